Background: an optimization exercise with open tools, aiming at small area, a short achievable clock period and few clock cycles per item. Do not read the settings as production practice. The RTL was checked by simulation tests, not by an equivalence proof against the original design. Runs are listed by start time; runs that overlapped did not see each other's results, and the first one shown may already differ from the original design. The series may have gaps, and a smaller design here may also do less where the tests do not look.

`flow/run.sh`:
```
#!/bin/bash
# synth_recipe.tcl (not shown) runs the flow's synth.tcl, then flattens the netlist and writes it again
# the make line also repeats each setting of config.mk as NAME=value (left out here)
make -C /OpenROAD-flow-scripts/flow DESIGN_CONFIG=/design/flow/config.mk WORK_HOME=/design/flow/orfs CLKGATE_MAP_FILE= SYNTH_SCRIPT=/design/flow/synth_recipe.tcl finish
```
`flow/config.mk`:
```
export PLATFORM = sky130hd
export DESIGN_NAME = hann_dft64
export DESIGN_NICKNAME = hann_dft64
export VERILOG_FILES = /design/flow/design.v
export SDC_FILE = /design/flow/constraint.sdc
export NUM_CORES = 4
export LEC_CHECK = 0
export CAP_MARGIN = 20
export CORE_MARGIN = 2
export CORE_UTILIZATION = 40
export SLEW_MARGIN = 20
```
`flow/constraint.sdc`:
```
create_clock -name core_clock -period 12.0 [get_ports {clk}]
set_input_delay 2.4000 -clock core_clock [delete_from_list [all_inputs] [get_ports {clk}]]
set_output_delay 2.4000 -clock core_clock [all_outputs]
set_load 0.01 [all_outputs]
```
`flow/design.v`:
```
module dft_tables (
    input  wire [5:0]         w_addr,
    output reg  [15:0]        w_val,
    input  wire [5:0]         tw_addr,
    output reg  signed [15:0] tw_cos,
    output reg  signed [15:0] tw_sin
);
    always @(*) begin
        case (w_addr)
            6'd0: w_val = 16'd0;
            6'd1: w_val = 16'd79;
            6'd2: w_val = 16'd315;
            6'd3: w_val = 16'd705;
            6'd4: w_val = 16'd1247;
            6'd5: w_val = 16'd1935;
            6'd6: w_val = 16'd2761;
            6'd7: w_val = 16'd3719;
            6'd8: w_val = 16'd4799;
            6'd9: w_val = 16'd5990;
            6'd10: w_val = 16'd7282;
            6'd11: w_val = 16'd8661;
            6'd12: w_val = 16'd10114;
            6'd13: w_val = 16'd11628;
            6'd14: w_val = 16'd13188;
            6'd15: w_val = 16'd14778;
            6'd16: w_val = 16'd16384;
            6'd17: w_val = 16'd17990;
            6'd18: w_val = 16'd19580;
            6'd19: w_val = 16'd21140;
            6'd20: w_val = 16'd22654;
            6'd21: w_val = 16'd24107;
            6'd22: w_val = 16'd25486;
            6'd23: w_val = 16'd26778;
            6'd24: w_val = 16'd27969;
            6'd25: w_val = 16'd29049;
            6'd26: w_val = 16'd30007;
            6'd27: w_val = 16'd30833;
            6'd28: w_val = 16'd31521;
            6'd29: w_val = 16'd32063;
            6'd30: w_val = 16'd32453;
            6'd31: w_val = 16'd32689;
            6'd32: w_val = 16'd32768;
            6'd33: w_val = 16'd32689;
            6'd34: w_val = 16'd32453;
            6'd35: w_val = 16'd32063;
            6'd36: w_val = 16'd31521;
            6'd37: w_val = 16'd30833;
            6'd38: w_val = 16'd30007;
            6'd39: w_val = 16'd29049;
            6'd40: w_val = 16'd27969;
            6'd41: w_val = 16'd26778;
            6'd42: w_val = 16'd25486;
            6'd43: w_val = 16'd24107;
            6'd44: w_val = 16'd22654;
            6'd45: w_val = 16'd21140;
            6'd46: w_val = 16'd19580;
            6'd47: w_val = 16'd17990;
            6'd48: w_val = 16'd16384;
            6'd49: w_val = 16'd14778;
            6'd50: w_val = 16'd13188;
            6'd51: w_val = 16'd11628;
            6'd52: w_val = 16'd10114;
            6'd53: w_val = 16'd8661;
            6'd54: w_val = 16'd7282;
            6'd55: w_val = 16'd5990;
            6'd56: w_val = 16'd4799;
            6'd57: w_val = 16'd3719;
            6'd58: w_val = 16'd2761;
            6'd59: w_val = 16'd1935;
            6'd60: w_val = 16'd1247;
            6'd61: w_val = 16'd705;
            6'd62: w_val = 16'd315;
            6'd63: w_val = 16'd79;
            default: w_val = 16'd0;
        endcase
    end
    always @(*) begin
        case (tw_addr)
            6'd0: begin tw_cos = 16'sd16384; tw_sin = 16'sd0; end
            6'd1: begin tw_cos = 16'sd16305; tw_sin = 16'sd1606; end
            6'd2: begin tw_cos = 16'sd16069; tw_sin = 16'sd3196; end
            6'd3: begin tw_cos = 16'sd15679; tw_sin = 16'sd4756; end
            6'd4: begin tw_cos = 16'sd15137; tw_sin = 16'sd6270; end
            6'd5: begin tw_cos = 16'sd14449; tw_sin = 16'sd7723; end
            6'd6: begin tw_cos = 16'sd13623; tw_sin = 16'sd9102; end
            6'd7: begin tw_cos = 16'sd12665; tw_sin = 16'sd10394; end
            6'd8: begin tw_cos = 16'sd11585; tw_sin = 16'sd11585; end
            6'd9: begin tw_cos = 16'sd10394; tw_sin = 16'sd12665; end
            6'd10: begin tw_cos = 16'sd9102; tw_sin = 16'sd13623; end
            6'd11: begin tw_cos = 16'sd7723; tw_sin = 16'sd14449; end
            6'd12: begin tw_cos = 16'sd6270; tw_sin = 16'sd15137; end
            6'd13: begin tw_cos = 16'sd4756; tw_sin = 16'sd15679; end
            6'd14: begin tw_cos = 16'sd3196; tw_sin = 16'sd16069; end
            6'd15: begin tw_cos = 16'sd1606; tw_sin = 16'sd16305; end
            6'd16: begin tw_cos = 16'sd0; tw_sin = 16'sd16384; end
            6'd17: begin tw_cos = -16'sd1606; tw_sin = 16'sd16305; end
            6'd18: begin tw_cos = -16'sd3196; tw_sin = 16'sd16069; end
            6'd19: begin tw_cos = -16'sd4756; tw_sin = 16'sd15679; end
            6'd20: begin tw_cos = -16'sd6270; tw_sin = 16'sd15137; end
            6'd21: begin tw_cos = -16'sd7723; tw_sin = 16'sd14449; end
            6'd22: begin tw_cos = -16'sd9102; tw_sin = 16'sd13623; end
            6'd23: begin tw_cos = -16'sd10394; tw_sin = 16'sd12665; end
            6'd24: begin tw_cos = -16'sd11585; tw_sin = 16'sd11585; end
            6'd25: begin tw_cos = -16'sd12665; tw_sin = 16'sd10394; end
            6'd26: begin tw_cos = -16'sd13623; tw_sin = 16'sd9102; end
            6'd27: begin tw_cos = -16'sd14449; tw_sin = 16'sd7723; end
            6'd28: begin tw_cos = -16'sd15137; tw_sin = 16'sd6270; end
            6'd29: begin tw_cos = -16'sd15679; tw_sin = 16'sd4756; end
            6'd30: begin tw_cos = -16'sd16069; tw_sin = 16'sd3196; end
            6'd31: begin tw_cos = -16'sd16305; tw_sin = 16'sd1606; end
            6'd32: begin tw_cos = -16'sd16384; tw_sin = 16'sd0; end
            6'd33: begin tw_cos = -16'sd16305; tw_sin = -16'sd1606; end
            6'd34: begin tw_cos = -16'sd16069; tw_sin = -16'sd3196; end
            6'd35: begin tw_cos = -16'sd15679; tw_sin = -16'sd4756; end
            6'd36: begin tw_cos = -16'sd15137; tw_sin = -16'sd6270; end
            6'd37: begin tw_cos = -16'sd14449; tw_sin = -16'sd7723; end
            6'd38: begin tw_cos = -16'sd13623; tw_sin = -16'sd9102; end
            6'd39: begin tw_cos = -16'sd12665; tw_sin = -16'sd10394; end
            6'd40: begin tw_cos = -16'sd11585; tw_sin = -16'sd11585; end
            6'd41: begin tw_cos = -16'sd10394; tw_sin = -16'sd12665; end
            6'd42: begin tw_cos = -16'sd9102; tw_sin = -16'sd13623; end
            6'd43: begin tw_cos = -16'sd7723; tw_sin = -16'sd14449; end
            6'd44: begin tw_cos = -16'sd6270; tw_sin = -16'sd15137; end
            6'd45: begin tw_cos = -16'sd4756; tw_sin = -16'sd15679; end
            6'd46: begin tw_cos = -16'sd3196; tw_sin = -16'sd16069; end
            6'd47: begin tw_cos = -16'sd1606; tw_sin = -16'sd16305; end
            6'd48: begin tw_cos = 16'sd0; tw_sin = -16'sd16384; end
            6'd49: begin tw_cos = 16'sd1606; tw_sin = -16'sd16305; end
            6'd50: begin tw_cos = 16'sd3196; tw_sin = -16'sd16069; end
            6'd51: begin tw_cos = 16'sd4756; tw_sin = -16'sd15679; end
            6'd52: begin tw_cos = 16'sd6270; tw_sin = -16'sd15137; end
            6'd53: begin tw_cos = 16'sd7723; tw_sin = -16'sd14449; end
            6'd54: begin tw_cos = 16'sd9102; tw_sin = -16'sd13623; end
            6'd55: begin tw_cos = 16'sd10394; tw_sin = -16'sd12665; end
            6'd56: begin tw_cos = 16'sd11585; tw_sin = -16'sd11585; end
            6'd57: begin tw_cos = 16'sd12665; tw_sin = -16'sd10394; end
            6'd58: begin tw_cos = 16'sd13623; tw_sin = -16'sd9102; end
            6'd59: begin tw_cos = 16'sd14449; tw_sin = -16'sd7723; end
            6'd60: begin tw_cos = 16'sd15137; tw_sin = -16'sd6270; end
            6'd61: begin tw_cos = 16'sd15679; tw_sin = -16'sd4756; end
            6'd62: begin tw_cos = 16'sd16069; tw_sin = -16'sd3196; end
            6'd63: begin tw_cos = 16'sd16305; tw_sin = -16'sd1606; end
            default: begin tw_cos = 16'sd0; tw_sin = 16'sd0; end
        endcase
    end
endmodule
module hann_dft64 (
    input  wire               clk,
    input  wire               rst,
    input  wire               in_valid,
    output wire               in_ready,
    input  wire signed [15:0] in_data,
    output wire               out_valid,
    input  wire               out_ready,
    output wire signed [23:0] out_re,
    output wire signed [23:0] out_im
);
    localparam S_IN  = 2'd0;
    localparam S_MAC = 2'd1;
    localparam S_OUT = 2'd2;
    reg [1:0] state;
    reg [5:0] n_cnt;      
    reg [5:0] k_cnt;      
    reg [5:0] tw_idx;     
    reg signed [15:0] xw_mem [0:63];
    reg signed [37:0] acc_re;
    reg signed [37:0] acc_im;
    wire [15:0]        w_val;
    wire signed [15:0] tw_cos;
    wire signed [15:0] tw_sin;
    dft_tables u_tables (
        .w_addr (n_cnt),
        .w_val  (w_val),
        .tw_addr(tw_idx),
        .tw_cos (tw_cos),
        .tw_sin (tw_sin)
    );
    wire signed [32:0] win_prod = in_data * $signed({1'b0, w_val});
    wire signed [32:0] win_rnd  = win_prod + 33'sd16384;
    wire signed [15:0] xw_new   = win_rnd[30:15];
    wire signed [15:0] xw_cur  = xw_mem[n_cnt];
    wire signed [31:0] prod_re = xw_cur * tw_cos;
    wire signed [31:0] prod_im = xw_cur * tw_sin;
    assign in_ready  = (state == S_IN);
    assign out_valid = (state == S_OUT);
    wire signed [37:0] re_rnd = acc_re + 38'sd8192;
    wire signed [37:0] im_rnd = acc_im + 38'sd8192;
    assign out_re = re_rnd[37:14];
    assign out_im = im_rnd[37:14];
    always @(posedge clk) begin
        if (state == S_IN && in_valid)
            xw_mem[n_cnt] <= xw_new;
    end
    always @(posedge clk) begin
        if (rst) begin
            state  <= S_IN;
            n_cnt  <= 6'd0;
            k_cnt  <= 6'd0;
            tw_idx <= 6'd0;
            acc_re <= 38'sd0;
            acc_im <= 38'sd0;
        end else begin
            case (state)
                S_IN: begin
                    if (in_valid) begin
                        n_cnt <= n_cnt + 6'd1;
                        if (n_cnt == 6'd63) begin
                            state  <= S_MAC;
                            k_cnt  <= 6'd0;
                            tw_idx <= 6'd0;
                            acc_re <= 38'sd0;
                            acc_im <= 38'sd0;
                        end
                    end
                end
                S_MAC: begin
                    acc_re <= acc_re + prod_re;
                    acc_im <= acc_im - prod_im;
                    tw_idx <= tw_idx + k_cnt;
                    n_cnt  <= n_cnt + 6'd1;
                    if (n_cnt == 6'd63)
                        state <= S_OUT;
                end
                S_OUT: begin
                    if (out_ready) begin
                        tw_idx <= 6'd0;
                        acc_re <= 38'sd0;
                        acc_im <= 38'sd0;
                        if (k_cnt == 6'd32) begin
                            state <= S_IN;
                            k_cnt <= 6'd0;
                        end else begin
                            state <= S_MAC;
                            k_cnt <= k_cnt + 6'd1;
                        end
                    end
                end
                default: state <= S_IN;
            endcase
        end
    end
endmodule
```
==> results of run 1 <==
[per-stage QoR]
step	setup WS, ns	hold slack [ns]	cells	area [um2]	utilization (%)
2_1_floorplan	1.82	0.436	6204	79700	-
3_3_place_gp	1.68	0.460	8763	83900	42.4
3_5_place_dp	1.54	0.465	8763	83900	42.4
4_1_cts	1.80	0.472	8986	87800	44.4
5_1_grt	1.45	0.493	8986	87800	44.4
6_report	1.89	0.471	8992	87800	44.4
[worst paths after layout]
path                                 start         end  slack, ns  cells past startpoint
worst max-delay path              register  acc_re[37]       1.89                     28
worst max register to register    register  acc_re[37]       1.89                     28
worst min register to register  acc_re[12]  acc_re[12]       0.47                      2
worst min-delay path            acc_re[12]  acc_re[12]       0.47                      2
[registers in the layout (all words and copies together), names as in the netlist, named ones only]
register / flops
tw_cos: 16
n_cnt: 6
tw_sin: 16
k_cnt: 6
acc_im: 38
xw_mem: 1024
state: 2
acc_re: 38
w_val: 16
tw_idx: 6
[worst max-delay path, delay by kind of cell, from the launching register on]
family / cells / cell delay, ns
adder cells (fa/ha/maj): 7 / 3.31
AO/OA/AOI/OAI: 10 / 2.47
multiplexers: 4 / 2.36
flip-flops: 1 / 0.78
buffers and inverters: 5 / 0.59
AND/OR/NAND/NOR: 2 / 0.44
[layout make-up]
cell class,count,area [um2]
antenna,6,15.0
clock buffer,152,3130
clock inverter,71,739
fill,17700,110000
inverter,954,3580
multi-input combinational,3782,41300
sequential,1174,33800
tap,2640,3300
timing repair buffer,213,1880
[cell families after synthesis]
kind of cell	after synthesis	synth area share, %
buffers and inverters	1248	5.95
multiplexers	353	9.55
flip-flops	1174	42.4
AO/OA/AOI/OAI	622	5.00
AND/OR/NAND/NOR	1452	8.60
adder cells (fa/ha/maj)	1194	26.8
XOR/XNOR	161	1.77
[layer usage]
layer | global-route usage [%] | vias up | part of all wire [%]
li1 | - | 21100 | -
met1 | 26.9 | 25400 | 42
met2 | 34.1 | 1337 | 50
met3 | 2.86 | 262 | 5.8
met4 | 4.49 | 2 | 2.2
met5 | 0 | - | 0.0065
[cells in the final DEF, fill, tap and decap left out, types with 11 or more instances in the layout]
| master | Yosys | routed |
|---|---|---|
| nand2_1 | 563 | 563 |
| clkdlybuf4s50_1 | 0 | 68 |
| a31oi_1 | 26 | 26 |
| nor3_1 | 29 | 29 |
| o21bai_1 | 18 | 18 |
| nor2b_1 | 32 | 30 |
| mux4_2 | 325 | 325 |
| nand3_1 | 56 | 56 |
| xor2_1 | 55 | 54 |
| o21a_1 | 18 | 18 |
| a22oi_1 | 61 | 61 |
| ha_1 | 344 | 344 |
| inv_1 | 947 | 947 |
| nand2b_1 | 35 | 35 |
| nand4_1 | 16 | 16 |
| clkinv_2 | 0 | 13 |
| o21ai_0 | 119 | 119 |
| o211ai_1 | 23 | 23 |
| a21oi_1 | 174 | 173 |
| buf_4 | 5 | 136 |
| clkbuf_1 | 235 | 31 |
| mux2i_1 | 26 | 26 |
| o22ai_1 | 20 | 20 |
| clkbuf_16 | 0 | 120 |
| o21ai_1 | 11 | 11 |
| fa_1 | 850 | 849 |
| edfxtp_1 | 1024 | 1024 |
| a211oi_1 | 17 | 17 |
| xnor2_1 | 106 | 96 |
| and2_1 | 356 | 356 |
| nor2_1 | 299 | 295 |
| dfxtp_1 | 150 | 146 |
| clkinv_1 | 5 | 36 |
| a21o_1 | 49 | 49 |
| and3_1 | 25 | 25 |
| o31ai_1 | 13 | 12 |
==> impl_metrics.env, run 1 <==
export IMPL_status="no timing/DRC/antenna violations"
export IMPL_track_usage_pct=19.9
export IMPL_seq_area_frac_synth_pct=42.4
export IMPL_first_global_vias=51000
export IMPL_worstPathRequired_ns=12.65
export IMPL_dieArea_um2=203000
export IMPL_layout_drive_gt1_share_pct=10.7
export IMPL_fmax_ghz=0.0989
export IMPL_syn_num_nets=7418
export IMPL_ys_types=77
export IMPL_arrival_ns=10.77
export IMPL_yosysWarnings=2
export IMPL_grt_overflow=0
export IMPL_grt_pass1_wl_um=310000
export IMPL_finalSetupViolCount=0
export IMPL_avgSynthCellArea_um2=12.8
export IMPL_timing_hold_violations_final=0
export IMPL_die_h_um=450
export IMPL_wl_per_cell_um=22.1
export IMPL_min_delay_path_class="reg2reg"
export IMPL_ys_ff_latch=1174
export IMPL_ys_flop_type="edfxtp_1"
export IMPL_end_kind="register"
export IMPL_chipWidth_um=450
export IMPL_synth_area_leaders="edfxtp_1, fa_1, mux4_2"
export IMPL_cp_common_cell="fa_1"
export IMPL_numCtsBuffers=119
export IMPL_crit_type="reg2reg"
export IMPL_tightest_slew_ns=1.15
export IMPL_cts_buffer_depth=3
export IMPL_clk_pin_slew_ns=0.06
export IMPL_fin_nets=7458
export IMPL_core_area_um2=198000
export IMPL_synth_commonest_cells="edfxtp_1, inv_1, fa_1, nand2_1, and2_1"
export IMPL_clock_skew_ns=0.0962
export IMPL_max_slew_margin_rel_pct=23.2
export IMPL_grt_max_degree=65
export IMPL_antenna_found_initial=13
export IMPL_start_util_pct=40.3
export IMPL_cp_max_fo=40
export IMPL_cts_sinks=1174
export IMPL_viasPerCell=5.35
export IMPL_synthDominantCellAreaShare_pct=38.6
export IMPL_rsz0062_at_grt="no"
export IMPL_cts_hold_buf=0
export IMPL_fin_setup_tns_ns=0
export IMPL_crit_path_start_kind="register"
export IMPL_area_delta_synth_final_pct=10.2
export IMPL_finalCriticalPeriod_ns=10.11
export IMPL_synth_async_sr_flop_share_pct=0
export IMPL_cts_resized=0
export IMPL_slew_viol_final=0
export IMPL_port_buffers=69
export IMPL_slowest_delay_ns=0.88
export IMPL_num_rows=163
export IMPL_fin_crit_sh_pct=84.3
export IMPL_io_pins=70
export IMPL_dp_hpwl_um=135000
export IMPL_cts_max_level=3
export IMPL_slowest_stage="mux4_2"
export IMPL_gp_congestion=0.851
export IMPL_via_count=48100
export IMPL_syn_cell_area_um2=79700
export IMPL_cts_setup_buffers=0
export IMPL_syn_inst=6204
export IMPL_synth_edff_count=1024
export IMPL_cap_violations=0
export IMPL_synth_top_area_cell="edfxtp_1"
export IMPL_cts_tree="done"
export IMPL_drtIter0Drc=3919
export IMPL_routed_wl_um=199000
export IMPL_cts_root_buffer="clkbuf_16"
export IMPL_yosys_cell_count_top_type="edfxtp_1"
export IMPL_remaining_drc_errors=0
export IMPL_firstDrtPassIters=5
export IMPL_clk_latency_ns=0.79
export IMPL_ant_nets=0
Testbench counts, summed over its fixed seeds: cycles 106,032, frames 48.
Power of run 1 is not shown: the default activity estimate is doubtful for this run.
==> inputs of run 2 (changes only) <==
==> flow/design.v (replaced) <==
module dft_tables (
    input  wire [5:0]  w_addr,
    output reg  [15:0] w_val
);
    always @(*) begin
        case (w_addr)
            6'd0: w_val = 16'd0;
            6'd1: w_val = 16'd79;
            6'd2: w_val = 16'd315;
            6'd3: w_val = 16'd705;
            6'd4: w_val = 16'd1247;
            6'd5: w_val = 16'd1935;
            6'd6: w_val = 16'd2761;
            6'd7: w_val = 16'd3719;
            6'd8: w_val = 16'd4799;
            6'd9: w_val = 16'd5990;
            6'd10: w_val = 16'd7282;
            6'd11: w_val = 16'd8661;
            6'd12: w_val = 16'd10114;
            6'd13: w_val = 16'd11628;
            6'd14: w_val = 16'd13188;
            6'd15: w_val = 16'd14778;
            6'd16: w_val = 16'd16384;
            6'd17: w_val = 16'd17990;
            6'd18: w_val = 16'd19580;
            6'd19: w_val = 16'd21140;
            6'd20: w_val = 16'd22654;
            6'd21: w_val = 16'd24107;
            6'd22: w_val = 16'd25486;
            6'd23: w_val = 16'd26778;
            6'd24: w_val = 16'd27969;
            6'd25: w_val = 16'd29049;
            6'd26: w_val = 16'd30007;
            6'd27: w_val = 16'd30833;
            6'd28: w_val = 16'd31521;
            6'd29: w_val = 16'd32063;
            6'd30: w_val = 16'd32453;
            6'd31: w_val = 16'd32689;
            6'd32: w_val = 16'd32768;
            6'd33: w_val = 16'd32689;
            6'd34: w_val = 16'd32453;
            6'd35: w_val = 16'd32063;
            6'd36: w_val = 16'd31521;
            6'd37: w_val = 16'd30833;
            6'd38: w_val = 16'd30007;
            6'd39: w_val = 16'd29049;
            6'd40: w_val = 16'd27969;
            6'd41: w_val = 16'd26778;
            6'd42: w_val = 16'd25486;
            6'd43: w_val = 16'd24107;
            6'd44: w_val = 16'd22654;
            6'd45: w_val = 16'd21140;
            6'd46: w_val = 16'd19580;
            6'd47: w_val = 16'd17990;
            6'd48: w_val = 16'd16384;
            6'd49: w_val = 16'd14778;
            6'd50: w_val = 16'd13188;
            6'd51: w_val = 16'd11628;
            6'd52: w_val = 16'd10114;
            6'd53: w_val = 16'd8661;
            6'd54: w_val = 16'd7282;
            6'd55: w_val = 16'd5990;
            6'd56: w_val = 16'd4799;
            6'd57: w_val = 16'd3719;
            6'd58: w_val = 16'd2761;
            6'd59: w_val = 16'd1935;
            6'd60: w_val = 16'd1247;
            6'd61: w_val = 16'd705;
            6'd62: w_val = 16'd315;
            6'd63: w_val = 16'd79;
            default: w_val = 16'd0;
        endcase
    end
endmodule
module hann_dft64 (
    input  wire               clk,
    input  wire               rst,
    input  wire               in_valid,
    output wire               in_ready,
    input  wire signed [15:0] in_data,
    output wire               out_valid,
    input  wire               out_ready,
    output wire signed [23:0] out_re,
    output wire signed [23:0] out_im
);
    reg  [5:0] n_in;       
    reg  [5:0] eb;         
    reg        in_ready_r;
    reg  [5:0] eb_nx;
    wire take = in_valid & in_ready_r;
    wire [5:0] n_in_nx = n_in + {5'd0, take};
    wire in_ready_nx = ~(n_in_nx[5] & n_in_nx[4]) | ((n_in_nx == 6'd63) ? (eb_nx == 6'd33) : (eb_nx[5] | eb_nx[4]));
    assign in_ready = in_ready_r;
    wire [15:0] w_rom;
    dft_tables u_tables (.w_addr(n_in), .w_val(w_rom));
    reg               v0;
    reg        [5:0]  n0;
    reg signed [15:0] x0;
    reg        [15:0] w0;
    always @(posedge clk) begin
        if (rst) begin
            n_in <= 6'd0;
            v0   <= 1'b0;
            in_ready_r <= 1'b1;
        end else begin
            v0 <= take;
            n_in <= n_in_nx;
            in_ready_r <= in_ready_nx;
        end
        if (take) begin
            x0 <= in_data;
            n0 <= n_in;
            w0 <= w_rom;
        end
    end
    reg               v1;
    reg        [5:0]  n1;
    reg signed [19:0] pp0, pp1, pp2, pp3;
    always @(posedge clk) begin
        v1 <= v0 & ~rst;
        if (v0) begin
            n1 <= n0;
            pp0 <= x0 * $signed({1'b0, w0[3:0]});
            pp1 <= x0 * $signed({1'b0, w0[7:4]});
            pp2 <= x0 * $signed({1'b0, w0[11:8]});
            pp3 <= x0 * $signed({1'b0, w0[15:12]});
        end
    end
    wire signed [32:0] wsum = {{13{pp0[19]}}, pp0} + {{9{pp1[19]}}, pp1, 4'd0} + {{5{pp2[19]}}, pp2, 8'd0} + {pp3[19], pp3, 12'd0} + 33'sd16384;
    reg               v2;
    reg        [5:0]  n2;
    reg signed [15:0] xw;
    always @(posedge clk) begin
        v2 <= v1 & ~rst;
        if (v1) begin
            n2 <= n1;
            xw <= wsum[30:15];
        end
    end
    reg signed [21:0] acc0, accn, cap0, capn;
    wire signed [21:0] acc0_nx = (n2 == 6'd0 ? 22'sd0 : acc0) + xw;
    wire signed [21:0] accn_nx = n2[0] ? accn - xw : (n2 == 6'd0 ? 22'sd0 : accn) + xw;
    always @(posedge clk) begin
        if (v2) begin
            acc0 <= acc0_nx;
            accn <= accn_nx;
            if (n2 == 6'd63) begin
                cap0 <= acc0_nx;
                capn <= accn_nx;
            end
        end
    end
    reg signed [16:0] d1 [0:31];
    wire signed [16:0] b1_new = d1[31] - xw;
    integer i1;
    always @(posedge clk) begin
        if (v2) begin
            d1[0] <= n2[5] ? b1_new : {xw[15], xw};
            for (i1 = 1; i1 < 32; i1 = i1 + 1) d1[i1] <= d1[i1-1];
        end
    end
    reg               vl1;
    reg        [4:0]  ml1;
    reg signed [16:0] al1, bl1;
    always @(posedge clk) begin
        vl1 <= v2 & n2[5] & ~rst;
        if (v2 & n2[5]) begin
            ml1 <= n2[4:0];
            al1 <= d1[31] + xw;
            bl1 <= b1_new;
        end
    end
    reg signed [17:0] f1_0;
    reg signed [17:0] f1_1;
    reg signed [17:0] f1_2;
    reg signed [17:0] f1_3;
    reg signed [17:0] f1_4;
    reg signed [17:0] f1_5;
    reg signed [17:0] f1_6;
    reg signed [17:0] f1_7;
    reg signed [17:0] f1_8;
    reg signed [17:0] f1_9;
    reg signed [17:0] f1_10;
    reg signed [17:0] f1_11;
    reg signed [17:0] f1_12;
    reg signed [17:0] f1_13;
    reg signed [17:0] f1_14;
    reg signed [17:0] f1_15;
    reg signed [17:0] f1_16;
    reg signed [17:0] f1_17;
    reg signed [17:0] f1_18;
    reg signed [17:0] f1_19;
    reg signed [17:0] f1_20;
    reg signed [17:0] f1_21;
    reg signed [17:0] f1_22;
    reg signed [17:0] f1_23;
    reg signed [17:0] f1_24;
    reg signed [17:0] f1_25;
    reg signed [17:0] f1_26;
    reg signed [17:0] f1_27;
    reg signed [17:0] f1_28;
    reg signed [17:0] f1_29;
    reg signed [17:0] f1_30;
    reg signed [17:0] f1_31;
    reg signed [17:0] raw1;
    always @(*) begin
        case (ml1)
            17: raw1 = d1[2];
            18: raw1 = d1[4];
            19: raw1 = d1[6];
            20: raw1 = d1[8];
            21: raw1 = d1[10];
            22: raw1 = d1[12];
            23: raw1 = d1[14];
            24: raw1 = d1[16];
            25: raw1 = d1[18];
            26: raw1 = d1[20];
            27: raw1 = d1[22];
            28: raw1 = d1[24];
            29: raw1 = d1[26];
            30: raw1 = d1[28];
            31: raw1 = d1[30];
            default: raw1 = {18{1'bx}};
        endcase
    end
    reg signed [17:0] rw1;
    always @(posedge clk) rw1 <= raw1;
    wire signed [17:0] pv1 = rw1 - bw1;
    wire signed [17:0] qv1 = rw1 + bw1;
    reg signed [16:0] hold1;    
    reg vw1; reg [4:0] mw1; reg signed [16:0] bw1;
    always @(posedge clk) begin
        vw1 <= vl1 & ~rst;
        mw1 <= ml1;
        bw1 <= bl1;
    end
    always @(posedge clk) begin
        if (vw1) begin
            case (mw1)
                0: hold1 <= bw1;
                16: begin f1_16 <= bw1; f1_0 <= hold1; end
                17: begin f1_15 <= pv1; f1_17 <= qv1; end
                18: begin f1_14 <= pv1; f1_18 <= qv1; end
                19: begin f1_13 <= pv1; f1_19 <= qv1; end
                20: begin f1_12 <= pv1; f1_20 <= qv1; end
                21: begin f1_11 <= pv1; f1_21 <= qv1; end
                22: begin f1_10 <= pv1; f1_22 <= qv1; end
                23: begin f1_9 <= pv1; f1_23 <= qv1; end
                24: begin f1_8 <= pv1; f1_24 <= qv1; end
                25: begin f1_7 <= pv1; f1_25 <= qv1; end
                26: begin f1_6 <= pv1; f1_26 <= qv1; end
                27: begin f1_5 <= pv1; f1_27 <= qv1; end
                28: begin f1_4 <= pv1; f1_28 <= qv1; end
                29: begin f1_3 <= pv1; f1_29 <= qv1; end
                30: begin f1_2 <= pv1; f1_30 <= qv1; end
                31: begin f1_1 <= pv1; f1_31 <= qv1; end
                default: ;
            endcase
        end
    end
    reg signed [16:0] d2 [0:15];
    integer i2;
    always @(posedge clk) begin
        if (vl1) begin
            d2[0] <= al1;
            for (i2 = 1; i2 < 16; i2 = i2 + 1) d2[i2] <= d2[i2-1];
        end
    end
    reg               vl2;
    reg        [3:0]  ml2;
    reg signed [17:0] al2, bl2;
    always @(posedge clk) begin
        vl2 <= vl1 & ml1[4] & ~rst;
        if (vl1 & ml1[4]) begin
            ml2 <= ml1[3:0];
            al2 <= d2[15] + al1;
            bl2 <= d2[15] - al1;
        end
    end
    reg signed [18:0] f2_0;
    reg signed [18:0] f2_1;
    reg signed [18:0] f2_2;
    reg signed [18:0] f2_3;
    reg signed [18:0] f2_4;
    reg signed [18:0] f2_5;
    reg signed [18:0] f2_6;
    reg signed [18:0] f2_7;
    reg signed [18:0] f2_8;
    reg signed [18:0] f2_9;
    reg signed [18:0] f2_10;
    reg signed [18:0] f2_11;
    reg signed [18:0] f2_12;
    reg signed [18:0] f2_13;
    reg signed [18:0] f2_14;
    reg signed [18:0] f2_15;
    reg signed [18:0] raw2;
    always @(*) begin
        case (ml2)
            9: raw2 = f2_7;
            10: raw2 = f2_6;
            11: raw2 = f2_5;
            12: raw2 = f2_4;
            13: raw2 = f2_3;
            14: raw2 = f2_2;
            15: raw2 = f2_1;
            default: raw2 = {19{1'bx}};
        endcase
    end
    reg signed [18:0] rw2;
    always @(posedge clk) rw2 <= raw2;
    wire signed [18:0] pv2 = rw2 - bw2;
    wire signed [18:0] qv2 = rw2 + bw2;
    reg vw2; reg [3:0] mw2; reg signed [17:0] bw2;
    always @(posedge clk) begin
        vw2 <= vl2 & ~rst;
        mw2 <= ml2;
        bw2 <= bl2;
    end
    always @(posedge clk) begin
        if (vw2) begin
            case (mw2)
                0: f2_0 <= bw2;
                1: f2_1 <= bw2;
                2: f2_2 <= bw2;
                3: f2_3 <= bw2;
                4: f2_4 <= bw2;
                5: f2_5 <= bw2;
                6: f2_6 <= bw2;
                7: f2_7 <= bw2;
                8: f2_8 <= bw2;
                9: begin f2_7 <= pv2; f2_9 <= qv2; end
                10: begin f2_6 <= pv2; f2_10 <= qv2; end
                11: begin f2_5 <= pv2; f2_11 <= qv2; end
                12: begin f2_4 <= pv2; f2_12 <= qv2; end
                13: begin f2_3 <= pv2; f2_13 <= qv2; end
                14: begin f2_2 <= pv2; f2_14 <= qv2; end
                15: begin f2_1 <= pv2; f2_15 <= qv2; end
                default: ;
            endcase
        end
    end
    reg signed [17:0] d3 [0:7];
    integer i3;
    always @(posedge clk) begin
        if (vl2) begin
            d3[0] <= al2;
            for (i3 = 1; i3 < 8; i3 = i3 + 1) d3[i3] <= d3[i3-1];
        end
    end
    reg               vl3;
    reg        [2:0]  ml3;
    reg signed [18:0] al3, bl3;
    always @(posedge clk) begin
        vl3 <= vl2 & ml2[3] & ~rst;
        if (vl2 & ml2[3]) begin
            ml3 <= ml2[2:0];
            al3 <= d3[7] + al2;
            bl3 <= d3[7] - al2;
        end
    end
    reg signed [19:0] f3_0;
    reg signed [19:0] f3_1;
    reg signed [19:0] f3_2;
    reg signed [19:0] f3_3;
    reg signed [19:0] f3_4;
    reg signed [19:0] f3_5;
    reg signed [19:0] f3_6;
    reg signed [19:0] f3_7;
    reg signed [19:0] raw3;
    always @(*) begin
        case (ml3)
            5: raw3 = f3_3;
            6: raw3 = f3_2;
            7: raw3 = f3_1;
            default: raw3 = {20{1'bx}};
        endcase
    end
    reg signed [19:0] rw3;
    always @(posedge clk) rw3 <= raw3;
    wire signed [19:0] pv3 = rw3 - bw3;
    wire signed [19:0] qv3 = rw3 + bw3;
    reg vw3; reg [2:0] mw3; reg signed [18:0] bw3;
    always @(posedge clk) begin
        vw3 <= vl3 & ~rst;
        mw3 <= ml3;
        bw3 <= bl3;
    end
    always @(posedge clk) begin
        if (vw3) begin
            case (mw3)
                0: f3_0 <= bw3;
                1: f3_1 <= bw3;
                2: f3_2 <= bw3;
                3: f3_3 <= bw3;
                4: f3_4 <= bw3;
                5: begin f3_3 <= pv3; f3_5 <= qv3; end
                6: begin f3_2 <= pv3; f3_6 <= qv3; end
                7: begin f3_1 <= pv3; f3_7 <= qv3; end
                default: ;
            endcase
        end
    end
    reg signed [18:0] d4 [0:3];
    integer i4;
    always @(posedge clk) begin
        if (vl3) begin
            d4[0] <= al3;
            for (i4 = 1; i4 < 4; i4 = i4 + 1) d4[i4] <= d4[i4-1];
        end
    end
    reg               vl4;
    reg        [1:0]  ml4;
    reg signed [19:0] al4, bl4;
    always @(posedge clk) begin
        vl4 <= vl3 & ml3[2] & ~rst;
        if (vl3 & ml3[2]) begin
            ml4 <= ml3[1:0];
            al4 <= d4[3] + al3;
            bl4 <= d4[3] - al3;
        end
    end
    reg signed [20:0] f4_0;
    reg signed [20:0] f4_1;
    reg signed [20:0] f4_2;
    reg signed [20:0] f4_3;
    reg signed [20:0] raw4;
    always @(*) begin
        case (ml4)
            3: raw4 = f4_1;
            default: raw4 = {21{1'bx}};
        endcase
    end
    reg signed [20:0] rw4;
    always @(posedge clk) rw4 <= raw4;
    wire signed [20:0] pv4 = rw4 - bw4;
    wire signed [20:0] qv4 = rw4 + bw4;
    reg vw4; reg [1:0] mw4; reg signed [19:0] bw4;
    always @(posedge clk) begin
        vw4 <= vl4 & ~rst;
        mw4 <= ml4;
        bw4 <= bl4;
    end
    always @(posedge clk) begin
        if (vw4) begin
            case (mw4)
                0: f4_0 <= bw4;
                1: f4_1 <= bw4;
                2: f4_2 <= bw4;
                3: begin f4_1 <= pv4; f4_3 <= qv4; end
                default: ;
            endcase
        end
    end
    reg signed [19:0] d5 [0:1];
    integer i5;
    always @(posedge clk) begin
        if (vl4) begin
            d5[0] <= al4;
            for (i5 = 1; i5 < 2; i5 = i5 + 1) d5[i5] <= d5[i5-1];
        end
    end
    reg               vl5;
    reg        [0:0]  ml5;
    reg signed [20:0] al5, bl5;
    always @(posedge clk) begin
        vl5 <= vl4 & ml4[1] & ~rst;
        if (vl4 & ml4[1]) begin
            ml5 <= ml4[0:0];
            al5 <= d5[1] + al4;
            bl5 <= d5[1] - al4;
        end
    end
    reg signed [20:0] f5_0;
    reg signed [20:0] f5_1;
    reg vw5; reg [0:0] mw5; reg signed [20:0] bw5;
    always @(posedge clk) begin
        vw5 <= vl5 & ~rst;
        mw5 <= ml5;
        bw5 <= bl5;
    end
    always @(posedge clk) begin
        if (vw5) begin
            case (mw5)
                0: f5_0 <= bw5;
                1: f5_1 <= bw5;
                default: ;
            endcase
        end
    end
    reg  [4:0] rp;         
    reg        vc, vz, va, vb, out_valid_r;
    reg  [4:0] tc, tz, ta, tb;
    wire       out_free = ~out_valid_r | out_ready;
    wire [3:0] pb = tb[4:1] + 4'd1;           
    wire       tree_bin = (eb != 6'd0) & (eb[5:4] == 2'b00);    
    wire       hit = vb & tb[0] & tree_bin & ({2'b00, pb} == eb);
    wire       dir_bin = (eb == 6'd0) | (eb[5:4] == 2'b01) | (eb == 6'd32);
    wire       load_t = hit & out_free;
    wire       miss = hit & ~out_free;
    wire       load_d = dir_bin & out_free;
    wire       load = load_t | load_d;
    reg        start;    
    always @(*) begin
        if (rst) eb_nx = 6'd33;
        else if (start) eb_nx = 6'd0;
        else if (load) eb_nx = eb + 6'd1;
        else eb_nx = eb;
    end
    always @(posedge clk) eb <= eb_nx;
    always @(posedge clk) start <= v2 & (n2 == 6'd63) & ~rst;
    always @(posedge clk) begin
        if (rst) begin
            rp <= 5'd30;
            vc <= 1'b0;
            vz <= 1'b0;
            va <= 1'b0;
            vb <= 1'b0;
            out_valid_r <= 1'b0;
        end else begin
            vc <= (rp < 5'd30);
            vz <= vc;
            va <= vz;
            vb <= va;
            if (load_d && eb == 6'd0) rp <= 5'd0;       
            else if (miss) rp <= {eb[3:0] - 4'd1, 1'b0};
            else if (rp < 5'd30) rp <= rp + 5'd1;
            if (load) out_valid_r <= 1'b1;
            else if (out_ready) out_valid_r <= 1'b0;
        end
        tc <= rp;
        tz <= tc;
        ta <= tz;
        tb <= ta;
    end
    reg c0_en; reg [0:0] c0_lv; reg [2:0] c0_rot; reg [7:0] c0_sg;
    reg c1_en; reg [1:0] c1_lv; reg [1:0] c1_rot; reg [3:0] c1_sg;
    reg c2_en; reg [2:0] c2_lv; reg [0:0] c2_rot; reg [1:0] c2_sg;
    reg c3_en; reg [2:0] c3_lv; reg [0:0] c3_rot; reg [0:0] c3_sg;
    reg c_z0sg; reg [2:0] c_z0;
    reg [37:0] ck1, ck2; reg [4:0] cmk;
    always @(posedge clk) begin
        case (rp)
            0: begin c0_en <= 1; c0_lv <= 0; c0_rot <= 0; c0_sg <= 0; end
            1: begin c0_en <= 1; c0_lv <= 1; c0_rot <= 4; c0_sg <= 255; end
            2: begin c0_en <= 0; c0_lv <= 0; c0_rot <= 0; c0_sg <= 0; end
            3: begin c0_en <= 0; c0_lv <= 0; c0_rot <= 0; c0_sg <= 0; end
            4: begin c0_en <= 1; c0_lv <= 0; c0_rot <= 1; c0_sg <= 233; end
            5: begin c0_en <= 1; c0_lv <= 1; c0_rot <= 5; c0_sg <= 233; end
            6: begin c0_en <= 0; c0_lv <= 0; c0_rot <= 0; c0_sg <= 0; end
            7: begin c0_en <= 0; c0_lv <= 0; c0_rot <= 0; c0_sg <= 0; end
            8: begin c0_en <= 1; c0_lv <= 0; c0_rot <= 3; c0_sg <= 98; end
            9: begin c0_en <= 1; c0_lv <= 1; c0_rot <= 7; c0_sg <= 157; end
            10: begin c0_en <= 0; c0_lv <= 0; c0_rot <= 0; c0_sg <= 0; end
            11: begin c0_en <= 0; c0_lv <= 0; c0_rot <= 0; c0_sg <= 0; end
            12: begin c0_en <= 1; c0_lv <= 0; c0_rot <= 6; c0_sg <= 142; end
            13: begin c0_en <= 1; c0_lv <= 1; c0_rot <= 2; c0_sg <= 142; end
            14: begin c0_en <= 0; c0_lv <= 0; c0_rot <= 0; c0_sg <= 0; end
            15: begin c0_en <= 0; c0_lv <= 0; c0_rot <= 0; c0_sg <= 0; end
            16: begin c0_en <= 1; c0_lv <= 0; c0_rot <= 2; c0_sg <= 58; end
            17: begin c0_en <= 1; c0_lv <= 1; c0_rot <= 6; c0_sg <= 197; end
            18: begin c0_en <= 0; c0_lv <= 0; c0_rot <= 0; c0_sg <= 0; end
            19: begin c0_en <= 0; c0_lv <= 0; c0_rot <= 0; c0_sg <= 0; end
            20: begin c0_en <= 1; c0_lv <= 0; c0_rot <= 7; c0_sg <= 11; end
            21: begin c0_en <= 1; c0_lv <= 1; c0_rot <= 3; c0_sg <= 11; end
            22: begin c0_en <= 0; c0_lv <= 0; c0_rot <= 0; c0_sg <= 0; end
            23: begin c0_en <= 0; c0_lv <= 0; c0_rot <= 0; c0_sg <= 0; end
            24: begin c0_en <= 1; c0_lv <= 0; c0_rot <= 5; c0_sg <= 76; end
            25: begin c0_en <= 1; c0_lv <= 1; c0_rot <= 1; c0_sg <= 179; end
            26: begin c0_en <= 0; c0_lv <= 0; c0_rot <= 0; c0_sg <= 0; end
            27: begin c0_en <= 0; c0_lv <= 0; c0_rot <= 0; c0_sg <= 0; end
            28: begin c0_en <= 1; c0_lv <= 0; c0_rot <= 4; c0_sg <= 45; end
            29: begin c0_en <= 1; c0_lv <= 1; c0_rot <= 0; c0_sg <= 45; end
            default: begin c0_en <= 0; c0_lv <= 0; c0_rot <= 0; c0_sg <= 0; end
        endcase
    end
    always @(posedge clk) begin
        case (rp)
            0: begin c1_en <= 1; c1_lv <= 0; c1_rot <= 0; c1_sg <= 0; end
            1: begin c1_en <= 1; c1_lv <= 1; c1_rot <= 2; c1_sg <= 15; end
            2: begin c1_en <= 1; c1_lv <= 2; c1_rot <= 0; c1_sg <= 0; end
            3: begin c1_en <= 1; c1_lv <= 3; c1_rot <= 2; c1_sg <= 15; end
            4: begin c1_en <= 1; c1_lv <= 0; c1_rot <= 1; c1_sg <= 13; end
            5: begin c1_en <= 1; c1_lv <= 1; c1_rot <= 3; c1_sg <= 13; end
            6: begin c1_en <= 0; c1_lv <= 0; c1_rot <= 0; c1_sg <= 0; end
            7: begin c1_en <= 0; c1_lv <= 0; c1_rot <= 0; c1_sg <= 0; end
            8: begin c1_en <= 1; c1_lv <= 0; c1_rot <= 3; c1_sg <= 1; end
            9: begin c1_en <= 1; c1_lv <= 1; c1_rot <= 1; c1_sg <= 14; end
            10: begin c1_en <= 1; c1_lv <= 2; c1_rot <= 1; c1_sg <= 13; end
            11: begin c1_en <= 1; c1_lv <= 3; c1_rot <= 3; c1_sg <= 13; end
            12: begin c1_en <= 1; c1_lv <= 0; c1_rot <= 2; c1_sg <= 9; end
            13: begin c1_en <= 1; c1_lv <= 1; c1_rot <= 0; c1_sg <= 9; end
            14: begin c1_en <= 0; c1_lv <= 0; c1_rot <= 0; c1_sg <= 0; end
            15: begin c1_en <= 0; c1_lv <= 0; c1_rot <= 0; c1_sg <= 0; end
            16: begin c1_en <= 1; c1_lv <= 0; c1_rot <= 2; c1_sg <= 6; end
            17: begin c1_en <= 1; c1_lv <= 1; c1_rot <= 0; c1_sg <= 9; end
            18: begin c1_en <= 1; c1_lv <= 2; c1_rot <= 3; c1_sg <= 1; end
            19: begin c1_en <= 1; c1_lv <= 3; c1_rot <= 1; c1_sg <= 14; end
            20: begin c1_en <= 1; c1_lv <= 0; c1_rot <= 3; c1_sg <= 14; end
            21: begin c1_en <= 1; c1_lv <= 1; c1_rot <= 1; c1_sg <= 14; end
            22: begin c1_en <= 0; c1_lv <= 0; c1_rot <= 0; c1_sg <= 0; end
            23: begin c1_en <= 0; c1_lv <= 0; c1_rot <= 0; c1_sg <= 0; end
            24: begin c1_en <= 1; c1_lv <= 0; c1_rot <= 1; c1_sg <= 2; end
            25: begin c1_en <= 1; c1_lv <= 1; c1_rot <= 3; c1_sg <= 13; end
            26: begin c1_en <= 1; c1_lv <= 2; c1_rot <= 2; c1_sg <= 9; end
            27: begin c1_en <= 1; c1_lv <= 3; c1_rot <= 0; c1_sg <= 9; end
            28: begin c1_en <= 1; c1_lv <= 0; c1_rot <= 0; c1_sg <= 15; end
            29: begin c1_en <= 1; c1_lv <= 1; c1_rot <= 2; c1_sg <= 15; end
            default: begin c1_en <= 0; c1_lv <= 0; c1_rot <= 0; c1_sg <= 0; end
        endcase
    end
    always @(posedge clk) begin
        case (rp)
            0: begin c2_en <= 1; c2_lv <= 0; c2_rot <= 0; c2_sg <= 0; end
            1: begin c2_en <= 1; c2_lv <= 1; c2_rot <= 1; c2_sg <= 3; end
            2: begin c2_en <= 1; c2_lv <= 2; c2_rot <= 0; c2_sg <= 0; end
            3: begin c2_en <= 1; c2_lv <= 3; c2_rot <= 1; c2_sg <= 3; end
            4: begin c2_en <= 1; c2_lv <= 0; c2_rot <= 1; c2_sg <= 1; end
            5: begin c2_en <= 1; c2_lv <= 1; c2_rot <= 0; c2_sg <= 1; end
            6: begin c2_en <= 1; c2_lv <= 4; c2_rot <= 0; c2_sg <= 0; end
            7: begin c2_en <= 1; c2_lv <= 5; c2_rot <= 1; c2_sg <= 3; end
            8: begin c2_en <= 1; c2_lv <= 0; c2_rot <= 1; c2_sg <= 2; end
            9: begin c2_en <= 1; c2_lv <= 1; c2_rot <= 0; c2_sg <= 1; end
            10: begin c2_en <= 1; c2_lv <= 2; c2_rot <= 1; c2_sg <= 1; end
            11: begin c2_en <= 1; c2_lv <= 3; c2_rot <= 0; c2_sg <= 1; end
            12: begin c2_en <= 1; c2_lv <= 0; c2_rot <= 0; c2_sg <= 3; end
            13: begin c2_en <= 1; c2_lv <= 1; c2_rot <= 1; c2_sg <= 3; end
            14: begin c2_en <= 0; c2_lv <= 0; c2_rot <= 0; c2_sg <= 0; end
            15: begin c2_en <= 0; c2_lv <= 0; c2_rot <= 0; c2_sg <= 0; end
            16: begin c2_en <= 1; c2_lv <= 0; c2_rot <= 0; c2_sg <= 3; end
            17: begin c2_en <= 1; c2_lv <= 1; c2_rot <= 1; c2_sg <= 0; end
            18: begin c2_en <= 1; c2_lv <= 2; c2_rot <= 1; c2_sg <= 2; end
            19: begin c2_en <= 1; c2_lv <= 3; c2_rot <= 0; c2_sg <= 1; end
            20: begin c2_en <= 1; c2_lv <= 0; c2_rot <= 1; c2_sg <= 2; end
            21: begin c2_en <= 1; c2_lv <= 1; c2_rot <= 0; c2_sg <= 2; end
            22: begin c2_en <= 1; c2_lv <= 4; c2_rot <= 1; c2_sg <= 1; end
            23: begin c2_en <= 1; c2_lv <= 5; c2_rot <= 0; c2_sg <= 1; end
            24: begin c2_en <= 1; c2_lv <= 0; c2_rot <= 1; c2_sg <= 1; end
            25: begin c2_en <= 1; c2_lv <= 1; c2_rot <= 0; c2_sg <= 2; end
            26: begin c2_en <= 1; c2_lv <= 2; c2_rot <= 0; c2_sg <= 3; end
            27: begin c2_en <= 1; c2_lv <= 3; c2_rot <= 1; c2_sg <= 3; end
            28: begin c2_en <= 1; c2_lv <= 0; c2_rot <= 0; c2_sg <= 0; end
            29: begin c2_en <= 1; c2_lv <= 1; c2_rot <= 1; c2_sg <= 0; end
            default: begin c2_en <= 0; c2_lv <= 0; c2_rot <= 0; c2_sg <= 0; end
        endcase
    end
    always @(posedge clk) begin
        case (rp)
            0: begin c3_en <= 1; c3_lv <= 0; c3_rot <= 0; c3_sg <= 0; end
            1: begin c3_en <= 1; c3_lv <= 1; c3_rot <= 0; c3_sg <= 1; end
            2: begin c3_en <= 1; c3_lv <= 2; c3_rot <= 0; c3_sg <= 0; end
            3: begin c3_en <= 1; c3_lv <= 3; c3_rot <= 0; c3_sg <= 1; end
            4: begin c3_en <= 1; c3_lv <= 0; c3_rot <= 0; c3_sg <= 1; end
            5: begin c3_en <= 1; c3_lv <= 1; c3_rot <= 0; c3_sg <= 1; end
            6: begin c3_en <= 1; c3_lv <= 4; c3_rot <= 0; c3_sg <= 0; end
            7: begin c3_en <= 1; c3_lv <= 5; c3_rot <= 0; c3_sg <= 1; end
            8: begin c3_en <= 1; c3_lv <= 0; c3_rot <= 0; c3_sg <= 1; end
            9: begin c3_en <= 1; c3_lv <= 1; c3_rot <= 0; c3_sg <= 0; end
            10: begin c3_en <= 1; c3_lv <= 2; c3_rot <= 0; c3_sg <= 1; end
            11: begin c3_en <= 1; c3_lv <= 3; c3_rot <= 0; c3_sg <= 1; end
            12: begin c3_en <= 1; c3_lv <= 0; c3_rot <= 0; c3_sg <= 0; end
            13: begin c3_en <= 1; c3_lv <= 1; c3_rot <= 0; c3_sg <= 0; end
            14: begin c3_en <= 1; c3_lv <= 6; c3_rot <= 0; c3_sg <= 0; end
            15: begin c3_en <= 1; c3_lv <= 7; c3_rot <= 0; c3_sg <= 1; end
            16: begin c3_en <= 1; c3_lv <= 0; c3_rot <= 0; c3_sg <= 0; end
            17: begin c3_en <= 1; c3_lv <= 1; c3_rot <= 0; c3_sg <= 1; end
            18: begin c3_en <= 1; c3_lv <= 2; c3_rot <= 0; c3_sg <= 1; end
            19: begin c3_en <= 1; c3_lv <= 3; c3_rot <= 0; c3_sg <= 0; end
            20: begin c3_en <= 1; c3_lv <= 0; c3_rot <= 0; c3_sg <= 1; end
            21: begin c3_en <= 1; c3_lv <= 1; c3_rot <= 0; c3_sg <= 1; end
            22: begin c3_en <= 1; c3_lv <= 4; c3_rot <= 0; c3_sg <= 1; end
            23: begin c3_en <= 1; c3_lv <= 5; c3_rot <= 0; c3_sg <= 1; end
            24: begin c3_en <= 1; c3_lv <= 0; c3_rot <= 0; c3_sg <= 1; end
            25: begin c3_en <= 1; c3_lv <= 1; c3_rot <= 0; c3_sg <= 0; end
            26: begin c3_en <= 1; c3_lv <= 2; c3_rot <= 0; c3_sg <= 0; end
            27: begin c3_en <= 1; c3_lv <= 3; c3_rot <= 0; c3_sg <= 0; end
            28: begin c3_en <= 1; c3_lv <= 0; c3_rot <= 0; c3_sg <= 0; end
            29: begin c3_en <= 1; c3_lv <= 1; c3_rot <= 0; c3_sg <= 0; end
            default: begin c3_en <= 0; c3_lv <= 0; c3_rot <= 0; c3_sg <= 0; end
        endcase
    end
    always @(posedge clk) begin
        case (rp)
            0: begin c_z0 <= 0; c_z0sg <= 0; cmk <= 1; end
            1: begin c_z0 <= 1; c_z0sg <= 1; cmk <= 30; end
            2: begin c_z0 <= 2; c_z0sg <= 0; cmk <= 2; end
            3: begin c_z0 <= 3; c_z0sg <= 1; cmk <= 29; end
            4: begin c_z0 <= 0; c_z0sg <= 0; cmk <= 1; end
            5: begin c_z0 <= 1; c_z0sg <= 0; cmk <= 30; end
            6: begin c_z0 <= 4; c_z0sg <= 0; cmk <= 4; end
            7: begin c_z0 <= 5; c_z0sg <= 1; cmk <= 27; end
            8: begin c_z0 <= 0; c_z0sg <= 0; cmk <= 1; end
            9: begin c_z0 <= 1; c_z0sg <= 1; cmk <= 30; end
            10: begin c_z0 <= 2; c_z0sg <= 0; cmk <= 2; end
            11: begin c_z0 <= 3; c_z0sg <= 0; cmk <= 29; end
            12: begin c_z0 <= 0; c_z0sg <= 0; cmk <= 1; end
            13: begin c_z0 <= 1; c_z0sg <= 0; cmk <= 30; end
            14: begin c_z0 <= 6; c_z0sg <= 0; cmk <= 8; end
            15: begin c_z0 <= 7; c_z0sg <= 1; cmk <= 23; end
            16: begin c_z0 <= 0; c_z0sg <= 0; cmk <= 1; end
            17: begin c_z0 <= 1; c_z0sg <= 1; cmk <= 30; end
            18: begin c_z0 <= 2; c_z0sg <= 0; cmk <= 2; end
            19: begin c_z0 <= 3; c_z0sg <= 1; cmk <= 29; end
            20: begin c_z0 <= 0; c_z0sg <= 0; cmk <= 1; end
            21: begin c_z0 <= 1; c_z0sg <= 0; cmk <= 30; end
            22: begin c_z0 <= 4; c_z0sg <= 0; cmk <= 4; end
            23: begin c_z0 <= 5; c_z0sg <= 0; cmk <= 27; end
            24: begin c_z0 <= 0; c_z0sg <= 0; cmk <= 1; end
            25: begin c_z0 <= 1; c_z0sg <= 1; cmk <= 30; end
            26: begin c_z0 <= 2; c_z0sg <= 0; cmk <= 2; end
            27: begin c_z0 <= 3; c_z0sg <= 0; cmk <= 29; end
            28: begin c_z0 <= 0; c_z0sg <= 0; cmk <= 1; end
            29: begin c_z0 <= 1; c_z0sg <= 0; cmk <= 30; end
            default: begin c_z0 <= 0; c_z0sg <= 0; cmk <= 0; end
        endcase
    end
    always @(posedge clk) begin
        case (rp)
            0: begin ck1 <= 38'd423897; end
            1: begin ck1 <= 38'd598840; end
            2: begin ck1 <= 38'd423897; end
            3: begin ck1 <= 38'd515263; end
            4: begin ck1 <= 38'd534884; end
            5: begin ck1 <= 38'd534884; end
            6: begin ck1 <= 38'd423897; end
            7: begin ck1 <= 38'd473273; end
            8: begin ck1 <= 38'd490921; end
            9: begin ck1 <= 38'd531816; end
            10: begin ck1 <= 38'd478986; end
            11: begin ck1 <= 38'd478986; end
            12: begin ck1 <= 38'd518720; end
            13: begin ck1 <= 38'd518720; end
            14: begin ck1 <= 38'd423897; end
            15: begin ck1 <= 38'd451866; end
            16: begin ck1 <= 38'd498613; end
            17: begin ck1 <= 38'd524124; end
            18: begin ck1 <= 38'd457821; end
            19: begin ck1 <= 38'd481339; end
            20: begin ck1 <= 38'd514106; end
            21: begin ck1 <= 38'd514106; end
            22: begin ck1 <= 38'd450619; end
            23: begin ck1 <= 38'd450619; end
            24: begin ck1 <= 38'd501750; end
            25: begin ck1 <= 38'd520987; end
            26: begin ck1 <= 38'd470475; end
            27: begin ck1 <= 38'd470475; end
            28: begin ck1 <= 38'd511791; end
            29: begin ck1 <= 38'd511791; end
            default: begin ck1 <= 0; end
        endcase
    end
    always @(posedge clk) begin
        case (rp)
            0: begin ck2 <= 38'd202154587594; end
            1: begin ck2 <= 38'd72723327950; end
            2: begin ck2 <= 38'd203681057852; end
            3: begin ck2 <= 38'd71196858095; end
            4: begin ck2 <= 38'd202154586785; end
            5: begin ck2 <= 38'd72723336548; end
            6: begin ck2 <= 38'd205242392022; end
            7: begin ck2 <= 38'd69635524749; end
            8: begin ck2 <= 38'd202154588418; end
            9: begin ck2 <= 38'd72723328774; end
            10: begin ck2 <= 38'd203681056207; end
            11: begin ck2 <= 38'd71196867126; end
            12: begin ck2 <= 38'd202154585927; end
            13: begin ck2 <= 38'd72723337406; end
            14: begin ck2 <= 38'd221582348250; end
            15: begin ck2 <= 38'd53295570284; end
            16: begin ck2 <= 38'd202154589330; end
            17: begin ck2 <= 38'd72723329686; end
            18: begin ck2 <= 38'd203681059638; end
            19: begin ck2 <= 38'd71196859881; end
            20: begin ck2 <= 38'd202154584937; end
            21: begin ck2 <= 38'd72723338396; end
            22: begin ck2 <= 38'd205242388470; end
            23: begin ck2 <= 38'd69635534863; end
            24: begin ck2 <= 38'd202154590431; end
            25: begin ck2 <= 38'd72723330787; end
            26: begin ck2 <= 38'd203681054088; end
            27: begin ck2 <= 38'd71196869245; end
            28: begin ck2 <= 38'd202154583680; end
            29: begin ck2 <= 38'd72723339653; end
            default: begin ck2 <= 0; end
        endcase
    end
    reg [17:0] l0_0;
    reg [17:0] l0_1;
    reg [17:0] l0_2;
    reg [17:0] l0_3;
    reg [17:0] l0_4;
    reg [17:0] l0_5;
    reg [17:0] l0_6;
    reg [17:0] l0_7;
    always @(*) begin
        case (c0_lv)
            0: l0_0 = f1_1;
            1: l0_0 = f1_31;
            default: l0_0 = {18{1'bx}};
        endcase
        case (c0_lv)
            0: l0_1 = f1_3;
            1: l0_1 = f1_29;
            default: l0_1 = {18{1'bx}};
        endcase
        case (c0_lv)
            0: l0_2 = f1_9;
            1: l0_2 = f1_23;
            default: l0_2 = {18{1'bx}};
        endcase
        case (c0_lv)
            0: l0_3 = f1_5;
            1: l0_3 = f1_27;
            default: l0_3 = {18{1'bx}};
        endcase
        case (c0_lv)
            0: l0_4 = f1_15;
            1: l0_4 = f1_17;
            default: l0_4 = {18{1'bx}};
        endcase
        case (c0_lv)
            0: l0_5 = f1_13;
            1: l0_5 = f1_19;
            default: l0_5 = {18{1'bx}};
        endcase
        case (c0_lv)
            0: l0_6 = f1_7;
            1: l0_6 = f1_25;
            default: l0_6 = {18{1'bx}};
        endcase
        case (c0_lv)
            0: l0_7 = f1_11;
            1: l0_7 = f1_21;
            default: l0_7 = {18{1'bx}};
        endcase
    end
    wire [17:0] r0_0_0 = c0_rot[0] ? l0_7 : l0_0;
    wire [17:0] r0_0_1 = c0_rot[0] ? l0_0 : l0_1;
    wire [17:0] r0_0_2 = c0_rot[0] ? l0_1 : l0_2;
    wire [17:0] r0_0_3 = c0_rot[0] ? l0_2 : l0_3;
    wire [17:0] r0_0_4 = c0_rot[0] ? l0_3 : l0_4;
    wire [17:0] r0_0_5 = c0_rot[0] ? l0_4 : l0_5;
    wire [17:0] r0_0_6 = c0_rot[0] ? l0_5 : l0_6;
    wire [17:0] r0_0_7 = c0_rot[0] ? l0_6 : l0_7;
    wire [17:0] r0_1_0 = c0_rot[1] ? r0_0_6 : r0_0_0;
    wire [17:0] r0_1_1 = c0_rot[1] ? r0_0_7 : r0_0_1;
    wire [17:0] r0_1_2 = c0_rot[1] ? r0_0_0 : r0_0_2;
    wire [17:0] r0_1_3 = c0_rot[1] ? r0_0_1 : r0_0_3;
    wire [17:0] r0_1_4 = c0_rot[1] ? r0_0_2 : r0_0_4;
    wire [17:0] r0_1_5 = c0_rot[1] ? r0_0_3 : r0_0_5;
    wire [17:0] r0_1_6 = c0_rot[1] ? r0_0_4 : r0_0_6;
    wire [17:0] r0_1_7 = c0_rot[1] ? r0_0_5 : r0_0_7;
    wire [17:0] r0_2_0 = c0_rot[2] ? r0_1_4 : r0_1_0;
    wire [17:0] r0_2_1 = c0_rot[2] ? r0_1_5 : r0_1_1;
    wire [17:0] r0_2_2 = c0_rot[2] ? r0_1_6 : r0_1_2;
    wire [17:0] r0_2_3 = c0_rot[2] ? r0_1_7 : r0_1_3;
    wire [17:0] r0_2_4 = c0_rot[2] ? r0_1_0 : r0_1_4;
    wire [17:0] r0_2_5 = c0_rot[2] ? r0_1_1 : r0_1_5;
    wire [17:0] r0_2_6 = c0_rot[2] ? r0_1_2 : r0_1_6;
    wire [17:0] r0_2_7 = c0_rot[2] ? r0_1_3 : r0_1_7;
    wire [17:0] s1 = ({18{c0_en}} & (r0_2_0[17:0] ^ {18{c0_sg[0]}})) ^ {1'b1, 17'd0};
    wire [17:0] s3 = ({18{c0_en}} & (r0_2_1[17:0] ^ {18{c0_sg[1]}})) ^ {1'b1, 17'd0};
    wire [17:0] s9 = ({18{c0_en}} & (r0_2_2[17:0] ^ {18{c0_sg[2]}})) ^ {1'b1, 17'd0};
    wire [17:0] s5 = ({18{c0_en}} & (r0_2_3[17:0] ^ {18{c0_sg[3]}})) ^ {1'b1, 17'd0};
    wire [17:0] s15 = ({18{c0_en}} & (r0_2_4[17:0] ^ {18{c0_sg[4]}})) ^ {1'b1, 17'd0};
    wire [17:0] s13 = ({18{c0_en}} & (r0_2_5[17:0] ^ {18{c0_sg[5]}})) ^ {1'b1, 17'd0};
    wire [17:0] s7 = ({18{c0_en}} & (r0_2_6[17:0] ^ {18{c0_sg[6]}})) ^ {1'b1, 17'd0};
    wire [17:0] s11 = ({18{c0_en}} & (r0_2_7[17:0] ^ {18{c0_sg[7]}})) ^ {1'b1, 17'd0};
    reg [18:0] l1_0;
    reg [18:0] l1_1;
    reg [18:0] l1_2;
    reg [18:0] l1_3;
    always @(*) begin
        case (c1_lv)
            0: l1_0 = {{1{f1_2[17]}}, f1_2};
            1: l1_0 = {{1{f1_30[17]}}, f1_30};
            2: l1_0 = f2_1;
            3: l1_0 = f2_15;
            default: l1_0 = {19{1'bx}};
        endcase
        case (c1_lv)
            0: l1_1 = {{1{f1_6[17]}}, f1_6};
            1: l1_1 = {{1{f1_26[17]}}, f1_26};
            2: l1_1 = f2_3;
            3: l1_1 = f2_13;
            default: l1_1 = {19{1'bx}};
        endcase
        case (c1_lv)
            0: l1_2 = {{1{f1_14[17]}}, f1_14};
            1: l1_2 = {{1{f1_18[17]}}, f1_18};
            2: l1_2 = f2_7;
            3: l1_2 = f2_9;
            default: l1_2 = {19{1'bx}};
        endcase
        case (c1_lv)
            0: l1_3 = {{1{f1_10[17]}}, f1_10};
            1: l1_3 = {{1{f1_22[17]}}, f1_22};
            2: l1_3 = f2_5;
            3: l1_3 = f2_11;
            default: l1_3 = {19{1'bx}};
        endcase
    end
    wire [18:0] r1_0_0 = c1_rot[0] ? l1_3 : l1_0;
    wire [18:0] r1_0_1 = c1_rot[0] ? l1_0 : l1_1;
    wire [18:0] r1_0_2 = c1_rot[0] ? l1_1 : l1_2;
    wire [18:0] r1_0_3 = c1_rot[0] ? l1_2 : l1_3;
    wire [18:0] r1_1_0 = c1_rot[1] ? r1_0_2 : r1_0_0;
    wire [18:0] r1_1_1 = c1_rot[1] ? r1_0_3 : r1_0_1;
    wire [18:0] r1_1_2 = c1_rot[1] ? r1_0_0 : r1_0_2;
    wire [18:0] r1_1_3 = c1_rot[1] ? r1_0_1 : r1_0_3;
    wire [18:0] s2 = ({19{c1_en}} & (r1_1_0[18:0] ^ {19{c1_sg[0]}})) ^ {1'b1, 18'd0};
    wire [18:0] s6 = ({19{c1_en}} & (r1_1_1[18:0] ^ {19{c1_sg[1]}})) ^ {1'b1, 18'd0};
    wire [18:0] s14 = ({19{c1_en}} & (r1_1_2[18:0] ^ {19{c1_sg[2]}})) ^ {1'b1, 18'd0};
    wire [18:0] s10 = ({19{c1_en}} & (r1_1_3[18:0] ^ {19{c1_sg[3]}})) ^ {1'b1, 18'd0};
    reg [19:0] l2_0;
    reg [19:0] l2_1;
    always @(*) begin
        case (c2_lv)
            0: l2_0 = {{2{f1_4[17]}}, f1_4};
            1: l2_0 = {{2{f1_28[17]}}, f1_28};
            2: l2_0 = {{1{f2_2[18]}}, f2_2};
            3: l2_0 = {{1{f2_14[18]}}, f2_14};
            4: l2_0 = f3_1;
            5: l2_0 = f3_7;
            default: l2_0 = {20{1'bx}};
        endcase
        case (c2_lv)
            0: l2_1 = {{2{f1_12[17]}}, f1_12};
            1: l2_1 = {{2{f1_20[17]}}, f1_20};
            2: l2_1 = {{1{f2_6[18]}}, f2_6};
            3: l2_1 = {{1{f2_10[18]}}, f2_10};
            4: l2_1 = f3_3;
            5: l2_1 = f3_5;
            default: l2_1 = {20{1'bx}};
        endcase
    end
    wire [19:0] r2_0_0 = c2_rot[0] ? l2_1 : l2_0;
    wire [19:0] r2_0_1 = c2_rot[0] ? l2_0 : l2_1;
    wire [19:0] s4 = ({20{c2_en}} & (r2_0_0[19:0] ^ {20{c2_sg[0]}})) ^ {1'b1, 19'd0};
    wire [19:0] s12 = ({20{c2_en}} & (r2_0_1[19:0] ^ {20{c2_sg[1]}})) ^ {1'b1, 19'd0};
    reg [20:0] l3_0;
    always @(*) begin
        case (c3_lv)
            0: l3_0 = {{3{f1_8[17]}}, f1_8};
            1: l3_0 = {{3{f1_24[17]}}, f1_24};
            2: l3_0 = {{2{f2_4[18]}}, f2_4};
            3: l3_0 = {{2{f2_12[18]}}, f2_12};
            4: l3_0 = {{1{f3_2[19]}}, f3_2};
            5: l3_0 = {{1{f3_6[19]}}, f3_6};
            6: l3_0 = f4_1;
            7: l3_0 = f4_3;
            default: l3_0 = {21{1'bx}};
        endcase
    end
    wire [20:0] s8 = ({21{c3_en}} & (l3_0[20:0] ^ {21{c3_sg[0]}})) ^ {1'b1, 20'd0};
    reg [21:0] x0v;
    always @(*) begin
        case (c_z0)
            0: x0v = {{4{f1_0[17]}}, f1_0};
            1: x0v = {{4{f1_16[17]}}, f1_16};
            2: x0v = {{3{f2_0[18]}}, f2_0};
            3: x0v = {{3{f2_8[18]}}, f2_8};
            4: x0v = {{2{f3_0[19]}}, f3_0};
            5: x0v = {{2{f3_4[19]}}, f3_4};
            6: x0v = {{1{f4_0[20]}}, f4_0};
            7: x0v = {{1{f4_2[20]}}, f4_2};
            default: x0v = {22{1'bx}};
        endcase
    end
    wire [21:0] s0 = (x0v ^ {22{c_z0sg}}) ^ {1'b1, 21'd0};
    reg [21:0] z0;
    reg [17:0] z1;
    reg [18:0] z2;
    reg [17:0] z3;
    reg [19:0] z4;
    reg [17:0] z5;
    reg [18:0] z6;
    reg [17:0] z7;
    reg [20:0] z8;
    reg [17:0] z9;
    reg [18:0] z10;
    reg [17:0] z11;
    reg [19:0] z12;
    reg [17:0] z13;
    reg [18:0] z14;
    reg [17:0] z15;
    reg [37:0] zk1, zk2; reg [4:0] zmk;
    always @(posedge clk) begin
        z0 <= s0;
        z1 <= s1;
        z2 <= s2;
        z3 <= s3;
        z4 <= s4;
        z5 <= s5;
        z6 <= s6;
        z7 <= s7;
        z8 <= s8;
        z9 <= s9;
        z10 <= s10;
        z11 <= s11;
        z12 <= s12;
        z13 <= s13;
        z14 <= s14;
        z15 <= s15;
        zk1 <= ck1; zk2 <= ck2; zmk <= cmk;
    end
    wire [17:0] nz1 = ~z1;
    wire [18:0] nz2 = ~z2;
    wire [17:0] nz3 = ~z3;
    wire [19:0] nz4 = ~z4;
    wire [17:0] nz5 = ~z5;
    wire [18:0] nz6 = ~z6;
    wire [17:0] nz7 = ~z7;
    wire [20:0] nz8 = ~z8;
    wire [17:0] nz9 = ~z9;
    wire [18:0] nz10 = ~z10;
    wire [17:0] nz11 = ~z11;
    wire [19:0] nz12 = ~z12;
    wire [18:0] nz14 = ~z14;
    wire [17:0] nz15 = ~z15;
    wire [35:0] hz0 = {z0, 14'd0};
    reg  [35:0] p0;
    wire [32:0] hz1 = {z1} + {nz1, 4'd0} + {nz1, 6'd0} + {z1, 14'd0};
    reg  [32:0] p1;
    wire [33:0] hz2 = {z2} + {z2, 2'd0} + {nz2, 6'd0} + {nz2, 8'd0} + {z2, 14'd0};
    reg  [33:0] p2;
    wire [32:0] hz3 = {nz3} + {z3, 6'd0} + {z3, 8'd0} + {nz3, 10'd0} + {z3, 14'd0};
    reg  [32:0] p3;
    wire [34:0] hz4 = {z4} + {z4, 5'd0} + {nz4, 8'd0} + {nz4, 10'd0} + {z4, 14'd0};
    reg  [34:0] p4;
    wire [32:0] hz5 = {z5} + {nz5, 4'd0} + {z5, 7'd0} + {nz5, 11'd0} + {z5, 14'd0};
    reg  [32:0] p5;
    wire [33:0] hz6 = {nz6} + {nz6, 3'd0} + {z6, 6'd0} + {z6, 8'd0} + {z6, 10'd0} + {nz6, 12'd0} + {z6, 14'd0};
    reg  [33:0] p6;
    wire [32:0] hz7 = {z7} + {nz7, 3'd0} + {nz7, 7'd0} + {z7, 9'd0} + {nz7, 12'd0} + {z7, 14'd0};
    reg  [32:0] p7;
    wire [35:0] hz8 = {z8} + {z8, 6'd0} + {z8, 8'd0} + {nz8, 10'd0} + {nz8, 12'd0} + {z8, 14'd0};
    reg  [35:0] p8;
    wire [31:0] hz9 = {z9, 1'd0} + {nz9, 3'd0} + {z9, 5'd0} + {z9, 7'd0} + {z9, 11'd0} + {z9, 13'd0};
    reg  [31:0] p9;
    wire [32:0] hz10 = {nz10, 1'd0} + {z10, 4'd0} + {nz10, 7'd0} + {z10, 10'd0} + {z10, 13'd0};
    reg  [32:0] p10;
    wire [31:0] hz11 = {nz11} + {nz11, 2'd0} + {nz11, 4'd0} + {z11, 6'd0} + {nz11, 9'd0} + {z11, 13'd0};
    reg  [31:0] p11;
    wire [33:0] hz12 = {nz12, 1'd0} + {z12, 7'd0} + {nz12, 11'd0} + {z12, 13'd0};
    reg  [33:0] p12;
    wire [30:0] hz13 = {z13, 2'd0} + {z13, 4'd0} + {z13, 7'd0} + {z13, 9'd0} + {z13, 12'd0};
    reg  [30:0] p13;
    wire [31:0] hz14 = {nz14, 2'd0} + {z14, 7'd0} + {nz14, 10'd0} + {z14, 12'd0};
    reg  [31:0] p14;
    wire [29:0] hz15 = {nz15, 1'd0} + {z15, 3'd0} + {z15, 6'd0} + {nz15, 9'd0} + {z15, 11'd0};
    reg  [29:0] p15;
    reg [37:0] ak1, ak2; reg [4:0] amk;
    always @(posedge clk) begin
        p0 <= hz0;
        p1 <= hz1;
        p2 <= hz2;
        p3 <= hz3;
        p4 <= hz4;
        p5 <= hz5;
        p6 <= hz6;
        p7 <= hz7;
        p8 <= hz8;
        p9 <= hz9;
        p10 <= hz10;
        p11 <= hz11;
        p12 <= hz12;
        p13 <= hz13;
        p14 <= hz14;
        p15 <= hz15;
        ak1 <= zk1; ak2 <= zk2; amk <= zmk;
    end
    wire [35:0] u0 = p1 + p3 + p5 + p7 + p9 + p11 + p13 + p15;
    reg  [35:0] e0;
    wire [35:0] u1 = p2 + p6 + p10 + p14;
    reg  [35:0] e1;
    wire [35:0] u2 = p4 + p12;
    reg  [35:0] e2;
    wire [35:0] u3 = p8;
    reg  [35:0] e3;
    wire [35:0] u4 = p0;
    reg  [35:0] e4;
    reg [37:0] bk1, bk2; reg [4:0] bmk;
    always @(posedge clk) begin
        e0 <= u0;
        e1 <= u1;
        e2 <= u2;
        e3 <= u3;
        e4 <= u4;
        bk1 <= ak1; bk2 <= ak2; bmk <= amk;
    end
    wire [37:0] t1 = e0 + e1 + e2 + e3 + e4 + (bk1 | 38'd175811592192);
    wire [37:0] t2 = (38'd0 + e0 ^ {38{bmk[0]}}) + (38'd0 + e1 ^ {38{bmk[1]}}) + (38'd0 + e2 ^ {38{bmk[2]}}) + (38'd0 + e3 ^ {38{bmk[3]}}) + (38'd0 + e4 ^ {38{bmk[4]}}) + (bk2 | 38'd0);
    reg [23:0] hr1, hr2; reg [3:0] hp;
    always @(posedge clk) begin
        if (vb & ~tb[0]) begin
            hr1 <= t1[37:14];
            hr2 <= t2[37:14];
            hp <= pb;
        end
    end
    reg [47:0] q17;
    reg [47:0] q18;
    reg [47:0] q19;
    reg [47:0] q20;
    reg [47:0] q21;
    reg [47:0] q22;
    reg [47:0] q23;
    reg [47:0] q24;
    reg [47:0] q25;
    reg [47:0] q26;
    reg [47:0] q27;
    reg [47:0] q28;
    reg [47:0] q29;
    reg [47:0] q30;
    reg [47:0] q31;
    always @(posedge clk) begin
        if (vb & tb[0] & (hp == pb)) begin
            case (pb)
                4'd1: q31 <= {hr2, t2[37:14]};
                4'd2: q30 <= {hr2, t2[37:14]};
                4'd3: q29 <= {hr2, t2[37:14]};
                4'd4: q28 <= {hr2, t2[37:14]};
                4'd5: q27 <= {hr2, t2[37:14]};
                4'd6: q26 <= {hr2, t2[37:14]};
                4'd7: q25 <= {hr2, t2[37:14]};
                4'd8: q24 <= {hr2, t2[37:14]};
                4'd9: q23 <= {hr2, t2[37:14]};
                4'd10: q22 <= {hr2, t2[37:14]};
                4'd11: q21 <= {hr2, t2[37:14]};
                4'd12: q20 <= {hr2, t2[37:14]};
                4'd13: q19 <= {hr2, t2[37:14]};
                4'd14: q18 <= {hr2, t2[37:14]};
                4'd15: q17 <= {hr2, t2[37:14]};
                default: ;
            endcase
        end
    end
    reg [47:0] dsrc;
    always @(*) begin
        case (eb)
            6'd0: dsrc = {{2{cap0[21]}}, cap0, 24'd0};
            6'd16: dsrc = {{3{f5_0[20]}}, f5_0, -{{3{f5_1[20]}}, f5_1}};
            6'd17: dsrc = q17;
            6'd18: dsrc = q18;
            6'd19: dsrc = q19;
            6'd20: dsrc = q20;
            6'd21: dsrc = q21;
            6'd22: dsrc = q22;
            6'd23: dsrc = q23;
            6'd24: dsrc = q24;
            6'd25: dsrc = q25;
            6'd26: dsrc = q26;
            6'd27: dsrc = q27;
            6'd28: dsrc = q28;
            6'd29: dsrc = q29;
            6'd30: dsrc = q30;
            6'd31: dsrc = q31;
            6'd32: dsrc = {{2{capn[21]}}, capn, 24'd0};
            default: dsrc = {48{1'bx}};
        endcase
    end
    reg signed [23:0] ore, oim;
    always @(posedge clk) begin
        if (load_t) begin
            ore <= hr1;
            oim <= t1[37:14];
        end else if (load_d) begin
            ore <= dsrc[47:24];
            oim <= dsrc[23:0];
        end
    end
    assign out_valid = out_valid_r;
    assign out_re = ore;
    assign out_im = oim;
endmodule
--- a/flow/config.mk
+++ b/flow/config.mk
@@ -7,5 +7,6 @@
 export LEC_CHECK = 0
 export CAP_MARGIN = 20
 export CORE_MARGIN = 2
-export CORE_UTILIZATION = 40
+export CORE_UTILIZATION = 35
+export PLACE_DENSITY = 0.45
 export SLEW_MARGIN = 20
==> run 2 against run 1 <==
Clock skew fell by 0.016 ns. Core utilization fell by 4.7 points. Synthesized cell count rose to 3.2 times the previous value. Die area rose to 3.6 times the previous value. Clock-buffer cell count rose by 597. Via count rose to 3.3 times the previous value. Final cell count rose to 3.4 times the previous value. Hold slack got worse by 0.16 ns. Critical endpoint is now q17[23]. Still clean on timing, DRC and antenna.
==> impl_metrics.env, run 2 <==
export IMPL_status="no timing/DRC/antenna violations"
export IMPL_clock_skew_ns=0.0806
export IMPL_port_buffers=69
export IMPL_num_rows=313
export IMPL_yosys_cell_count_top_type="edfxtp_1"
export IMPL_track_usage_pct=22.0
export IMPL_ant_nets=0
export IMPL_synth_commonest_cells="edfxtp_1, inv_1, ha_1, dfxtp_1, fa_1"
export IMPL_end_kind="register"
export IMPL_chipWidth_um=858
export IMPL_layout_drive_gt1_share_pct=9.41
export IMPL_whs_ns=0.309
export IMPL_r2r_start="bmk[1]"
export IMPL_max_slew_margin_rel_pct=16.8
export IMPL_synth_area_leaders="edfxtp_1, dfxtp_1, fa_1"
export IMPL_core_area_um2=727000
export IMPL_worstReg2RegEnd="q17[23]"
export IMPL_synth_edff_count=3465
export IMPL_clk_latency_ns=1.13
export IMPL_numCtsBuffers=565
export IMPL_ys_ff_latch=4917
export IMPL_arrival_ns=7.69
export IMPL_rrSetupSlack_ns=5.15
export IMPL_dpl_worst_slack_ns=4.86
export IMPL_drt_met1_wl_um=397000
export IMPL_dieArea_um2=737000
export IMPL_crit_start="bmk[1]"
export IMPL_grt_max_degree=171
export IMPL_wl_per_cell_um=27.5
export IMPL_reg_largest_list="d1: 544 flops, d2: 272 flops, d3: 144 flops"
export IMPL_cts_sinks=4917
export IMPL_remaining_drc_errors=0
export IMPL_drtIter0Drc=15800
export IMPL_largest_register_ffs=544
export IMPL_cts_setup_buffers=0
export IMPL_ys_flop_type="edfxtp_1"
export IMPL_worstPathRequired_ns=12.83
export IMPL_syn_num_nets=22800
export IMPL_seq_area_frac_synth_pct=52.1
export IMPL_viasPerCell=5.19
export IMPL_utilization_pct=39.7
export IMPL_fmax_ghz=0.146
export IMPL_synth_top_area_cell="edfxtp_1"
export IMPL_start_util_pct=35.1
export IMPL_synthDominantCellAreaShare_pct=40.7
export IMPL_cp_max_fo=22
export IMPL_cts_max_level=6
export IMPL_die_h_um=858
export IMPL_r2r_cells=18
export IMPL_slew_viol_final=0
export IMPL_cts_hold_buf=0
export IMPL_fin_nets=23100
export IMPL_fin_crit_sh_pct=57.1
export IMPL_crit_path_start_kind="register"
export IMPL_cts_resized=0
export IMPL_rsz0062_at_grt="no"
export IMPL_tightest_slew_ns=1.24
export IMPL_io_pins=70
export IMPL_routed_wl_um=830000
export IMPL_final_common_cell="edfxtp_1"
export IMPL_grt_overflow=0
export IMPL_final_cell_mix="edfxtp_1, inv_1, ha_1, dfxtp_1, fa_1"
export IMPL_cts_tree="done"
export IMPL_avgSynthCellArea_um2=12.9
export IMPL_crit_type="reg2reg"
export IMPL_antenna_found_initial=128
export IMPL_yosysWarnings=7
export IMPL_gp_congestion=0.878
export IMPL_firstDrtPassIters=8
export IMPL_synth_async_sr_flop_share_pct=0
export IMPL_grt_pass1_wl_um=1170000
export IMPL_cts_root_buffer="clkbuf_16"
export IMPL_syn_cell_area_um2=255000
export IMPL_timing_hold_violations_final=0
export IMPL_via_count=157000
export IMPL_met3_length_um=51300
export IMPL_top_layer_used="met5"
export IMPL_ys_types=92
export IMPL_cap_violations=0
export IMPL_fin_setup_tns_ns=0
export IMPL_dp_hpwl_um=623000
export IMPL_regMostFlops="d1"
export IMPL_cts_buffer_depth=4
export IMPL_crit_path_end="q17[23]"
export IMPL_finalCriticalPeriod_ns=6.85
export IMPL_min_delay_path_class="reg2reg"
export IMPL_syn_inst=19800
export IMPL_clk_pin_slew_ns=0.07
export IMPL_wl_met2_um=359000
export IMPL_first_global_vias=154000
export IMPL_finalWorstSetupSlack_ns=5.15
export IMPL_area_delta_synth_final_pct=12.9
export IMPL_finalSetupViolCount=0
run 2: worst min path at each step:
stage             from  endpoint  slack (ns)  depth (start not counted)
6_report       zk2[28]   ak2[28]        0.31                          0
5_1_grt        ak2[26]   bk2[26]        0.31                          0
4_1_cts        zk2[28]   ak2[28]        0.31                          0
3_5_place_dp    amk[0]    bmk[0]        0.31                          0
3_3_place_gp    ak1[3]    bk1[3]        0.31                          0
2_1_floorplan   zk1[0]    ak1[0]        0.31                          0
run 2: cell families (layout without fill, tap and decap cells):
| family | after synthesis | count (layout) | share of synthesized area, % |
|---|---|---|---|
| flip-flops | 4917 | 4917 | 52.1 |
| AND/OR/NAND/NOR | 3376 | 3376 | 6.49 |
| AO/OA/AOI/OAI | 3348 | 3348 | 8.69 |
| buffers and inverters | 3118 | 3872 | 4.58 |
| adder cells (fa/ha/maj) | 3012 | 3012 | 18.6 |
| XOR/XNOR | 1332 | 1332 | 4.57 |
| multiplexers | 675 | 675 | 4.93 |
| other | 0 | 73 | 0 |
run 2: layer usage:
metal,vias up,track usage [%]
li1,70600,-
met5,-,0
met2,4885,32.9
met3,867,3.16
met1,80500,33.5
met4,10,5.45
run 2: critical path, stage by stage, from the launching register on:
cell       delay, ns
dfxtp_2         0.82
buf_4           0.47
xor2_1          0.25
fa_1            0.45
fa_1            0.49
inv_1           0.05
fa_1            0.47
inv_1           0.04
ha_1            0.27
o21a_1          0.20
o2111ai_1       0.27
a31o_2          0.20
a21oi_1         0.15
o21bai_1        0.30
nand2_1         0.23
a211o_1         0.37
a221oi_1        0.52
o221ai_1        0.28
xnor2_2         0.63
run 2: cell type report:
class,count,area [um2]
Clock inverter,276,3150
Tap cell,9607,12000
Timing Repair Buffer,368,3000
Sequential cell,4917,133000
Fill cell,68600,438000
Antenna cell,73,183
Multi-Input combinational cell,11700,112000
Clock buffer,749,15600
Inverter,2479,9310
run 2: stage by stage:
stage / area, um2 / instances
3_3_place_gp: 269000 / 29100
6_report: 288000 / 30200
4_1_cts: 288000 / 30100
3_5_place_dp: 269000 / 29100
5_1_grt: 288000 / 30200
2_1_floorplan: 255000 / 19800
Testbench counts for the RTL of run 2, summed over its fixed seeds: cycles 3,528, frames 48.
Power of run 2 is not shown: default switching activity piles up to over one toggle a cycle in this logic, so the estimate is an artifact.
## Run 3: large edit since run 2, in outline
flow/design.v: 1175 -> 5780 lines; modules unchanged: 0
  dft_tables: edited, 74 -> 75 lines
  hann_dft64: edited, 1101 -> 5705 lines, shown in part
==> module dft_tables as of run 3 <==
module dft_tables (
    input  wire [5:0]  w_addr,
    output reg  [15:0] w_val,
    output reg  [30:0] kw_val      
);
    always @(*) begin
        case (w_addr)
            6'd0: begin w_val = 16'd0; kw_val = 31'd16384; end
            6'd1: begin w_val = 16'd79; kw_val = 31'd2144911360; end
            6'd2: begin w_val = 16'd315; kw_val = 31'd2137178112; end
            6'd3: begin w_val = 16'd705; kw_val = 31'd2124398592; end
            6'd4: begin w_val = 16'd1247; kw_val = 31'd2106638336; end
            6'd5: begin w_val = 16'd1935; kw_val = 31'd2084093952; end
            6'd6: begin w_val = 16'd2761; kw_val = 31'd2057027584; end
            6'd7: begin w_val = 16'd3719; kw_val = 31'd2025635840; end
            6'd8: begin w_val = 16'd4799; kw_val = 31'd1990246400; end
            6'd9: begin w_val = 16'd5990; kw_val = 31'd1951219712; end
            6'd10: begin w_val = 16'd7282; kw_val = 31'd1908883456; end
            6'd11: begin w_val = 16'd8661; kw_val = 31'd1863696384; end
            6'd12: begin w_val = 16'd10114; kw_val = 31'd1816084480; end
            6'd13: begin w_val = 16'd11628; kw_val = 31'd1766473728; end
            6'd14: begin w_val = 16'd13188; kw_val = 31'd1715355648; end
            6'd15: begin w_val = 16'd14778; kw_val = 31'd1663254528; end
            6'd16: begin w_val = 16'd16384; kw_val = 31'd1610629120; end
            6'd17: begin w_val = 16'd17990; kw_val = 31'd1558003712; end
            6'd18: begin w_val = 16'd19580; kw_val = 31'd1505902592; end
            6'd19: begin w_val = 16'd21140; kw_val = 31'd1454784512; end
            6'd20: begin w_val = 16'd22654; kw_val = 31'd1405173760; end
            6'd21: begin w_val = 16'd24107; kw_val = 31'd1357561856; end
            6'd22: begin w_val = 16'd25486; kw_val = 31'd1312374784; end
            6'd23: begin w_val = 16'd26778; kw_val = 31'd1270038528; end
            6'd24: begin w_val = 16'd27969; kw_val = 31'd1231011840; end
            6'd25: begin w_val = 16'd29049; kw_val = 31'd1195622400; end
            6'd26: begin w_val = 16'd30007; kw_val = 31'd1164230656; end
            6'd27: begin w_val = 16'd30833; kw_val = 31'd1137164288; end
            6'd28: begin w_val = 16'd31521; kw_val = 31'd1114619904; end
            6'd29: begin w_val = 16'd32063; kw_val = 31'd1096859648; end
            6'd30: begin w_val = 16'd32453; kw_val = 31'd1084080128; end
            6'd31: begin w_val = 16'd32689; kw_val = 31'd1076346880; end
            6'd32: begin w_val = 16'd32768; kw_val = 31'd1073758208; end
            6'd33: begin w_val = 16'd32689; kw_val = 31'd1076346880; end
            6'd34: begin w_val = 16'd32453; kw_val = 31'd1084080128; end
            6'd35: begin w_val = 16'd32063; kw_val = 31'd1096859648; end
            6'd36: begin w_val = 16'd31521; kw_val = 31'd1114619904; end
            6'd37: begin w_val = 16'd30833; kw_val = 31'd1137164288; end
            6'd38: begin w_val = 16'd30007; kw_val = 31'd1164230656; end
            6'd39: begin w_val = 16'd29049; kw_val = 31'd1195622400; end
            6'd40: begin w_val = 16'd27969; kw_val = 31'd1231011840; end
            6'd41: begin w_val = 16'd26778; kw_val = 31'd1270038528; end
            6'd42: begin w_val = 16'd25486; kw_val = 31'd1312374784; end
            6'd43: begin w_val = 16'd24107; kw_val = 31'd1357561856; end
            6'd44: begin w_val = 16'd22654; kw_val = 31'd1405173760; end
            6'd45: begin w_val = 16'd21140; kw_val = 31'd1454784512; end
            6'd46: begin w_val = 16'd19580; kw_val = 31'd1505902592; end
            6'd47: begin w_val = 16'd17990; kw_val = 31'd1558003712; end
            6'd48: begin w_val = 16'd16384; kw_val = 31'd1610629120; end
            6'd49: begin w_val = 16'd14778; kw_val = 31'd1663254528; end
            6'd50: begin w_val = 16'd13188; kw_val = 31'd1715355648; end
            6'd51: begin w_val = 16'd11628; kw_val = 31'd1766473728; end
            6'd52: begin w_val = 16'd10114; kw_val = 31'd1816084480; end
            6'd53: begin w_val = 16'd8661; kw_val = 31'd1863696384; end
            6'd54: begin w_val = 16'd7282; kw_val = 31'd1908883456; end
            6'd55: begin w_val = 16'd5990; kw_val = 31'd1951219712; end
            6'd56: begin w_val = 16'd4799; kw_val = 31'd1990246400; end
            6'd57: begin w_val = 16'd3719; kw_val = 31'd2025635840; end
            6'd58: begin w_val = 16'd2761; kw_val = 31'd2057027584; end
            6'd59: begin w_val = 16'd1935; kw_val = 31'd2084093952; end
            6'd60: begin w_val = 16'd1247; kw_val = 31'd2106638336; end
            6'd61: begin w_val = 16'd705; kw_val = 31'd2124398592; end
            6'd62: begin w_val = 16'd315; kw_val = 31'd2137178112; end
            6'd63: begin w_val = 16'd79; kw_val = 31'd2144911360; end
            default: begin w_val = 16'd0; kw_val = 31'd0; end
        endcase
    end
endmodule
==> module hann_dft64, changes in run 3, first 51 of 5313 lines <==
@@ -18,11 +18,13 @@
     wire in_ready_nx = ~(n_in_nx[5] & n_in_nx[4]) | ((n_in_nx == 6'd63) ? (eb_nx == 6'd33) : (eb_nx[5] | eb_nx[4]));
     assign in_ready = in_ready_r;
     wire [15:0] w_rom;
-    dft_tables u_tables (.w_addr(n_in), .w_val(w_rom));
+    wire [30:0] kw_rom;
+    dft_tables u_tables (.w_addr(n_in), .w_val(w_rom), .kw_val(kw_rom));
     reg               v0;
     reg        [5:0]  n0;
     reg signed [15:0] x0;
     reg        [15:0] w0;
+    reg        [30:0] k0;
     always @(posedge clk) begin
         if (rst) begin
             n_in <= 6'd0;
@@ -33,39 +35,533 @@
             n_in <= n_in_nx;
             in_ready_r <= in_ready_nx;
         end
-        if (take) begin
-            x0 <= in_data;
-            n0 <= n_in;
-            w0 <= w_rom;
-        end
+        x0 <= in_data;
+        n0 <= n_in;
+        w0 <= w_rom;
+        k0 <= kw_rom;
     end
     reg               v1;
     reg        [5:0]  n1;
-    reg signed [19:0] pp0, pp1, pp2, pp3;
+    wire [15:0] xx0 = x0 ^ 16'h8000;
+    wire [15:0] mr0 = {16{w0[0]}} & xx0;
+    wire [15:0] mr1 = {16{w0[1]}} & xx0;
+    wire [15:0] mr2 = {16{w0[2]}} & xx0;
+    wire [15:0] mr3 = {16{w0[3]}} & xx0;
+    wire [15:0] mr4 = {16{w0[4]}} & xx0;
+    wire [15:0] mr5 = {16{w0[5]}} & xx0;
+    wire [15:0] mr6 = {16{w0[6]}} & xx0;
+    wire [15:0] mr7 = {16{w0[7]}} & xx0;
+    wire [15:0] mr8 = {16{w0[8]}} & xx0;
+    wire [15:0] mr9 = {16{w0[9]}} & xx0;
+    wire [15:0] mr10 = {16{w0[10]}} & xx0;
+    wire [15:0] mr11 = {16{w0[11]}} & xx0;
+    wire [15:0] mr12 = {16{w0[12]}} & xx0;
+    wire [15:0] mr13 = {16{w0[13]}} & xx0;
+    wire [15:0] mr14 = {16{w0[14]}} & xx0;
+    wire [15:0] mr15 = {16{w0[15]}} & xx0;
+    wire mw_1 = mr0[12] ^ mr1[11];
+    wire mw_2 = mr0[12] & mr1[11];
==> run 3 against run 2 <==
Still clean. Via count fell by 12%. Critical path depth fell by 8. Global-route usage rose by 1.2 points. Non-clock buffer count fell by 25. Wire length fell by 0.77%. First-iteration DRC count fell by 10%. Clock-buffer cell count rose by 56. Synthesized cell count fell by 11%. Final cell count fell by 8.0%. Core utilization barely moved. Worst setup slack improved by 1.6 ns. Hold slack improved by 0.0053 ns.
==> impl_metrics.env, run 3 <==
export IMPL_status="no timing/DRC/antenna violations"
export IMPL_clock_skew_ns=0.0934
export IMPL_drtIter0Drc=14200
export IMPL_r2r_cells=11
export IMPL_cts_max_level=6
export IMPL_synthDominantCellAreaShare_pct=39.1
export IMPL_grt_pass1_wl_um=1140000
export IMPL_cts_tree="done"
export IMPL_gp_congestion=0.946
export IMPL_reg_largest_list="d1: 544 flops, d2: 288 flops, d3: 152 flops"
export IMPL_ys_types=92
export IMPL_num_rows=306
export IMPL_fmax_ghz=0.190
export IMPL_io_pins=70
export IMPL_synth_area_leaders="edfxtp_1, fa_1, dfxtp_1"
export IMPL_fin_nets=20700
export IMPL_cts_hold_buf=0
export IMPL_min_delay_path_class="reg2reg"
export IMPL_clk_pin_slew_ns=0.06
export IMPL_start_util_pct=35.1
export IMPL_end_kind="register"
export IMPL_rsz0062_at_grt="no"
export IMPL_ant_nets=0
export IMPL_cts_resized=0
export IMPL_first_global_vias=141000
export IMPL_fin_crit_sh_pct=43.8
export IMPL_avgSynthCellArea_um2=13.8
export IMPL_synth_edff_count=3163
export IMPL_firstDrtPassIters=8
export IMPL_syn_inst=17600
export IMPL_path_cells="clkdlybuf4s50_1, nor2b_1, nor2_4, buf_4, nand4_1, nor4b_1, o21ai_0, a211oi_1, o22ai_2, nand3_1"
export IMPL_remaining_drc_errors=0
export IMPL_ys_ff_latch=5005
export IMPL_finalSetupViolCount=0
export IMPL_crit_path_start_kind="primary input"
export IMPL_crit_type="in2reg"
export IMPL_track_usage_pct=23.2
export IMPL_chipWidth_um=837
export IMPL_cp_max_fo=57
export IMPL_viasPerCell=4.96
export IMPL_synth_commonest_cells="edfxtp_1, inv_1, fa_1, dfxtp_1, ha_1"
export IMPL_cts_setup_buffers=0
export IMPL_worstPathRequired_ns=12.98
export IMPL_wl_per_cell_um=29.6
export IMPL_finalCriticalPeriod_ns=5.25
export IMPL_die_h_um=837
export IMPL_via_count=138000
export IMPL_regMostFlops="d1"
export IMPL_synth_async_sr_flop_share_pct=0
export IMPL_clk_latency_ns=1.13
export IMPL_layout_drive_gt1_share_pct=9.96
export IMPL_routed_wl_um=824000
export IMPL_slowest_stage="clkdlybuf4s50_1"
export IMPL_crit_path_end="in_ready_r"
export IMPL_largest_register_ffs=544
export IMPL_syn_num_nets=20400
export IMPL_port_buffers=69
export IMPL_cts_sinks=5005
export IMPL_area_delta_synth_final_pct=13.2
export IMPL_rrSetupSlack_ns=6.82
export IMPL_final_common_cell="edfxtp_1"
export IMPL_crit_cells=10
export IMPL_fin_setup_tns_ns=0
export IMPL_slowest_delay_ns=1.04
export IMPL_cts_root_buffer="clkbuf_16"
export IMPL_dp_hpwl_um=623000
export IMPL_slew_viol_final=0
export IMPL_core_area_um2=693000
export IMPL_tightest_slew_ns=1.36
export IMPL_max_slew_margin_rel_pct=8.81
export IMPL_yosys_cell_count_top_type="edfxtp_1"
export IMPL_syn_cell_area_um2=243000
export IMPL_numCtsBuffers=571
export IMPL_multiInputGateArea_um2=97900
export IMPL_dieArea_um2=701000
export IMPL_fillers=65600
export IMPL_cp_buffers_inverters=2
export IMPL_cap_violations=0
export IMPL_arrival_ns=6.23
export IMPL_worstReg2RegEnd="tc2[33]"
export IMPL_grt_overflow=0
export IMPL_crit_start="out_ready"
export IMPL_r2r_start="amk[0]"
export IMPL_synth_top_area_cell="edfxtp_1"
export IMPL_cts_buffer_depth=4
export IMPL_crit_family="buffers and inverters"
export IMPL_grt_max_degree=179
export IMPL_antenna_found_initial=158
export IMPL_yosysWarnings=7
export IMPL_timing_hold_violations_final=0
export IMPL_seq_area_frac_synth_pct=54.3
export IMPL_final_cell_mix="edfxtp_1, inv_1, fa_1, dfxtp_1, ha_1"
export IMPL_ys_flop_type="edfxtp_1"
export IMPL_regArea_um2=132000
-- run 3: changes by cell type in the layout (fill, tap and decap cells not counted), sizes merged, moves of 106 or more --
cell / previous run / this run
xnor2: 740 / 580
nand2: 889 / 553
dfxtp: 1452 / 1842
edfxtp: 3465 / 3163
diode: 73 / 190
o21ai: 768 / 462
and2: 543 / 437
a21o: 219 / 63
xor2: 592 / 471
nor2: 769 / 539
a21oi: 751 / 512
ha: 1690 / 717
inv: 2500 / 3069
fa: 1322 / 2039
-- run 3: kinds of logic after synthesis --
group	count (synthesis)	share of synthesized area (%)
flip-flops	5005	54.3
buffers and inverters	3661	5.67
adder cells (fa/ha/maj)	2756	20.5
AND/OR/NAND/NOR	2298	4.71
AO/OA/AOI/OAI	2139	5.91
XOR/XNOR	1051	3.79
multiplexers	685	5.16
-- run 3: how the worst min path moves through the flow --
stage | slack, ns | startpoint | endpoint | cells after the start
floorplan | 0.31 | zk1[10] | ak1[10] | 0
finish | 0.31 | bw5[6] | bx5[6] | 0
detailed placement | 0.31 | zk1[15] | ak1[15] | 0
global placement | 0.31 | bl3[12] | bw3[12] | 0
CTS | 0.30 | bl2[17] | bw2[17] | 0
global route | 0.32 | bl4[17] | bw4[17] | 0
-- run 3: layout make-up --
cell class / count / share of cell area (%)
Inverter: 3036 / 4.14
Sequential cell: 5005 / 48.0
Clock inverter: 246 / 0.973
Timing Repair Buffer: 343 / 1.03
Clock buffer: 805 / 5.90
Multi-Input combinational cell: 8929 / 35.6
Tap cell: 9240 / 4.20
Antenna cell: 190 / 0.173
-- run 3: layer usage --
layer | vias up | global-route usage, % | wire, um
met3 | 944 | 4.82 | 59600
met4 | 44 | 7.55 | 28900
met2 | 4322 | 35.8 | 370000
met5 | - | 0 | 272
li1 | 60200 | - | -
met1 | 72200 | 32.6 | 365000
-- run 3: metrics by stage --
step	cell area, um2	hold slack [ns]	instances	setup WS, ns	util [%]
2_1_floorplan	243000	0.310	17600	1.64	-
3_3_place_gp	256000	0.311	26600	5.44	36.9
3_5_place_dp	256000	0.312	26600	5.51	36.9
4_1_cts	275000	0.302	27600	6.74	39.6
5_1_grt	275000	0.318	27800	6.50	39.7
6_report	275000	0.314	27800	6.75	39.7
Testbench counts for the RTL of run 3, summed over its fixed seeds: cycles 3,536, frames 48.
Power of run 3 is not shown: the default activity estimate is doubtful for this run.
==> inputs of run 4 (changes only) <==
--- a/flow/design.v
+++ b/flow/design.v
@@ -90,7 +90,7 @@
     reg  [5:0] eb_nx;
     wire take = in_valid & in_ready_r;
     wire [5:0] n_in_nx = n_in + {5'd0, take};
-    wire in_ready_nx = ~(n_in_nx[5] & n_in_nx[4]) | ((n_in_nx == 6'd63) ? (eb_nx == 6'd33) : (eb_nx[5] | eb_nx[4]));
+    wire in_ready_nx = ~(n_in_nx[5] & n_in_nx[4]) | ((n_in_nx == 6'd63) ? (eb == 6'd33) : (eb[5] | eb[4]));
     assign in_ready = in_ready_r;
     wire [15:0] w_rom;
     wire [30:0] kw_rom;
@@ -1062,7 +1062,6 @@
     reg c2_en; reg [2:0] c2_lv; reg [0:0] c2_rot; reg [1:0] c2_sg;
     reg c3_en; reg [2:0] c3_lv; reg [0:0] c3_rot; reg [0:0] c3_sg;
     reg c_z0sg; reg [2:0] c_z0;
-    reg [37:0] ck1, ck2; reg [4:0] cmk;
     always @(posedge clk) begin
         case (rp)
             0: begin c0_en <= 1; c0_lv <= 0; c0_rot <= 0; c0_sg <= 0; end
@@ -1205,107 +1204,37 @@
     end
     always @(posedge clk) begin
         case (rp)
-            0: begin c_z0 <= 0; c_z0sg <= 0; cmk <= 1; end
-            1: begin c_z0 <= 1; c_z0sg <= 1; cmk <= 30; end
-            2: begin c_z0 <= 2; c_z0sg <= 0; cmk <= 2; end
-            3: begin c_z0 <= 3; c_z0sg <= 1; cmk <= 29; end
-            4: begin c_z0 <= 0; c_z0sg <= 0; cmk <= 1; end
-            5: begin c_z0 <= 1; c_z0sg <= 0; cmk <= 30; end
-            6: begin c_z0 <= 4; c_z0sg <= 0; cmk <= 4; end
-            7: begin c_z0 <= 5; c_z0sg <= 1; cmk <= 27; end
-            8: begin c_z0 <= 0; c_z0sg <= 0; cmk <= 1; end
-            9: begin c_z0 <= 1; c_z0sg <= 1; cmk <= 30; end
-            10: begin c_z0 <= 2; c_z0sg <= 0; cmk <= 2; end
-            11: begin c_z0 <= 3; c_z0sg <= 0; cmk <= 29; end
-            12: begin c_z0 <= 0; c_z0sg <= 0; cmk <= 1; end
-            13: begin c_z0 <= 1; c_z0sg <= 0; cmk <= 30; end
-            14: begin c_z0 <= 6; c_z0sg <= 0; cmk <= 8; end
-            15: begin c_z0 <= 7; c_z0sg <= 1; cmk <= 23; end
-            16: begin c_z0 <= 0; c_z0sg <= 0; cmk <= 1; end
-            17: begin c_z0 <= 1; c_z0sg <= 1; cmk <= 30; end
-            18: begin c_z0 <= 2; c_z0sg <= 0; cmk <= 2; end
-            19: begin c_z0 <= 3; c_z0sg <= 1; cmk <= 29; end
-            20: begin c_z0 <= 0; c_z0sg <= 0; cmk <= 1; end
-            21: begin c_z0 <= 1; c_z0sg <= 0; cmk <= 30; end
-            22: begin c_z0 <= 4; c_z0sg <= 0; cmk <= 4; end
-            23: begin c_z0 <= 5; c_z0sg <= 0; cmk <= 27; end
-            24: begin c_z0 <= 0; c_z0sg <= 0; cmk <= 1; end
-            25: begin c_z0 <= 1; c_z0sg <= 1; cmk <= 30; end
-            26: begin c_z0 <= 2; c_z0sg <= 0; cmk <= 2; end
-            27: begin c_z0 <= 3; c_z0sg <= 0; cmk <= 29; end
-            28: begin c_z0 <= 0; c_z0sg <= 0; cmk <= 1; end
-            29: begin c_z0 <= 1; c_z0sg <= 0; cmk <= 30; end
-            default: begin c_z0 <= 0; c_z0sg <= 0; cmk <= 0; end
-        endcase
-    end
-    always @(posedge clk) begin
-        case (rp)
-            0: begin ck1 <= 38'd423897; end
-            1: begin ck1 <= 38'd598840; end
-            2: begin ck1 <= 38'd423897; end
-            3: begin ck1 <= 38'd515263; end
-            4: begin ck1 <= 38'd534884; end
-            5: begin ck1 <= 38'd534884; end
-            6: begin ck1 <= 38'd423897; end
-            7: begin ck1 <= 38'd473273; end
-            8: begin ck1 <= 38'd490921; end
-            9: begin ck1 <= 38'd531816; end
-            10: begin ck1 <= 38'd478986; end
-            11: begin ck1 <= 38'd478986; end
-            12: begin ck1 <= 38'd518720; end
-            13: begin ck1 <= 38'd518720; end
-            14: begin ck1 <= 38'd423897; end
-            15: begin ck1 <= 38'd451866; end
-            16: begin ck1 <= 38'd498613; end
-            17: begin ck1 <= 38'd524124; end
-            18: begin ck1 <= 38'd457821; end
-            19: begin ck1 <= 38'd481339; end
-            20: begin ck1 <= 38'd514106; end
-            21: begin ck1 <= 38'd514106; end
-            22: begin ck1 <= 38'd450619; end
-            23: begin ck1 <= 38'd450619; end
-            24: begin ck1 <= 38'd501750; end
-            25: begin ck1 <= 38'd520987; end
-            26: begin ck1 <= 38'd470475; end
-            27: begin ck1 <= 38'd470475; end
-            28: begin ck1 <= 38'd511791; end
-            29: begin ck1 <= 38'd511791; end
-            default: begin ck1 <= 0; end
-        endcase
-    end
-    always @(posedge clk) begin
-        case (rp)
-            0: begin ck2 <= 38'd202154587597; end
-            1: begin ck2 <= 38'd72723327954; end
-            2: begin ck2 <= 38'd203681057853; end
-            3: begin ck2 <= 38'd71196858101; end
-            4: begin ck2 <= 38'd202154586788; end
-            5: begin ck2 <= 38'd72723336552; end
-            6: begin ck2 <= 38'd205242392023; end
-            7: begin ck2 <= 38'd69635524755; end
-            8: begin ck2 <= 38'd202154588421; end
-            9: begin ck2 <= 38'd72723328778; end
-            10: begin ck2 <= 38'd203681056208; end
-            11: begin ck2 <= 38'd71196867132; end
-            12: begin ck2 <= 38'd202154585930; end
-            13: begin ck2 <= 38'd72723337410; end
-            14: begin ck2 <= 38'd221582348251; end
-            15: begin ck2 <= 38'd53295570290; end
-            16: begin ck2 <= 38'd202154589333; end
-            17: begin ck2 <= 38'd72723329690; end
-            18: begin ck2 <= 38'd203681059639; end
-            19: begin ck2 <= 38'd71196859887; end
-            20: begin ck2 <= 38'd202154584940; end
-            21: begin ck2 <= 38'd72723338400; end
-            22: begin ck2 <= 38'd205242388471; end
-            23: begin ck2 <= 38'd69635534869; end
-            24: begin ck2 <= 38'd202154590434; end
-            25: begin ck2 <= 38'd72723330791; end
-            26: begin ck2 <= 38'd203681054089; end
-            27: begin ck2 <= 38'd71196869251; end
-            28: begin ck2 <= 38'd202154583683; end
-            29: begin ck2 <= 38'd72723339657; end
-            default: begin ck2 <= 0; end
+            0: begin c_z0 <= 0; c_z0sg <= 0; end
+            1: begin c_z0 <= 1; c_z0sg <= 1; end
+            2: begin c_z0 <= 2; c_z0sg <= 0; end
+            3: begin c_z0 <= 3; c_z0sg <= 1; end
+            4: begin c_z0 <= 0; c_z0sg <= 0; end
+            5: begin c_z0 <= 1; c_z0sg <= 0; end
+            6: begin c_z0 <= 4; c_z0sg <= 0; end
+            7: begin c_z0 <= 5; c_z0sg <= 1; end
+            8: begin c_z0 <= 0; c_z0sg <= 0; end
+            9: begin c_z0 <= 1; c_z0sg <= 1; end
+            10: begin c_z0 <= 2; c_z0sg <= 0; end
+            11: begin c_z0 <= 3; c_z0sg <= 0; end
+            12: begin c_z0 <= 0; c_z0sg <= 0; end
+            13: begin c_z0 <= 1; c_z0sg <= 0; end
+            14: begin c_z0 <= 6; c_z0sg <= 0; end
+            15: begin c_z0 <= 7; c_z0sg <= 1; end
+            16: begin c_z0 <= 0; c_z0sg <= 0; end
+            17: begin c_z0 <= 1; c_z0sg <= 1; end
+            18: begin c_z0 <= 2; c_z0sg <= 0; end
+            19: begin c_z0 <= 3; c_z0sg <= 1; end
+            20: begin c_z0 <= 0; c_z0sg <= 0; end
+            21: begin c_z0 <= 1; c_z0sg <= 0; end
+            22: begin c_z0 <= 4; c_z0sg <= 0; end
+            23: begin c_z0 <= 5; c_z0sg <= 0; end
+            24: begin c_z0 <= 0; c_z0sg <= 0; end
+            25: begin c_z0 <= 1; c_z0sg <= 1; end
+            26: begin c_z0 <= 2; c_z0sg <= 0; end
+            27: begin c_z0 <= 3; c_z0sg <= 0; end
+            28: begin c_z0 <= 0; c_z0sg <= 0; end
+            29: begin c_z0 <= 1; c_z0sg <= 0; end
+            default: begin c_z0 <= 0; c_z0sg <= 0; end
         endcase
     end
     reg [17:0] l0_0;
@@ -1508,7 +1437,6 @@
     reg [17:0] z13;
     reg [18:0] z14;
     reg [17:0] z15;
-    reg [37:0] zk1, zk2; reg [4:0] zmk;
     always @(posedge clk) begin
         z0 <= s0;
         z1 <= s1;
@@ -1526,7 +1454,6 @@
         z13 <= s13;
         z14 <= s14;
         z15 <= s15;
-        zk1 <= ck1; zk2 <= ck2; zmk <= cmk;
     end
     wire [17:0] nz1 = ~z1;
     wire [18:0] nz2 = ~z2;
@@ -3998,7 +3925,6 @@
     wire [37:0] cs5_n = {1'b0, 1'b0, 1'b0, 1'b0, 1'b0, 1'b0, tc_2438, tc_2436, tc_2434, tc_2432, tc_2430, tc_2428, tc_2426, tc_2424, tc_2422, tc_2420, tc_2418, tc_2416, tc_2414, tc_2412, tc_2410, tc_2408, tc_2406, tc_2404, tc_2402, tc_2400, tc_2398, tc_2396, tc_2394, tc_2392, tc_2390, tc_2388, tc_2386, tc_2384, tc_2382, tc_2380, tc_2379, nz11[0]};
     wire [37:0] cc5_n = {1'b0, 1'b0, 1'b0, 1'b0, 1'b0, 1'b0, tc_2378, tc_2437, tc_2435, tc_2433, tc_2431, tc_2429, tc_2427, tc_2425, tc_2423, tc_2421, tc_2419, tc_2417, tc_2415, tc_2413, tc_2411, tc_2409, tc_2407, tc_2405, tc_2403, tc_2401, tc_2399, tc_2397, tc_2395, tc_2393, tc_2391, tc_2389, tc_2387, tc_2385, tc_2383, tc_2381, nz15[0], 1'b0};
     reg [37:0] cs5, cc5;
-    reg [37:0] ak1, ak2; reg [4:0] amk;
     always @(posedge clk) begin
         cs0 <= cs0_n;
         cc0 <= cc0_n;
@@ -4012,10 +3938,78 @@
         cc4 <= cc4_n;
         cs5 <= cs5_n;
         cc5 <= cc5_n;
-        ak1 <= zk1; ak2 <= zk2; amk <= zmk;
     end
-    wire [37:0] kk1 = ak1 | 38'd175811592192;
-    wire [37:0] kk2 = ak2 | 38'd0;
+    reg [37:0] kk1, kk2; reg [4:0] amk;
+    always @(*) begin
+        case (ta)
+            0: begin kk1 = 38'd175812016089; kk2 = 38'd202154587597; end
+            1: begin kk1 = 38'd175812191032; kk2 = 38'd72723327954; end
+            2: begin kk1 = 38'd175812016089; kk2 = 38'd203681057853; end
+            3: begin kk1 = 38'd175812107455; kk2 = 38'd71196858101; end
+            4: begin kk1 = 38'd175812127076; kk2 = 38'd202154586788; end
+            5: begin kk1 = 38'd175812127076; kk2 = 38'd72723336552; end
+            6: begin kk1 = 38'd175812016089; kk2 = 38'd205242392023; end
+            7: begin kk1 = 38'd175812065465; kk2 = 38'd69635524755; end
+            8: begin kk1 = 38'd175812083113; kk2 = 38'd202154588421; end
+            9: begin kk1 = 38'd175812124008; kk2 = 38'd72723328778; end
+            10: begin kk1 = 38'd175812071178; kk2 = 38'd203681056208; end
+            11: begin kk1 = 38'd175812071178; kk2 = 38'd71196867132; end
+            12: begin kk1 = 38'd175812110912; kk2 = 38'd202154585930; end
+            13: begin kk1 = 38'd175812110912; kk2 = 38'd72723337410; end
+            14: begin kk1 = 38'd175812016089; kk2 = 38'd221582348251; end
+            15: begin kk1 = 38'd175812044058; kk2 = 38'd53295570290; end
+            16: begin kk1 = 38'd175812090805; kk2 = 38'd202154589333; end
+            17: begin kk1 = 38'd175812116316; kk2 = 38'd72723329690; end
+            18: begin kk1 = 38'd175812050013; kk2 = 38'd203681059639; end
+            19: begin kk1 = 38'd175812073531; kk2 = 38'd71196859887; end
+            20: begin kk1 = 38'd175812106298; kk2 = 38'd202154584940; end
+            21: begin kk1 = 38'd175812106298; kk2 = 38'd72723338400; end
+            22: begin kk1 = 38'd175812042811; kk2 = 38'd205242388471; end
+            23: begin kk1 = 38'd175812042811; kk2 = 38'd69635534869; end
+            24: begin kk1 = 38'd175812093942; kk2 = 38'd202154590434; end
+            25: begin kk1 = 38'd175812113179; kk2 = 38'd72723330791; end
+            26: begin kk1 = 38'd175812062667; kk2 = 38'd203681054089; end
+            27: begin kk1 = 38'd175812062667; kk2 = 38'd71196869251; end
+            28: begin kk1 = 38'd175812103983; kk2 = 38'd202154583683; end
+            29: begin kk1 = 38'd175812103983; kk2 = 38'd72723339657; end
+            default: begin kk1 = 38'd0; kk2 = 38'd0; end
+        endcase
+    end
+    always @(posedge clk) begin
+        case (tz)
+            0: amk <= 5'd1;
+            1: amk <= 5'd30;
+            2: amk <= 5'd2;
+            3: amk <= 5'd29;
+            4: amk <= 5'd1;
+            5: amk <= 5'd30;
+            6: amk <= 5'd4;
+            7: amk <= 5'd27;
+            8: amk <= 5'd1;
+            9: amk <= 5'd30;
+            10: amk <= 5'd2;
+            11: amk <= 5'd29;
+            12: amk <= 5'd1;
+            13: amk <= 5'd30;
+            14: amk <= 5'd8;
+            15: amk <= 5'd23;
+            16: amk <= 5'd1;
+            17: amk <= 5'd30;
+            18: amk <= 5'd2;
+            19: amk <= 5'd29;
+            20: amk <= 5'd1;
+            21: amk <= 5'd30;
+            22: amk <= 5'd4;
+            23: amk <= 5'd27;
+            24: amk <= 5'd1;
+            25: amk <= 5'd30;
+            26: amk <= 5'd2;
+            27: amk <= 5'd29;
+            28: amk <= 5'd1;
+            29: amk <= 5'd30;
+            default: amk <= 5'd0;
+        endcase
+    end
     wire [37:0] xs0 = cs0 ^ {38{amk[0]}};
     wire [37:0] xc0 = cc0 ^ {38{amk[0]}};
     wire [37:0] xs1 = cs1 ^ {38{amk[1]}};
==> flow/flow/run.sh (new file) <==
#!/bin/bash
# The standard layout (standard.sh: the standard synthesis and ORFS flow,
# unchanged), with a larger setup margin for ORFS's repair_timing so that the
# optimiser also works on paths that already meet the 12 ns clock.  The SDC,
# clock period and all constraints are the standard flow's own.
set -euo pipefail
export SETUP_SLACK_MARGIN=7.5
bash standard.sh > standard_flow.log 2>&1
==> flow/standard.sh (new file) <==
#!/bin/bash
# synth_recipe.tcl (not shown) runs the flow's synth.tcl, then flattens the netlist and writes it again
# the make line also repeats each setting of config.mk as NAME=value (left out here)
make -C /OpenROAD-flow-scripts/flow DESIGN_CONFIG=/design/flow/config.mk WORK_HOME=/design/flow/orfs CLKGATE_MAP_FILE= SYNTH_SCRIPT=/design/flow/synth_recipe.tcl "${@:-finish}"
removed: flow/run.sh
==> run 4 against run 3 <==
Still clean on timing, DRC and antenna. Worst setup slack improved by 0.54 ns. Critical path depth decreased by 9. Clock skew decreased by 0.019 ns. Area after synthesis decreased by 0.75%. Sequential share of layout area decreased by 0.38 points. Final area decreased by 0.66%. First-iteration DRC count decreased by 3.4%. Flip-flop and latch count decreased by 98. Final cell count decreased by 0.24%. Synthesized cell count decreased by 0.74%. Register-to-register slack improved by 0.76 ns. Highest routed layer unchanged.
==> impl_metrics.env, run 4 <==
export IMPL_status="no timing/DRC/antenna violations"
export IMPL_clk_latency_ns=1.11
export IMPL_chipWidth_um=834
export IMPL_crit_type="reg2out"
export IMPL_slowest_stage="edfxtp_1"
export IMPL_grt_pass1_wl_um=1140000
export IMPL_path_cells="buf_2"
export IMPL_busiest_layer="met2"
export IMPL_synth_commonest_cells="edfxtp_1, inv_1, fa_1, dfxtp_1, ha_1"
export IMPL_port_buffers=69
export IMPL_cap_violations=0
export IMPL_num_rows=304
export IMPL_cts_max_level=6
export IMPL_final_common_cell="edfxtp_1"
export IMPL_regMostFlops="d1"
export IMPL_r2r_start="z3[13]"
export IMPL_cts_tree="done"
export IMPL_dieArea_um2=696000
export IMPL_seq_area_frac_synth_pct=53.9
export IMPL_cts_root_buffer="clkbuf_16"
export IMPL_first_global_vias=141000
export IMPL_via_count=139000
export IMPL_end_kind="output pin"
export IMPL_largest_register_ffs=544
export IMPL_grt_overflow=0
export IMPL_fin_nets=20500
export IMPL_slowest_delay_ns=0.97
export IMPL_ys_types=94
export IMPL_crit_path_start_kind="register"
export IMPL_ys_ff_latch=4907
export IMPL_synth_edff_count=3163
export IMPL_synth_async_sr_flop_share_pct=0
export IMPL_met1_usage_pct=33.3
export IMPL_syn_inst=17500
export IMPL_syn_num_nets=20200
export IMPL_area_delta_synth_final_pct=13.3
export IMPL_ant_nets=0
export IMPL_core_area_um2=686000
export IMPL_use_met2_pct=36.4
export IMPL_track_usage_pct=23.3
export IMPL_r2r_cells=10
export IMPL_routed_wl_um=824000
export IMPL_finalCriticalPeriod_ns=4.72
export IMPL_yosysWarnings=7
export IMPL_synth_area_leaders="edfxtp_1, fa_1, dfxtp_1"
export IMPL_cts_buffer_depth=4
export IMPL_start_util_pct=35.2
export IMPL_holdPathEnd="cs4[20]"
export IMPL_met3_usage_pct=3.31
export IMPL_clk_pin_slew_ns=0.06
export IMPL_cp_max_fo=12
export IMPL_rrSetupSlack_ns=7.58
export IMPL_numCtsBuffers=562
export IMPL_cp_buffers_inverters=1
export IMPL_grt_max_degree=188
export IMPL_dp_hpwl_um=621000
export IMPL_gp_congestion=0.931
export IMPL_finalSetupViolCount=0
export IMPL_rsz0062_at_grt="yes"
export IMPL_yosys_cell_count_top_type="edfxtp_1"
export IMPL_firstDrtPassIters=8
export IMPL_clock_skew_ns=0.0742
export IMPL_avgSynthCellArea_um2=13.8
export IMPL_synthDominantCellAreaShare_pct=39.4
export IMPL_hold_start="z0[6]"
export IMPL_die_h_um=834
export IMPL_fin_crit_sh_pct=39.3
export IMPL_layout_drive_gt1_share_pct=10.8
export IMPL_io_pins=70
export IMPL_max_slew_margin_rel_pct=19.0
export IMPL_worstReg2RegEnd="cs0[23]"
export IMPL_slew_viol_final=0
export IMPL_arrival_ns=2.32
export IMPL_min_delay_path_class="reg2reg"
export IMPL_reg_largest_list="d1: 544 flops, d2: 288 flops, d3: 152 flops"
export IMPL_synth_top_area_cell="edfxtp_1"
export IMPL_worstPathRequired_ns=9.60
export IMPL_remaining_drc_errors=0
export IMPL_ys_flop_type="edfxtp_1"
export IMPL_crit_family="flip-flops"
export IMPL_fmax_ghz=0.212
export IMPL_cts_sinks=4907
export IMPL_cts_hold_buf=0
export IMPL_timing_hold_violations_final=0
export IMPL_tightest_slew_ns=1.21
export IMPL_fin_setup_tns_ns=0
export IMPL_viasPerCell=5.00
export IMPL_wl_per_cell_um=29.7
export IMPL_antenna_found_initial=100
export IMPL_syn_cell_area_um2=241000
export IMPL_drtIter0Drc=13700
export IMPL_worst_hold_path_num_cells=0
export IMPL_final_cell_mix="edfxtp_1, inv_1, fa_1, dfxtp_1, ha_1"
[run 4: changes by cell type after synthesis, sizes merged, moves of 32 or more]
cell and change:
a31oi +34, dfxtp -98, o21ai -73, a21oi -49, and3 -37, inv -64
nand2 +32, nor2 +35
[run 4: logic make-up (layout without fill, tap and decap cells)]
kind of cell             Yosys count  after routing  share of synthesized area, %
XOR/XNOR                        1075           1075                          3.90
other                              0            323                             0
flip-flops                      4907           4907                          53.9
multiplexers                     659            659                          5.12
AO/OA/AOI/OAI                   2138           2138                          6.07
buffers and inverters           3603           4361                          5.62
AND/OR/NAND/NOR                 2324           2324                          4.74
adder cells (fa/ha/maj)         2759           2759                          20.7
[run 4: how the worst max path moves through the flow]
stage,from,endpoint,slack [ns],depth (start not counted)
3_3_place_gp,in_valid,in_ready_r,5.15,9
4_1_cts,oim[7],out_im[7],7.25,1
6_report,oim[7],out_im[7],7.28,1
5_1_grt,oim[7],out_im[7],7.23,1
3_5_place_dp,out_ready,ore[22],6.36,9
2_1_floorplan,v2,cap0[0],5.86,2
[run 4: layer usage]
layer	routed length [um]	vias to the layer above
met4	35200	14
met5	100	-
met2	372000	4255
li1	-	60100
met3	46200	910
met1	370000	73400
[run 4: metrics by stage]
step / std cells / hold WS, ns / utilization (%) / worst slack [ns] / area [um2]
after floorplan: 17500 / 0.310 / - / 5.86 / 241000
after global placement: 26400 / 0.310 / 37.0 / 5.15 / 254000
after detailed placement: 26400 / 0.312 / 37.0 / 6.36 / 254000
after CTS: 27400 / 0.314 / 39.7 / 7.25 / 272000
after global routing: 27700 / 0.317 / 39.8 / 7.23 / 273000
final: 27700 / 0.310 / 39.9 / 7.28 / 273000
[run 4: layout make-up]
type                       instances  area [um2]
fill                           64600      413000
sequential                      4907      130000
multi-input combinational       8955       98500
clock buffer                     767       15700
tap                             9180       11500
inverter                        2974       11200
timing repair buffer             356        2910
clock inverter                   264        2580
antenna                          323         808
[run 4: timing repair]
item                       in CTS  in global routing
cloned                          0                  0
setup endpoints to repair     134                106
pin swaps                       0                  1
resized for setup             253                 55
setup buffers                   2                 11
Testbench counts for the RTL of run 4, summed over its fixed seeds: cycles 3,536, frames 48.
Power of run 4 is not shown: the default activity estimate is doubtful for this run.
==> inputs of run 5 (changes only) <==
--- a/flow/design.v
+++ b/flow/design.v
@@ -5758,7 +5758,8 @@
             default: dsrc = {48{1'bx}};
         endcase
     end
-    reg signed [23:0] ore, oim;
+    reg signed [23:0] ore, oim, ore_o, oim_o;
+    wire [47:0] onx = load_t ? {hr1, r1} : load_d ? dsrc : {ore, oim};
     always @(posedge clk) begin
         if (load_t) begin
             ore <= hr1;
@@ -5767,8 +5768,10 @@
             ore <= dsrc[47:24];
             oim <= dsrc[23:0];
         end
+        ore_o <= onx[47:24];
+        oim_o <= onx[23:0];
     end
     assign out_valid = out_valid_r;
-    assign out_re = ore;
-    assign out_im = oim;
+    assign out_re = ore_o;
+    assign out_im = oim_o;
 endmodule
==> run 5 against run 4 <==
Critical path type is now reg2reg. Final area up 0.70%. Worst setup slack better by 0.27 ns. Critical path depth up 9.
==> impl_metrics.env, run 5 <==
export IMPL_final_common_cell="edfxtp_1"
export IMPL_core_area_um2=690000
export IMPL_cp_common_cell="fa_1"
export IMPL_dieArea_um2=698000
export IMPL_cts_buffer_depth=4
export IMPL_crit_path_start_kind="register"
export IMPL_path_cells="inv_1, fa_1, inv_1, fa_1, fa_1, inv_1, fa_1, fa_1, inv_1, fa_1"
export IMPL_min_delay_path_class="reg2reg"
export IMPL_cts_tree="done"
export IMPL_viasPerCell=4.97
export IMPL_reg_largest_list="d1: 544 flops, d2: 288 flops, d3: 152 flops"
export IMPL_fin_nets=20700
export IMPL_numCtsBuffers=567
export IMPL_port_buffers=69
export IMPL_cts_sinks=4955
export IMPL_synthDominantCellAreaShare_pct=39.2
export IMPL_cts_root_buffer="clkbuf_16"
export IMPL_remaining_drc_errors=0
export IMPL_syn_inst=17500
export IMPL_clk_latency_ns=1.12
export IMPL_firstDrtPassIters=6
export IMPL_grt_overflow=0
export IMPL_multiInputGateArea_um2=98200
export IMPL_cap_violations=0
export IMPL_fillers=64700
export IMPL_final_cell_mix="edfxtp_1, inv_1, fa_1, dfxtp_1, ha_1"
export IMPL_start_util_pct=35.1
export IMPL_dp_hpwl_um=618000
export IMPL_r2r_start="z13[7]"
export IMPL_synth_top_area_cell="edfxtp_1"
export IMPL_worstPathRequired_ns=12.91
export IMPL_synth_async_sr_flop_share_pct=0
export IMPL_synth_edff_count=3163
export IMPL_yosysWarnings=7
export IMPL_cts_max_level=6
export IMPL_layout_drive_gt1_share_pct=10.8
export IMPL_slowest_stage="fa_1"
export IMPL_routed_wl_um=822000
export IMPL_regMostFlops="d1"
export IMPL_first_global_vias=140000
export IMPL_grt_pass1_wl_um=1130000
export IMPL_chipWidth_um=836
export IMPL_hold_start="bl5[14]"
export IMPL_syn_cell_area_um2=242000
export IMPL_clk_pin_slew_ns=0.06
export IMPL_clock_skew_ns=0.0914
export IMPL_tightest_slew_ns=1.21
export IMPL_track_usage_pct=23.1
export IMPL_largest_register_ffs=544
export IMPL_fin_crit_sh_pct=37.1
export IMPL_slew_viol_final=0
export IMPL_seq_area_frac_synth_pct=54.1
export IMPL_area_delta_synth_final_pct=13.7
export IMPL_wl_per_cell_um=29.4
export IMPL_synth_area_leaders="edfxtp_1, fa_1, dfxtp_1"
export IMPL_crit_type="reg2reg"
export IMPL_antenna_found_initial=125
export IMPL_drtIter0Drc=14300
export IMPL_gp_congestion=0.912
export IMPL_finalCriticalPeriod_ns=4.45
export IMPL_timing_hold_violations_final=0
export IMPL_syn_num_nets=20300
export IMPL_ys_types=92
export IMPL_avgSynthCellArea_um2=13.8
export IMPL_grt_max_degree=204
export IMPL_fmax_ghz=0.225
export IMPL_regArea_um2=131000
export IMPL_crit_family="adder cells"
export IMPL_num_rows=305
export IMPL_io_pins=70
export IMPL_status="no timing/DRC/antenna violations"
export IMPL_yosys_cell_count_top_type="edfxtp_1"
export IMPL_synth_commonest_cells="edfxtp_1, inv_1, fa_1, dfxtp_1, ha_1"
export IMPL_finalSetupViolCount=0
export IMPL_max_slew_margin_rel_pct=18.3
export IMPL_crit_start="z13[7]"
export IMPL_end_kind="register"
export IMPL_cp_buffers_inverters=4
export IMPL_via_count=139000
export IMPL_arrival_ns=5.36
export IMPL_slowest_delay_ns=0.72
export IMPL_ys_flop_type="edfxtp_1"
export IMPL_ant_nets=0
export IMPL_fin_setup_tns_ns=0
export IMPL_cp_max_fo=3
export IMPL_ys_ff_latch=4955
export IMPL_rsz0062_at_grt="no"
export IMPL_die_h_um=836
[run 5: worst paths after layout]
check,to,slack [ns],cells after the start
hold / removal,bw5[14],0.32,0
setup reg to reg,cc5[20],7.55,10
hold reg to reg,bw5[14],0.32,0
setup / recovery,cc5[20],7.55,10
[run 5: cells by family (layout without fill, tap and decap cells)]
logic type / after synthesis / count (layout) / synth area share (%)
AOI/OAI and AO/OA: 2185 / 2185 / 6.07
other: 0 / 367 / 0
muxes: 712 / 712 / 5.33
DFF: 4955 / 4955 / 54.1
buffers and inverters: 3638 / 4445 / 5.64
xor gates and xnor gates: 1015 / 1015 / 3.67
and+or+nand+nor: 2282 / 2282 / 4.60
adders and majority gates: 2759 / 2759 / 20.6
[run 5: area by class of cell]
| type | count | share of cell area [%] |
|---|---|---|
| Antenna cell | 367 | 0.334 |
| Multi-Input combinational cell | 8953 | 35.7 |
| Sequential cell | 4955 | 47.7 |
| Inverter | 3043 | 4.16 |
| Clock inverter | 237 | 1.01 |
| Tap cell | 9210 | 4.19 |
| Timing Repair Buffer | 355 | 1.11 |
| Clock buffer | 810 | 5.83 |
[run 5: layer usage]
layer  up-vias  GRT usage (%)  share of wire, %
met5         -              0             0.017
met4        22           7.62               3.7
met3       850           3.64               6.4
met2      4399           35.6                45
met1     73100           33.4                45
li1      60300              -                 -
[run 5: worst register-to-register path, stage by stage (launching register included)]
cell	delay [ns]
dfxtp_1	0.68
inv_1	0.31
fa_1	0.72
inv_1	0.09
fa_1	0.46
fa_1	0.52
inv_1	0.06
fa_1	0.44
fa_1	0.52
inv_1	0.05
fa_1	0.46
[run 5: repair_timing]
item                                    4_1_cts  5_1_grt
setup buffers                                 4       17
resized for setup                           184       85
hold buffers                                  0        0
endpoints found under the hold margin         0        0
pin swaps                                     1        6
endpoints found under the setup margin      176      400
[run 5: through the flow]
step	cell area [um2]	instances	util (%)	setup slack (ns)	hold WS, ns
after CTS	274000	27500	39.7	7.25	0.324
after detailed placement	255000	26500	36.9	6.09	0.312
after floorplan	242000	17500	-	5.86	0.310
after global routing	275000	27900	39.9	7.43	0.327
after global placement	255000	26500	36.9	6.16	0.310
final	275000	27900	39.9	7.55	0.320
Testbench counts for the RTL of run 5, summed over its fixed seeds: cycles 3,536, frames 48.
Power of run 5 is not shown: the default activity estimate is doubtful for this run.
==> inputs of run 6 (changes only) <==
--- a/flow/config.mk
+++ b/flow/config.mk
@@ -7,6 +7,6 @@
 export LEC_CHECK = 0
 export CAP_MARGIN = 20
 export CORE_MARGIN = 2
-export CORE_UTILIZATION = 35
-export PLACE_DENSITY = 0.45
+export CORE_UTILIZATION = 55
+export PLACE_DENSITY = 0.65
 export SLEW_MARGIN = 20
==> run 6 against run 5 <==
Final area decreased by 2.2%. Via count grew 1.8%. Clock skew shrank 0.036 ns. Critical path depth down 9. Register-to-register slack is essentially flat. Area after synthesis unchanged. Highest routed layer unchanged.
==> impl_metrics.env, run 6 <==
export IMPL_cap_violations=0
export IMPL_firstDrtPassIters=6
export IMPL_chipWidth_um=667
export IMPL_fin_setup_tns_ns=0
export IMPL_finalCriticalPeriod_ns=4.48
export IMPL_status="no timing/DRC/antenna violations"
export IMPL_drtIter0Drc=17500
export IMPL_finalSetupViolCount=0
export IMPL_seq_area_frac_synth_pct=54.1
export IMPL_yosysWarnings=7
export IMPL_final_cell_mix="edfxtp_1, inv_1, fa_1, dfxtp_1, ha_1"
export IMPL_wl_per_cell_um=30.0
export IMPL_cts_buffer_depth=4
export IMPL_synth_async_sr_flop_share_pct=0
export IMPL_reg_largest_list="d1: 544 flops, d2: 288 flops, d3: 152 flops"
export IMPL_rsz0062_at_grt="no"
export IMPL_clock_skew_ns=0.0550
export IMPL_hold_start="z0[2]"
export IMPL_fillers=33600
export IMPL_dieArea_um2=445000
export IMPL_ys_types=92
export IMPL_slew_viol_final=0
export IMPL_cp_buffers_inverters=1
export IMPL_slowest_delay_ns=0.59
export IMPL_fmax_ghz=0.223
export IMPL_die_h_um=667
export IMPL_cts_root_buffer="clkbuf_16"
export IMPL_core_area_um2=438000
export IMPL_regArea_um2=131000
export IMPL_cts_sinks=4955
export IMPL_via_count=141000
export IMPL_arrival_ns=2.08
export IMPL_holdPathEnd="cs4[16]"
export IMPL_synth_edff_count=3163
export IMPL_gp_congestion=1.00
export IMPL_min_delay_path_class="reg2reg"
export IMPL_final_common_cell="edfxtp_1"
export IMPL_dp_hpwl_um=547000
export IMPL_crit_path_start_kind="register"
export IMPL_remaining_drc_errors=0
export IMPL_syn_inst=17500
export IMPL_fin_crit_sh_pct=37.3
export IMPL_clk_pin_slew_ns=0.06
export IMPL_r2r_start="z6[17]"
export IMPL_grt_pass1_wl_um=1030000
export IMPL_ys_flop_type="edfxtp_1"
export IMPL_fin_nets=20600
export IMPL_ant_nets=0
export IMPL_syn_num_nets=20300
export IMPL_worstReg2RegEnd="cc1[18]"
export IMPL_multiInputGateArea_um2=98200
export IMPL_path_cells="dlygate4sd2_1"
export IMPL_antenna_found_initial=97
export IMPL_tightest_slew_ns=1.45
export IMPL_first_global_vias=140000
export IMPL_synth_area_leaders="edfxtp_1, fa_1, dfxtp_1"
export IMPL_grt_overflow=0
export IMPL_clk_latency_ns=1.07
export IMPL_crit_family="flip-flops"
export IMPL_slowest_stage="dfxtp_2"
export IMPL_cts_hold_buf=0
export IMPL_viasPerCell=5.78
export IMPL_regMostFlops="d1"
export IMPL_num_rows=243
export IMPL_timing_hold_violations_final=0
export IMPL_ys_ff_latch=4955
export IMPL_grt_max_degree=162
export IMPL_end_kind="output pin"
export IMPL_rrSetupSlack_ns=7.54
export IMPL_synth_top_area_cell="edfxtp_1"
export IMPL_worstPathRequired_ns=9.60
export IMPL_syn_cell_area_um2=242000
export IMPL_numCtsBuffers=522
export IMPL_start_util_pct=55.2
export IMPL_port_buffers=69
export IMPL_max_slew_margin_rel_pct=2.79
export IMPL_io_pins=70
export IMPL_track_usage_pct=32.9
export IMPL_cts_tree="done"
export IMPL_largest_register_ffs=544
export IMPL_worst_hold_path_num_cells=0
export IMPL_crit_type="reg2out"
export IMPL_cp_max_fo=14
export IMPL_routed_wl_um=733000
export IMPL_r2r_cells=12
export IMPL_cts_max_level=6
export IMPL_layout_drive_gt1_share_pct=10.3
export IMPL_area_delta_synth_final_pct=11.2
export IMPL_yosys_cell_count_top_type="edfxtp_1"
export IMPL_synthDominantCellAreaShare_pct=39.2
export IMPL_avgSynthCellArea_um2=13.8
export IMPL_synth_commonest_cells="edfxtp_1, inv_1, fa_1, dfxtp_1, ha_1"
-- run 6: cell count changes in the layout (fill, tap and decap cells not counted), moves of 22 or more --
cell	previous run	this run
diode_2	367	326
clkbuf_16	580	541
clkbuf_1	159	121
dfxtp_1	1632	1663
clkbuf_8	67	45
dfxtp_4	72	50
-- run 6: per-stage QoR --
step	hold slack [ns]	cell area [um2]	instances	worst slack, ns	util [%]
after floorplan	0.310	242000	17500	5.86	-
after global placement	0.310	250000	23100	6.03	57.1
after detailed placement	0.312	250000	23100	6.05	57.2
after CTS	0.280	268000	24100	7.50	61.2
after global routing	0.307	269000	24400	7.48	61.4
final	0.294	269000	24400	7.52	61.4
-- run 6: routing by layer --
metal | GRT usage, % | wire length [um]
met4 | 15.3 | 39600
met3 | 6.94 | 71700
met2 | 48.6 | 321000
met1 | 47.0 | 300000
met5 | 0 | 148
-- run 6: how the worst max path moves through the flow --
stage          cells after the start          to  slack, ns      start
4_1_cts                            1  out_im[11]       7.50  oim_o[11]
3_3_place_gp                      11       eb[4]       6.03  out_ready
5_1_grt                           12     cc1[18]       7.48     z6[17]
2_1_floorplan                      2     cap0[0]       5.86         v2
6_report                           1   out_re[1]       7.52   ore_o[1]
3_5_place_dp                      11       eb[4]       6.05  out_ready
-- run 6: kinds of logic after synthesis --
kind of cell	after synthesis	share of synthesized area, %
fa+ha+maj	2759	20.6
flops	4955	54.1
mux	712	5.33
simple gates	2282	4.60
compound gates	2185	6.07
buf+inv	3638	5.64
xor+xnor	1015	3.67
-- run 6: area by class of cell --
| class | instances | area share, % |
|---|---|---|
| inverter | 3043 | 4.25 |
| tap | 5880 | 2.73 |
| multi-input combinational | 8953 | 36.5 |
| clock inverter | 246 | 1.05 |
| timing repair buffer | 338 | 1.05 |
| antenna | 326 | 0.303 |
| sequential | 4955 | 48.7 |
| clock buffer | 706 | 5.42 |
-- run 6: repair_timing --
item	in CTS	in global routing
setup buffers	4	16
endpoints found under the setup margin	170	88
gates resized for setup	142	75
hold endpoints to repair	0	0
pin swaps	0	1
Power of run 6 is not shown: the default activity estimate is doubtful for this run.
==> inputs of run 7 (changes only) <==
==> flow/flow/run.sh (replaced) <==
#!/bin/bash
# The standard layout (standard.sh), in two calls:
#  1. the standard synthesis, unchanged;
#  2. the rest of the ORFS flow with
#     - a larger setup margin for repair_timing, so that the optimiser also
#       works on paths that already meet the 12 ns clock,
#     - cell resizing not limited to cells of the same footprint,
#     - the slow delay buffer clkdlybuf4s50_1 not used (so the port buffers
#       that buffer_ports inserts are ordinary buffers).
# The SDC, clock period and all constraints are the standard flow's own.
set -euo pipefail
export SETUP_SLACK_MARGIN=7.5
bash standard.sh synth > flow_synth.log 2>&1
export DONT_USE_CELLS="sky130_fd_sc_hd__clkdlybuf4s50_1"
bash standard.sh MATCH_CELL_FOOTPRINT=0 finish > flow_layout.log 2>&1
--- a/flow/config.mk
+++ b/flow/config.mk
@@ -7,6 +7,6 @@
 export LEC_CHECK = 0
 export CAP_MARGIN = 20
 export CORE_MARGIN = 2
-export CORE_UTILIZATION = 55
-export PLACE_DENSITY = 0.65
+export CORE_UTILIZATION = 35
+export PLACE_DENSITY = 0.45
 export SLEW_MARGIN = 20
==> run 7 against run 6 <==
Critical path type is now reg2reg. Still clean on timing, DRC and antenna. Die area is 57% higher. Largest cell class unchanged. Sequential share of layout area fell by 1.2 points. Clock skew up 0.0066 ns. Wire length is 12% higher.
==> impl_metrics.env, run 7 <==
export IMPL_clk_pin_slew_ns=0.06
export IMPL_finalSetupViolCount=0
export IMPL_chipWidth_um=836
export IMPL_cp_common_cell="fa_1"
export IMPL_crit_path_start_kind="register"
export IMPL_reg_largest_list="d1: 544 flops, d2: 288 flops, d3: 152 flops"
export IMPL_fin_crit_sh_pct=36.8
export IMPL_ys_types=92
export IMPL_wl_per_cell_um=29.1
export IMPL_cts_max_level=6
export IMPL_finalCriticalPeriod_ns=4.41
export IMPL_syn_cell_area_um2=242000
export IMPL_area_delta_synth_final_pct=14.0
export IMPL_end_kind="register"
export IMPL_slowest_stage="fa_1"
export IMPL_timing_hold_violations_final=0
export IMPL_clk_latency_ns=1.11
export IMPL_placed_area_um2=255000
export IMPL_via_count=139000
export IMPL_antenna_found_initial=116
export IMPL_dieArea_um2=698000
export IMPL_die_h_um=836
export IMPL_cts_root_buffer="clkbuf_16"
export IMPL_max_slew_margin_rel_pct=11.8
export IMPL_yosysWarnings=7
export IMPL_remaining_drc_errors=0
export IMPL_cp_max_fo=4
export IMPL_clock_skew_ns=0.0617
export IMPL_path_cells="inv_1, fa_1, inv_1, fa_1, inv_1, fa_1, inv_1, fa_1, inv_1, fa_1, fa_1, inv_1, fa_1"
export IMPL_cts_sinks=4955
export IMPL_syn_inst=17500
export IMPL_grt_overflow=0
export IMPL_finalWorstSetupSlack_ns=7.59
export IMPL_status="no timing/DRC/antenna violations"
export IMPL_fillers=65000
export IMPL_synth_top_area_cell="edfxtp_1"
export IMPL_multiInputGateArea_um2=98200
export IMPL_seq_area_frac_synth_pct=54.1
export IMPL_synthDominantCellAreaShare_pct=39.2
export IMPL_avgSynthCellArea_um2=13.8
export IMPL_fmax_ghz=0.227
export IMPL_layout_drive_gt1_share_pct=10.9
export IMPL_syn_num_nets=20300
export IMPL_cap_violations=0
export IMPL_final_cell_mix="edfxtp_1, inv_1, fa_1, dfxtp_1, ha_1"
export IMPL_arrival_ns=5.36
export IMPL_viasPerCell=4.96
export IMPL_crit_family="adder cells"
export IMPL_fin_setup_tns_ns=0
export IMPL_regArea_um2=131000
export IMPL_dp_hpwl_um=614000
export IMPL_crit_type="reg2reg"
export IMPL_start_util_pct=35.1
export IMPL_final_common_cell="edfxtp_1"
export IMPL_dpl_worst_slack_ns=5.19
export IMPL_tightest_slew_ns=1.32
export IMPL_numCtsBuffers=565
export IMPL_track_usage_pct=23.0
export IMPL_worstPathRequired_ns=12.95
export IMPL_ys_ff_latch=4955
export IMPL_routed_wl_um=818000
export IMPL_fin_area_um2=276000
export IMPL_firstDrtPassIters=6
export IMPL_cts_hold_buf=0
export IMPL_slew_viol_final=0
export IMPL_num_rows=305
export IMPL_synth_edff_count=3163
export IMPL_slowest_delay_ns=0.55
export IMPL_largest_register_ffs=544
export IMPL_ys_flop_type="edfxtp_1"
export IMPL_yosys_cell_count_top_type="edfxtp_1"
export IMPL_gp_congestion=0.920
export IMPL_cts_buffer_depth=4
export IMPL_regMostFlops="d1"
export IMPL_cts_tree="done"
export IMPL_synth_area_leaders="edfxtp_1, fa_1, dfxtp_1"
export IMPL_min_delay_path_class="reg2reg"
export IMPL_first_global_vias=141000
export IMPL_grt_pass1_wl_um=1130000
export IMPL_cp_buffers_inverters=6
export IMPL_utilization_pct=40.0
export IMPL_core_area_um2=690000
export IMPL_synth_commonest_cells="edfxtp_1, inv_1, fa_1, dfxtp_1, ha_1"
export IMPL_drtIter0Drc=13900
export IMPL_rsz0062_at_grt="yes"
export IMPL_port_buffers=69
export IMPL_grt_max_degree=175
export IMPL_io_pins=70
export IMPL_fin_nets=20700
export IMPL_synth_async_sr_flop_share_pct=0
export IMPL_ant_nets=0
-- run 7: kinds of logic (layout without fill, tap and decap cells) --
group	Yosys count	after routing	share of synthesized area, %
AOI/OAI and AO/OA	2185	2185	6.07
xor gates and xnor gates	1015	1015	3.67
adders and majority gates	2759	2759	20.6
buffers and inverters	3638	4445	5.64
DFF	4955	4955	54.1
muxes	712	712	5.33
other	0	507	0
and+or+nand+nor	2282	2282	4.60
-- run 7: worst paths after layout --
kind | start | endpoint | slack, ns | cells past startpoint
min | bl4[6] | bw4[6] | 0.31 | 0
max | z1[15] | cc0[16] | 7.59 | 13
max reg2reg | z1[15] | cc0[16] | 7.59 | 13
min reg2reg | bl4[6] | bw4[6] | 0.31 | 0
-- run 7: final cells by class --
class / instances / share of cell area, %
sequential: 4955 / 47.6
antenna: 507 / 0.460
timing repair buffer: 354 / 1.16
tap: 9210 / 4.18
inverter: 3043 / 4.16
multi-input combinational: 8953 / 35.6
clock inverter: 262 / 1.08
clock buffer: 785 / 5.80
timing repair inverter: 1 / 0.00272
-- run 7: metrics by stage --
stage,hold WS [ns],cells
3_3_place_gp,0.310,26500
4_1_cts,0.321,27500
5_1_grt,0.328,28000
3_5_place_dp,0.312,26500
6_report,0.314,28100
2_1_floorplan,0.310,17500
-- run 7: routing by layer --
| layer | GRT usage [%] | share of wire [%] | wire, um |
|---|---|---|---|
| met1 | 33.3 | 46 | 373000 |
| met2 | 35.4 | 45 | 366000 |
| met3 | 3.46 | 5.9 | 48200 |
| met4 | 7.82 | 3.7 | 30600 |
| met5 | 0 | 0.036 | 296 |
-- run 7: repair_timing --
item | 4_1_cts | 5_1_grt
pin swaps | 0 | 8
gates resized for setup | 183 | 74
endpoints found under the setup margin | 217 | 239
setup buffers | 8 | 24
cloned | 1 | 0
endpoints found under the hold margin | 0 | 0
Power of run 7 is not shown: the default activity estimate is doubtful for this run.
==> inputs of run 8 (changes only) <==
==> flow/flow/run.sh (replaced) <==
#!/bin/bash
# The standard layout (standard.sh: the standard synthesis and ORFS flow,
# unchanged), with a larger setup margin for ORFS's repair_timing so that the
# optimiser also works on paths that already meet the 12 ns clock.  The SDC,
# clock period and all constraints are the standard flow's own.
set -euo pipefail
export SETUP_SLACK_MARGIN=9
bash standard.sh > standard_flow.log 2>&1
==> run 8 against run 7 <==
Fmax rose by 3.3%. Hold slack got worse by 0.035 ns. Core utilization rose by 2.6 points. Area after synthesis did not move. Worst setup slack improved by 0.14 ns. Highest routed layer unchanged. Critical path type unchanged.
==> impl_metrics.env, run 8 <==
export IMPL_via_count=143000
export IMPL_syn_num_nets=20300
export IMPL_r2r_cells=12
export IMPL_tightest_slew_ns=1.28
export IMPL_slew_viol_final=0
export IMPL_final_cell_mix="edfxtp_1, inv_1, fa_1, dfxtp_1, buf_4"
export IMPL_status="no timing/DRC/antenna violations"
export IMPL_first_global_vias=146000
export IMPL_seq_area_frac_synth_pct=54.1
export IMPL_finalCriticalPeriod_ns=4.27
export IMPL_crit_type="reg2reg"
export IMPL_viasPerCell=5.04
export IMPL_antenna_found_initial=74
export IMPL_synth_commonest_cells="edfxtp_1, inv_1, fa_1, dfxtp_1, ha_1"
export IMPL_yosysWarnings=7
export IMPL_ant_nets=0
export IMPL_cts_root_buffer="clkbuf_16"
export IMPL_num_rows=305
export IMPL_crit_path_start_kind="register"
export IMPL_final_common_cell="edfxtp_1"
export IMPL_grt_overflow=0
export IMPL_dp_hpwl_um=617000
export IMPL_port_buffers=69
export IMPL_cts_buffer_depth=4
export IMPL_min_delay_path_class="reg2reg"
export IMPL_regMostFlops="d1"
export IMPL_fillers=63400
export IMPL_cts_tree="done"
export IMPL_dieArea_um2=698000
export IMPL_arrival_ns=5.27
export IMPL_placed_area_um2=255000
export IMPL_cts_max_level=6
export IMPL_grt_max_degree=180
export IMPL_ys_ff_latch=4955
export IMPL_fin_setup_tns_ns=0
export IMPL_finalSetupViolCount=0
export IMPL_routed_wl_um=850000
export IMPL_synth_edff_count=3163
export IMPL_grt_pass1_wl_um=1170000
export IMPL_yosys_cell_count_top_type="edfxtp_1"
export IMPL_rsz0062_at_grt="yes"
export IMPL_remaining_drc_errors=0
export IMPL_slowest_stage="fa_2"
export IMPL_fin_area_um2=294000
export IMPL_slowest_delay_ns=0.57
export IMPL_clock_skew_ns=0.0948
export IMPL_cap_violations=0
export IMPL_end_kind="register"
export IMPL_core_area_um2=690000
export IMPL_synth_top_area_cell="edfxtp_1"
export IMPL_area_delta_synth_final_pct=21.5
export IMPL_drtIter0Drc=14400
export IMPL_firstDrtPassIters=7
export IMPL_numCtsBuffers=567
export IMPL_clk_pin_slew_ns=0.06
export IMPL_layout_drive_gt1_share_pct=28.0
export IMPL_worst_hold_path_num_cells=0
export IMPL_track_usage_pct=23.8
export IMPL_fmax_ghz=0.234
export IMPL_max_slew_margin_rel_pct=14.1
export IMPL_io_pins=70
export IMPL_clk_latency_ns=1.14
export IMPL_synth_area_leaders="edfxtp_1, fa_1, dfxtp_1"
export IMPL_die_h_um=836
export IMPL_regArea_um2=132000
export IMPL_worstPathRequired_ns=12.99
export IMPL_syn_inst=17500
export IMPL_fin_crit_sh_pct=35.6
export IMPL_fin_nets=21500
export IMPL_ys_types=92
export IMPL_cts_sinks=4955
export IMPL_reg_largest_list="d1: 544 flops, d2: 288 flops, d3: 152 flops"
export IMPL_multiInputGateArea_um2=106000
export IMPL_largest_register_ffs=544
export IMPL_synthDominantCellAreaShare_pct=39.2
export IMPL_chipWidth_um=836
export IMPL_cp_max_fo=2
export IMPL_start_util_pct=35.1
export IMPL_avgSynthCellArea_um2=13.8
export IMPL_wl_per_cell_um=29.8
export IMPL_timing_hold_violations_final=0
export IMPL_path_cells="buf_12, fa_1, inv_2, fa_2, fa_1, inv_2, fa_1, inv_2, fa_2, fa_2, inv_2, fa_2"
export IMPL_ys_flop_type="edfxtp_1"
export IMPL_synth_async_sr_flop_share_pct=0
export IMPL_gp_congestion=0.920
export IMPL_syn_cell_area_um2=242000
-- run 8: cell counts after synthesis --
Identical to the previous run, type by type.
-- run 8: critical path, delay by kind of cell (launching register included) --
| family | cells | cell delay [ns] |
|---|---|---|
| buffers and inverters | 5 | 0.30 |
| flip-flops | 1 | 0.36 |
| adder cells (fa/ha/maj) | 7 | 3.51 |
-- run 8: logic make-up after synthesis --
group	share of synthesized area (%)
flops	54.1
compound gates	6.07
fa+ha+maj	20.6
xor+xnor	3.67
mux	5.33
simple gates	4.60
buf+inv	5.64
-- run 8: layout make-up --
type | instances | share of cell area (%)
Timing Repair inverter | 1 | 0.00213
Antenna cell | 59 | 0.0502
Clock inverter | 247 | 1.07
Inverter | 3043 | 4.01
Sequential cell | 4955 | 45.0
Timing Repair Buffer | 1217 | 4.57
Clock buffer | 793 | 5.45
Multi-Input combinational cell | 8953 | 35.9
Tap cell | 9210 | 3.92
-- run 8: timing repair --
action                                   CTS  global route
cloned                                    51             7
pin swaps                               1128           740
endpoints found under the setup margin  2244          1122
hold buffers                               0             0
setup buffers                            589           234
gates resized for setup                 3235           930
-- run 8: final timing paths --
| kind | start | to | slack (ns) |
|---|---|---|---|
| min | bl3[1] | bw3[1] | 0.28 |
| max | z2[12] | cc1[15] | 7.73 |
| max reg2reg | z2[12] | cc1[15] | 7.73 |
| min reg2reg | bl3[1] | bw3[1] | 0.28 |
-- run 8: through the flow --
step / worst slack, ns / utilization [%] / hold WS, ns / instances
after detailed placement: 5.91 / 37.0 / 0.312 / 26500
after CTS: 7.70 / 41.9 / 0.276 / 28200
final: 7.73 / 42.6 / 0.279 / 28500
after global routing: 7.62 / 42.6 / 0.293 / 28500
after global placement: 5.88 / 37.0 / 0.311 / 26500
after floorplan: 5.86 / - / 0.310 / 17500
-- run 8: routing by layer --
metal / GRT usage (%) / routed length [um]
met1: 34.5 / 382000
met2: 36.9 / 382000
met3: 3.39 / 51400
met4: 7.92 / 34000
met5: 0 / 49
Power of run 8 is not shown: the default activity estimate is doubtful for this run.
==> inputs of run 9 (changes only) <==
==> flow/run.sh (new file) <==
#!/bin/bash
# synth_recipe.tcl (not shown) runs the flow's synth.tcl, then flattens the netlist and writes it again
# the make line also repeats each setting of config.mk as NAME=value (left out here)
make -C /OpenROAD-flow-scripts/flow DESIGN_CONFIG=/design/flow/config.mk WORK_HOME=/design/flow/orfs CLKGATE_MAP_FILE= SYNTH_SCRIPT=/design/flow/synth_recipe.tcl finish
removed: flow/flow/run.sh
removed: flow/standard.sh
==> run 9 against run 8 <==
Still clean on timing, DRC and antenna. Non-clock buffer count decreased by 880. Flip-flop and latch count unchanged. Fmax decreased by 26%. Critical path type unchanged. Largest cell class unchanged.
==> impl_metrics.env, run 9 <==
export IMPL_status="no timing/DRC/antenna violations"
export IMPL_whs_ns=0.323
export IMPL_finalCriticalPeriod_ns=5.80
export IMPL_dieArea_um2=698000
export IMPL_utilization_pct=39.7
export IMPL_ys_ff_latch=4955
export IMPL_synth_edff_count=3163
export IMPL_cts_root_buffer="clkbuf_16"
export IMPL_fin_crit_sh_pct=48.4
export IMPL_fin_nets=20600
export IMPL_yosys_cell_count_top_type="edfxtp_1"
export IMPL_fin_setup_tns_ns=0
export IMPL_cap_violations=0
export IMPL_dp_hpwl_um=618000
export IMPL_grt_max_degree=203
export IMPL_port_buffers=69
export IMPL_layout_drive_gt1_share_pct=9.85
export IMPL_cts_max_level=6
export IMPL_crit_type="reg2reg"
export IMPL_numCtsBuffers=565
export IMPL_cp_max_fo=49
export IMPL_ys_types=92
export IMPL_hold_start="bl4[16]"
export IMPL_use_met2_pct=35.8
export IMPL_antenna_found_initial=125
export IMPL_largest_register_ffs=544
export IMPL_ant_nets=0
export IMPL_fmax_ghz=0.172
export IMPL_seq_area_frac_synth_pct=54.1
export IMPL_area_delta_synth_final_pct=13.1
export IMPL_finalSetupViolCount=0
export IMPL_syn_cell_area_um2=242000
export IMPL_synth_area_leaders="edfxtp_1, fa_1, dfxtp_1"
export IMPL_clk_pin_slew_ns=0.06
export IMPL_worstPathRequired_ns=13.00
export IMPL_track_usage_pct=23.1
export IMPL_io_pins=70
export IMPL_grt_pass1_wl_um=1130000
export IMPL_cts_tree="done"
export IMPL_cts_setup_buffers=0
export IMPL_wl_per_cell_um=29.5
export IMPL_grt_overflow=0
export IMPL_avgSynthCellArea_um2=13.8
export IMPL_tightest_slew_ns=1.24
export IMPL_drtIter0Drc=14800
export IMPL_slew_viol_final=0
export IMPL_crit_path_start_kind="register"
export IMPL_die_h_um=836
export IMPL_routed_wl_um=820000
export IMPL_start_util_pct=35.1
export IMPL_final_cell_mix="edfxtp_1, inv_1, fa_1, dfxtp_1, ha_1"
export IMPL_firstDrtPassIters=8
export IMPL_first_global_vias=140000
export IMPL_synth_top_area_cell="edfxtp_1"
export IMPL_synth_async_sr_flop_share_pct=0
export IMPL_cts_resized=0
export IMPL_instances_no_fill=27700
export IMPL_crit_start="amk[0]"
export IMPL_r2r_start="amk[0]"
export IMPL_timing_hold_violations_final=0
export IMPL_busiest_layer="met2"
export IMPL_core_area_um2=690000
export IMPL_final_common_cell="edfxtp_1"
export IMPL_reg_largest_list="d1: 544 flops, d2: 288 flops, d3: 152 flops"
export IMPL_rrSetupSlack_ns=6.20
export IMPL_clk_latency_ns=1.14
export IMPL_end_kind="register"
export IMPL_gp_congestion=0.927
export IMPL_cts_buffer_depth=4
export IMPL_viasPerCell=4.98
export IMPL_max_slew_margin_rel_pct=16.8
export IMPL_cts_hold_buf=0
export IMPL_arrival_ns=6.80
export IMPL_dp_cells=26500
export IMPL_chipWidth_um=836
export IMPL_clock_skew_ns=0.0790
export IMPL_via_count=138000
export IMPL_ys_flop_type="edfxtp_1"
export IMPL_met3_usage_pct=3.87
export IMPL_min_delay_path_class="reg2reg"
export IMPL_met1_usage_pct=33.1
export IMPL_syn_num_nets=20300
export IMPL_syn_inst=17500
export IMPL_remaining_drc_errors=0
export IMPL_cts_sinks=4955
export IMPL_synth_commonest_cells="edfxtp_1, inv_1, fa_1, dfxtp_1, ha_1"
export IMPL_num_rows=305
export IMPL_rsz0062_at_grt="no"
export IMPL_synthDominantCellAreaShare_pct=39.2
export IMPL_yosysWarnings=7
export IMPL_regMostFlops="d1"
-- run 9: kinds of logic (layout without fill, tap and decap cells) --
group | Yosys count | count (layout) | share of synthesized area, %
flops | 4955 | 4955 | 54.1
fa+ha+maj | 2759 | 2759 | 20.6
simple gates | 2282 | 2282 | 4.60
xor+xnor | 1015 | 1015 | 3.67
compound gates | 2185 | 2185 | 6.07
buf+inv | 3638 | 4421 | 5.64
mux | 712 | 712 | 5.33
other cells | 0 | 205 | 0
-- run 9: final timing paths --
path / to / cells after the start
max: tc2[21] / 11
max reg2reg: tc2[21] / 11
min reg2reg: bw4[16] / 0
min: bw4[16] / 0
-- run 9: per-layer routing --
metal | routed length, um | vias to the layer above | part of all wire, %
li1 | - | 60100 | -
met1 | 367000 | 72800 | 45
met2 | 372000 | 4471 | 45
met3 | 53800 | 847 | 6.6
met4 | 27000 | 36 | 3.3
met5 | 243 | - | 0.030
-- run 9: area by class of cell --
cell class / instances / area, um2
Fill cell: 64800 / 416000
Sequential cell: 4955 / 131000
Tap cell: 9210 / 11500
Clock buffer: 775 / 15800
Inverter: 3043 / 11400
Multi-Input combinational cell: 8953 / 98100
Antenna cell: 205 / 513
Timing Repair Buffer: 337 / 2800
Clock inverter: 266 / 2710
-- run 9: critical path, cell delays in order (launching register included) --
cell and delay (ns):
dfxtp_4 0.94, buf_4 0.88, buf_4 0.79, xnor2_1 0.21, fa_1 0.57, inv_1 0.06
fa_1 0.45, fa_1 0.52, inv_1 0.06, fa_1 0.52, inv_1 0.05, fa_1 0.45
-- run 9: per-stage QoR --
| step | worst slack, ns | cell area, um2 |
|---|---|---|
| floorplan | 1.64 | 242000 |
| global placement | 6.24 | 255000 |
| detailed placement | 6.21 | 255000 |
| CTS | 6.21 | 273000 |
| global route | 5.98 | 274000 |
| finish | 6.20 | 274000 |
Power of run 9 is not shown: the default activity estimate is doubtful for this run.

[re-timing with driven ports]
Ports are ideal in the flow. The routed layouts listed here were re-timed in OpenROAD.
Step 1 assumes that a clkbuf_16 drives the clock port and a buf_2 every other input.
Step 2 also shifts input and output timing later by t, the mid clock arrival at the registers, as if the neighbouring blocks saw the same clock.
Three values: ideal, step 1, step 2; two values: the first two.
run | t (ns) | setup WS [ns] | clock arrival spread, ns
run 1 | 0.827 | 1.887 / 1.887 / 1.547 | 0.096 / 0.096
run 2 | 1.208 | 5.149 / 5.149 / 5.149 | 0.113 / 0.113
run 3 | 1.217 | 6.745 / 6.733 / 5.638 | 0.102 / 0.102
run 4 | 1.204 | 7.283 / 7.147 / 6.615 | 0.079 / 0.079
run 5 | 1.215 | 7.548 / 7.422 / 6.331 | 0.107 / 0.106
run 6 | 1.161 | 7.520 / 7.393 / 6.594 | 0.063 / 0.063
run 7 | 1.211 | 7.587 / 7.488 / 6.585 | 0.069 / 0.069
run 8 | 1.222 | 7.729 / 7.659 / 7.729 | 0.121 / 0.121
run 9 | 1.214 | 6.195 / 6.195 / 6.195 | 0.087 / 0.086
After both steps setup and hold are still met in every run listed. The setup slack of run 5, which loses most, moves by -0.126 ns with the drivers and by -1.217 ns with both steps.
